Background: an optimization exercise with open tools, aiming at small area, a short achievable clock period and few clock cycles per item. Do not read the settings as production practice. Where RTL was checked, it was by simulation tests only, not by an equivalence proof against the original. Order is by start time. A run may have started before the one above it ended, and the first run may already hold edits. Not every run is shown, and edits may drop behaviour that the tests do not exercise. The RTL of runs 2 to 7 and 10 to 12 was laid out without a check of its function.

==> design.v <==
module rm_encoder (
    input  wire       clk,
    input  wire       rst,
    input  wire       in_valid,
    input  wire [7:0] in_data,
    input  wire       in_eos,
    output wire       in_ready,
    output wire       out_valid,
    output wire [7:0] out_data,
    output wire       out_last,
    input  wire       out_ready
);
    localparam [2:0] S_LOAD  = 3'd0,   
                     S_SCAN  = 3'd1,   
                     S_COUNT = 3'd2,   
                     S_ENTRY = 3'd3,   
                     S_LIT   = 3'd4,   
                     S_TERM1 = 3'd5,   
                     S_TERM2 = 3'd6;   
    reg [2:0]   state;
    reg [255:0] chunk;       
    reg [4:0]   idx;         
    reg [2:0]   ncand;       
    reg [2:0]   k;           
    reg [2:0]   b;           
    reg [39:0]  cand_val;    
    reg [159:0] cand_mask;   
    reg [31:0]  pattern;     
    reg         parity;      
    wire [7:0] scan_val = chunk[255 - 8*idx -: 8];
    reg  [31:0] eq;           
    reg  [5:0]  eq_cnt;
    integer j;
    always @(*) begin
        eq_cnt = 6'd0;
        for (j = 0; j < 32; j = j + 1) begin
            eq[31 - j] = (chunk[255 - 8*j -: 8] == scan_val);
            eq_cnt = eq_cnt + {5'd0, eq[31 - j]};
        end
    end
    wire [31:0] earlier   = ~(32'hFFFF_FFFF >> idx);    
    wire        first_occ = ~|(eq & earlier);
    wire        is_cand   = (eq_cnt > 6'd5) && first_occ;
    wire [31:0] cur_mask = cand_mask[32*k +: 32];
    reg  [7:0]  entry_byte;
    always @(*) begin
        case (b)
            3'd0:    entry_byte = cand_val[8*k +: 8];
            3'd1:    entry_byte = cur_mask[31:24];
            3'd2:    entry_byte = cur_mask[23:16];
            3'd3:    entry_byte = cur_mask[15:8];
            default: entry_byte = cur_mask[7:0];
        endcase
    end
    wire lit_here = ~pattern[31 - idx];
    reg       ov;
    reg [7:0] od;
    reg       ol;
    always @(*) begin
        ov = 1'b0;
        od = 8'h00;
        ol = 1'b0;
        case (state)
            S_COUNT: begin ov = 1'b1; od = {5'd0, ncand}; end
            S_ENTRY: begin ov = 1'b1; od = entry_byte; end
            S_LIT:   begin ov = lit_here; od = chunk[255 - 8*idx -: 8]; end
            S_TERM1: begin ov = 1'b1; od = 8'hFF; ol = ~parity; end
            S_TERM2: begin ov = 1'b1; od = 8'hFF; ol = 1'b1; end
            default: ;
        endcase
    end
    assign out_valid = ov;
    assign out_data  = od;
    assign out_last  = ol;
    assign in_ready  = (state == S_LOAD);
    wire out_fire = ov && out_ready;
    always @(posedge clk) begin
        if (rst) begin
            state     <= S_LOAD;
            idx       <= 5'd0;
            ncand     <= 3'd0;
            k         <= 3'd0;
            b         <= 3'd0;
            pattern   <= 32'd0;
            parity    <= 1'b0;
            cand_val  <= 40'd0;
            cand_mask <= 160'd0;
            chunk     <= 256'd0;
        end else begin
            if (out_fire)
                parity <= ~parity;
            case (state)
                S_LOAD: begin
                    if (in_valid) begin
                        if (in_eos) begin
                            idx   <= 5'd0;
                            state <= S_TERM1;
                        end else begin
                            chunk <= {chunk[247:0], in_data};
                            idx   <= idx + 5'd1;
                            if (idx == 5'd31) begin
                                state   <= S_SCAN;
                                ncand   <= 3'd0;
                                pattern <= 32'd0;
                            end
                        end
                    end
                end
                S_SCAN: begin
                    if (is_cand) begin
                        cand_val[8*ncand +: 8]    <= scan_val;
                        cand_mask[32*ncand +: 32] <= eq;
                        pattern                   <= pattern | eq;
                        ncand                     <= ncand + 3'd1;
                    end
                    idx <= idx + 5'd1;
                    if (idx == 5'd31)
                        state <= S_COUNT;
                end
                S_COUNT: begin
                    if (out_fire) begin
                        k <= 3'd0;
                        b <= 3'd0;
                        state <= (ncand == 3'd0) ? S_LIT : S_ENTRY;
                    end
                end
                S_ENTRY: begin
                    if (out_fire) begin
                        if (b == 3'd4) begin
                            b <= 3'd0;
                            k <= k + 3'd1;
                            if (k == ncand - 3'd1)
                                state <= S_LIT;
                        end else begin
                            b <= b + 3'd1;
                        end
                    end
                end
                S_LIT: begin
                    if (out_fire || !lit_here) begin
                        idx <= idx + 5'd1;
                        if (idx == 5'd31)
                            state <= S_LOAD;
                    end
                end
                S_TERM1: begin
                    if (out_fire) begin
                        if (parity) begin
                            state <= S_TERM2;
                        end else begin
                            state  <= S_LOAD;
                            parity <= 1'b0;
                        end
                    end
                end
                S_TERM2: begin
                    if (out_fire) begin
                        state  <= S_LOAD;
                        parity <= 1'b0;
                    end
                end
                default: state <= S_LOAD;
            endcase
        end
    end
endmodule
==> run.sh <==
#!/bin/bash
# synth_recipe.tcl (not shown) runs the flow's synth.tcl, then flattens the netlist and writes it again
# the make line also repeats each setting of config.mk as NAME=value (left out here)
make -C /OpenROAD-flow-scripts/flow DESIGN_CONFIG=/design/flow/config.mk WORK_HOME=/design/flow/orfs CLKGATE_MAP_FILE= SYNTH_SCRIPT=/design/flow/synth_recipe.tcl finish
==> config.mk <==
export PLATFORM = sky130hd
export DESIGN_NAME = rm_encoder
export DESIGN_NICKNAME = rm_encoder
export VERILOG_FILES = /design/flow/design.v
export SDC_FILE = /design/flow/constraint.sdc
export NUM_CORES = 4
export LEC_CHECK = 0
export CAP_MARGIN = 20
export CORE_MARGIN = 2
export CORE_UTILIZATION = 40
export SLEW_MARGIN = 20
==> constraint.sdc <==
create_clock -name core_clock -period 11.0 [get_ports {clk}]
set_input_delay 2.2000 -clock core_clock [delete_from_list [all_inputs] [get_ports {clk}]]
set_output_delay 2.2000 -clock core_clock [all_outputs]
set_load 0.01 [all_outputs]
==> results by group, run 1 <==
Run
  – Number of max-cap violations: 0

Global routing
  – GRT Resource Usage Total: 26.6%
  – Largest net degree at the start of global routing: between 150 and 200
  – Global-route wire length before repair: 147 mm
  – Initial antenna violation count: 0
  – Total grt overflow: 0
  – Vias in the first global route: 23224

Setup path
  – Top delay family on crit path: adder cells
  – Critical Path RT: approximately 12000 ps
  – RR Startpoint: idx[1]$_SDFFE_PP0P_
  – Crit-path max cell delay: between 500 and 600 ps
  – Most frequent cell on the critical path: fa_1
  – CP max-delay cell: nor4b_2
  – CP max FO: 32
  – Critical Path AT: approximately 11000 ps
  – Worst Path Buf+Inv: 9
  – Setup CP Type: reg2reg
  – Setup crit end kind: register
  – Crit start category: register
  – CP Launch Point: idx[1]$_SDFFE_PP0P_

Route
  – Detailed Route WL: ~96 mm
  – Antenna viol nets, final: 0
  – Drt initial violations: approximately 3100
  – Post-route DRC: 0
  – Vias/cell: 6.05
  – Drt pass-1 iters: 9
  – Total number of vias: 24649
  – Wire per inst: 23.6 µm

Die
  – Core ar.: 0.0683 mm²
  – Row cnt: 96
  – # IOs: 24
  – Die footprint: 0.0709 mm²
  – Initial Utilization: 40.3%
  – Die Ht: 266 µm
  – Die Wd: 266 µm

Yosys
  – EDFF count, synth: 0
  – Synth Flop Type: dfxtp_1
  – Yosys reg bits: a little over 500
  – Sequential fraction of the synthesis area: 36.8%
  – Ys async rst share: 0%
  – Syn_nets: 3322
  – Yosys cell types: 95
  – Share of the synthesized area in the top cell type: 36.8%
  – Top post-synthesis cells by area: dfxtp_1, nand2_1, a21oi_1
  – Syn Inst Count: 3259
  – Synth warn: 1
  – Synthesized area: 0.0275 mm²
  – Syn_area_per_cell: roughly 8.4 µm²
  – Synth area leader: dfxtp_1

Layout
  – Most frequent cells in the layout: nand2_1, dfxtp_1, a21oi_1, mux2i_1, nor2_1
  – Area grow syn2layout: 9.87%
  – Most common cell after layout, fill and taps aside: nand2_1
  – Antenna cells: 0
  – # nets final: 3216
  – Share of cells above drive strength 1: 9.11%

CTS
  – Clock Latency Late Sink: 640 ps
  – CTS tree: built
  – Clk slew on worst S/H paths: about 70 ps
  – CTS Hold Bufs: 0
  – CTS Sinks: ~510
  – Clk buf depth: 3
  – CTS HTree Levels: 2
  – CTS Buf Count: 52
  – CTS root buf: clkbuf_16

STA
  – RSZ-0062 raised after global routing: no
  – Final Skew: 25.6 ps
  – Hold Vio Cnt, Final: 0
  – Least-Margin Pin Slew: 1170 ps
  – FMAX: 0.0946 GHz
  – Final Critical Period: 10570 ps
  – Total negative slack: 0 ps
  – Final setup fails: 0
  – Pins over their slew limit: 0
  – Max transition margin: 21.3%
  – Fin crit share: 96.1%

Min path
  – Worst min path class: reg2reg
  – Min-delay src: cand_mask[105]$_SDFFE_PP0P_

Placed design
  – Hpwl dp: roughly 66 mm
  – IO Port Bufs: 23
  – RePlAce Congestion: 1.08

Status
  – Status: finished clean
-- synthesized netlist by cell type (all sizes together) (7+ instances only) --
| library cell | count |
|---|---|
| a21o | 10 |
| a32o | 82 |
| nor2b | 19 |
| inv | 61 |
| fa | 24 |
| o31ai | 9 |
| dfxtp | 506 |
| a22o | 91 |
| o21ai | 124 |
| nand4 | 28 |
| mux4 | 22 |
| a21oi | 327 |
| or3 | 10 |
| nor2 | 146 |
| nand2b | 44 |
| nor4b | 8 |
| ha | 26 |
| nand2 | 576 |
| a221oi | 14 |
| a211oi | 24 |
| buf | 109 |
| xnor2 | 121 |
| o21a | 19 |
| and3 | 18 |
| clkbuf | 167 |
| o211ai | 8 |
| mux2i | 147 |
| mux2 | 27 |
| nor4 | 33 |
| a31oi | 25 |
| nor3 | 63 |
| o22ai | 56 |
| and2 | 7 |
| nand3 | 91 |
| xor2 | 89 |
| a22oi | 35 |
-- per-stage QoR --
stage / hold WS [ps] / std cells / setup slack (ps) / utilization, % / cell area (µm²)
2_1_floorplan: 432 / 3259 / 829 / - / 27500
3_3_place_gp: 444 / 3979 / 696 / 41.6 / 28400
3_5_place_dp: 453 / 3979 / 514 / 41.6 / 28400
4_1_cts: 466 / 4075 / 479 / 44.2 / 30200
5_1_grt: 476 / 4077 / 34.1 / 44.2 / 30200
6_report: 461 / 4077 / 426 / 44.2 / 30200
-- metal layers --
layer	wire, µm	share of wire [%]	global-route usage [%]
met5	0	0	0
met4	3500	3.6	9.41
met3	7520	7.8	4.20
met2	43500	45	42.2
met1	41700	43	36.5
-- final cells by class --
type | count | area, µm²
multi-input combinational | 2415 | 15900
timing repair buffer | 116 | 1030
clock buffer | 77 | 1560
fill | 6799 | 38100
inverter | 62 | 233
tap | 882 | 1100
clock inverter | 19 | 226
sequential | 506 | 10100
-- state kept, by name, summed over array words and instances (netlist names) --
name	cells
chunk	256
cand_mask	160
cand_val	40
pattern	32
idx	5
b	3
k	3
ncand	3
state	3
parity	1
-- worst min-delay path, cell delays in order, from the launching register on --
cell	delay (ps)
dfxtp_1	310
nand2b_1	60
o21ai_1	50
-- cell families (layout without fill, tap and decap cells) --
family	after synthesis	after routing	share of synthesized area, %
xor gates and xnor gates	210	210	6.71
and+or+nand+nor	1069	1069	17.8
buffers and inverters	338	274	5.75
DFF	506	506	36.8
adders and majority gates	50	50	2.93
AOI/OAI and AO/OA	890	890	21.7
muxes	196	196	8.25
-- worst paths after layout --
check	to	slack (ps)	cells after the start
max	cand_val[3]$_SDFFE_PP0P_	430	34
min	cand_mask[105]$_SDFFE_PP0P_	460	2
max reg2reg	cand_val[3]$_SDFFE_PP0P_	430	34
min reg2reg	cand_mask[105]$_SDFFE_PP0P_	460	2
-- repair_timing --
action	CTS	global route
resized for setup	0	2
setup buffers	0	2
endpoints found under the setup margin	0	181
Testbench counts, summed over its fixed seeds: cycles 96,377, bytes 29,871.
Power of run 1 is left out: the tool's default activity adds up to more than one toggle a clock period on the data nets, which glitch-free logic cannot reach.
==> run 2, diff against run 1 <==
==> design.v (replaced) <==
module rm_encoder (
    input  wire       clk,
    input  wire       rst,
    input  wire       in_valid,
    input  wire [7:0] in_data,
    input  wire       in_eos,
    output wire       in_ready,
    output wire       out_valid,
    output wire [7:0] out_data,
    output wire       out_last,
    input  wire       out_ready
);
    localparam [2:0] R_IDLE  = 3'd0,
                     R_COUNT = 3'd1,
                     R_ENTRY = 3'd2,
                     R_LIT   = 3'd3,
                     R_TERM1 = 3'd4,
                     R_TERM2 = 3'd5;
    reg [7:0]  data [0:31];
    reg [2:0]  cnt  [0:31];
    reg [31:0] first;          
    reg       rdy;             
    reg [4:0] w;               
    reg       wfull;           
    reg       pend;            
    reg [4:0] pend_pos;
    reg [7:0] cop;             
    reg [2:0] ncand;           
    reg [1:0] term_cnt;        
    reg [2:0] rs;
    reg [4:0] r;               
    reg [2:0] k;               
    reg [2:0] b;               
    reg       parity;          
    reg       ov, sv;
    reg [7:0] od, sd;
    reg       ol, sl;
    integer q;
    reg [31:0] eq;
    always @(*)
        for (q = 0; q < 32; q = q + 1)
            eq[q] = (data[q] == cop);
    reg [31:0] peq;            
    reg [2:0]  prev_cnt;
    always @(*) begin
        prev_cnt = 3'd0;
        for (q = 0; q < 32; q = q + 1) begin
            peq[q] = eq[q] & (q < pend_pos);
            prev_cnt = prev_cnt | (peq[q] ? cnt[q] : 3'd0);
        end
    end
    wire       prev_any  = |peq;
    wire [2:0] new_cnt   = !prev_any ? 3'b000 :
                           (prev_cnt == 3'b100) ? 3'b100 : {prev_cnt[1:0], ~prev_cnt[2]};
    wire       new_cand  = prev_any && (prev_cnt == 3'b110);
    wire       new_first = ~prev_any;
    reg [31:0] big, cand;
    always @(*)
        for (q = 0; q < 32; q = q + 1) begin
            big[q]  = cnt[q][2] & ~cnt[q][1];
            cand[q] = first[q] & big[q];
        end
    wire [31:0] pf0 = {cand[30:0], 1'b0};
    wire [31:0] pf1 = pf0 | {pf0[30:0], 1'b0};
    wire [31:0] pf2 = pf1 | {pf1[29:0], 2'b0};
    wire [31:0] pf3 = pf2 | {pf2[27:0], 4'b0};
    wire [31:0] pf4 = pf3 | {pf3[23:0], 8'b0};
    wire [31:0] below = pf4 | {pf4[15:0], 16'b0};
    wire [31:0] sel = cand & ~below;
    reg [31:0] rdec;
    always @(*)
        for (q = 0; q < 32; q = q + 1)
            rdec[q] = (r == q);
    wire [31:0] msel = (rs == R_ENTRY) ? sel : rdec;
    reg [7:0] mux_val;
    always @(*) begin
        mux_val = 8'd0;
        for (q = 0; q < 32; q = q + 1)
            mux_val = mux_val | (msel[q] ? data[q] : 8'd0);
    end
    wire lit_here = ~|(rdec & big);
    wire [2:0] ncand_now = ncand + {2'd0, pend & new_cand};
    reg       nv;
    reg [7:0] nd;
    reg       nl;
    always @(*) begin
        nv = 1'b0;
        nd = 8'h00;
        nl = 1'b0;
        case (rs)
            R_COUNT: begin nv = 1'b1; nd = {5'd0, ncand_now}; end
            R_ENTRY: begin
                nv = 1'b1;
                case (b)
                    3'd0:    nd = mux_val;
                    3'd1:    nd = {eq[0], eq[1], eq[2], eq[3], eq[4], eq[5], eq[6], eq[7]};
                    3'd2:    nd = {eq[8], eq[9], eq[10], eq[11], eq[12], eq[13], eq[14], eq[15]};
                    3'd3:    nd = {eq[16], eq[17], eq[18], eq[19], eq[20], eq[21], eq[22], eq[23]};
                    default: nd = {eq[24], eq[25], eq[26], eq[27], eq[28], eq[29], eq[30], eq[31]};
                endcase
            end
            R_LIT:   begin nv = lit_here; nd = mux_val; end
            R_TERM1: begin nv = 1'b1; nd = 8'hFF; nl = ~parity; end
            R_TERM2: begin nv = 1'b1; nd = 8'hFF; nl = 1'b1; end
            default: ;
        endcase
    end
    wire produce = ~sv;                
    wire adv     = produce | ~nv;      
    assign in_ready = rdy;
    wire in_fire  = in_valid && rdy;
    wire wr_byte  = in_fire && !in_eos;
    wire eos_fire = in_fire && in_eos;
    wire fill     = wr_byte && (w == 5'd31);    
    wire tdone = produce && ((rs == R_TERM1 && !parity) || rs == R_TERM2);
    wire [1:0] terms_left = term_cnt - {1'b0, tdone};
    wire [2:0] next_job = (terms_left != 2'd0) ? R_TERM1 :
                          (wfull || fill)      ? R_COUNT : R_IDLE;
    reg [2:0] rs_n;
    reg [4:0] r_n;
    reg       wfull_n;
    always @(*) begin
        rs_n    = rs;
        r_n     = r;
        case (rs)
            R_IDLE:  rs_n = next_job;
            R_COUNT: if (produce) begin
                r_n  = 5'd0;
                rs_n = (ncand_now == 3'd0) ? R_LIT : R_ENTRY;
            end
            R_ENTRY: if (produce && b == 3'd4 && k + 3'd1 == ncand)
                rs_n = R_LIT;
            R_LIT: if (adv) begin
                r_n = r + 5'd1;
                if (r == 5'd31)
                    rs_n = next_job;
            end
            R_TERM1: if (produce)
                rs_n = parity ? R_TERM2 : next_job;
            R_TERM2: if (produce)
                rs_n = next_job;
            default: rs_n = R_IDLE;
        endcase
        wfull_n = (wfull || fill) && !(rs_n == R_COUNT && rs != R_COUNT);
    end
    wire [4:0] w_n        = eos_fire ? 5'd0 : wr_byte ? w + 5'd1 : w;
    wire [1:0] term_cnt_n = term_cnt + {1'b0, eos_fire} - {1'b0, tdone};
    wire       sv_n       = ov && !out_ready && (sv || nv);
    wire       rdy_n      = !wfull_n && (term_cnt_n != 2'd3) &&
                            ((rs_n == R_IDLE) || (rs_n == R_TERM1) || (rs_n == R_TERM2) ||
                             ((rs_n == R_LIT) && ((w_n != r_n) || !sv_n)));
    assign out_valid = ov;
    assign out_data  = od;
    assign out_last  = ol;
    integer p;
    always @(posedge clk) begin
        for (p = 0; p < 32; p = p + 1)
            if (rdy && w == p)
                data[p] <= in_data;
    end
    always @(posedge clk) begin
        for (p = 0; p < 32; p = p + 1) begin
            if (pend && pend_pos == p) begin
                cnt[p]   <= new_cnt;
                first[p] <= new_first;
            end else begin
                if (pend && peq[p] && !big[p])
                    cnt[p] <= {cnt[p][1:0], ~cnt[p][2]};
                if (rs == R_ENTRY && b == 3'd0 && produce && sel[p])
                    first[p] <= 1'b0;
            end
        end
    end
    always @(posedge clk) begin
        if (rst) begin
            rdy      <= 1'b0;
            w        <= 5'd0;
            wfull    <= 1'b0;
            pend     <= 1'b0;
            pend_pos <= 5'd0;
            cop      <= 8'd0;
            ncand    <= 3'd0;
            term_cnt <= 2'd0;
            rs       <= R_IDLE;
            r        <= 5'd0;
            k        <= 3'd0;
            b        <= 3'd0;
            parity   <= 1'b0;
            ov       <= 1'b0;
            od       <= 8'd0;
            ol       <= 1'b0;
            sv       <= 1'b0;
            sd       <= 8'd0;
            sl       <= 1'b0;
        end else begin
            rdy      <= rdy_n;
            w        <= w_n;
            wfull    <= wfull_n;
            term_cnt <= term_cnt_n;
            rs       <= rs_n;
            r        <= r_n;
            pend <= wr_byte;
            if (wr_byte) begin
                pend_pos <= w;
                cop      <= in_data;
            end
            if (pend) begin
                if (pend_pos == 5'd0)
                    ncand <= 3'd0;
                else if (new_cand)
                    ncand <= ncand + 3'd1;
            end
            if (!ov || out_ready) begin
                if (sv) begin
                    ov <= 1'b1; od <= sd; ol <= sl;
                end else begin
                    ov <= nv; od <= nd; ol <= nl;
                end
            end else if (produce && nv) begin
                sd <= nd; sl <= nl;
            end
            sv <= sv_n;
            if (produce && nv)
                parity <= ~parity;
            if ((rs == R_TERM1 || rs == R_TERM2) && tdone)
                parity <= 1'b0;
            if (rs == R_COUNT && produce) begin
                k <= 3'd0;
                b <= 3'd0;
            end
            if (rs == R_ENTRY && produce) begin
                if (b == 3'd0)
                    cop <= mux_val;
                if (b == 3'd4) begin
                    b <= 3'd0;
                    k <= k + 3'd1;
                end else
                    b <= b + 3'd1;
            end
        end
    end
endmodule
==> run 2 against run 1 <==
Still clean. Worst setup slack better by 4400 ps. First-iteration DRC count grew 42%. Maximum frequency is 71% higher. Synthesized cell count fell by 22%. Global-route usage is 18 points higher. Sequential cell count fell by 61. Register-to-register slack gained 4400 ps. Utilization up 1.2 points. Cell area down 3.1%. Sequential share of layout area is 10 points higher. Critical path depth shrank 14. Highest routed layer is now met5.
==> results by group, run 2 <==
Status
  – Status: finished clean

Yosys
  – Synth top cells by count: edfxtp_1, nand2_1, nor2_1
  – Cell with the most instances after synthesis: edfxtp_1
  – Sequential fraction of the synthesis area: 48.9%
  – Syn_area_per_cell: 10.3 µm²
  – Syn_nets: around 2600
  – Top post-synthesis cells by area: edfxtp_1, xor2_1, dfxtp_1
  – Ys async rst share: 0%
  – Yosys reg bits: roughly 450
  – Share of the synthesized area in the top cell type: between 40% and 50%
  – Synth Flop Type: edfxtp_1
  – Syn Inst Count: 2535
  – EDFF count, synth: 384
  – Yosys cell types: between 80 and 90
  – Synth warn: 3
  – Synthesized area: 0.0261 mm²
  – Synth area leader: edfxtp_1

Layout
  – Largest regs: data (256), cnt (96), first (32)
  – Number of fill cells: 6219
  – Area grow syn2layout: 12.4%
  – Most frequent cells in the layout: edfxtp_1, nand2_1, nor2_1, xor2_1, xnor2_1
  – # nets final: 2612
  – Max reg flops: roughly 260
  – FF+latch area: 0.0128 mm²
  – Share of cells above drive strength 1: approximately 10%
  – Most common cell after layout, fill and taps aside: edfxtp_1
  – Multi-input logic area: 0.0126 mm²
  – Biggest register: data

Route
  – Antenna viol nets, final: 0
  – Total number of vias: 24993
  – Drt initial violations: 4400
  – Drt pass-1 iters: 9
  – Post-route DRC: 0
  – Wire per inst: 43.7 µm
  – Detailed Route WL: around 150 mm
  – Vias/cell: 7.20

Global routing
  – Global-route wire length before repair: between 200 and 250 mm
  – Largest net degree at the start of global routing: 72
  – Initial antenna violation count: 9
  – Vias in the first global route: 23358
  – GRT Resource Usage Total: 44.4%
  – Total grt overflow: 0

Setup path
  – CP max-delay cell: nor4_1
  – CP max FO: 18
  – R2r worst-path depth: 20
  – Critical Path RT: around 12000 ps
  – Crit start category: register
  – Worst r2r dst: rdy$_SDFF_PP0_
  – CP cell instances: buf_4 > xor2_1 > nor4_1 > o211ai_1 > o22ai_1 > a221oi_1 > and4_1 > a31oi_1 > nand3_1 > inv_1 > ha_1 > ha_1 > xor2_1 > nor3_1 > o21ai_0 > o21ai_0 > a31oi_1 > nor2_1 > xnor2_1 > a311oi_1
  – Setup CP Type: reg2reg
  – RR Startpoint: cop[6]$_SDFF_PP0_
  – R2R Setup Slk: between 4000 and 5000 ps
  – Setup crit end kind: register
  – Crit-path max cell delay: 1000 ps
  – Critical Path AT: between 6000 and 7000 ps

STA
  – Total negative slack: 0 ps
  – Fin crit share: between 50% and 60%
  – Least-Margin Pin Slew: 1240 ps
  – Final setup fails: 0
  – Hold Vio Cnt, Final: 0
  – RSZ-0062 raised after global routing: no
  – Pins over their slew limit: 0
  – Final Critical Period: ~6200 ps
  – Final Skew: 19.2 ps
  – Max transition margin: 16.7%
  – FMAX: 0.162 GHz

Die
  – Core ar.: 0.0645 mm²
  – # IOs: 24
  – Die footprint: 0.0672 mm²
  – Die Ht: 259 µm
  – Initial Utilization: 40.4%
  – Row cnt: 93
  – Die Wd: 259 µm

CTS
  – Clk slew on worst S/H paths: approximately 60 ps
  – Postcts setup bufs: 0
  – CTS root buf: clkbuf_16
  – CTS Hold Bufs: 0
  – CTS tree: built
  – Resize count post-CTS: 0
  – Clock Latency Late Sink: approximately 640 ps
  – CTS Sinks: 445
  – CTS HTree Levels: 2
  – CTS Buf Count: 51
  – Clk buf depth: 3

Min path
  – Worst min path class: reg2reg
  – Hold path depth: 2
  – Hold endpoint: od[6]$_SDFFE_PP0P_
  – Min-delay src: od[6]$_SDFFE_PP0P_

Placed design
  – Hpwl dp: about 120 mm
  – IO Port Bufs: 23
  – RePlAce Congestion: 1.11

Run
  – Number of max-cap violations: 0
## run 2: cell count changes in the layout (fill, tap and decap cells not counted), sizes merged, moves of 52 or more
cell    previous run  this run
xor2              89       165
dfxtp            506        61
edfxtp             0       384
a21oi            327        63
nand4             28        98
nor4              33        85
nand2            576       236
a32o              82        11
mux2i            147        36
a22o              91        31
## run 2: worst max-delay path by stage
stage	start	end	depth (start not counted)
final	cop[6]$_SDFF_PP0_	rdy$_SDFF_PP0_	20
after detailed placement	cop[6]$_SDFF_PP0_	rdy$_SDFF_PP0_	20
after floorplan	cop[4]$_SDFF_PP0_	rdy$_SDFF_PP0_	22
after global routing	cop[6]$_SDFF_PP0_	rdy$_SDFF_PP0_	20
after global placement	cop[6]$_SDFF_PP0_	rdy$_SDFF_PP0_	20
after CTS	cop[6]$_SDFF_PP0_	rdy$_SDFF_PP0_	20
## run 2: logic make-up (layout without fill, tap and decap cells)
family,Yosys count,count (layout),synth area share [%]
AO/OA/AOI/OAI,497,497,13.9
XOR/XNOR,274,274,9.21
other,0,2,0
AND/OR/NAND/NOR,1048,1048,21.6
flip-flops,445,445,48.9
buffers and inverters,196,276,3.14
adder cells (fa/ha/maj),23,23,1.10
multiplexers,52,52,2.07
## run 2: metal layers
metal,wire length (µm),track usage (%),vias to the layer above,share of wire [%]
met5,34,0,-,0.022
met4,13800,32.3,6,9.1
met3,18200,12.7,537,12
met2,63000,64.3,2121,42
met1,56700,56.6,12567,37
li1,-,-,9762,-
## run 2: layout make-up
cell class / instances / area share (%)
timing repair buffer: 123 / 3.34
clock buffer: 66 / 4.66
inverter: 61 / 0.782
tap: 855 / 3.65
sequential: 445 / 43.6
clock inverter: 26 / 1.01
antenna: 2 / 0.0171
multi-input combinational: 1894 / 43.0
## run 2: worst max-delay path, delay by kind of cell (launching register included)
kind / cells / cell delay, ps
adders and majority gates: 2 / 310
AOI/OAI and AO/OA: 8 / 1980
DFF: 1 / 770
and+or+nand+nor: 5 / 1810
xor gates and xnor gates: 3 / 460
buffers and inverters: 2 / 710
## run 2: stage by stage
stage | util [%] | hold WS, ps | area, µm² | worst slack, ps | instances
floorplan | - | 461 | 26100 | 7030 | 2535
global placement | 42.7 | 471 | 27500 | 5010 | 3374
detailed placement | 42.7 | 481 | 27500 | 5200 | 3374
CTS | 45.3 | 499 | 29200 | 5170 | 3466
global route | 45.4 | 522 | 29300 | 4660 | 3470
finish | 45.4 | 493 | 29300 | 4810 | 3472
Power of run 2 is not shown: the default activity estimate is doubtful for this run.
==> run 3, diff against run 2 <==
--- a/design.v
+++ b/design.v
@@ -42,17 +42,19 @@
             eq[q] = (data[q] == cop);
     reg [31:0] peq;            
     reg [2:0]  prev_cnt;
+    reg        new_cand;       
     always @(*) begin
         prev_cnt = 3'd0;
+        new_cand = 1'b0;
         for (q = 0; q < 32; q = q + 1) begin
             peq[q] = eq[q] & (q < pend_pos);
             prev_cnt = prev_cnt | (peq[q] ? cnt[q] : 3'd0);
+            new_cand = new_cand | (peq[q] & (cnt[q] == 3'b110));
         end
     end
     wire       prev_any  = |peq;
     wire [2:0] new_cnt   = !prev_any ? 3'b000 :
                            (prev_cnt == 3'b100) ? 3'b100 : {prev_cnt[1:0], ~prev_cnt[2]};
-    wire       new_cand  = prev_any && (prev_cnt == 3'b110);
     wire       new_first = ~prev_any;
     reg [31:0] big, cand;
     always @(*)
@@ -79,7 +81,8 @@
             mux_val = mux_val | (msel[q] ? data[q] : 8'd0);
     end
     wire lit_here = ~|(rdec & big);
-    wire [2:0] ncand_now = ncand + {2'd0, pend & new_cand};
+    wire [2:0] ncand_inc = ncand + 3'd1;
+    wire [2:0] ncand_now = (pend && new_cand) ? ncand_inc : ncand;
     reg       nv;
     reg [7:0] nd;
     reg       nl;
@@ -146,9 +149,11 @@
     wire [4:0] w_n        = eos_fire ? 5'd0 : wr_byte ? w + 5'd1 : w;
     wire [1:0] term_cnt_n = term_cnt + {1'b0, eos_fire} - {1'b0, tdone};
     wire       sv_n       = ov && !out_ready && (sv || nv);
-    wire       rdy_n      = !wfull_n && (term_cnt_n != 2'd3) &&
-                            ((rs_n == R_IDLE) || (rs_n == R_TERM1) || (rs_n == R_TERM2) ||
-                             ((rs_n == R_LIT) && ((w_n != r_n) || !sv_n)));
+    wire last_lit = (rs == R_LIT) && adv && (r == 5'd31);
+    wire rdy_n = !fill && !wfull && !term_cnt[1] &&
+                 ((rs == R_IDLE) || (rs == R_TERM1) || (rs == R_TERM2) || last_lit ||
+                  ((rs == R_LIT) && ((w_n != r_n) || !sv_n)) ||
+                  ((rs == R_ENTRY) && produce && (b == 3'd4) && (k + 3'd1 == ncand) && !sv_n));
     assign out_valid = ov;
     assign out_data  = od;
     assign out_last  = ol;
@@ -208,7 +213,7 @@
                 if (pend_pos == 5'd0)
                     ncand <= 3'd0;
                 else if (new_cand)
-                    ncand <= ncand + 3'd1;
+                    ncand <= ncand_inc;
             end
             if (!ov || out_ready) begin
                 if (sv) begin
==> run 3 against run 2 <==
Clock skew up 36 ps. Critical path depth down 8. Cell area up 0.59%. Non-clock buffer count down 10. First-iteration DRC count down 12%. Count of clock-buffer cells in the layout down 7. Sequential share of layout area down 0.26 points. Worst hold slack worse by 28 ps. Maximum frequency up 18%. Critical endpoint is now cnt[14][2]$_DFFE_PP_.
==> results by group, run 3 <==
Route
  – Drt initial violations: 3870
  – Wire per inst: 40.9 µm
  – Drt pass-1 iters: 6
  – Met2 WL: between 60 and 70 mm
  – Post-route DRC: 0
  – Total number of vias: 23808
  – Routed length on met1: roughly 56 mm
  – Antenna viol nets, final: 0
  – Vias/cell: ~7
  – DR top layer: met5
  – Detailed Route WL: 142 mm
  – DR WL met3: 14.0 mm

Yosys
  – Syn_nets: 2571
  – Synth area leader: edfxtp_1
  – Syn Inst Count: 2537
  – Synth warn: 3
  – Top post-synthesis cells by area: edfxtp_1, xor2_1, dfxtp_1
  – Synth top cells by count: edfxtp_1, nand2_1, xor2_1
  – Synthesized area: 0.0264 mm²
  – Synth Flop Type: edfxtp_1
  – Syn_area_per_cell: 10.4 µm²
  – EDFF count, synth: 384
  – Sequential fraction of the synthesis area: 48.4%
  – Ys async rst share: 0%
  – Cell with the most instances after synthesis: edfxtp_1
  – Yosys cell types: 99
  – Yosys reg bits: 445
  – Share of the synthesized area in the top cell type: 43.8%

Die
  – Core ar.: 0.0655 mm²
  – # IOs: 24
  – Die Ht: 261 µm
  – Initial Utilization: between 40% and 50%
  – Die Wd: 261 µm
  – Row cnt: 94
  – Die footprint: 0.0679 mm²

STA
  – Hold Vio Cnt, Final: 0
  – Fin crit share: 47.7%
  – Setup ws final: 5750 ps
  – Max transition margin: 9.40%
  – Pins over their slew limit: 0
  – Final Skew: between 50 and 60 ps
  – RSZ-0062 raised after global routing: no
  – FMAX: 0.191 GHz
  – Least-Margin Pin Slew: 1350 ps
  – Final setup fails: 0
  – Total negative slack: 0 ps
  – Final Critical Period: 5250 ps

Placed design
  – RePlAce Congestion: 1.07
  – Hpwl dp: 111 mm
  – IO Port Bufs: 23
  – Dpl ws: 5760 ps
  – Area after DPL: approximately 0.028 mm²

Setup path
  – RR Startpoint: cop[5]$_SDFF_PP0_
  – Most frequent cell on the critical path: buf_4
  – Worst r2r dst: cnt[14][2]$_DFFE_PP_
  – Crit-path max cell delay: roughly 1000 ps
  – Critical Path RT: 11350 ps
  – R2r worst-path depth: 12
  – Top delay family on crit path: simple AND/OR/NAND/NOR gates
  – Setup CP Type: reg2reg
  – R2R Setup Slk: between 5000 and 6000 ps
  – WP depth: 12
  – Setup crit end kind: register
  – Critical Path AT: around 5600 ps
  – CP max-delay cell: nor4_1
  – CP cell instances: buf_4 > xor2_1 > nor4_1 > and4b_1 > a22o_1 > a221oi_1 > and4_1 > nand4_1 > a2111oi_4 > a2111o_1 > buf_4 > mux2_2
  – Worst Path Buf+Inv: 2
  – CP Launch Point: cop[5]$_SDFF_PP0_
  – Worst setup path end: cnt[14][2]$_DFFE_PP_
  – Crit start category: register
  – CP max FO: 22

Global routing
  – Initial antenna violation count: 6
  – Largest net degree at the start of global routing: 72
  – Global-route wire length before repair: 192 mm
  – Total grt overflow: 0
  – GRT Resource Usage Total: 41.2%
  – Vias in the first global route: 22472

Layout
  – Most common cell after layout, fill and taps aside: edfxtp_1
  – Max reg flops: 256
  – Biggest register: data
  – # nets final: 2598
  – Most frequent cells in the layout: edfxtp_1, nand2_1, xor2_1, nor2_1, nand3_1
  – Number of fill cells: 6185
  – Area grow syn2layout: 11.8%
  – Share of cells above drive strength 1: ~11%
  – Util after Layout: 45.0%
  – Fin area: around 0.03 mm²
  – Largest regs: data (256), cnt (96), first (32)

CTS
  – Clk buf depth: 3
  – Clock Latency Late Sink: 650 ps
  – Resize count post-CTS: 0
  – CTS Sinks: 445
  – Clk slew on worst S/H paths: 70 ps
  – CTS root buf: clkbuf_16
  – CTS Buf Count: 50
  – CTS HTree Levels: 2
  – CTS Hold Bufs: 0
  – Postcts setup bufs: 0
  – CTS tree: built

Run
  – Number of max-cap violations: 0

Status
  – Status: finished clean

Min path
  – Worst min path class: reg2reg
==> run 3: changes by cell type after synthesis, sizes merged, moves of 9 or more <==
cell / delta
nand4: -28
xnor2: -25
nor2: -9
a22oi: +11
mux2: +17
a21oi: -12
xor2: +23
nand3: +31
inv: -21
nor2b: -13
==> run 3: routing by layer <==
| layer | track usage (%) | vias up |
|---|---|---|
| li1 | - | 9752 |
| met4 | 24.1 | 4 |
| met2 | 62.7 | 1652 |
| met5 | 0 | - |
| met3 | 8.28 | 367 |
| met1 | 54.5 | 12033 |
==> run 3: cell families (layout without fill, tap and decap cells) <==
kind of cell	after synthesis	in the layout	synth area share (%)
muxes	69	69	2.78
and+or+nand+nor	1054	1054	21.2
DFF	445	445	48.4
xor gates and xnor gates	272	272	9.07
buffers and inverters	179	244	3.34
AOI/OAI and AO/OA	497	497	14.2
adders and majority gates	21	21	0.997
other	0	1	0
==> run 3: worst register-to-register path: stages (launching register included) <==
cell and delay [ps]:
dfxtp_2 570, buf_4 490, xor2_1 150, nor4_1 1010, and4b_1 570, a22o_1 200, a221oi_1 100, and4_1 240
nand4_1 130, a2111oi_4 70, a2111o_1 740, buf_4 390, mux2_2 290
==> run 3: how the worst min path moves through the flow <==
stage	start	end	slack, ps	cells past startpoint
5_1_grt	pend_pos[3]$_SDFFE_PP0P_	pend_pos[3]$_SDFFE_PP0P_	500	2
6_report	pend_pos[3]$_SDFFE_PP0P_	pend_pos[3]$_SDFFE_PP0P_	460	2
3_5_place_dp	pend_pos[3]$_SDFFE_PP0P_	pend_pos[3]$_SDFFE_PP0P_	460	2
3_3_place_gp	pend_pos[3]$_SDFFE_PP0P_	pend_pos[3]$_SDFFE_PP0P_	460	2
2_1_floorplan	sl$_SDFFE_PP0P_	sl$_SDFFE_PP0P_	460	2
4_1_cts	pend_pos[3]$_SDFFE_PP0P_	pend_pos[3]$_SDFFE_PP0P_	460	2
==> run 3: layout make-up <==
type / count / area, µm² / area share, %
inverters: 41 / 154 / 0.522
clock buffers: 59 / 1320 / 4.47
multi-input cells: 1913 / 12900 / 43.7
clock inverters: 31 / 374 / 1.27
well taps: 864 / 1080 / 3.67
diodes: 1 / 2.50 / 0.00849
repair buffers: 113 / 896 / 3.04
flip-flops and latches: 445 / 12800 / 43.3
==> run 3: per-stage QoR <==
| stage | cells | hold slack, ps |
|---|---|---|
| floorplan | 2537 | 458 |
| global placement | 3374 | 461 |
| detailed placement | 3374 | 455 |
| CTS | 3464 | 464 |
| global route | 3466 | 502 |
| finish | 3467 | 465 |
Power of run 3 is not shown: the default activity estimate is doubtful for this run.
==> run 4, diff against run 3 <==
--- a/config.mk
+++ b/config.mk
@@ -8,4 +8,5 @@
 export CAP_MARGIN = 20
 export CORE_MARGIN = 2
 export CORE_UTILIZATION = 40
+export SETUP_SLACK_MARGIN = 5
 export SLEW_MARGIN = 20
==> run 4 against run 3 <==
Critical endpoint unchanged. First-iteration DRC count stayed put. Non-clock buffer count did not move. Worst setup slack is the same. Area after synthesis unchanged. Largest cell class unchanged. Count of clock-buffer cells in the layout unchanged. Worst hold slack unchanged. Utilization is the same. Sequential cell count is the same. Maximum frequency did not move.
==> results by group, run 4 <==
Status
  – Status: finished clean

Yosys
  – Syn Inst Count: 2537
  – Synth Flop Type: edfxtp_1
  – Synthesized area: 0.0264 mm²
  – Share of the synthesized area in the top cell type: between 40% and 50%
  – Compound-Gate Fraction of Synth Area: 14.2%
  – Adder-Cell Fraction of Synth Area: less than 1%
  – Ys async rst share: 0%
  – Synth warn: 3
  – Top post-synthesis cells by area: edfxtp_1, xor2_1, dfxtp_1
  – Synth area leader: edfxtp_1
  – Syn_area_per_cell: 10.4 µm²
  – Post-synthesis simple-gate area fraction: 21.2%
  – Syn_nets: 2571
  – Mux share of post-synthesis cell area: under 10%
  – Sequential fraction of the synthesis area: 48.4%
  – Yosys cell types: 99
  – Synth top cells by count: edfxtp_1, nand2_1, xor2_1
  – Yosys reg bits: about 450
  – Xor and xnor fraction of the mapped netlist area: a little under a tenth
  – Largest family of logic cells by synthesized area: simple AND/OR/NAND/NOR gates
  – EDFF count, synth: 384
  – Cell with the most instances after synthesis: edfxtp_1

Route
  – Drt pass-1 iters: 6
  – Drt initial violations: 3870
  – Vias/cell: 6.87
  – Total number of vias: around 24000
  – Post-route DRC: 0
  – Antenna viol nets, final: 0
  – Wire per inst: around 41 µm
  – Detailed Route WL: 142 mm

Layout
  – Fin cells: 3467
  – Max reg flops: approximately 260
  – Biggest register: data
  – Area grow syn2layout: 11.8%
  – Most common cell after layout, fill and taps aside: edfxtp_1
  – Largest regs: data (256), cnt (96), first (32)
  – Number of fill cells: 6185
  – # nets final: roughly 2600
  – Most frequent cells in the layout: edfxtp_1, nand2_1, xor2_1, nor2_1, nand3_1
  – Share of cells above drive strength 1: between 10 and 15%

Min path
  – Hold endpoint: pend_pos[3]$_SDFFE_PP0P_
  – Worst min path class: reg2reg
  – Hold path depth: 2
  – Min-delay src: pend_pos[3]$_SDFFE_PP0P_

Global routing
  – Initial antenna violation count: 6
  – Total grt overflow: 0
  – Global-route wire length before repair: ~190 mm
  – Vias in the first global route: 22472
  – Largest net degree at the start of global routing: 72
  – GRT Resource Usage Total: 41.2%

CTS
  – Clk buf depth: 3
  – Resize count post-CTS: 0
  – CTS Sinks: between 400 and 500
  – Clock Latency Late Sink: 650 ps
  – Postcts setup bufs: 0
  – CTS Hold Bufs: 0
  – CTS Buf Count: 50
  – CTS tree: built
  – Clk slew on worst S/H paths: about 70 ps
  – CTS HTree Levels: 2
  – CTS root buf: clkbuf_16

STA
  – Pins over their slew limit: 0
  – Final Critical Period: 5250 ps
  – Max transition margin: 9.40%
  – Least-Margin Pin Slew: between 1000 and 1500 ps
  – Fin crit share: roughly 48%
  – RSZ-0062 raised after global routing: no
  – FMAX: 0.191 GHz
  – Final Skew: 55.0 ps
  – Hold Vio Cnt, Final: 0
  – Total negative slack: 0 ps
  – Final setup fails: 0

Die
  – Die footprint: 0.0679 mm²
  – Die Wd: ~260 µm
  – Die Ht: 261 µm
  – # IOs: 24
  – Initial Utilization: 40.2%
  – Row cnt: 94
  – Core ar.: 0.0655 mm²

Placed design
  – RePlAce Congestion: 1.07
  – Hpwl dp: 111 mm
  – Placed instance count: 3374
  – IO Port Bufs: 23

Setup path
  – Setup crit end kind: register
  – Setup CP Type: reg2reg
  – Worst r2r dst: cnt[14][2]$_DFFE_PP_
  – Crit start category: register
  – Critical Path AT: 5600 ps
  – R2r worst-path depth: 12
  – Critical Path RT: 11350 ps
  – R2R Setup Slk: ~5800 ps
  – CP Launch Point: cop[5]$_SDFF_PP0_
  – RR Startpoint: cop[5]$_SDFF_PP0_
  – CP max FO: 22

Run
  – Number of max-cap violations: 0
-- run 4: cell counts in the layout (fill, tap and decap cells not counted) --
No cell type changed its count.
-- run 4: how the worst max path moves through the flow --
| stage | end | slack, ps | depth (start not counted) |
|---|---|---|---|
| 6_report | cnt[14][2]$_DFFE_PP_ | 5750 | 12 |
| 5_1_grt | sd[4]$_SDFFE_PP0P_ | 5710 | 12 |
| 4_1_cts | cnt[14][2]$_DFFE_PP_ | 5750 | 12 |
| 3_5_place_dp | rdy$_SDFF_PP0_ | 5760 | 11 |
| 3_3_place_gp | rdy$_SDFF_PP0_ | 5760 | 11 |
| 2_1_floorplan | rdy$_SDFF_PP0_ | 7210 | 8 |
-- run 4: kinds of logic after synthesis --
family	count (synthesis)
simple gates	1054
compound gates	497
flops	445
xor+xnor	272
buf+inv	179
mux	69
fa+ha+maj	21
-- run 4: per-stage QoR --
step / util, % / setup WS (ps) / instance area (µm²) / hold slack (ps)
6_report: 45.0 / 5750 / 29500 / 465
2_1_floorplan: - / 7210 / 26400 / 458
5_1_grt: 45.0 / 5710 / 29500 / 502
4_1_cts: 44.9 / 5750 / 29400 / 464
3_5_place_dp: 42.3 / 5760 / 27700 / 455
3_3_place_gp: 42.2 / 5760 / 27700 / 461
-- run 4: layer usage --
metal  vias to the layer above  global-route usage [%]  wire, µm
met4                         4                    24.1     10400
met1                     12033                    54.5     56000
met5                         -                       0        23
met2                      1652                    62.7     61400
li1                       9752                       -         -
met3                       367                    8.28     14000
-- run 4: layout make-up --
cell class              count  area [µm²]  area share (%)
repair buffers            113         896            3.04
inverters                  41         154           0.522
diodes                      1        2.50         0.00849
flip-flops and latches    445       12800            43.3
clock buffers              59        1320            4.47
multi-input cells        1913       12900            43.7
clock inverters            31         374            1.27
well taps                 864        1080            3.67
-- run 4: worst max-delay path: stages (launching register included) --
cell and delay [ps]:
dfxtp_2 570, buf_4 490, xor2_1 140, nor4_1 1010
and4b_1 570, a22o_1 200, a221oi_1 100, and4_1 240
nand4_1 130, a2111oi_4 70, a2111o_1 740, buf_4 380
mux2_2 290
Power of run 4 is not shown: the default activity estimate is doubtful for this run.
==> run 5, diff against run 4 <==
--- a/design.v
+++ b/design.v
@@ -17,7 +17,7 @@
                      R_TERM1 = 3'd4,
                      R_TERM2 = 3'd5;
     reg [7:0]  data [0:31];
-    reg [2:0]  cnt  [0:31];
+    reg [31:0] big;            
     reg [31:0] first;          
     reg       rdy;             
     reg [4:0] w;               
@@ -41,27 +41,19 @@
         for (q = 0; q < 32; q = q + 1)
             eq[q] = (data[q] == cop);
     reg [31:0] peq;            
-    reg [2:0]  prev_cnt;
-    reg        new_cand;       
-    always @(*) begin
-        prev_cnt = 3'd0;
-        new_cand = 1'b0;
+    reg [5:0]  nmatch;
+    always @(*) begin
+        nmatch = 6'd0;
         for (q = 0; q < 32; q = q + 1) begin
             peq[q] = eq[q] & (q < pend_pos);
-            prev_cnt = prev_cnt | (peq[q] ? cnt[q] : 3'd0);
-            new_cand = new_cand | (peq[q] & (cnt[q] == 3'b110));
+            nmatch = nmatch + {5'd0, peq[q]};
         end
     end
     wire       prev_any  = |peq;
-    wire [2:0] new_cnt   = !prev_any ? 3'b000 :
-                           (prev_cnt == 3'b100) ? 3'b100 : {prev_cnt[1:0], ~prev_cnt[2]};
+    wire       new_cand  = (nmatch == 6'd5);    
+    wire       new_big   = (nmatch >= 6'd5);
     wire       new_first = ~prev_any;
-    reg [31:0] big, cand;
-    always @(*)
-        for (q = 0; q < 32; q = q + 1) begin
-            big[q]  = cnt[q][2] & ~cnt[q][1];
-            cand[q] = first[q] & big[q];
-        end
+    wire [31:0] cand = first & big;
     wire [31:0] pf0 = {cand[30:0], 1'b0};
     wire [31:0] pf1 = pf0 | {pf0[30:0], 1'b0};
     wire [31:0] pf2 = pf1 | {pf1[29:0], 2'b0};
@@ -166,11 +158,11 @@
     always @(posedge clk) begin
         for (p = 0; p < 32; p = p + 1) begin
             if (pend && pend_pos == p) begin
-                cnt[p]   <= new_cnt;
+                big[p]   <= new_big;
                 first[p] <= new_first;
             end else begin
-                if (pend && peq[p] && !big[p])
-                    cnt[p] <= {cnt[p][1:0], ~cnt[p][2]};
+                if (pend && peq[p] && new_cand)
+                    big[p] <= 1'b1;
                 if (rs == R_ENTRY && b == 3'd0 && produce && sel[p])
                     first[p] <= 1'b0;
             end
--- a/config.mk
+++ b/config.mk
@@ -8,5 +8,4 @@
 export CAP_MARGIN = 20
 export CORE_MARGIN = 2
 export CORE_UTILIZATION = 40
-export SETUP_SLACK_MARGIN = 5
 export SLEW_MARGIN = 20
==> run 5 against run 4 <==
Highest routed layer unchanged. Utilization grew 0.10 points. Maximum frequency shrank 40%. Via count shrank 14%. Synthesized cell count shrank 14%. Still clean on timing, DRC and antenna.
==> results by group, run 5 <==
STA
  – Least-Margin Pin Slew: 1180 ps
  – RSZ-0062 raised after global routing: no
  – Final Critical Period: just under 9000 ps
  – Total negative slack: 0 ps
  – Max transition margin: between 20% and 30%
  – Hold Vio Cnt, Final: 0
  – Final Skew: 39.1 ps
  – Fin crit share: 80.0%
  – FMAX: 0.114 GHz
  – Pins over their slew limit: 0
  – Final setup fails: 0

Run
  – Number of max-cap violations: 0

Layout
  – Max reg flops: 256
  – # nets final: 2242
  – Biggest register: data
  – Share of cells above drive strength 1: 9.28%
  – Largest regs: data (256), big (32), first (32)
  – Most common cell after layout, fill and taps aside: edfxtp_1
  – Area grow syn2layout: 11.0%
  – Most frequent cells in the layout: edfxtp_1, xnor2_1, nor2_1, nand2_1, o21ai_0

Yosys
  – Compound-Gate Fraction of Synth Area: about 15%
  – Syn Inst Count: 2175
  – Syn_area_per_cell: between 10 and 15 µm²
  – Ys async rst share: 0%
  – Synth Flop Type: edfxtp_1
  – Synth top cells by count: edfxtp_1, xnor2_1, nor2_1
  – Top post-synthesis cells by area: edfxtp_1, xnor2_1, dfxtp_1
  – Yosys cell types: 93
  – Synth warn: 2
  – Sequential fraction of the synthesis area: between 40 and 50%
  – Synthesized area: 0.0225 mm²
  – Post-synthesis simple-gate area fraction: between 10% and 20%
  – Cell with the most instances after synthesis: edfxtp_1
  – Synth area leader: edfxtp_1
  – Share of the synthesized area in the top cell type: a little over two fifths
  – EDFF count, synth: 320
  – Yosys reg bits: 381
  – Adder-Cell Fraction of Synth Area: approximately 3.7%
  – Mux share of post-synthesis cell area: 0.517%
  – Syn_nets: ~2200
  – Largest family of logic cells by synthesized area: simple AND/OR/NAND/NOR gates
  – Xor and xnor fraction of the mapped netlist area: a little over a tenth

CTS
  – CTS Hold Bufs: 0
  – Clk slew on worst S/H paths: 60 ps
  – CTS root buf: clkbuf_16
  – Clk buf depth: 3
  – CTS tree: built
  – Resize count post-CTS: 0
  – Postcts setup bufs: 0
  – CTS Buf Count: 44
  – CTS HTree Levels: 2
  – CTS Sinks: 381
  – Clock Latency Late Sink: 620 ps

Route
  – Antenna viol nets, final: 0
  – Vias/cell: between 6 and 7
  – Post-route DRC: 0
  – Drt pass-1 iters: 7
  – Detailed Route WL: 115 mm
  – Total number of vias: just over 20000
  – Drt initial violations: 3682
  – Wire per inst: ~40 µm

Global routing
  – GRT Resource Usage Total: 39.5%
  – Initial antenna violation count: 8
  – Total grt overflow: 0
  – Global-route wire length before repair: roughly 160 mm
  – Vias in the first global route: ~19000
  – Largest net degree at the start of global routing: 66

Placed design
  – IO Port Bufs: 23
  – RePlAce Congestion: 1.08
  – Hpwl dp: 86.0 mm

Status
  – Status: finished clean

Die
  – Die Wd: 241 µm
  – Initial Utilization: 40.6%
  – Row cnt: 86
  – # IOs: 24
  – Die Ht: roughly 240 µm
  – Core ar.: 0.0554 mm²
  – Die footprint: 0.0582 mm²

Setup path
  – Setup CP Type: reg2reg
  – Critical Path RT: 11440 ps
  – Crit start category: register
  – Critical Path AT: 9240 ps
  – Setup crit end kind: register
  – CP max FO: 19

Min path
  – Worst min path class: reg2reg
-- run 5: changes by cell type after synthesis, sizes merged, moves of 31 or more --
cell	previous run	this run
edfxtp	384	320
nand2	244	162
nor4	87	41
nand2b	44	13
nor3	78	47
xor2	188	55
nand4	70	105
xnor2	84	220
nand3b	41	6
-- run 5: cells by family after synthesis --
logic type      Yosys count
buf+inv                 193
xor+xnor                275
fa+ha+maj                52
mux                      11
simple gates            788
flops                   381
compound gates          475
-- run 5: final timing paths --
path                                         start                  to  slack (ps)  depth (start not counted)
worst min-delay path            od[3]$_SDFFE_PP0P_  od[3]$_SDFFE_PP0P_         470                          2
worst max register to register   cop[1]$_SDFF_PP0_  od[0]$_SDFFE_PP0P_        2200                         24
worst min register to register  od[3]$_SDFFE_PP0P_  od[3]$_SDFFE_PP0P_         470                          2
worst max-delay path             cop[1]$_SDFF_PP0_  od[0]$_SDFFE_PP0P_        2200                         24
-- run 5: cell type report --
type,instances,area [µm²]
multi-input cells,1601,10900
clock buffers,53,1130
repair buffers,92,743
flip-flops and latches,381,10800
inverters,57,214
well taps,748,936
fillers,5242,30400
diodes,2,5.00
clock inverters,26,215
-- run 5: stage by stage --
step | cell area (µm²) | hold slack (ps) | worst slack (ps) | cells | utilization [%]
3_5_place_dp | 23600 | 450 | 2550 | 2879 | 42.6
5_1_grt | 25000 | 494 | 1970 | 2959 | 45.1
2_1_floorplan | 22500 | 452 | 3720 | 2175 | -
6_report | 25000 | 468 | 2200 | 2960 | 45.1
3_3_place_gp | 23600 | 455 | 2650 | 2879 | 42.6
4_1_cts | 25000 | 468 | 2500 | 2958 | 45.0
-- run 5: routing by layer --
metal / up-vias / part of all wire [%] / track usage, %
met4: 8 / 7.1 / 22.8
met5: - / 0.048 / 0
li1: 8233 / - / -
met3: 383 / 13 / 13.2
met1: 10179 / 38 / 52.4
met2: 1714 / 41 / 55.9
-- run 5: worst max-delay path, stage by stage (launching register included) --
cell and delay, ps:
dfxtp_2 850, buf_4 460, xnor2_1 160, nand4_1 140, nor2_1 470, o21ai_0 320
inv_1 140, fa_1 420, inv_1 110, fa_1 440, fa_1 540, fa_1 520
fa_1 520, fa_1 580, fa_1 220, fa_1 230, nand2_1 60, nor4_1 180
mux2i_1 270, nor4_2 890, xnor2_1 230, o21ai_0 130, o2bb2ai_1 170, a2111oi_0 440
nor3_1 100
Power of run 5 is not shown: the default activity estimate is doubtful for this run.
==> run 6, diff against run 5 <==
==> flow/run.sh (new file) <==
#!/bin/bash
bash standard.sh SETUP_SLACK_MARGIN=7 finish > standard.log 2>&1
==> standard.sh (new file) <==
#!/bin/bash
# synth_recipe.tcl (not shown) runs the flow's synth.tcl, then flattens the netlist and writes it again
# the make line also repeats each setting of config.mk as NAME=value (left out here)
make -C /OpenROAD-flow-scripts/flow DESIGN_CONFIG=/design/flow/config.mk WORK_HOME=/design/flow/orfs CLKGATE_MAP_FILE= SYNTH_SCRIPT=/design/flow/synth_recipe.tcl "${@:-finish}"
removed: run.sh
==> run 6 against run 5 <==
Still clean. Via count up 4.5%. Die area did not move. First-iteration DRC count decreased by 7.3%. Critical path depth fell by 4. Register-to-register slack gained 1700 ps. Maximum frequency increased by 24%. Utilization grew 3.8 points. Worst setup slack gained 1700 ps. Worst hold slack worse by 10 ps. Sequential share of layout area fell by 3.3 points. Routed wire length up 5.8%. Critical path type unchanged. Largest cell class unchanged.
==> results by group, run 6 <==
Status
  – Status: finished clean

Yosys
  – EDFF count, synth: 320
  – Synth warn: 2
  – Sequential fraction of the synthesis area: 48.1%
  – Syn Inst Count: 2175
  – Share of the synthesized area in the top cell type: 42.7%
  – Yosys cell types: 93
  – Synthesized area: approximately 0.023 mm²
  – Top post-synthesis cells by area: edfxtp_1, xnor2_1, dfxtp_1
  – Yosys reg bits: roughly 380
  – Ys async rst share: 0%
  – Cell with the most instances after synthesis: edfxtp_1
  – Synth area leader: edfxtp_1
  – Syn_area_per_cell: 10.3 µm²
  – Synth top cells by count: edfxtp_1, xnor2_1, nor2_1
  – Synth Flop Type: edfxtp_1
  – Syn_nets: 2240

Route
  – Drt pass-1 iters: 9
  – Total number of vias: 21449
  – Vias/cell: 6.97
  – Detailed Route WL: 122 mm
  – Wire per inst: 39.6 µm
  – Post-route DRC: 0
  – Antenna viol nets, final: 0
  – Drt initial violations: 3414

Die
  – Die footprint: 0.0582 mm²
  – Initial Utilization: 40.6%
  – Row cnt: 86
  – # IOs: 24
  – Die Wd: 241 µm
  – Die Ht: 241 µm
  – Core ar.: 0.0554 mm²

Placed design
  – RePlAce Congestion: 1.11
  – Hpwl dp: between 80 and 90 mm
  – IO Port Bufs: 23

CTS
  – CTS tree: built
  – Clk buf depth: 3
  – CTS HTree Levels: 2
  – CTS Hold Bufs: 0
  – Clock Latency Late Sink: 610 ps
  – CTS root buf: clkbuf_16
  – CTS Sinks: 381
  – Clk slew on worst S/H paths: 60 ps
  – CTS Buf Count: 43

Global routing
  – Global-route wire length before repair: 164 mm
  – Total grt overflow: 0
  – Initial antenna violation count: 6
  – GRT Resource Usage Total: between 40% and 50%
  – Largest net degree at the start of global routing: 66
  – Vias in the first global route: 20059

Setup path
  – CP cell instances: buf_4 > xnor2_1 > nand4_1 > nor2_4 > nand2_2 > fa_1 > fa_1 > fa_1 > fa_1 > fa_1 > fa_1 > fa_2 > fa_2 > nand2_4 > or4_4 > a21oi_2 > a211oi_2 > a2111oi_2 > buf_4 > a211oi_1
  – CP max-delay cell: or4_4
  – Crit-path max cell delay: just over 600 ps
  – Most frequent cell on the critical path: fa_1
  – Critical Path AT: 7560 ps
  – CP max FO: 7
  – Setup CP Type: reg2reg
  – R2r worst-path depth: 20
  – Crit start category: register
  – Setup crit end kind: register
  – Critical Path RT: 11440 ps
  – R2R Setup Slk: 3880 ps

Layout
  – Most common cell after layout, fill and taps aside: edfxtp_1
  – # nets final: 2361
  – Most frequent cells in the layout: edfxtp_1, xnor2_1, nor2_1, nand2_1, buf_4
  – Share of cells above drive strength 1: about a fifth
  – Number of fill cells: 5079
  – Largest regs: data (256), big (32), first (32)
  – Biggest register: data
  – Max reg flops: 256
  – Area grow syn2layout: 20.2%

STA
  – Final Critical Period: a little over 7000 ps
  – Fin crit share: 64.7%
  – Final setup fails: 0
  – FMAX: 0.140 GHz
  – Hold Vio Cnt, Final: 0
  – Pins over their slew limit: 0
  – Max transition margin: 23.7%
  – Final Skew: 32.4 ps
  – Least-Margin Pin Slew: 1140 ps
  – RSZ-0062 raised after global routing: yes
  – Total negative slack: 0 ps

Min path
  – Worst min path class: reg2reg
  – Hold path depth: 2

Run
  – Number of max-cap violations: 0
run 6: cell types whose count changed in the layout (fill, tap and decap cells not counted), moves of 14 or more:
cell     before  now
buf_4        69  147
o21ai_0     114   76
o21ai_2       0   31
nor2_1      187  167
buf_12        0   18
buf_6         0   16
nor2_4        0   14
run 6: worst paths after layout:
check                     start                  to
max           cop[2]$_SDFF_PP0_    rs[0]$_SDFF_PP0_
min          od[3]$_SDFFE_PP0P_  od[3]$_SDFFE_PP0P_
max reg2reg   cop[2]$_SDFF_PP0_    rs[0]$_SDFF_PP0_
min reg2reg  od[3]$_SDFFE_PP0P_  od[3]$_SDFFE_PP0P_
run 6: what timing repair did:
action,4_1_cts,5_1_grt
gates cloned,2,1
setup buffers,90,29
gates resized for setup,170,91
pin swaps,34,26
endpoints found under the setup margin,100,88
run 6: per-stage QoR:
step | utilization, % | worst slack, ps | hold slack, ps | instances | instance area (µm²)
floorplan | - | 4440 | 452 | 2175 | 22800
global placement | 42.7 | 2830 | 458 | 2877 | 23600
detailed placement | 42.7 | 2750 | 451 | 2877 | 23600
CTS | 47.9 | 4100 | 465 | 3044 | 26500
global route | 48.8 | 3750 | 486 | 3074 | 27100
finish | 48.8 | 3880 | 458 | 3076 | 27100
run 6: cell families after synthesis:
kind of cell | count (synthesis) | synth area share [%]
AND/OR/NAND/NOR | 788 | 18.2
AO/OA/AOI/OAI | 475 | 15.1
multiplexers | 11 | 0.517
adder cells (fa/ha/maj) | 52 | 3.66
buffers and inverters | 193 | 3.74
XOR/XNOR | 275 | 10.7
flip-flops | 381 | 48.1
run 6: area by class of cell:
class	instances	area, µm²	area share [%]
antenna	2	5.00	0.0185
clock buffer	53	1170	4.31
clock inverter	22	204	0.754
inverter	57	215	0.795
multi-input combinational	1603	11700	43.1
sequential	381	10900	40.1
tap	748	936	3.46
timing repair buffer	210	2000	7.37
run 6: per-layer routing:
metal	vias up	share of wire (%)	GRT usage [%]
li1	8474	-	-
met1	10663	37	52.7
met2	1821	42	61.7
met3	489	12	13.4
met4	2	7.9	24.7
met5	-	0.0098	0
run 6: worst max-delay path: cells and delay by family (launching register included):
kind | cells | cell delay, ps
buf+inv | 2 | 360
fa+ha+maj | 8 | 3980
flops | 1 | 470
compound gates | 4 | 580
xor+xnor | 1 | 120
simple gates | 5 | 1430
Power of run 6 is not shown: the default activity estimate is doubtful for this run.
==> run 7, diff against run 6 <==
--- a/design.v
+++ b/design.v
@@ -23,13 +23,11 @@
     reg [4:0] w;               
     reg       wfull;           
     reg       pend;            
-    reg [4:0] pend_pos;
     reg [7:0] cop;             
     reg [2:0] ncand;           
     reg [1:0] term_cnt;        
     reg [2:0] rs;
     reg [4:0] r;               
-    reg [2:0] k;               
     reg [2:0] b;               
     reg       parity;          
     reg       ov, sv;
@@ -40,19 +38,46 @@
     always @(*)
         for (q = 0; q < 32; q = q + 1)
             eq[q] = (data[q] == cop);
-    reg [31:0] peq;            
-    reg [5:0]  nmatch;
-    always @(*) begin
-        nmatch = 6'd0;
-        for (q = 0; q < 32; q = q + 1) begin
+    wire [4:0] pend_pos = w - 5'd1;
+    reg  [31:0] peq;           
+    always @(*)
+        for (q = 0; q < 32; q = q + 1)
             peq[q] = eq[q] & (q < pend_pos);
-            nmatch = nmatch + {5'd0, peq[q]};
-        end
-    end
-    wire       prev_any  = |peq;
-    wire       new_cand  = (nmatch == 6'd5);    
-    wire       new_big   = (nmatch >= 6'd5);
-    wire       new_first = ~prev_any;
+    function [5:0] th4;
+        input [3:0] v;
+        begin
+            th4[0] = |v;
+            th4[1] = (v[0] & v[1]) | (v[0] & v[2]) | (v[0] & v[3]) |
+                     (v[1] & v[2]) | (v[1] & v[3]) | (v[2] & v[3]);
+            th4[2] = (v[0] & v[1] & v[2]) | (v[0] & v[1] & v[3]) |
+                     (v[0] & v[2] & v[3]) | (v[1] & v[2] & v[3]);
+            th4[3] = &v;
+            th4[5:4] = 2'b00;
+        end
+    endfunction
+    function [5:0] thadd;
+        input [5:0] a;
+        input [5:0] c;
+        reg [6:0] x, y;
+        integer i, k;
+        begin
+            x = {a, 1'b1};
+            y = {c, 1'b1};
+            for (k = 1; k <= 6; k = k + 1) begin
+                thadd[k-1] = 1'b0;
+                for (i = 0; i <= k; i = i + 1)
+                    thadd[k-1] = thadd[k-1] | (x[i] & y[k-i]);
+            end
+        end
+    endfunction
+    wire [5:0] t8_0 = thadd(th4(peq[3:0]),   th4(peq[7:4]));
+    wire [5:0] t8_1 = thadd(th4(peq[11:8]),  th4(peq[15:12]));
+    wire [5:0] t8_2 = thadd(th4(peq[19:16]), th4(peq[23:20]));
+    wire [5:0] t8_3 = thadd(th4(peq[27:24]), th4(peq[31:28]));
+    wire [5:0] tsum = thadd(thadd(t8_0, t8_1), thadd(t8_2, t8_3));
+    wire       new_big   = tsum[4];                 
+    wire       new_cand  = tsum[4] & ~tsum[5];      
+    wire       new_first = ~|peq;
     wire [31:0] cand = first & big;
     wire [31:0] pf0 = {cand[30:0], 1'b0};
     wire [31:0] pf1 = pf0 | {pf0[30:0], 1'b0};
@@ -61,6 +86,7 @@
     wire [31:0] pf4 = pf3 | {pf3[23:0], 8'b0};
     wire [31:0] below = pf4 | {pf4[15:0], 16'b0};
     wire [31:0] sel = cand & ~below;
+    wire        more = |cand;    
     reg [31:0] rdec;
     always @(*)
         for (q = 0; q < 32; q = q + 1)
@@ -74,7 +100,6 @@
     end
     wire lit_here = ~|(rdec & big);
     wire [2:0] ncand_inc = ncand + 3'd1;
-    wire [2:0] ncand_now = (pend && new_cand) ? ncand_inc : ncand;
     reg       nv;
     reg [7:0] nd;
     reg       nl;
@@ -83,7 +108,7 @@
         nd = 8'h00;
         nl = 1'b0;
         case (rs)
-            R_COUNT: begin nv = 1'b1; nd = {5'd0, ncand_now}; end
+            R_COUNT: begin nv = 1'b1; nd = {5'd0, ncand}; end
             R_ENTRY: begin
                 nv = 1'b1;
                 case (b)
@@ -110,20 +135,20 @@
     wire tdone = produce && ((rs == R_TERM1 && !parity) || rs == R_TERM2);
     wire [1:0] terms_left = term_cnt - {1'b0, tdone};
     wire [2:0] next_job = (terms_left != 2'd0) ? R_TERM1 :
-                          (wfull || fill)      ? R_COUNT : R_IDLE;
+                          wfull                ? R_COUNT : R_IDLE;
+    wire last_entry = (rs == R_ENTRY) && produce && (b == 3'd4) && !more;
     reg [2:0] rs_n;
     reg [4:0] r_n;
-    reg       wfull_n;
     always @(*) begin
-        rs_n    = rs;
-        r_n     = r;
+        rs_n = rs;
+        r_n  = r;
         case (rs)
             R_IDLE:  rs_n = next_job;
             R_COUNT: if (produce) begin
                 r_n  = 5'd0;
-                rs_n = (ncand_now == 3'd0) ? R_LIT : R_ENTRY;
-            end
-            R_ENTRY: if (produce && b == 3'd4 && k + 3'd1 == ncand)
+                rs_n = (ncand == 3'd0) ? R_LIT : R_ENTRY;
+            end
+            R_ENTRY: if (last_entry)
                 rs_n = R_LIT;
             R_LIT: if (adv) begin
                 r_n = r + 5'd1;
@@ -136,8 +161,8 @@
                 rs_n = next_job;
             default: rs_n = R_IDLE;
         endcase
-        wfull_n = (wfull || fill) && !(rs_n == R_COUNT && rs != R_COUNT);
-    end
+    end
+    wire       take       = (rs_n == R_COUNT) && (rs != R_COUNT);
     wire [4:0] w_n        = eos_fire ? 5'd0 : wr_byte ? w + 5'd1 : w;
     wire [1:0] term_cnt_n = term_cnt + {1'b0, eos_fire} - {1'b0, tdone};
     wire       sv_n       = ov && !out_ready && (sv || nv);
@@ -145,7 +170,7 @@
     wire rdy_n = !fill && !wfull && !term_cnt[1] &&
                  ((rs == R_IDLE) || (rs == R_TERM1) || (rs == R_TERM2) || last_lit ||
                   ((rs == R_LIT) && ((w_n != r_n) || !sv_n)) ||
-                  ((rs == R_ENTRY) && produce && (b == 3'd4) && (k + 3'd1 == ncand) && !sv_n));
+                  (last_entry && !sv_n));
     assign out_valid = ov;
     assign out_data  = od;
     assign out_last  = ol;
@@ -174,13 +199,11 @@
             w        <= 5'd0;
             wfull    <= 1'b0;
             pend     <= 1'b0;
-            pend_pos <= 5'd0;
             cop      <= 8'd0;
             ncand    <= 3'd0;
             term_cnt <= 2'd0;
             rs       <= R_IDLE;
             r        <= 5'd0;
-            k        <= 3'd0;
             b        <= 3'd0;
             parity   <= 1'b0;
             ov       <= 1'b0;
@@ -192,15 +215,13 @@
         end else begin
             rdy      <= rdy_n;
             w        <= w_n;
-            wfull    <= wfull_n;
+            wfull    <= (wfull || fill) && !take;
             term_cnt <= term_cnt_n;
             rs       <= rs_n;
             r        <= r_n;
             pend <= wr_byte;
-            if (wr_byte) begin
-                pend_pos <= w;
-                cop      <= in_data;
-            end
+            if (wr_byte)
+                cop <= in_data;
             if (pend) begin
                 if (pend_pos == 5'd0)
                     ncand <= 3'd0;
@@ -221,18 +242,12 @@
                 parity <= ~parity;
             if ((rs == R_TERM1 || rs == R_TERM2) && tdone)
                 parity <= 1'b0;
-            if (rs == R_COUNT && produce) begin
-                k <= 3'd0;
+            if (rs == R_COUNT && produce)
                 b <= 3'd0;
-            end
             if (rs == R_ENTRY && produce) begin
                 if (b == 3'd0)
                     cop <= mux_val;
-                if (b == 3'd4) begin
-                    b <= 3'd0;
-                    k <= k + 3'd1;
-                end else
-                    b <= b + 3'd1;
+                b <= (b == 3'd4) ? 3'd0 : b + 3'd1;
             end
         end
     end
==> run.sh (new file) <==
#!/bin/bash
# synth_recipe.tcl (not shown) runs the flow's synth.tcl, then flattens the netlist and writes it again
# the make line also repeats each setting of config.mk as NAME=value (left out here)
make -C /OpenROAD-flow-scripts/flow DESIGN_CONFIG=/design/flow/config.mk WORK_HOME=/design/flow/orfs CLKGATE_MAP_FILE= SYNTH_SCRIPT=/design/flow/synth_recipe.tcl finish
removed: flow/run.sh
removed: standard.sh
==> run 7 against run 6 <==
First-iteration DRC count decreased by 22%. Routed wire length down 35%. Via count decreased by 14%. Worst hold slack worse by 6.9 ps.
==> results by group, run 7 <==
Status
  – Status: finished clean

Layout
  – Area grow syn2layout: 10.4%
  – # nets final: 2140
  – Most common cell after layout, fill and taps aside: edfxtp_1
  – Share of cells above drive strength 1: 7.95%
  – Util after Layout: 44.7%
  – Biggest register: data
  – Largest regs: data (256), big (32), first (32)
  – Most frequent cells in the layout: edfxtp_1, xnor2_1, nand2_1, nor2_1, o21ai_0
  – Fin cells: ~2800
  – Max reg flops: 256
  – Antenna cells: 0

Route
  – Post-route DRC: 0
  – Antenna viol nets, final: 0
  – Detailed Route WL: 79.1 mm
  – Vias/cell: 6.49
  – Total number of vias: between 15000 and 20000
  – Drt pass-1 iters: 7
  – Drt initial violations: 2671
  – Wire per inst: 27.9 µm

Yosys
  – Synth top cells by count: edfxtp_1, xnor2_1, nand2_1
  – Synth area leader: edfxtp_1
  – Ys async rst share: 0%
  – Top post-synthesis cells by area: edfxtp_1, xnor2_1, dfxtp_1
  – Share of the synthesized area in the top cell type: 44.0%
  – Yosys cell types: 97
  – Syn_area_per_cell: 10.4 µm²
  – Cell with the most instances after synthesis: edfxtp_1
  – EDFF count, synth: 320
  – Sequential fraction of the synthesis area: 48.9%
  – Synth warn: 2
  – Syn_nets: 2137
  – Synthesized area: 0.0218 mm²
  – Yosys reg bits: 373
  – Syn Inst Count: about 2100
  – Synth Flop Type: edfxtp_1

CTS
  – CTS Buf Count: 43
  – Clk buf depth: 3
  – Clock Latency Late Sink: 610 ps
  – CTS HTree Levels: 2
  – Resize count post-CTS: 0
  – Postcts setup bufs: 0
  – CTS Hold Bufs: 0
  – CTS Sinks: 373
  – CTS root buf: clkbuf_16
  – Clk slew on worst S/H paths: about 60 ps
  – CTS tree: built

Die
  – Core ar.: approximately 0.054 mm²
  – Initial Utilization: 40.5%
  – # IOs: 24
  – Die Wd: 238 µm
  – Die footprint: ~0.056 mm²
  – Row cnt: 85
  – Die Ht: 238 µm

Setup path
  – Worst r2r dst: ncand[1]$_SDFFE_PP0P_
  – Worst setup path end: ncand[1]$_SDFFE_PP0P_
  – CP Launch Point: w[0]$_SDFF_PP0_
  – Crit start category: register
  – Setup CP Type: reg2reg
  – R2r worst-path depth: 15
  – Setup crit end kind: register
  – Critical Path AT: approximately 7600 ps
  – RR Startpoint: w[0]$_SDFF_PP0_
  – R2R Setup Slk: between 3000 and 4000 ps
  – Critical Path RT: 11420 ps
  – CP max FO: 35

Global routing
  – Total grt overflow: 0
  – Global-route wire length before repair: ~120 mm
  – GRT Resource Usage Total: 27.6%
  – Largest net degree at the start of global routing: 54
  – Initial antenna violation count: 2
  – Vias in the first global route: 17438

STA
  – Least-Margin Pin Slew: 1180 ps
  – Final Critical Period: 7170 ps
  – Final Skew: about 37 ps
  – Hold Vio Cnt, Final: 0
  – Fin crit share: between 60% and 70%
  – Total negative slack: 0 ps
  – RSZ-0062 raised after global routing: no
  – Max transition margin: 21.2%
  – Pins over their slew limit: 0
  – FMAX: 0.140 GHz
  – Final setup fails: 0
  – Setup ws final: between 3000 and 4000 ps

Placed design
  – Placed instance count: 2755
  – RePlAce Congestion: 1.05
  – Hpwl dp: 58.7 mm
  – IO Port Bufs: 23
  – Dpl ws: 4010 ps

Min path
  – Worst min path class: reg2reg

Run
  – Number of max-cap violations: 0
-- run 7: changes by cell type in the layout (fill, tap and decap cells not counted), moves of 21 or more --
cell,before,now
a22o_1,32,6
o21ai_2,31,4
nor2_1,167,146
nand2_1,152,203
fa_1,21,0
a211oi_1,13,39
buf_4,147,47
nand3_1,108,80
-- run 7: logic make-up (layout without fill, tap and decap cells) --
kind of cell	after synthesis	count (layout)	synth area share (%)
buffers and inverters	158	196	3.60
XOR/XNOR	269	269	10.8
AND/OR/NAND/NOR	744	744	17.1
flip-flops	373	373	48.9
adder cells (fa/ha/maj)	28	28	1.55
AO/OA/AOI/OAI	516	516	17.4
multiplexers	13	13	0.619
-- run 7: metrics by stage --
step / hold slack (ps) / cell area [µm²]
floorplan: 451 / 21800
global placement: 442 / 22700
detailed placement: 446 / 22700
CTS: 454 / 24100
global route: 466 / 24100
finish: 451 / 24100
-- run 7: worst min-delay path by stage --
| stage | start | endpoint | slack, ps | cells past startpoint |
|---|---|---|---|---|
| floorplan | sd[1]$_SDFFE_PP0P_ | sd[1]$_SDFFE_PP0P_ | 450 | 2 |
| global placement | od[1]$_SDFFE_PP0P_ | od[1]$_SDFFE_PP0P_ | 440 | 2 |
| detailed placement | od[7]$_SDFFE_PP0P_ | od[7]$_SDFFE_PP0P_ | 450 | 2 |
| CTS | od[7]$_SDFFE_PP0P_ | od[7]$_SDFFE_PP0P_ | 450 | 2 |
| global route | od[2]$_SDFFE_PP0P_ | od[2]$_SDFFE_PP0P_ | 470 | 2 |
| finish | od[4]$_SDFFE_PP0P_ | od[4]$_SDFFE_PP0P_ | 450 | 2 |
-- run 7: worst max-delay path: stages, from the launching register on --
cell,delay [ps]
dfxtp_1,1050
inv_1,280
ha_1,650
nor3b_1,310
xnor2_1,570
nor3_1,270
a221oi_2,410
nand2_1,270
a211oi_2,440
nor2_1,110
a2111o_1,350
a2111oi_0,400
o2111a_1,980
nand4b_4,560
mux2i_1,240
nor3_1,70
-- run 7: cell type report --
cell class | count | area (µm²)
clock buffers | 62 | 1160
clock inverters | 18 | 205
fillers | 5058 | 29800
inverters | 46 | 173
multi-input cells | 1570 | 10400
flip-flops and latches | 373 | 10700
well taps | 696 | 871
repair buffers | 70 | 578
-- run 7: routing by layer --
| layer | GRT usage (%) | share of wire, % |
|---|---|---|
| met2 | 43.0 | 45 |
| met3 | 4.67 | 9.5 |
| met4 | 11.8 | 4.1 |
| met1 | 38.1 | 41 |
| met5 | 0 | 0.010 |
Power of run 7 is not shown: the default activity estimate is doubtful for this run.
==> run 8, diff against run 7 <==
--- a/design.v
+++ b/design.v
@@ -23,6 +23,7 @@
     reg [4:0] w;               
     reg       wfull;           
     reg       pend;            
+    reg [4:0] pend_pos;
     reg [7:0] cop;             
     reg [2:0] ncand;           
     reg [1:0] term_cnt;        
@@ -38,7 +39,6 @@
     always @(*)
         for (q = 0; q < 32; q = q + 1)
             eq[q] = (data[q] == cop);
-    wire [4:0] pend_pos = w - 5'd1;
     reg  [31:0] peq;           
     always @(*)
         for (q = 0; q < 32; q = q + 1)
@@ -199,6 +199,7 @@
             w        <= 5'd0;
             wfull    <= 1'b0;
             pend     <= 1'b0;
+            pend_pos <= 5'd0;
             cop      <= 8'd0;
             ncand    <= 3'd0;
             term_cnt <= 2'd0;
@@ -220,8 +221,10 @@
             rs       <= rs_n;
             r        <= r_n;
             pend <= wr_byte;
-            if (wr_byte)
-                cop <= in_data;
+            if (wr_byte) begin
+                pend_pos <= w;
+                cop      <= in_data;
+            end
             if (pend) begin
                 if (pend_pos == 5'd0)
                     ncand <= 3'd0;
==> flow/run.sh (new file) <==
#!/bin/bash
bash standard.sh SETUP_SLACK_MARGIN=7 finish > standard.log 2>&1
==> standard.sh (new file) <==
#!/bin/bash
# synth_recipe.tcl (not shown) runs the flow's synth.tcl, then flattens the netlist and writes it again
# the make line also repeats each setting of config.mk as NAME=value (left out here)
make -C /OpenROAD-flow-scripts/flow DESIGN_CONFIG=/design/flow/config.mk WORK_HOME=/design/flow/orfs CLKGATE_MAP_FILE= SYNTH_SCRIPT=/design/flow/synth_recipe.tcl "${@:-finish}"
removed: run.sh
==> run 8 against run 7 <==
Routed wire length up 7.9%. Clock skew down 11 ps. Non-clock buffer count up 129. Die area down 1.9%. Maximum frequency up 67%. Utilization up 5.7 points. Register-to-register slack better by 2900 ps. Sequential cell count up 5. Synthesized cell count down 3.7%. Count of clock-buffer cells in the layout down 15. Worst hold slack better by 36 ps. Cell area up 10%.
==> results by group, run 8 <==
Min path
  – Worst min path class: reg2reg

Setup path
  – Critical Path RT: 11260 ps
  – Crit start category: register
  – Setup crit end kind: register
  – Setup CP Type: reg2reg
  – R2R Setup Slk: around 6700 ps
  – CP max FO: 7
  – Critical Path AT: about 4500 ps

Yosys
  – Synth top cells by count: edfxtp_1, nand2_1, xnor2_1
  – Yosys reg bits: roughly 380
  – Yosys cell types: 83
  – Sequential fraction of the synthesis area: roughly half
  – Top post-synthesis cells by area: edfxtp_1, xnor2_1, dfxtp_1
  – Synthesized area: 0.0214 mm²
  – Mux share of post-synthesis cell area: 0.251%
  – Syn_nets: 2057
  – Adder-Cell Fraction of Synth Area: 1.37%
  – Xor and xnor fraction of the mapped netlist area: 11.0%
  – Compound-Gate Fraction of Synth Area: 15.2%
  – Synth warn: 2
  – EDFF count, synth: 320
  – Ys async rst share: 0%
  – Syn Inst Count: 2023
  – Share of the synthesized area in the top cell type: between 40 and 50%
  – Synth Flop Type: edfxtp_1
  – Cell with the most instances after synthesis: edfxtp_1
  – Syn_area_per_cell: roughly 11 µm²
  – Post-synthesis simple-gate area fraction: 17.4%
  – Synth area leader: edfxtp_1
  – Largest family of logic cells by synthesized area: simple AND/OR/NAND/NOR gates

STA
  – Hold Vio Cnt, Final: 0
  – Final Skew: around 25 ps
  – Final Critical Period: 4280 ps
  – RSZ-0062 raised after global routing: yes
  – Least-Margin Pin Slew: 1140 ps
  – Fin crit share: 38.9%
  – Total negative slack: 0 ps
  – Pins over their slew limit: 0
  – Max transition margin: 24.3%
  – Final setup fails: 0
  – Hold WS: slightly below 500 ps
  – FMAX: 0.234 GHz

Layout
  – Most frequent cells in the layout: edfxtp_1, nand2_1, xnor2_1, nor2_1, buf_4
  – Number of fill cells: 4621
  – Antenna cells: 0
  – Largest regs: data (256), big (32), first (32)
  – Max reg flops: 256
  – # nets final: 2197
  – Share of cells above drive strength 1: 22.9%
  – Biggest register: data
  – Most common cell after layout, fill and taps aside: edfxtp_1
  – Area grow syn2layout: 24.2%

CTS
  – CTS HTree Levels: 2
  – CTS tree: built
  – CTS root buf: clkbuf_16
  – CTS Sinks: 378
  – Clock Latency Late Sink: just under 600 ps
  – Clk slew on worst S/H paths: 60 ps
  – CTS Buf Count: 42
  – Clk buf depth: 3

Route
  – Drt initial violations: 2619
  – Vias/cell: about 6.6
  – Detailed Route WL: 85.3 mm
  – Wire per inst: 29.6 µm
  – Total number of vias: 18876
  – Post-route DRC: 0
  – Drt pass-1 iters: 7
  – Antenna viol nets, final: 0

Global routing
  – Vias in the first global route: 17621
  – Global-route wire length before repair: 120 mm
  – Initial antenna violation count: 0
  – Largest net degree at the start of global routing: 61
  – GRT Resource Usage Total: 29.2%
  – Total grt overflow: 0

Die
  – Row cnt: 84
  – Core ar.: between 0.05 and 0.06 mm²
  – # IOs: 24
  – Initial Utilization: between 40% and 50%
  – Die Ht: 235 µm
  – Die footprint: 0.0554 mm²
  – Die Wd: 235 µm

Placed design
  – IO Port Bufs: 23
  – Hpwl dp: 56.7 mm
  – RePlAce Congestion: between 1 and 1.5

Status
  – Status: finished clean

Run
  – Number of max-cap violations: 0
run 8: changes by cell type in the layout (fill, tap and decap cells not counted), moves of 15 or more:
cell	before	now
buf_12	0	26
nor3_1	50	23
dfxtp_4	0	15
o21ai_0	94	54
xnor2_1	207	190
o21ai_2	4	27
a211oi_1	39	13
buf_4	47	133
nand4_1	87	102
and3_1	30	10
run 8: layout make-up:
type	instances	area, µm²	share of cell area [%]
inverters	47	185	0.697
well taps	688	861	3.24
flip-flops and latches	378	10800	40.8
clock inverters	27	273	1.03
repair buffers	199	2130	8.03
clock buffers	47	1090	4.11
multi-input cells	1495	11200	42.1
run 8: path summary, 6_finish.rpt:
check,cells past startpoint,end,startpoint
worst max register to register,14,big[6]$_SDFFCE_PN1P_,cop[5]$_SDFF_PP0_
worst max-delay path,14,big[6]$_SDFFCE_PN1P_,cop[5]$_SDFF_PP0_
worst min-delay path,2,sl$_SDFFE_PP0P_,sl$_SDFFE_PP0P_
worst min register to register,2,sl$_SDFFE_PP0P_,sl$_SDFFE_PP0P_
run 8: what timing repair did:
action,CTS,global route
hold buffers,0,0
cloned,12,5
pin swaps,47,45
resized for setup,227,122
setup buffers,67,51
setup endpoints to repair,91,73
run 8: cells by family (layout without fill, tap and decap cells):
family | Yosys count | after routing
flip-flops | 378 | 378
AND/OR/NAND/NOR | 744 | 745
buffers and inverters | 157 | 320
adder cells (fa/ha/maj) | 24 | 24
AO/OA/AOI/OAI | 447 | 453
multiplexers | 5 | 5
XOR/XNOR | 268 | 268
run 8: routing by layer:
metal  track usage, %  wire length, µm
met5                0                0
met4             16.6             5730
met3             6.16             9280
met2             44.6            37400
met1             38.7            32900
run 8: critical path: stages (launching register included):
cell	delay, ps
dfxtp_4	410
buf_12	170
buf_12	120
xor2_4	150
nor2_4	80
and4b_2	300
nor4_4	360
a31oi_2	110
a2111oi_4	480
o2111ai_2	250
a222oi_1	490
o2111ai_2	230
buf_6	190
a211o_4	360
o41ai_4	230
run 8: through the flow:
| step | std cells | instance area [µm²] | worst slack (ps) | utilization, % |
|---|---|---|---|---|
| 6_report | 2881 | 26600 | 6720 | 50.4 |
| 2_1_floorplan | 2023 | 21400 | 7120 | - |
| 3_5_place_dp | 2672 | 22100 | 5520 | 42.0 |
| 4_1_cts | 2825 | 25500 | 6880 | 48.3 |
| 5_1_grt | 2881 | 26600 | 6660 | 50.4 |
| 3_3_place_gp | 2672 | 22100 | 5650 | 41.9 |
Testbench counts for the RTL of run 8, summed over its fixed seeds: cycles 40,456, bytes 29,871.
Power of run 8 is not shown: the default activity estimate is doubtful for this run.
==> run 9, diff against run 8 <==
==> flow/run.sh (replaced) <==
#!/bin/bash
bash standard.sh SETUP_SLACK_MARGIN=6 finish > standard.log 2>&1
==> run 9 against run 8 <==
Still clean on timing, DRC and antenna. Synthesized cell count unchanged. Worst hold slack about the same. Global-route usage is 2.0 points lower. Sequential cell count stayed put. Critical endpoint is now big[12]$_SDFFCE_PN1P_. Via count down 6.3%. First-iteration DRC count decreased by 6.3%. Area after synthesis is the same. Non-clock buffer count shrank 128. Utilization fell by 5.4 points. Critical path depth shrank 2. Worst setup slack worse by 610 ps.
==> results by group, run 9 <==
Status
  – Status: finished clean

Global routing
  – Largest net degree at the start of global routing: 61
  – Vias in the first global route: 16696
  – Global-route wire length before repair: ~110 mm
  – Total grt overflow: 0
  – Initial antenna violation count: 0
  – GRT Resource Usage Total: 27.2%

Setup path
  – Critical Path RT: 11240 ps
  – Crit start category: register
  – R2R Setup Slk: 6110 ps
  – Worst r2r dst: big[12]$_SDFFCE_PN1P_
  – RR Startpoint: cop[7]$_SDFF_PP0_
  – R2r worst-path depth: 12
  – Setup crit end kind: register
  – Critical Path AT: 5130 ps
  – CP max FO: 35
  – Setup CP Type: reg2reg

Layout
  – Multi-input logic area: 0.00992 mm²
  – Max reg flops: 256
  – Area grow syn2layout: 10.9%
  – Antenna cells: 0
  – Biggest register: data
  – Number of fill cells: 4925
  – Share of cells above drive strength 1: between 10% and 20%
  – Largest regs: data (256), big (32), first (32)
  – Most frequent cells in the layout: edfxtp_1, nand2_1, xnor2_1, nor2_1, nand4_1
  – # nets final: 2062
  – FF+latch area: 0.0108 mm²
  – Most common cell after layout, fill and taps aside: edfxtp_1
  – Fin area: 0.0237 mm²

Run
  – Number of max-cap violations: 0

STA
  – Final Skew: around 26 ps
  – Max transition margin: between 10% and 20%
  – Total negative slack: 0 ps
  – Fin crit share: 44.5%
  – Final setup fails: 0
  – Least-Margin Pin Slew: 1260 ps
  – Final Critical Period: 4890 ps
  – FMAX: roughly 0.2 GHz
  – Pins over their slew limit: 0
  – RSZ-0062 raised after global routing: yes
  – Hold Vio Cnt, Final: 0

CTS
  – CTS Hold Bufs: 0
  – CTS HTree Levels: 2
  – CTS Sinks: about 380
  – CTS tree: built
  – CTS Buf Count: 42
  – Clock Latency Late Sink: 590 ps
  – Clk buf depth: 3
  – Clk slew on worst S/H paths: 70 ps
  – Postcts setup bufs: 0
  – CTS root buf: clkbuf_16

Yosys
  – Synthesized area: around 0.021 mm²
  – Cell with the most instances after synthesis: edfxtp_1
  – Synth top cells by count: edfxtp_1, nand2_1, xnor2_1
  – Synth warn: 2
  – Yosys reg bits: 378
  – EDFF count, synth: 320
  – Syn Inst Count: 2023
  – Synth Flop Type: edfxtp_1
  – Ys async rst share: 0%
  – Sequential fraction of the synthesis area: 50.3%
  – Synth area leader: edfxtp_1
  – Top post-synthesis cells by area: edfxtp_1, xnor2_1, dfxtp_1
  – Share of the synthesized area in the top cell type: 44.9%
  – Syn_area_per_cell: between 10 and 15 µm²
  – Yosys cell types: a little over 80
  – Syn_nets: around 2100

Route
  – Vias/cell: 6.44
  – Total number of vias: 17689
  – Detailed Route WL: 77.3 mm
  – Antenna viol nets, final: 0
  – Drt pass-1 iters: 9
  – Post-route DRC: 0
  – Wire per inst: 28.1 µm
  – Drt initial violations: 2455

Die
  – Initial Utilization: 40.5%
  – Die footprint: 0.0554 mm²
  – Die Ht: 235 µm
  – Core ar.: 0.0528 mm²
  – Die Wd: between 200 and 250 µm
  – # IOs: 24
  – Row cnt: 84

Placed design
  – IO Port Bufs: 23
  – RePlAce Congestion: ~1
  – Hpwl dp: 56.7 mm
  – Area after DPL: 0.0221 mm²

Min path
  – Worst min path class: reg2reg
  – Min-delay src: sl$_SDFFE_PP0P_
  – Hold endpoint: sl$_SDFFE_PP0P_
  – Hold path depth: 2
-- run 9: cell counts after synthesis --
Identical to the previous run, type by type.
-- run 9: timing repair --
item,in CTS,in global routing
gates resized for setup,13,27
pin swaps,0,1
setup endpoints to repair,55,55
cloned,0,0
-- run 9: metrics by stage --
stage | setup slack [ps] | instances | hold WS (ps) | utilization [%]
after floorplan | 7120 | 2023 | 451 | -
after detailed placement | 5520 | 2672 | 481 | 42.0
final | 6110 | 2746 | 487 | 45.0
after global routing | 5980 | 2746 | 525 | 45.0
after global placement | 5650 | 2672 | 465 | 41.9
after CTS | 5970 | 2746 | 490 | 44.6
-- run 9: worst max path at each step --
stage	start	to	slack (ps)
after floorplan	cop[2]$_SDFF_PP0_	big[12]$_SDFFCE_PN1P_	7120
after global placement	cop[7]$_SDFF_PP0_	big[24]$_SDFFCE_PN1P_	5650
after detailed placement	cop[2]$_SDFF_PP0_	big[12]$_SDFFCE_PN1P_	5520
after CTS	cop[1]$_SDFF_PP0_	big[12]$_SDFFCE_PN1P_	5970
after global routing	big[0]$_SDFFCE_PN1P_	od[6]$_SDFFE_PP0P_	5980
final	cop[7]$_SDFF_PP0_	big[12]$_SDFFCE_PN1P_	6110
-- run 9: cells by family after synthesis --
logic type,after synthesis,share of synthesized area (%)
buffers and inverters,157,4.50
and+or+nand+nor,744,17.4
muxes,5,0.251
AOI/OAI and AO/OA,447,15.2
DFF,378,50.3
xor gates and xnor gates,268,11.0
adders and majority gates,24,1.37
-- run 9: cell type report --
cell class / instances / area share (%)
flip-flops and latches: 378 / 45.5
multi-input cells: 1488 / 41.8
clock buffers: 47 / 4.60
well taps: 688 / 3.63
repair buffers: 71 / 2.53
clock inverters: 27 / 1.15
inverters: 47 / 0.744
-- run 9: worst max-delay path, stage by stage, from the launching register on --
cell       delay [ps]
dfxtp_4           560
buf_4             410
xor2_1            130
nor4_1            590
nand4_1           450
or2_2             470
a41oi_1           360
a2111oi_4          90
o2111ai_1         240
a2111oi_1          90
and3_1            200
a211o_4           510
o41ai_1           410
-- run 9: per-layer routing --
layer | vias up | part of all wire (%) | global-route usage (%)
met1 | 8683 | 42 | 38.5
met2 | 1097 | 44 | 41.6
met3 | 203 | 9.1 | 3.67
met4 | 0 | 4.8 | 12.5
met5 | - | 0 | 0
li1 | 7706 | - | -
Power of run 9 is not shown: the default activity estimate is doubtful for this run.
==> run 10, diff against run 9 <==
--- a/design.v
+++ b/design.v
@@ -100,6 +100,7 @@
     end
     wire lit_here = ~|(rdec & big);
     wire [2:0] ncand_inc = ncand + 3'd1;
+    wire [2:0] ncand_now = (pend && new_cand) ? ncand_inc : ncand;
     reg       nv;
     reg [7:0] nd;
     reg       nl;
@@ -108,7 +109,7 @@
         nd = 8'h00;
         nl = 1'b0;
         case (rs)
-            R_COUNT: begin nv = 1'b1; nd = {5'd0, ncand}; end
+            R_COUNT: begin nv = 1'b1; nd = {5'd0, ncand_now}; end
             R_ENTRY: begin
                 nv = 1'b1;
                 case (b)
@@ -135,7 +136,7 @@
     wire tdone = produce && ((rs == R_TERM1 && !parity) || rs == R_TERM2);
     wire [1:0] terms_left = term_cnt - {1'b0, tdone};
     wire [2:0] next_job = (terms_left != 2'd0) ? R_TERM1 :
-                          wfull                ? R_COUNT : R_IDLE;
+                          (wfull || fill)      ? R_COUNT : R_IDLE;
     wire last_entry = (rs == R_ENTRY) && produce && (b == 3'd4) && !more;
     reg [2:0] rs_n;
     reg [4:0] r_n;
@@ -146,7 +147,7 @@
             R_IDLE:  rs_n = next_job;
             R_COUNT: if (produce) begin
                 r_n  = 5'd0;
-                rs_n = (ncand == 3'd0) ? R_LIT : R_ENTRY;
+                rs_n = (ncand_now == 3'd0) ? R_LIT : R_ENTRY;
             end
             R_ENTRY: if (last_entry)
                 rs_n = R_LIT;
==> flow/run.sh (replaced) <==
#!/bin/bash
bash standard.sh SETUP_SLACK_MARGIN=7 finish > standard.log 2>&1
==> run 10 against run 9 <==
Register-to-register slack improved by 400 ps. Cell area increased by 18%. Worst hold slack got worse by 35 ps. Sequential cell count unchanged. Count of clock-buffer cells in the layout increased by 8. Worst setup slack gained 400 ps. First-iteration DRC count grew 43%. Die area grew 4.6%. Final cell count is 13% higher. Via count increased by 15%. Global-route usage up 3.6 points. Utilization increased by 5.9 points. Critical endpoint is now od[2]$_SDFFE_PP0P_. Largest cell class is now multi-input gates. Highest routed layer unchanged.
==> results by group, run 10 <==
Status
  – Status: finished clean

STA
  – Hold Vio Cnt, Final: 0
  – Fin crit share: 40.9%
  – Final Critical Period: 4490 ps
  – Pins over their slew limit: 0
  – Max transition margin: roughly 18%
  – Least-Margin Pin Slew: around 1200 ps
  – RSZ-0062 raised after global routing: yes
  – FMAX: 0.222 GHz
  – Final Skew: between 20 and 25 ps
  – Final setup fails: 0
  – Total negative slack: 0 ps
  – Hold WS: 452 ps

Setup path
  – Setup CP Type: reg2reg
  – Worst Path Buf+Inv: 5
  – RR Startpoint: cop[4]$_SDFF_PP0_
  – Critical Path RT: roughly 12000 ps
  – Most frequent cell on the critical path: buf_4
  – Crit-path max cell delay: around 580 ps
  – CP max FO: 6
  – R2R Setup Slk: 6510 ps
  – Crit start category: register
  – R2r worst-path depth: 19
  – Worst r2r dst: od[2]$_SDFFE_PP0P_
  – Top delay family on crit path: compound AO/OA/AOI/OAI gates
  – Critical Path AT: 5000 ps
  – CP max-delay cell: or4_4
  – CP cell instances: buf_12 > buf_12 > xnor2_1 > nand4_1 > a2111oi_2 > buf_4 > buf_4 > o21ai_0 > o221ai_2 > a2111oi_4 > nor2_1 > a2111oi_2 > buf_4 > o22a_1 > o211ai_4 > or4_4 > a21oi_4 > o311ai_2 > a21oi_1
  – Setup crit end kind: register

Layout
  – Share of cells above drive strength 1: 25.7%
  – # nets final: 2359
  – Biggest register: data
  – Most frequent cells in the layout: edfxtp_1, nand2_1, nor2_1, buf_4, xnor2_1
  – Util after Layout: 50.8%
  – Area grow syn2layout: 25.3%
  – Max reg flops: 256
  – Largest regs: data (256), big (32), first (32)
  – Antenna cells: 0
  – Fin cells: 3104
  – Most common cell after layout, fill and taps aside: edfxtp_1

Route
  – Vias/cell: 6.57
  – Antenna viol nets, final: 0
  – Detailed Route WL: 91.8 mm
  – Total number of vias: 20408
  – Wire per inst: 29.6 µm
  – Drt initial violations: 3500
  – Drt pass-1 iters: 7
  – Post-route DRC: 0

Yosys
  – Yosys cell types: 104
  – Syn_nets: approximately 2200
  – Top post-synthesis cells by area: edfxtp_1, xnor2_1, dfxtp_1
  – Synth warn: 2
  – Synth area leader: edfxtp_1
  – Synth top cells by count: edfxtp_1, nand2_1, nor2_1
  – EDFF count, synth: 320
  – Yosys reg bits: 378
  – Ys async rst share: 0%
  – Synthesized area: 0.0224 mm²
  – Synth Flop Type: edfxtp_1
  – Share of the synthesized area in the top cell type: 42.9%
  – Syn_area_per_cell: around 10 µm²
  – Sequential fraction of the synthesis area: 48.1%
  – Syn Inst Count: 2146
  – Cell with the most instances after synthesis: edfxtp_1

CTS
  – CTS HTree Levels: 2
  – CTS Sinks: 378
  – Clk slew on worst S/H paths: 60 ps
  – CTS tree: built
  – Clk buf depth: 3
  – CTS Buf Count: 41
  – CTS root buf: clkbuf_16
  – Clock Latency Late Sink: 590 ps

Min path
  – Worst min path class: reg2reg
  – Hold path depth: 2
  – Min-delay src: od[3]$_SDFFE_PP0P_
  – Hold endpoint: od[3]$_SDFFE_PP0P_

Run
  – Number of max-cap violations: 0

Die
  – Row cnt: 86
  – Core ar.: 0.0552 mm²
  – # IOs: 24
  – Die Ht: about 240 µm
  – Initial Utilization: 40.6%
  – Die footprint: 0.0579 mm²
  – Die Wd: about 240 µm

Global routing
  – GRT Resource Usage Total: between 30% and 40%
  – Global-route wire length before repair: 130 mm
  – Initial antenna violation count: 0
  – Largest net degree at the start of global routing: 59
  – Vias in the first global route: 19262
  – Total grt overflow: 0

Placed design
  – Placed instance count: 2845
  – RePlAce Congestion: a little under 1
  – IO Port Bufs: 23
  – Hpwl dp: 61.9 mm
run 10: changes by cell type after synthesis, moves of 13 or more:
cell,change
xor2_1,+39
nand4_1,-20
nor2_1,+28
nand3_1,+13
xnor2_1,-42
or3_1,+18
run 10: tightest hold or removal path, delay by kind of cell (launching register included):
| family | cells | cell delay, ps |
|---|---|---|
| and+or+nand+nor | 1 | 50 |
| DFF | 1 | 310 |
| AOI/OAI and AO/OA | 1 | 50 |
run 10: metrics by stage:
step | worst slack [ps] | cell area, µm²
floorplan | 6980 | 22400
CTS | 6640 | 27300
global placement | 5350 | 23100
finish | 6510 | 28100
detailed placement | 5360 | 23100
global route | 6320 | 28100
run 10: metal layers:
metal | track usage (%) | vias up | wire length, µm
li1 | - | 8555 | -
met5 | 0 | - | 0
met4 | 16.0 | 0 | 5670
met3 | 7.15 | 325 | 11000
met1 | 41.6 | 9999 | 35400
met2 | 46.2 | 1529 | 39700
run 10: timing repair:
action / in CTS / in global routing
gates cloned: 15 / 3
gates resized for setup: 361 / 69
endpoints found under the setup margin: 121 / 84
pin swaps: 105 / 42
hold buffers: 0 / 0
setup buffers: 131 / 37
run 10: final cells by class:
cell class | count | area [µm²]
inverter | 45 | 174
tap | 748 | 936
timing repair buffer | 252 | 2650
clock buffer | 55 | 1090
fill | 4769 | 27100
sequential | 378 | 10800
multi-input combinational | 1608 | 12300
clock inverter | 18 | 116
run 10: how the worst max path moves through the flow:
stage                                         from                   end  slack [ps]  cells past startpoint
final                            cop[4]$_SDFF_PP0_    od[2]$_SDFFE_PP0P_        6510                     19
after global routing             cop[7]$_SDFF_PP0_    od[2]$_SDFFE_PP0P_        6320                     19
after CTS                        cop[5]$_SDFF_PP0_    od[2]$_SDFFE_PP0P_        6640                     16
after detailed placement  pend_pos[4]$_SDFFE_PP0P_  big[4]$_SDFFCE_PN1P_        5360                     13
after global placement    pend_pos[4]$_SDFFE_PP0P_  big[4]$_SDFFCE_PN1P_        5350                     13
after floorplan                           in_valid        rdy$_SDFF_PP0_        6980                     10
run 10: cell families (layout without fill, tap and decap cells):
family / count (synthesis) / after routing / share of synthesized area [%]
simple gates: 806 / 809 / 18.0
compound gates: 500 / 500 / 17.0
flops: 378 / 378 / 48.1
xor+xnor: 265 / 265 / 10.4
buf+inv: 163 / 370 / 4.82
fa+ha+maj: 30 / 30 / 1.57
mux: 4 / 4 / 0.184
Power of run 10 is not shown: the default activity estimate is doubtful for this run.
==> run 11, diff against run 10 <==
--- a/design.v
+++ b/design.v
@@ -100,7 +100,6 @@
     end
     wire lit_here = ~|(rdec & big);
     wire [2:0] ncand_inc = ncand + 3'd1;
-    wire [2:0] ncand_now = (pend && new_cand) ? ncand_inc : ncand;
     reg       nv;
     reg [7:0] nd;
     reg       nl;
@@ -109,7 +108,7 @@
         nd = 8'h00;
         nl = 1'b0;
         case (rs)
-            R_COUNT: begin nv = 1'b1; nd = {5'd0, ncand_now}; end
+            R_COUNT: begin nv = 1'b1; nd = {5'd0, ncand}; end
             R_ENTRY: begin
                 nv = 1'b1;
                 case (b)
@@ -136,7 +135,7 @@
     wire tdone = produce && ((rs == R_TERM1 && !parity) || rs == R_TERM2);
     wire [1:0] terms_left = term_cnt - {1'b0, tdone};
     wire [2:0] next_job = (terms_left != 2'd0) ? R_TERM1 :
-                          (wfull || fill)      ? R_COUNT : R_IDLE;
+                          wfull                ? R_COUNT : R_IDLE;
     wire last_entry = (rs == R_ENTRY) && produce && (b == 3'd4) && !more;
     reg [2:0] rs_n;
     reg [4:0] r_n;
@@ -147,7 +146,7 @@
             R_IDLE:  rs_n = next_job;
             R_COUNT: if (produce) begin
                 r_n  = 5'd0;
-                rs_n = (ncand_now == 3'd0) ? R_LIT : R_ENTRY;
+                rs_n = (ncand == 3'd0) ? R_LIT : R_ENTRY;
             end
             R_ENTRY: if (last_entry)
                 rs_n = R_LIT;
@@ -200,59 +199,54 @@
             w        <= 5'd0;
             wfull    <= 1'b0;
             pend     <= 1'b0;
-            pend_pos <= 5'd0;
-            cop      <= 8'd0;
-            ncand    <= 3'd0;
             term_cnt <= 2'd0;
             rs       <= R_IDLE;
-            r        <= 5'd0;
-            b        <= 3'd0;
             parity   <= 1'b0;
             ov       <= 1'b0;
-            od       <= 8'd0;
-            ol       <= 1'b0;
             sv       <= 1'b0;
-            sd       <= 8'd0;
-            sl       <= 1'b0;
         end else begin
             rdy      <= rdy_n;
             w        <= w_n;
             wfull    <= (wfull || fill) && !take;
             term_cnt <= term_cnt_n;
             rs       <= rs_n;
-            r        <= r_n;
-            pend <= wr_byte;
-            if (wr_byte) begin
-                pend_pos <= w;
-                cop      <= in_data;
-            end
-            if (pend) begin
-                if (pend_pos == 5'd0)
-                    ncand <= 3'd0;
-                else if (new_cand)
-                    ncand <= ncand_inc;
-            end
-            if (!ov || out_ready) begin
-                if (sv) begin
-                    ov <= 1'b1; od <= sd; ol <= sl;
-                end else begin
-                    ov <= nv; od <= nd; ol <= nl;
-                end
-            end else if (produce && nv) begin
-                sd <= nd; sl <= nl;
-            end
+            pend     <= wr_byte;
+            if (!ov || out_ready)
+                ov <= sv || nv;
             sv <= sv_n;
             if (produce && nv)
                 parity <= ~parity;
             if ((rs == R_TERM1 || rs == R_TERM2) && tdone)
                 parity <= 1'b0;
-            if (rs == R_COUNT && produce)
-                b <= 3'd0;
-            if (rs == R_ENTRY && produce) begin
-                if (b == 3'd0)
-                    cop <= mux_val;
-                b <= (b == 3'd4) ? 3'd0 : b + 3'd1;
-            end
+        end
+    end
+    always @(posedge clk) begin
+        r <= r_n;
+        if (wr_byte) begin
+            pend_pos <= w;
+            cop      <= in_data;
+        end
+        if (pend) begin
+            if (pend_pos == 5'd0)
+                ncand <= 3'd0;
+            else if (new_cand)
+                ncand <= ncand_inc;
+        end
+        if (!ov || out_ready) begin
+            if (sv) begin
+                od <= sd; ol <= sl;
+            end else begin
+                od <= nd; ol <= nl;
+            end
+        end else if (produce && nv) begin
+            sd <= nd; sl <= nl;
+        end
+        if (rs == R_COUNT && produce)
+            b <= 3'd0;
+        if (rs == R_ENTRY && produce) begin
+            if (b == 3'd0)
+                cop <= mux_val;
+            b <= (b == 3'd4) ? 3'd0 : b + 3'd1;
         end
     end
 endmodule
--- a/config.mk
+++ b/config.mk
@@ -8,4 +8,5 @@
 export CAP_MARGIN = 20
 export CORE_MARGIN = 2
 export CORE_UTILIZATION = 40
+export CTS_BUF_LIST = sky130_fd_sc_hd__clkbuf_8
 export SLEW_MARGIN = 20
==> run 11 against run 10 <==
Cell area fell by 0.70%. Die area rose by 0.79%. Global-route usage fell by 0.68 points. Maximum frequency rose by 0.58%. Final cell count rose by 1.0%. Via count rose by 1.1%. Routed wire length fell by 0.56%. Register-to-register slack improved by 30 ps. Still clean. Critical path type unchanged. Critical path depth did not move.
==> results by group, run 11 <==
Die
  – Core ar.: roughly 0.056 mm²
  – Initial Utilization: 40.3%
  – Row cnt: 87
  – Die Wd: 242 µm
  – Die Ht: approximately 240 µm
  – Die footprint: 0.0584 mm²
  – # IOs: 24

Yosys
  – Syn Inst Count: 2124
  – Top post-synthesis cells by area: edfxtp_1, xor2_1, xnor2_1
  – Synthesized area: 0.0226 mm²
  – Ys async rst share: 0%
  – Cell with the most instances after synthesis: edfxtp_1
  – Share of the synthesized area in the top cell type: 46.4%
  – Sequential fraction of the synthesis area: between 40 and 50%
  – Yosys reg bits: 378
  – Synth Flop Type: edfxtp_1
  – EDFF count, synth: 349
  – Yosys cell types: slightly above 90
  – Syn_nets: 2158
  – Synth warn: 2
  – Synth top cells by count: edfxtp_1, nand2_1, nor2_1
  – Synth area leader: edfxtp_1
  – Syn_area_per_cell: 10.6 µm²

Route
  – Total number of vias: 20624
  – Vias/cell: 6.58
  – Drt pass-1 iters: 9
  – Drt initial violations: approximately 3200
  – Detailed Route WL: 91.2 mm
  – Wire per inst: 29.1 µm
  – Antenna viol nets, final: 0
  – Post-route DRC: 0

CTS
  – Clk slew on worst S/H paths: 60 ps
  – CTS Sinks: 378
  – CTS root buf: clkbuf_8
  – CTS tree: built
  – CTS HTree Levels: 3
  – CTS Hold Bufs: 0
  – Clock Latency Late Sink: 680 ps
  – Clk buf depth: 3
  – CTS Buf Count: 67

STA
  – Least-Margin Pin Slew: approximately 1200 ps
  – Hold WS: 518 ps
  – RSZ-0062 raised after global routing: yes
  – Final Skew: 44.0 ps
  – Max transition margin: 21.4%
  – Final Critical Period: around 4500 ps
  – FMAX: around 0.22 GHz
  – Final setup fails: 0
  – Pins over their slew limit: 0
  – Hold Vio Cnt, Final: 0
  – Total negative slack: 0 ps
  – Fin crit share: a little over 40%
  – Setup ws final: 6530 ps

Global routing
  – Total grt overflow: 0
  – Initial antenna violation count: 1
  – Largest net degree at the start of global routing: 34
  – Global-route wire length before repair: between 100 and 150 mm
  – Vias in the first global route: 19621
  – GRT Resource Usage Total: approximately 30%

Setup path
  – CP cell instances: buf_12 > buf_4 > xor2_2 > nor4_2 > o211ai_1 > buf_4 > buf_4 > nor3_2 > a221oi_4 > o221ai_1 > a211o_1 > a2111oi_4 > buf_4 > buf_4 > o221ai_4 > buf_12 > nor3_4 > buf_12 > a32o_1
  – CP max FO: 14
  – Critical Path AT: 4900 ps
  – Worst Path Buf+Inv: 8
  – Crit-path max cell delay: 560 ps
  – CP max-delay cell: nor4_2
  – Most frequent cell on the critical path: buf_4
  – Top delay family on crit path: compound AO/OA/AOI/OAI gates
  – Crit start category: register
  – Setup CP Type: reg2reg
  – Setup crit end kind: register
  – Critical Path RT: 11430 ps

Placed design
  – Hpwl dp: between 60 and 70 mm
  – RePlAce Congestion: a little under 1
  – IO Port Bufs: 23
  – Dpl ws: between 5000 and 6000 ps

Layout
  – Biggest register: data
  – Largest regs: data (256), big (32), first (32)
  – Area grow syn2layout: 23.4%
  – Max reg flops: 256
  – # nets final: 2362
  – Most frequent cells in the layout: edfxtp_1, nand2_1, nor2_1, buf_4, xor2_1
  – Most common cell after layout, fill and taps aside: edfxtp_1
  – Share of cells above drive strength 1: 23.6%

Run
  – Number of max-cap violations: 0

Min path
  – Worst min path class: reg2reg

Status
  – Status: finished clean
run 11: area by class of cell:
class | count | area [µm²]
clock inverters | 46 | 287
multi-input cells | 1611 | 12100
well taps | 756 | 946
fillers | 5001 | 28200
clock buffers | 72 | 991
flip-flops and latches | 378 | 11100
repair buffers | 240 | 2350
diodes | 2 | 5.00
inverters | 30 | 115
run 11: logic make-up (layout without fill, tap and decap cells):
family | after synthesis | count (layout) | share of synthesized area, %
AO/OA/AOI/OAI | 504 | 504 | 16.8
adder cells (fa/ha/maj) | 24 | 24 | 1.30
other | 0 | 2 | 0
flip-flops | 378 | 378 | 49.0
buffers and inverters | 140 | 388 | 3.97
XOR/XNOR | 266 | 266 | 10.3
AND/OR/NAND/NOR | 785 | 790 | 17.2
multiplexers | 27 | 27 | 1.35
run 11: tightest hold or removal path: stages, from the launching register on:
cell and delay [ps]:
dfxtp_1 340, mux2i_1 70, nor2_1 70
run 11: path summary, 6_finish.rpt:
path,from,to,slack (ps),depth (start not counted)
max,cop[3]$_DFF_P_,big[6]$_SDFFCE_PN1P_,6530,19
min,parity$_SDFFE_PP0P_,parity$_SDFFE_PP0P_,520,2
max reg2reg,cop[3]$_DFF_P_,big[6]$_SDFFCE_PN1P_,6530,19
min reg2reg,parity$_SDFFE_PP0P_,parity$_SDFFE_PP0P_,520,2
run 11: stage by stage:
stage | area (µm²) | std cells | utilization [%]
after floorplan | 22700 | 2124 | -
after global placement | 23500 | 2846 | 41.9
after detailed placement | 23500 | 2846 | 41.9
final | 27900 | 3135 | 49.7
after global routing | 27900 | 3134 | 49.7
after CTS | 27000 | 3088 | 48.2
run 11: routing by layer:
| metal | wire, µm | vias up | global-route usage, % | share of wire [%] |
|---|---|---|---|---|
| met5 | 0 | - | 0.0817 | 0 |
| met2 | 39900 | 1592 | 45.6 | 44 |
| met1 | 35500 | 10086 | 40.2 | 39 |
| li1 | - | 8646 | - | - |
| met3 | 11300 | 300 | 8.00 | 12 |
| met4 | 4540 | 0 | 14.2 | 5.0 |
run 11: repair_timing:
| action | 4_1_cts | 5_1_grt |
|---|---|---|
| cloned | 12 | 1 |
| setup buffers | 112 | 44 |
| gates resized for setup | 216 | 85 |
| setup endpoints to repair | 130 | 83 |
| pin swaps | 65 | 28 |
Power of run 11 is not shown: the default activity estimate is doubtful for this run.
==> run 12, diff against run 11 <==
--- a/config.mk
+++ b/config.mk
@@ -8,5 +8,4 @@
 export CAP_MARGIN = 20
 export CORE_MARGIN = 2
 export CORE_UTILIZATION = 40
-export CTS_BUF_LIST = sky130_fd_sc_hd__clkbuf_8
 export SLEW_MARGIN = 20
==> run 12 against run 11 <==
Sequential cell count did not move. Critical path type unchanged. Final cell count decreased by 1.1%. Routed wire length up 1.2%.
==> results by group, run 12 <==
Die
  – Die Wd: 242 µm
  – Die footprint: 0.0584 mm²
  – Core ar.: 0.0561 mm²
  – Die Ht: 242 µm
  – Row cnt: slightly below 90
  – # IOs: 24
  – Initial Utilization: 40.3%

Setup path
  – Setup crit end kind: register
  – Crit start category: register
  – R2r worst-path depth: 16
  – RR Startpoint: cop[1]$_DFF_P_
  – Worst r2r dst: big[9]$_SDFFCE_PN1P_
  – CP max FO: 13
  – Critical Path RT: 11350 ps
  – R2R Setup Slk: 6550 ps
  – Critical Path AT: roughly 4800 ps
  – Setup CP Type: reg2reg

Global routing
  – Largest net degree at the start of global routing: 34
  – Global-route wire length before repair: around 130 mm
  – Initial antenna violation count: 1
  – Vias in the first global route: 19453
  – GRT Resource Usage Total: 30.0%
  – Total grt overflow: 0

STA
  – FMAX: 0.225 GHz
  – Pins over their slew limit: 0
  – RSZ-0062 raised after global routing: yes
  – Least-Margin Pin Slew: 1240 ps
  – Final setup fails: 0
  – Max transition margin: 16.7%
  – Final Skew: just under 20 ps
  – Final Critical Period: between 4000 and 5000 ps
  – Fin crit share: 40.4%
  – Total negative slack: 0 ps
  – Hold Vio Cnt, Final: 0

Yosys
  – Synth warn: 2
  – Synthesized area: 0.0226 mm²
  – Sequential fraction of the synthesis area: 49.0%
  – Syn_area_per_cell: 10.6 µm²
  – Share of the synthesized area in the top cell type: a little under half
  – Top post-synthesis cells by area: edfxtp_1, xor2_1, xnor2_1
  – Cell with the most instances after synthesis: edfxtp_1
  – Yosys cell types: 93
  – EDFF count, synth: 349
  – Syn_nets: 2158
  – Syn Inst Count: between 2000 and 2500
  – Ys async rst share: 0%
  – Synth area leader: edfxtp_1
  – Yosys reg bits: 378
  – Synth Flop Type: edfxtp_1
  – Synth top cells by count: edfxtp_1, nand2_1, nor2_1

Layout
  – Most common cell after layout, fill and taps aside: edfxtp_1
  – FF+latch area: 0.0111 mm²
  – Share of cells above drive strength 1: 24.6%
  – Biggest register: data
  – Number of fill cells: 4822
  – Largest regs: data (256), big (32), first (32)
  – Fin cells: 3100
  – Most frequent cells in the layout: edfxtp_1, nand2_1, nor2_1, buf_4, xor2_1
  – Max reg flops: ~260
  – Util after Layout: 51.1%
  – Multi-input logic area: 0.0125 mm²
  – # nets final: 2345
  – Antenna cells: 0
  – Area grow syn2layout: 26.8%

Min path
  – Hold path depth: 2
  – Hold endpoint: parity$_SDFFE_PP0P_
  – Worst min path class: reg2reg
  – Min-delay src: parity$_SDFFE_PP0P_

Placed design
  – Placed instance count: 2846
  – Hpwl dp: 61.5 mm
  – RePlAce Congestion: 0.979
  – IO Port Bufs: 23

CTS
  – Clk buf depth: 3
  – CTS Buf Count: 42
  – CTS HTree Levels: 2
  – Clock Latency Late Sink: about 600 ps
  – CTS root buf: clkbuf_16
  – Clk slew on worst S/H paths: 60 ps
  – CTS Sinks: 378
  – CTS tree: built
  – CTS Hold Bufs: 0

Route
  – Wire per inst: 29.8 µm
  – Antenna viol nets, final: 0
  – Vias/cell: 6.63
  – Post-route DRC: 0
  – Drt initial violations: slightly above 3000
  – Detailed Route WL: 92.3 mm
  – Total number of vias: 20560
  – Drt pass-1 iters: 9

Status
  – Status: finished clean

Run
  – Number of max-cap violations: 0
## run 12: worst max path at each step
stage                               start                    end  slack (ps)
floorplan           pend_pos[0]$_DFFE_PP_  big[10]$_SDFFCE_PN1P_        6970
global placement    pend_pos[4]$_DFFE_PP_   big[4]$_SDFFCE_PN1P_        5440
detailed placement  pend_pos[4]$_DFFE_PP_   big[4]$_SDFFCE_PN1P_        5300
CTS                 pend_pos[2]$_DFFE_PP_  big[16]$_SDFFCE_PN1P_        6630
global route               cop[3]$_DFF_P_   big[9]$_SDFFCE_PN1P_        6470
finish                     cop[1]$_DFF_P_   big[9]$_SDFFCE_PN1P_        6550
## run 12: area by class of cell
class | count | area share [%]
Tap cell | 756 | 3.30
Sequential cell | 378 | 38.8
Timing Repair Buffer | 248 | 8.96
Clock inverter | 27 | 1.16
Inverter | 30 | 0.402
Clock buffer | 50 | 3.78
Multi-Input combinational cell | 1611 | 43.6
## run 12: kinds of logic (layout without fill, tap and decap cells)
logic type,count (synthesis),after routing,synth area share [%]
AND/OR/NAND/NOR,785,790,17.2
AO/OA/AOI/OAI,504,504,16.8
flip-flops,378,378,49.0
XOR/XNOR,266,266,10.3
buffers and inverters,140,355,3.97
multiplexers,27,27,1.35
adder cells (fa/ha/maj),24,24,1.30
## run 12: through the flow
step	worst slack, ps	area, µm²	hold WS, ps
2_1_floorplan	6970	22700	476
3_3_place_gp	5440	23500	494
3_5_place_dp	5300	23500	505
4_1_cts	6630	27300	518
5_1_grt	6470	28600	552
6_report	6550	28600	524
## run 12: what timing repair did
action,in CTS,in global routing
gates cloned,13,4
pin swaps,63,49
setup buffers,100,60
endpoints found under the setup margin,131,82
gates resized for setup,251,124
## run 12: worst max-delay path, cell delays in order, from the launching register on
cell and delay [ps]:
dfxtp_4 390, buf_12 200, xor2_2 210, nor4_4 90, buf_4 160, o2111a_2 240, or4_4 590, buf_6 150
buf_4 130, a2111oi_4 340, nor2_2 100, a2111oi_4 310, buf_4 170, o21ai_4 70, buf_12 160, or4_4 590
a41o_1 280
## run 12: per-layer routing
metal / part of all wire [%] / global-route usage [%]
met3: 12 / 7.09
met5: 0 / 0
met2: 43 / 45.0
met1: 39 / 40.5
met4: 5.8 / 14.8
Power of run 12 is not shown: the default activity estimate is doubtful for this run.
==> run 13, diff against run 12 <==
==> design.v: back to that of run 8 <==
==> flow/run.sh (replaced) <==
#!/bin/bash
bash standard.sh SETUP_SLACK_MARGIN=7.5 finish > standard.log 2>&1
--- a/config.mk
+++ b/config.mk
@@ -8,4 +8,5 @@
 export CAP_MARGIN = 20
 export CORE_MARGIN = 2
 export CORE_UTILIZATION = 40
+export CTS_BUF_LIST = sky130_fd_sc_hd__clkbuf_8
 export SLEW_MARGIN = 20
==> run 13 against run 12 <==
Non-clock buffer count rose by 97. Cell area increased by 0.27%. Critical endpoint is now ncand[2]$_SDFFE_PP0P_. Highest routed layer unchanged. Count of clock-buffer cells in the layout increased by 19.
==> results by group, run 13 <==
Run
  – Number of max-cap violations: 0

Placed design
  – Dpl ws: 5730 ps
  – IO Port Bufs: 23
  – Hpwl dp: 57.1 mm
  – RePlAce Congestion: 1.04

CTS
  – CTS HTree Levels: 3
  – Clk buf depth: 3
  – CTS root buf: clkbuf_8
  – CTS Hold Bufs: 0
  – CTS Sinks: 378
  – CTS tree: built
  – Clk slew on worst S/H paths: 70 ps
  – CTS Buf Count: 67
  – Clock Latency Late Sink: 660 ps

Global routing
  – Total grt overflow: 0
  – GRT Resource Usage Total: 31.7%
  – Global-route wire length before repair: 130 mm
  – Vias in the first global route: 19416
  – Initial antenna violation count: 1
  – Largest net degree at the start of global routing: 61

Route
  – Wire per inst: 29.5 µm
  – Post-route DRC: 0
  – Total number of vias: 19902
  – Drt pass-1 iters: 12
  – Drt initial violations: about 3200
  – Vias/cell: 6.48
  – Antenna viol nets, final: 0
  – Detailed Route WL: 90.5 mm

Yosys
  – Top post-synthesis cells by area: edfxtp_1, xnor2_1, dfxtp_1
  – Share of the synthesized area in the top cell type: 44.9%
  – Ys async rst share: 0%
  – Yosys reg bits: 378
  – Syn_nets: 2057
  – Synth Flop Type: edfxtp_1
  – Sequential fraction of the synthesis area: 50.3%
  – EDFF count, synth: 320
  – Synthesized area: 0.0214 mm²
  – Syn Inst Count: 2023
  – Yosys cell types: 83
  – Synth area leader: edfxtp_1
  – Synth top cells by count: edfxtp_1, nand2_1, xnor2_1
  – Synth warn: 2
  – Syn_area_per_cell: ~11 µm²
  – Cell with the most instances after synthesis: edfxtp_1

Status
  – Status: finished clean

Layout
  – Most frequent cells in the layout: edfxtp_1, buf_4, xnor2_1, nand2_1, nor2_1
  – Multi-input logic area: roughly 0.012 mm²
  – Number of fill cells: 4433
  – # nets final: 2362
  – Largest regs: data (256), big (32), first (32)
  – Max reg flops: 256
  – Biggest register: data
  – FF+latch area: 0.0108 mm²
  – Area grow syn2layout: 34.1%
  – Antenna cells: 0
  – Most common cell after layout, fill and taps aside: edfxtp_1
  – Share of cells above drive strength 1: 32.2%

Die
  – # IOs: 24
  – Core ar.: 0.0528 mm²
  – Die footprint: 0.0554 mm²
  – Row cnt: 84
  – Die Wd: 235 µm
  – Initial Utilization: approximately 40%
  – Die Ht: 235 µm

Setup path
  – Top delay family on crit path: compound AO/OA/AOI/OAI gates
  – Setup CP Type: reg2reg
  – Crit-path max cell delay: 570 ps
  – Worst Path Buf+Inv: 4
  – CP max FO: 8
  – Critical Path RT: roughly 12000 ps
  – Setup crit end kind: register
  – CP max-delay cell: or4_4
  – CP cell instances: buf_12 > buf_16 > xnor2_1 > nand4_1 > nor3_4 > or4_4 > buf_4 > a2111oi_4 > o22ai_1 > a2111oi_4 > o2111ai_1 > a211o_4 > buf_12 > or3_1 > a211oi_2
  – Critical Path AT: 4840 ps
  – Crit start category: register

STA
  – RSZ-0062 raised after global routing: yes
  – Least-Margin Pin Slew: 1060 ps
  – FMAX: 0.235 GHz
  – Total negative slack: 0 ps
  – Fin crit share: 38.7%
  – Max transition margin: around 29%
  – Setup ws final: 6740 ps
  – Pins over their slew limit: 0
  – Final setup fails: 0
  – Final Critical Period: 4260 ps
  – Final Skew: 30.7 ps
  – Hold Vio Cnt, Final: 0

Min path
  – Worst min path class: reg2reg
run 13: through the flow:
step	std cells	hold WS, ps	util [%]	area (µm²)
after global placement	2662	466	42.3	22300
after CTS	2980	482	51.7	27300
after global routing	3070	509	54.4	28700
after floorplan	2023	451	-	21700
final	3070	482	54.4	28700
after detailed placement	2662	474	42.3	22300
run 13: kinds of logic (layout without fill, tap and decap cells):
kind of cell / Yosys count / in the layout / synth area share [%]
xor+xnor: 268 / 268 / 11.0
fa+ha+maj: 24 / 24 / 1.37
buf+inv: 157 / 515 / 4.50
compound gates: 447 / 447 / 15.2
flops: 378 / 378 / 50.3
simple gates: 744 / 745 / 17.4
mux: 5 / 5 / 0.251
run 13: routing by layer:
| layer | wire length [µm] | share of wire, % | GRT usage (%) |
|---|---|---|---|
| met5 | 0 | 0 | 0 |
| met2 | 40000 | 44 | 48.6 |
| met3 | 10900 | 12 | 9.51 |
| met1 | 32500 | 36 | 38.3 |
| met4 | 7200 | 8.0 | 22.3 |
run 13: worst reg2reg max path, cell delays in order, from the launching register on:
cell	delay [ps]
dfxtp_4	380
buf_12	140
buf_16	150
xnor2_1	140
nand4_1	270
nor3_4	150
or4_4	570
buf_4	170
a2111oi_4	380
o22ai_1	180
a2111oi_4	370
o2111ai_1	190
a211o_4	410
buf_12	180
or3_1	330
a211oi_2	170
run 13: final timing paths:
| path | from | endpoint | slack (ps) | depth (start not counted) |
|---|---|---|---|---|
| worst max register to register | cop[1]$_SDFF_PP0_ | ncand[2]$_SDFFE_PP0P_ | 6740 | 15 |
| worst min register to register | sl$_SDFFE_PP0P_ | sl$_SDFFE_PP0P_ | 480 | 2 |
| worst min-delay path | sl$_SDFFE_PP0P_ | sl$_SDFFE_PP0P_ | 480 | 2 |
| worst max-delay path | cop[1]$_SDFF_PP0_ | ncand[2]$_SDFFE_PP0P_ | 6740 | 15 |
run 13: timing repair:
item	4_1_cts	5_1_grt
setup endpoints to repair	142	92
gates cloned	21	0
endpoints found under the hold margin	0	0
resized for setup	370	134
setup buffers	174	90
pin swaps	98	101
run 13: final cells by class:
type	instances	share of cell area, %
repair buffers	345	12.5
flip-flops and latches	378	37.8
multi-input cells	1489	41.4
inverters	47	0.671
well taps	688	3.00
clock buffers	69	3.31
clock inverters	54	1.38
Testbench counts for the RTL of run 13, summed over its fixed seeds: cycles 40,456, bytes 29,871.
Power of run 13 is not shown: the default activity estimate is doubtful for this run.
==> run 14, diff against run 13 <==
==> flow/run.sh (replaced) <==
#!/bin/bash
bash standard.sh SETUP_SLACK_MARGIN=7 finish > standard.log 2>&1
--- a/config.mk
+++ b/config.mk
@@ -7,6 +7,6 @@
 export LEC_CHECK = 0
 export CAP_MARGIN = 20
 export CORE_MARGIN = 2
-export CORE_UTILIZATION = 40
+export CORE_UTILIZATION = 65
 export CTS_BUF_LIST = sky130_fd_sc_hd__clkbuf_8
 export SLEW_MARGIN = 20
==> run 14 against run 13 <==
Still clean on timing, DRC and antenna. Register-to-register slack got worse by 80 ps. Sequential share of layout area increased by 4.1 points. Non-clock buffer count decreased by 143. Cell area decreased by 10%. Utilization increased by 25 points. Critical path type unchanged.
==> results by group, run 14 <==
Status
  – Status: finished clean

Setup path
  – Worst Path Buf+Inv: 2
  – Crit-path max cell delay: 470 ps
  – Critical Path RT: 11560 ps
  – Crit start category: register
  – CP max-delay cell: a222oi_1
  – Top delay family on crit path: compound AO/OA/AOI/OAI gates
  – RR Startpoint: big[0]$_SDFFCE_PN1P_
  – Setup CP Type: reg2reg
  – CP cell instances: a222oi_1 > buf_4 > buf_4 > and3_1 > nand2_2 > o31ai_4 > a222oi_1 > nand4_1 > a221oi_2 > nand4_1 > a221o_1 > a221oi_2 > o21ai_1 > a22o_1
  – Critical Path AT: 4890 ps
  – Setup crit end kind: register
  – CP max FO: 8
  – CP Launch Point: big[0]$_SDFFCE_PN1P_

STA
  – Final Critical Period: 4340 ps
  – Max transition margin: 22.0%
  – Least-Margin Pin Slew: 1170 ps
  – Hold WS: 486 ps
  – Final setup fails: 0
  – Total negative slack: 0 ps
  – FMAX: about 0.23 GHz
  – Final Skew: 51.4 ps
  – Hold Vio Cnt, Final: 0
  – Pins over their slew limit: 0
  – RSZ-0062 raised after global routing: yes
  – Fin crit share: roughly two fifths

Die
  – Initial Utilization: ~66%
  – Die Ht: 185 µm
  – Die Wd: 185 µm
  – Core ar.: ~0.032 mm²
  – Die footprint: around 0.034 mm²
  – # IOs: 24
  – Row cnt: 66

Layout
  – Max reg flops: about 260
  – # nets final: 2218
  – Share of cells above drive strength 1: 22.7%
  – Biggest register: data
  – Antenna cells: 0
  – Area grow syn2layout: 20.7%
  – Most common cell after layout, fill and taps aside: edfxtp_1
  – Largest regs: data (256), big (32), first (32)
  – Most frequent cells in the layout: edfxtp_1, nand2_1, xnor2_1, nor2_1, buf_4

Yosys
  – Syn Inst Count: 2023
  – Top post-synthesis cells by area: edfxtp_1, xnor2_1, dfxtp_1
  – Ys async rst share: 0%
  – Cell with the most instances after synthesis: edfxtp_1
  – Synth Flop Type: edfxtp_1
  – EDFF count, synth: 320
  – Share of the synthesized area in the top cell type: 44.9%
  – Synth warn: 2
  – Synth top cells by count: edfxtp_1, nand2_1, xnor2_1
  – Yosys reg bits: 378
  – Yosys cell types: 83
  – Sequential fraction of the synthesis area: 50.3%
  – Synth area leader: edfxtp_1
  – Synthesized area: 0.0214 mm²
  – Syn_nets: 2057
  – Syn_area_per_cell: 10.6 µm²

CTS
  – CTS HTree Levels: 2
  – Clk slew on worst S/H paths: 70 ps
  – CTS Hold Bufs: 0
  – CTS Sinks: 378
  – CTS Buf Count: 60
  – CTS root buf: clkbuf_8
  – CTS tree: built
  – Clk buf depth: 3
  – Clock Latency Late Sink: 700 ps

Placed design
  – Hpwl dp: 54.7 mm
  – RePlAce Congestion: between 1 and 1.5
  – IO Port Bufs: 23

Global routing
  – Total grt overflow: 0
  – Global-route wire length before repair: ~120 mm
  – Largest net degree at the start of global routing: 61
  – Vias in the first global route: 18642
  – Initial antenna violation count: 1
  – GRT Resource Usage Total: just under 50%

Route
  – Detailed Route WL: ~86 mm
  – Total number of vias: 20141
  – Drt initial violations: 4014
  – Wire per inst: ~32 µm
  – Post-route DRC: 0
  – Vias/cell: between 7 and 8
  – Drt pass-1 iters: 11
  – Antenna viol nets, final: 0

Min path
  – Min-delay src: sl$_SDFFE_PP0P_
  – Worst min path class: reg2reg

Run
  – Number of max-cap violations: 0
run 14: cell counts after synthesis:
Identical to the previous run, type by type.
run 14: path summary, 6_finish.rpt:
| path | slack (ps) | to | depth (start not counted) |
|---|---|---|---|
| hold reg to reg | 490 | sl$_SDFFE_PP0P_ | 2 |
| hold / removal | 490 | sl$_SDFFE_PP0P_ | 2 |
| setup / recovery | 6660 | od[6]$_SDFFE_PP0P_ | 14 |
| setup reg to reg | 6660 | od[6]$_SDFFE_PP0P_ | 14 |
run 14: kinds of logic (layout without fill, tap and decap cells):
| family | Yosys count | count (layout) | share of synthesized area (%) |
|---|---|---|---|
| DFF | 378 | 378 | 50.3 |
| buffers and inverters | 157 | 357 | 4.50 |
| AOI/OAI and AO/OA | 447 | 452 | 15.2 |
| muxes | 5 | 5 | 0.251 |
| xor gates and xnor gates | 268 | 268 | 11.0 |
| and+or+nand+nor | 744 | 746 | 17.4 |
| adders and majority gates | 24 | 24 | 1.37 |
run 14: timing repair:
| action | in CTS | in global routing |
|---|---|---|
| pin swaps | 48 | 59 |
| gates cloned | 15 | 4 |
| resized for setup | 215 | 112 |
| setup buffers | 58 | 62 |
| endpoints found under the setup margin | 87 | 86 |
run 14: through the flow:
step,instance area (µm²),util (%),std cells,setup WS [ps]
detailed placement,21800,67.2,2425,5390
global route,25800,79.6,2672,6690
CTS,24800,76.4,2606,6910
global placement,21800,67.1,2425,5460
floorplan,21400,-,2023,7120
finish,25800,79.6,2672,6660
run 14: per-layer routing:
| metal | routed length (µm) | vias up | track usage, % |
|---|---|---|---|
| met5 | 13 | - | 0 |
| met2 | 36000 | 2077 | 71.6 |
| met1 | 28100 | 9376 | 60.5 |
| li1 | - | 8045 | - |
| met4 | 8300 | 2 | 32.9 |
| met3 | 13700 | 641 | 15.3 |
run 14: area by class of cell:
type / count / area, µm²
Multi-Input combinational cell: 1495 / 11100
Fill cell: 1944 / 6630
Inverter: 47 / 185
Sequential cell: 378 / 10800
Timing Repair Buffer: 202 / 2060
Clock inverter: 44 / 251
Clock buffer: 64 / 881
Tap cell: 442 / 553
run 14: worst register-to-register path, cell delays in order, from the launching register on:
cell,delay [ps]
edfxtp_1,460
a222oi_1,140
buf_4,170
buf_4,140
and3_1,190
nand2_2,210
o31ai_4,220
a222oi_1,470
nand4_1,260
a221oi_2,340
nand4_1,430
a221o_1,460
a221oi_2,360
o21ai_1,110
a22o_1,240
Power of run 14 is not shown: the default activity estimate is doubtful for this run.
==> run 15, diff against run 14 <==
==> flow/run.sh (replaced) <==
#!/bin/bash
bash standard.sh SETUP_SLACK_MARGIN=6.5 finish > standard.log 2>&1
--- a/config.mk
+++ b/config.mk
@@ -7,6 +7,6 @@
 export LEC_CHECK = 0
 export CAP_MARGIN = 20
 export CORE_MARGIN = 2
-export CORE_UTILIZATION = 65
+export CORE_UTILIZATION = 55
 export CTS_BUF_LIST = sky130_fd_sc_hd__clkbuf_8
 export SLEW_MARGIN = 20
==> run 15 against run 14 <==
Still clean. Routed wire length shrank 6.5%. Synthesized cell count is the same. Sequential cell count is the same. Clock skew grew 10 ps. Worst hold slack lost 1.3 ps. Sequential share of layout area grew 2.4 points. Cell area shrank 5.6%. Non-clock buffer count shrank 60. Critical endpoint is now ncand[2]$_SDFFE_PP0P_. Largest cell class is now flip-flops and latches. Highest routed layer is now met4.
==> results by group, run 15 <==
Yosys
  – Cell with the most instances after synthesis: edfxtp_1
  – Yosys reg bits: 378
  – Synth area leader: edfxtp_1
  – Post-synthesis simple-gate area fraction: 17.4%
  – Syn_nets: 2057
  – Mux share of post-synthesis cell area: less than 1%
  – Adder-Cell Fraction of Synth Area: 1.37%
  – Syn_area_per_cell: approximately 11 µm²
  – Sequential fraction of the synthesis area: roughly half
  – Yosys cell types: 83
  – Xor and xnor fraction of the mapped netlist area: 11.0%
  – Synthesized area: between 0.02 and 0.025 mm²
  – Synth warn: 2
  – Largest family of logic cells by synthesized area: simple AND/OR/NAND/NOR gates
  – Synth top cells by count: edfxtp_1, nand2_1, xnor2_1
  – Synth Flop Type: edfxtp_1
  – Compound-Gate Fraction of Synth Area: 15.2%
  – Syn Inst Count: 2023
  – Ys async rst share: 0%
  – Top post-synthesis cells by area: edfxtp_1, xnor2_1, dfxtp_1
  – EDFF count, synth: 320
  – Share of the synthesized area in the top cell type: 44.9%

Layout
  – Area grow syn2layout: 14.0%
  – Antenna cells: 0
  – Fin area: around 0.024 mm²
  – Most frequent cells in the layout: edfxtp_1, nand2_1, xnor2_1, nor2_1, buf_4
  – Fin cells: 2682
  – Max reg flops: around 260
  – Biggest register: data
  – Number of fill cells: around 3200
  – Largest regs: data (256), big (32), first (32)
  – # nets final: 2155
  – Most common cell after layout, fill and taps aside: edfxtp_1
  – Share of cells above drive strength 1: 15.7%

Setup path
  – Setup CP Type: reg2reg
  – Setup crit end kind: register
  – Most frequent cell on the critical path: nor3_1
  – Top delay family on crit path: simple AND/OR/NAND/NOR gates
  – Crit-path max cell delay: 760 ps
  – Critical Path RT: 11560 ps
  – CP cell instances: buf_4 > xor2_1 > nor4_1 > and4b_1 > a21oi_1 > a21oi_2 > nor3_1 > o2111ai_1 > nor3_1 > o221a_2 > a211o_4 > or3_1 > a211oi_1
  – Worst Path Buf+Inv: 1
  – Crit start category: register
  – Critical Path AT: 5080 ps
  – CP max-delay cell: nor4_1
  – CP max FO: 14

Global routing
  – GRT Resource Usage Total: between 30% and 40%
  – Global-route wire length before repair: 112 mm
  – Total grt overflow: 0
  – Largest net degree at the start of global routing: 61
  – Vias in the first global route: 16872
  – Initial antenna violation count: 1

Route
  – Wire per inst: 30.0 µm
  – Total number of vias: between 15000 and 20000
  – Vias/cell: 6.94
  – Drt pass-1 iters: 10
  – Drt initial violations: 2637
  – Post-route DRC: 0
  – Detailed Route WL: 80.5 mm
  – Antenna viol nets, final: 0

Placed design
  – Placed instance count: roughly 2500
  – IO Port Bufs: 23
  – Dpl ws: about 5500 ps
  – Area after DPL: 0.0219 mm²
  – Hpwl dp: 55.8 mm
  – RePlAce Congestion: slightly above 1

Die
  – Die Ht: between 200 and 250 µm
  – # IOs: 24
  – Die footprint: approximately 0.04 mm²
  – Core ar.: 0.0386 mm²
  – Row cnt: 72
  – Initial Utilization: between 50 and 60%
  – Die Wd: 201 µm

STA
  – Final Critical Period: 4510 ps
  – Hold Vio Cnt, Final: 0
  – Final Skew: 61.6 ps
  – Least-Margin Pin Slew: 1120 ps
  – Pins over their slew limit: 0
  – Max transition margin: 24.8%
  – Final setup fails: 0
  – FMAX: 0.222 GHz
  – Total negative slack: 0 ps
  – Setup ws final: roughly 6500 ps
  – RSZ-0062 raised after global routing: yes
  – Fin crit share: 41.0%

CTS
  – Clk slew on worst S/H paths: 60 ps
  – CTS root buf: clkbuf_8
  – CTS tree: built
  – CTS Sinks: 378
  – CTS HTree Levels: 2
  – Clk buf depth: 3
  – Clock Latency Late Sink: around 700 ps
  – CTS Buf Count: approximately 60

Min path
  – Worst min path class: reg2reg

Run
  – Number of max-cap violations: 0

Status
  – Status: finished clean
run 15: layer usage:
layer	up-vias	wire (µm)	track usage [%]
met4	0	5510	20.3
met1	8985	30400	51.3
li1	7910	-	-
met5	-	0	0
met3	310	9540	7.26
met2	1398	35000	57.2
run 15: repair_timing:
| action | CTS | global route |
|---|---|---|
| setup endpoints to repair | 73 | 74 |
| gates resized for setup | 51 | 71 |
| pin swaps | 2 | 13 |
| setup buffers | 2 | 62 |
| hold buffers | 0 | 0 |
| cloned | 1 | 7 |
run 15: worst reg2reg max path, cell delays in order (launching register included):
cell and delay, ps:
dfxtp_4 500, buf_4 200, xor2_1 70, nor4_1 760, and4b_1 520, a21oi_1 100, a21oi_2 340, nor3_1 180
o2111ai_1 290, nor3_1 90, o221a_2 360, a211o_4 410, or3_1 340, a211oi_1 230
run 15: path summary, 6_finish.rpt:
path | from | end | slack, ps | depth (start not counted)
min reg2reg | sl$_SDFFE_PP0P_ | sl$_SDFFE_PP0P_ | 490 | 2
max | cop[6]$_SDFF_PP0_ | ncand[2]$_SDFFE_PP0P_ | 6490 | 13
max reg2reg | cop[6]$_SDFF_PP0_ | ncand[2]$_SDFFE_PP0P_ | 6490 | 13
min | sl$_SDFFE_PP0P_ | sl$_SDFFE_PP0P_ | 490 | 2
run 15: cell type report:
type | count | area, µm² | share of cell area (%)
clock buffer | 63 | 867 | 3.56
clock inverter | 43 | 318 | 1.30
inverter | 47 | 180 | 0.739
multi-input combinational | 1491 | 10200 | 42.0
sequential | 378 | 10800 | 44.3
tap | 518 | 648 | 2.66
timing repair buffer | 142 | 1330 | 5.47
run 15: logic make-up after synthesis:
group           after synthesis
buf+inv                     157
fa+ha+maj                    24
compound gates              447
simple gates                744
mux                           5
flops                       378
xor+xnor                    268
run 15: through the flow:
step	util, %	hold slack [ps]
after floorplan	-	451
after global placement	56.8	465
after detailed placement	56.9	476
after CTS	60.7	485
after global routing	63.2	505
final	63.2	485
Power of run 15 is not shown: the default activity estimate is doubtful for this run.
==> run 16, diff against run 15 <==
--- a/design.v
+++ b/design.v
@@ -19,17 +19,23 @@
     reg [7:0]  data [0:31];
     reg [31:0] big;            
     reg [31:0] first;          
-    reg       rdy;             
-    reg [4:0] w;               
-    reg       wfull;           
-    reg       pend;            
-    reg [4:0] pend_pos;
-    reg [7:0] cop;             
-    reg [2:0] ncand;           
-    reg [1:0] term_cnt;        
+    reg        rdy;            
+    reg [4:0]  w;              
+    reg        wfull;          
+    reg        pend;           
+    reg [4:0]  pend_pos;
+    reg [7:0]  cop;            
+    reg        pend2;          
+    reg [4:0]  pos2;
+    reg [31:0] peq2;           
+    reg [2:0]  ncand;          
+    reg [1:0]  term_cnt;       
     reg [2:0] rs;
     reg [4:0] r;               
     reg [2:0] b;               
+    reg [7:0] cval;            
+    reg [7:0] lval;            
+    reg       llit;            
     reg       parity;          
     reg       ov, sv;
     reg [7:0] od, sd;
@@ -39,7 +45,7 @@
     always @(*)
         for (q = 0; q < 32; q = q + 1)
             eq[q] = (data[q] == cop);
-    reg  [31:0] peq;           
+    reg  [31:0] peq;
     always @(*)
         for (q = 0; q < 32; q = q + 1)
             peq[q] = eq[q] & (q < pend_pos);
@@ -70,14 +76,14 @@
             end
         end
     endfunction
-    wire [5:0] t8_0 = thadd(th4(peq[3:0]),   th4(peq[7:4]));
-    wire [5:0] t8_1 = thadd(th4(peq[11:8]),  th4(peq[15:12]));
-    wire [5:0] t8_2 = thadd(th4(peq[19:16]), th4(peq[23:20]));
-    wire [5:0] t8_3 = thadd(th4(peq[27:24]), th4(peq[31:28]));
+    wire [5:0] t8_0 = thadd(th4(peq2[3:0]),   th4(peq2[7:4]));
+    wire [5:0] t8_1 = thadd(th4(peq2[11:8]),  th4(peq2[15:12]));
+    wire [5:0] t8_2 = thadd(th4(peq2[19:16]), th4(peq2[23:20]));
+    wire [5:0] t8_3 = thadd(th4(peq2[27:24]), th4(peq2[31:28]));
     wire [5:0] tsum = thadd(thadd(t8_0, t8_1), thadd(t8_2, t8_3));
     wire       new_big   = tsum[4];                 
     wire       new_cand  = tsum[4] & ~tsum[5];      
-    wire       new_first = ~|peq;
+    wire       new_first = ~|peq2;
     wire [31:0] cand = first & big;
     wire [31:0] pf0 = {cand[30:0], 1'b0};
     wire [31:0] pf1 = pf0 | {pf0[30:0], 1'b0};
@@ -87,18 +93,19 @@
     wire [31:0] below = pf4 | {pf4[15:0], 16'b0};
     wire [31:0] sel = cand & ~below;
     wire        more = |cand;    
-    reg [31:0] rdec;
+    reg [31:0] rnext;          
     always @(*)
         for (q = 0; q < 32; q = q + 1)
-            rdec[q] = (r == q);
-    wire [31:0] msel = (rs == R_ENTRY) ? sel : rdec;
+            rnext[q] = (r == ((q + 31) % 32));
+    wire use_sel = ((rs == R_COUNT) && (ncand != 3'd0)) || ((rs == R_ENTRY) && more);
+    wire [31:0] msel = use_sel ? sel : (rs == R_LIT) ? rnext : 32'd1;
     reg [7:0] mux_val;
     always @(*) begin
         mux_val = 8'd0;
         for (q = 0; q < 32; q = q + 1)
             mux_val = mux_val | (msel[q] ? data[q] : 8'd0);
     end
-    wire lit_here = ~|(rdec & big);
+    wire lit_next = ~|(((rs == R_LIT) ? rnext : 32'd1) & big);
     wire [2:0] ncand_inc = ncand + 3'd1;
     reg       nv;
     reg [7:0] nd;
@@ -112,14 +119,14 @@
             R_ENTRY: begin
                 nv = 1'b1;
                 case (b)
-                    3'd0:    nd = mux_val;
+                    3'd0:    nd = cval;
                     3'd1:    nd = {eq[0], eq[1], eq[2], eq[3], eq[4], eq[5], eq[6], eq[7]};
                     3'd2:    nd = {eq[8], eq[9], eq[10], eq[11], eq[12], eq[13], eq[14], eq[15]};
                     3'd3:    nd = {eq[16], eq[17], eq[18], eq[19], eq[20], eq[21], eq[22], eq[23]};
                     default: nd = {eq[24], eq[25], eq[26], eq[27], eq[28], eq[29], eq[30], eq[31]};
                 endcase
             end
-            R_LIT:   begin nv = lit_here; nd = mux_val; end
+            R_LIT:   begin nv = llit; nd = lval; end
             R_TERM1: begin nv = 1'b1; nd = 8'hFF; nl = ~parity; end
             R_TERM2: begin nv = 1'b1; nd = 8'hFF; nl = 1'b1; end
             default: ;
@@ -135,7 +142,7 @@
     wire tdone = produce && ((rs == R_TERM1 && !parity) || rs == R_TERM2);
     wire [1:0] terms_left = term_cnt - {1'b0, tdone};
     wire [2:0] next_job = (terms_left != 2'd0) ? R_TERM1 :
-                          wfull                ? R_COUNT : R_IDLE;
+                          (wfull && !pend)     ? R_COUNT : R_IDLE;
     wire last_entry = (rs == R_ENTRY) && produce && (b == 3'd4) && !more;
     reg [2:0] rs_n;
     reg [4:0] r_n;
@@ -182,11 +189,11 @@
     end
     always @(posedge clk) begin
         for (p = 0; p < 32; p = p + 1) begin
-            if (pend && pend_pos == p) begin
+            if (pend2 && pos2 == p) begin
                 big[p]   <= new_big;
                 first[p] <= new_first;
             end else begin
-                if (pend && peq[p] && new_cand)
+                if (pend2 && peq2[p] && new_cand)
                     big[p] <= 1'b1;
                 if (rs == R_ENTRY && b == 3'd0 && produce && sel[p])
                     first[p] <= 1'b0;
@@ -199,59 +206,64 @@
             w        <= 5'd0;
             wfull    <= 1'b0;
             pend     <= 1'b0;
-            pend_pos <= 5'd0;
-            cop      <= 8'd0;
-            ncand    <= 3'd0;
+            pend2    <= 1'b0;
             term_cnt <= 2'd0;
             rs       <= R_IDLE;
-            r        <= 5'd0;
-            b        <= 3'd0;
             parity   <= 1'b0;
             ov       <= 1'b0;
-            od       <= 8'd0;
-            ol       <= 1'b0;
             sv       <= 1'b0;
-            sd       <= 8'd0;
-            sl       <= 1'b0;
         end else begin
             rdy      <= rdy_n;
             w        <= w_n;
             wfull    <= (wfull || fill) && !take;
             term_cnt <= term_cnt_n;
             rs       <= rs_n;
-            r        <= r_n;
-            pend <= wr_byte;
-            if (wr_byte) begin
-                pend_pos <= w;
-                cop      <= in_data;
-            end
-            if (pend) begin
-                if (pend_pos == 5'd0)
-                    ncand <= 3'd0;
-                else if (new_cand)
-                    ncand <= ncand_inc;
-            end
-            if (!ov || out_ready) begin
-                if (sv) begin
-                    ov <= 1'b1; od <= sd; ol <= sl;
-                end else begin
-                    ov <= nv; od <= nd; ol <= nl;
-                end
-            end else if (produce && nv) begin
-                sd <= nd; sl <= nl;
-            end
+            pend     <= wr_byte;
+            pend2    <= pend;
+            if (!ov || out_ready)
+                ov <= sv || nv;
             sv <= sv_n;
             if (produce && nv)
                 parity <= ~parity;
             if ((rs == R_TERM1 || rs == R_TERM2) && tdone)
                 parity <= 1'b0;
-            if (rs == R_COUNT && produce)
-                b <= 3'd0;
-            if (rs == R_ENTRY && produce) begin
-                if (b == 3'd0)
-                    cop <= mux_val;
-                b <= (b == 3'd4) ? 3'd0 : b + 3'd1;
-            end
+        end
+    end
+    always @(posedge clk) begin
+        r    <= r_n;
+        pos2 <= pend_pos;
+        peq2 <= peq;
+        if (wr_byte) begin
+            pend_pos <= w;
+            cop      <= in_data;
+        end
+        if (pend2) begin
+            if (pos2 == 5'd0)
+                ncand <= 3'd0;
+            else if (new_cand)
+                ncand <= ncand_inc;
+        end
+        if (!ov || out_ready) begin
+            if (sv) begin
+                od <= sd; ol <= sl;
+            end else begin
+                od <= nd; ol <= nl;
+            end
+        end else if (produce && nv) begin
+            sd <= nd; sl <= nl;
+        end
+        if (use_sel)
+            cval <= mux_val;
+        if (rs != R_LIT || adv) begin
+            lval <= mux_val;
+            llit <= lit_next;
+        end
+        if (rs == R_COUNT && produce)
+            b <= 3'd0;
+        if (rs == R_ENTRY && produce) begin
+            if (b == 3'd0)
+                cop <= cval;
+            b <= (b == 3'd4) ? 3'd0 : b + 3'd1;
         end
     end
 endmodule
==> flow/run.sh (replaced) <==
#!/bin/bash
bash standard.sh SETUP_SLACK_MARGIN=7 finish > standard.log 2>&1
==> run 16 against run 15 <==
Still clean. Sequential cell count up 54. Count of clock-buffer cells in the layout up 18. Die area up 9.6%. Utilization down 1.7 points. Largest cell class unchanged.
==> results by group, run 16 <==
STA
  – Fin crit share: 37.2%
  – RSZ-0062 raised after global routing: no
  – Setup ws final: between 6000 and 7000 ps
  – Pins over their slew limit: 0
  – Max transition margin: 18.2%
  – Hold Vio Cnt, Final: 0
  – Final setup fails: 0
  – Final Critical Period: roughly 4100 ps
  – Least-Margin Pin Slew: around 1200 ps
  – FMAX: ~0.24 GHz
  – Final Skew: 38.3 ps
  – Total negative slack: 0 ps

Route
  – Detailed Route WL: 93.7 mm
  – Drt pass-1 iters: 9
  – Post-route DRC: 0
  – Vias/cell: 7.21
  – Total number of vias: 20489
  – Antenna viol nets, final: 0
  – Drt initial violations: 3733
  – Wire per inst: roughly 33 µm

Yosys
  – Share of the synthesized area in the top cell type: between 40% and 50%
  – Top post-synthesis cells by area: edfxtp_1, xor2_1, dfxtp_1
  – Ys async rst share: 0%
  – Syn_nets: 2251
  – Xor and xnor fraction of the mapped netlist area: between 9 and 10%
  – Syn Inst Count: 2217
  – Yosys cell types: 89
  – Mux share of post-synthesis cell area: 0.863%
  – EDFF count, synth: 366
  – Cell with the most instances after synthesis: edfxtp_1
  – Post-synthesis simple-gate area fraction: between 15 and 20%
  – Synth warn: 2
  – Synthesized area: 0.0235 mm²
  – Adder-Cell Fraction of Synth Area: 1.51%
  – Synth Flop Type: edfxtp_1
  – Syn_area_per_cell: around 11 µm²
  – Yosys reg bits: approximately 430
  – Compound-Gate Fraction of Synth Area: about 16%
  – Synth top cells by count: edfxtp_1, nand2_1, xor2_1
  – Synth area leader: edfxtp_1
  – Largest family of logic cells by synthesized area: simple AND/OR/NAND/NOR gates
  – Sequential fraction of the synthesis area: between 50 and 60%

Setup path
  – Setup CP Type: reg2reg
  – RR Startpoint: big[10]$_SDFFCE_PN1P_
  – Crit-path max cell delay: 970 ps
  – Critical Path RT: 11530 ps
  – CP cell instances: a222oi_1 > and4_1 > and4_1 > nand3_1 > o22ai_1 > a22oi_1 > nand4_1 > nor3_1 > nand2_1
  – WP depth: 9
  – Setup crit end kind: register
  – Worst Path Buf+Inv: 0
  – Crit start category: register
  – R2r worst-path depth: 9
  – CP Launch Point: big[10]$_SDFFCE_PN1P_
  – Most frequent cell on the critical path: and4_1
  – Critical Path AT: 4630 ps
  – CP max-delay cell: o22ai_1
  – CP max FO: 8
  – Top delay family on crit path: compound AO/OA/AOI/OAI gates

Run
  – Number of max-cap violations: 0

Layout
  – Antenna cells: 0
  – Max reg flops: 256
  – # nets final: ~2300
  – Most common cell after layout, fill and taps aside: edfxtp_1
  – Share of cells above drive strength 1: 11.5%
  – Area grow syn2layout: 10.1%
  – Biggest register: data
  – Most frequent cells in the layout: edfxtp_1, nand2_1, xor2_1, nor2_1, xnor2_1
  – Fin cells: between 2000 and 3000
  – Largest regs: data (256), big (32), first (32)

Die
  – Core ar.: 0.0420 mm²
  – Initial Utilization: 55.9%
  – Die Ht: 211 µm
  – Row cnt: 75
  – # IOs: 24
  – Die Wd: 211 µm
  – Die footprint: 0.0444 mm²

Min path
  – Min-delay src: pend$_SDFF_PP0_
  – Worst min path class: reg2reg
  – Hold path depth: 1

CTS
  – CTS tree: built
  – CTS HTree Levels: 3
  – Clock Latency Late Sink: 680 ps
  – CTS Buf Count: 74
  – CTS Sinks: 432
  – CTS root buf: clkbuf_8
  – Clk buf depth: 3
  – Clk slew on worst S/H paths: 60 ps
  – CTS Hold Bufs: 0

Placed design
  – Hpwl dp: 68.6 mm
  – Dpl ws: roughly 6100 ps
  – IO Port Bufs: 23
  – Placed instance count: ~2700
  – RePlAce Congestion: 1.06

Global routing
  – Vias in the first global route: 18955
  – Largest net degree at the start of global routing: 38
  – GRT Resource Usage Total: roughly 42%
  – Global-route wire length before repair: 133 mm
  – Initial antenna violation count: 2
  – Total grt overflow: 0

Status
  – Status: finished clean
## run 16: changes by cell type in the layout (fill, tap and decap cells not counted), sizes merged, moves of 13 or more
cell,before,now
a21oi,60,75
buf,115,63
clkbuf,68,81
edfxtp,320,366
nand2,200,242
nand3,80,93
nand4,104,55
nor4,34,64
xnor2,191,94
xor2,77,171
## run 16: kinds of logic after synthesis
| family | Yosys count |
|---|---|
| AO/OA/AOI/OAI | 511 |
| XOR/XNOR | 265 |
| adder cells (fa/ha/maj) | 30 |
| buffers and inverters | 169 |
| flip-flops | 432 |
| multiplexers | 18 |
| AND/OR/NAND/NOR | 792 |
## run 16: timing repair
| item | 4_1_cts | 5_1_grt |
|---|---|---|
| setup buffers | 1 | 11 |
| endpoints found under the setup margin | 44 | 26 |
| resized for setup | 9 | 14 |
| pin swaps | 1 | 3 |
## run 16: stage by stage
| stage | utilization, % | instance area [µm²] | hold WS (ps) |
|---|---|---|---|
| 6_report | 61.6 | 25900 | 458 |
| 5_1_grt | 61.6 | 25900 | 474 |
| 4_1_cts | 61.2 | 25700 | 462 |
| 3_5_place_dp | 57.7 | 24300 | 463 |
| 3_3_place_gp | 57.7 | 24300 | 453 |
| 2_1_floorplan | - | 23500 | 346 |
## run 16: area by class of cell
| class | instances | area (µm²) |
|---|---|---|
| clock buffers | 81 | 1110 |
| clock inverters | 51 | 289 |
| fillers | 3440 | 16200 |
| inverters | 35 | 135 |
| multi-input cells | 1616 | 10600 |
| flip-flops and latches | 432 | 12300 |
| well taps | 539 | 674 |
| repair buffers | 86 | 726 |
## run 16: worst register-to-register path, cell delays in order (launching register included)
cell,delay [ps]
edfxtp_1,480
a222oi_1,580
and4_1,410
and4_1,290
nand3_1,310
o22ai_1,980
a22oi_1,410
nand4_1,300
nor3_1,90
nand2_1,110
## run 16: worst paths after layout
path / end / slack, ps
min reg2reg: pend2$_SDFF_PP0_ / 460
max reg2reg: cval[5]$_DFFE_PN_ / 6900
max: cval[5]$_DFFE_PN_ / 6900
min: pend2$_SDFF_PP0_ / 460
## run 16: routing by layer
metal	vias to the layer above	wire length (µm)	GRT usage (%)
met1	9872	34000	55.7
met4	2	7530	27.9
met3	389	12800	11.1
met2	1722	39300	61.2
met5	-	13	0
li1	8504	-	-
Testbench counts for the RTL of run 16, summed over its fixed seeds: cycles 41,344, bytes 29,871.
Power of run 16 is not shown: the default activity estimate is doubtful for this run.
==> run 17, diff against run 16 <==
==> design.v: back to that of run 8 <==
==> flow/run.sh (replaced) <==
#!/bin/bash
bash standard.sh SETUP_SLACK_MARGIN=7 MATCH_CELL_FOOTPRINT=0 finish > standard.log 2>&1
==> run 17 against run 16 <==
Global-route usage shrank 2.0 points. First-iteration DRC count decreased by 28%. Non-clock buffer count up 115. Count of clock-buffer cells in the layout is 18 lower. Worst hold slack gained 26 ps. Utilization is 5.3 points higher. Worst setup slack worse by 83 ps. Sequential cell count decreased by 54. Still clean. Highest routed layer is now met4. Via count decreased by 6.7%.
==> results by group, run 17 <==
Status
  – Status: finished clean

STA
  – Hold Vio Cnt, Final: 0
  – Pins over their slew limit: 0
  – Max transition margin: about 28%
  – Final setup fails: 0
  – Fin crit share: a little under two fifths
  – Final Critical Period: 4180 ps
  – FMAX: 0.239 GHz
  – Final Skew: 62.9 ps
  – RSZ-0062 raised after global routing: yes
  – Least-Margin Pin Slew: roughly 1100 ps
  – Total negative slack: 0 ps

Layout
  – Largest regs: data (256), big (32), first (32)
  – Number of fill cells: 3037
  – FF+latch area: roughly 0.011 mm²
  – Biggest register: data
  – Most frequent cells in the layout: edfxtp_1, nand2_1, xnor2_1, nor2_1, buf_4
  – Antenna cells: 0
  – # nets final: 2215
  – Max reg flops: roughly 260
  – Multi-input logic area: 0.0109 mm²
  – Area grow syn2layout: 20.5%
  – Share of cells above drive strength 1: 21.5%
  – Most common cell after layout, fill and taps aside: edfxtp_1

Yosys
  – Ys async rst share: 0%
  – Synth top cells by count: edfxtp_1, nand2_1, xnor2_1
  – Synthesized area: 0.0214 mm²
  – Yosys cell types: 83
  – Syn_area_per_cell: 10.6 µm²
  – Top post-synthesis cells by area: edfxtp_1, xnor2_1, dfxtp_1
  – Sequential fraction of the synthesis area: 50.3%
  – Xor and xnor fraction of the mapped netlist area: 11.0%
  – Syn_nets: 2057
  – Adder-Cell Fraction of Synth Area: 1.37%
  – Share of the synthesized area in the top cell type: 44.9%
  – Compound-Gate Fraction of Synth Area: 15.2%
  – EDFF count, synth: 320
  – Synth area leader: edfxtp_1
  – Post-synthesis simple-gate area fraction: 17.4%
  – Synth warn: 2
  – Syn Inst Count: 2023
  – Largest family of logic cells by synthesized area: simple AND/OR/NAND/NOR gates
  – Cell with the most instances after synthesis: edfxtp_1
  – Mux share of post-synthesis cell area: 0.251%
  – Synth Flop Type: edfxtp_1
  – Yosys reg bits: about 380

CTS
  – Clk buf depth: 3
  – CTS Hold Bufs: 0
  – CTS Sinks: 378
  – Clock Latency Late Sink: 710 ps
  – CTS Buf Count: 61
  – CTS HTree Levels: 2
  – CTS tree: built
  – Clk slew on worst S/H paths: 60 ps
  – CTS root buf: clkbuf_8

Global routing
  – Largest net degree at the start of global routing: 61
  – Total grt overflow: 0
  – GRT Resource Usage Total: about two fifths
  – Vias in the first global route: between 15000 and 20000
  – Initial antenna violation count: 1
  – Global-route wire length before repair: around 120 mm

Placed design
  – RePlAce Congestion: 1.01
  – IO Port Bufs: 23
  – Hpwl dp: 55.8 mm

Die
  – Row cnt: 72
  – Initial Utilization: 55.5%
  – Die footprint: 0.0405 mm²
  – Die Ht: 201 µm
  – Die Wd: 201 µm
  – Core ar.: 0.0386 mm²
  – # IOs: 24

Route
  – Total number of vias: 19113
  – Vias/cell: 6.97
  – Drt initial violations: 2703
  – Drt pass-1 iters: 9
  – Detailed Route WL: roughly 84 mm
  – Antenna viol nets, final: 0
  – Post-route DRC: 0
  – Wire per inst: 30.8 µm

Setup path
  – Setup crit end kind: register
  – CP max FO: 11
  – Critical Path RT: 11580 ps
  – Crit start category: register
  – Critical Path AT: 4760 ps
  – Setup CP Type: reg2reg

Run
  – Number of max-cap violations: 0

Min path
  – Worst min path class: reg2reg
run 17: changes by cell type after synthesis, sizes merged, moves of 13 or more:
cell    previous run  this run
a21oi             75        60
buf               31        48
clkbuf           103        62
edfxtp           366       320
nand2            242       200
nand3             93        80
nand4             55       104
nor4              64        34
xnor2             94       191
xor2             171        77
run 17: kinds of logic (layout without fill, tap and decap cells):
kind of cell,Yosys count,count (layout)
multiplexers,5,5
XOR/XNOR,268,268
buffers and inverters,157,354
AND/OR/NAND/NOR,744,745
AO/OA/AOI/OAI,447,450
flip-flops,378,378
adder cells (fa/ha/maj),24,24
run 17: critical path, stage by stage, from the launching register on:
cell	delay (ps)
dfxtp_4	450
clkbuf_16	230
buf_12	130
xnor2_1	120
nand4_1	200
or4_4	550
or2_2	390
a41oi_2	300
a2111oi_4	90
a21oi_1	210
nor3_2	80
o221a_2	330
a211o_4	430
or3_4	350
a211oi_2	210
run 17: cell type report:
class                      instances  area share, %
clock inverter                    43           1.23
clock buffer                      63           3.36
multi-input combinational       1492           42.3
sequential                       378           42.0
tap                              518           2.51
timing repair buffer             201           7.93
inverter                          47          0.713
run 17: path summary, 6_finish.rpt:
path                                        start               endpoint  slack, ps  cells past startpoint
worst min-delay path              sl$_SDFFE_PP0P_        sl$_SDFFE_PP0P_        480                      2
worst min register to register    sl$_SDFFE_PP0P_        sl$_SDFFE_PP0P_        480                      2
worst max-delay path            cop[4]$_SDFF_PP0_  ncand[2]$_SDFFE_PP0P_       6820                     14
worst max register to register  cop[4]$_SDFF_PP0_  ncand[2]$_SDFFE_PP0P_       6820                     14
run 17: repair_timing:
item / CTS / global route
setup buffers: 50 / 66
endpoints found under the setup margin: 87 / 84
gates cloned: 12 / 4
resized for setup: 195 / 84
pin swaps: 41 / 53
run 17: metrics by stage:
step | cell area (µm²) | instances | hold slack [ps] | utilization, % | worst slack (ps)
2_1_floorplan | 21400 | 2023 | 451 | - | 7120
3_3_place_gp | 21900 | 2504 | 465 | 56.8 | 5540
3_5_place_dp | 21900 | 2504 | 476 | 56.9 | 5460
4_1_cts | 24800 | 2672 | 485 | 64.2 | 6890
5_1_grt | 25800 | 2742 | 505 | 66.9 | 6680
6_report | 25800 | 2742 | 484 | 66.9 | 6820
run 17: routing by layer:
layer | share of wire, % | global-route usage (%) | vias up
met5 | 0 | 0 | -
met3 | 12 | 9.12 | 375
met1 | 36 | 53.2 | 9234
li1 | - | - | 8034
met2 | 43 | 60.3 | 1470
met4 | 8.0 | 24.6 | 0
Testbench counts for the RTL of run 17, summed over its fixed seeds: cycles 40,456, bytes 29,871.
Power of run 17 is not shown: the default activity estimate is doubtful for this run.
==> run 18, diff against run 17 <==
==> flow/run.sh (replaced) <==
#!/bin/bash
bash standard.sh SETUP_SLACK_MARGIN=7 finish > standard.log 2>&1
==> run 18 against run 17 <==
Worst setup slack got worse by 20 ps. Clock skew is 3.9 ps higher. Cell area up 0.24%. Global-route usage shrank 0.28 points. Sequential share of layout area decreased by 0.11 points. Register-to-register slack lost 20 ps. Synthesized cell count unchanged. Final cell count increased by 0.15%. Critical path depth unchanged. First-iteration DRC count is 6.3% higher. Area after synthesis is the same. Sequential cell count did not move.
==> results by group, run 18 <==
Layout
  – Max reg flops: 256
  – Area grow syn2layout: 20.8%
  – Antenna cells: 0
  – # nets final: ~2200
  – Share of cells above drive strength 1: between 20 and 25%
  – Most frequent cells in the layout: edfxtp_1, xnor2_1, nand2_1, nor2_1, buf_4
  – Biggest register: data
  – Largest regs: data (256), big (32), first (32)
  – Most common cell after layout, fill and taps aside: edfxtp_1

Status
  – Status: finished clean

Yosys
  – EDFF count, synth: 320
  – Syn_nets: 2057
  – Yosys reg bits: 378
  – Synth warn: 2
  – Yosys cell types: 83
  – Sequential fraction of the synthesis area: 50.3%
  – Ys async rst share: 0%
  – Synth Flop Type: edfxtp_1
  – Synth area leader: edfxtp_1
  – Synthesized area: 0.0214 mm²
  – Syn Inst Count: 2023
  – Synth top cells by count: edfxtp_1, nand2_1, xnor2_1
  – Syn_area_per_cell: 10.6 µm²
  – Top post-synthesis cells by area: edfxtp_1, xnor2_1, dfxtp_1
  – Cell with the most instances after synthesis: edfxtp_1
  – Share of the synthesized area in the top cell type: 44.9%

Die
  – Core ar.: 0.0386 mm²
  – Die Wd: 201 µm
  – Row cnt: 72
  – Die Ht: 201 µm
  – # IOs: 24
  – Initial Utilization: 55.5%
  – Die footprint: 0.0405 mm²

Setup path
  – Critical Path RT: 11580 ps
  – Crit start category: register
  – Setup crit end kind: register
  – Setup CP Type: reg2reg
  – CP max FO: 8
  – Critical Path AT: 4780 ps

Placed design
  – Hpwl dp: 55.8 mm
  – RePlAce Congestion: 1.01
  – Dpl ws: 5460 ps
  – IO Port Bufs: 23

Global routing
  – Largest net degree at the start of global routing: 61
  – Global-route wire length before repair: 118 mm
  – Total grt overflow: 0
  – Initial antenna violation count: 1
  – GRT Resource Usage Total: 39.9%
  – Vias in the first global route: 17474

CTS
  – CTS Hold Bufs: 0
  – Clk slew on worst S/H paths: 60 ps
  – CTS Buf Count: 61
  – Clock Latency Late Sink: 720 ps
  – CTS root buf: clkbuf_8
  – CTS Sinks: between 300 and 400
  – Clk buf depth: 3
  – CTS tree: built
  – CTS HTree Levels: 2

Route
  – Vias/cell: between 6 and 7
  – Post-route DRC: 0
  – Total number of vias: between 15000 and 20000
  – Drt initial violations: ~2900
  – Drt pass-1 iters: 9
  – Wire per inst: 30.6 µm
  – Detailed Route WL: between 80 and 90 mm
  – Antenna viol nets, final: 0

STA
  – Final Critical Period: 4200 ps
  – FMAX: between 0.2 and 0.25 GHz
  – Total negative slack: 0 ps
  – Final Skew: 66.8 ps
  – Setup ws final: 6800 ps
  – Hold Vio Cnt, Final: 0
  – Final setup fails: 0
  – Pins over their slew limit: 0
  – Fin crit share: 38.2%
  – RSZ-0062 raised after global routing: yes
  – Max transition margin: 25.0%
  – Least-Margin Pin Slew: about 1100 ps

Min path
  – Worst min path class: reg2reg

Run
  – Number of max-cap violations: 0
[run 18: cell type report]
type	count	area [µm²]
Clock buffer	63	867
Inverter	47	185
Sequential cell	378	10800
Tap cell	518	648
Fill cell	3038	12700
Timing Repair Buffer	204	2090
Clock inverter	43	318
Timing Repair inverter	1	5.00
Multi-Input combinational cell	1492	10900
[run 18: worst max-delay path, stage by stage (launching register included)]
cell and delay, ps:
dfxtp_4 410, buf_16 170, buf_4 160, xnor2_1 160
nand4_1 210, or4_4 640, maj3_1 400, nor2_1 200
a2111oi_4 100, a21oi_1 250, nor3_2 90, o221a_2 330
a211o_4 430, or3_4 350, a211oi_2 170
[run 18: through the flow]
step / instances / instance area (µm²) / utilization [%] / hold WS [ps]
after global placement: 2504 / 21900 / 56.8 / 465
final: 2746 / 25900 / 67.0 / 484
after global routing: 2746 / 25900 / 67.0 / 505
after floorplan: 2023 / 21400 / - / 451
after detailed placement: 2504 / 21900 / 56.9 / 476
after CTS: 2664 / 24600 / 63.9 / 485
[run 18: repair_timing]
item / in CTS / in global routing
resized for setup: 180 / 113
endpoints found under the setup margin: 87 / 84
pin swaps: 44 / 68
gates cloned: 11 / 5
setup buffers: 43 / 77
endpoints found under the hold margin: 0 / 0
[run 18: worst paths after layout]
check | start | endpoint | slack [ps] | cells after the start
worst max-delay path | cop[4]$_SDFF_PP0_ | ncand[2]$_SDFFE_PP0P_ | 6800 | 14
worst min-delay path | sl$_SDFFE_PP0P_ | sl$_SDFFE_PP0P_ | 480 | 2
worst max register to register | cop[4]$_SDFF_PP0_ | ncand[2]$_SDFFE_PP0P_ | 6800 | 14
worst min register to register | sl$_SDFFE_PP0P_ | sl$_SDFFE_PP0P_ | 480 | 2
[run 18: cells by family (layout without fill, tap and decap cells)]
logic type      Yosys count  after routing  share of synthesized area (%)
fa+ha+maj                24             24                           1.37
flops                   378            378                           50.3
mux                       5              5                          0.251
xor+xnor                268            268                           11.0
buf+inv                 157            358                           4.50
simple gates            744            745                           17.4
compound gates          447            450                           15.2
[run 18: metal layers]
| layer | routed length (µm) | vias up | part of all wire, % | GRT usage [%] |
|---|---|---|---|---|
| li1 | - | 8037 | - | - |
| met1 | 31000 | 9304 | 37 | 52.9 |
| met2 | 36400 | 1483 | 43 | 60.5 |
| met3 | 10100 | 351 | 12 | 8.49 |
| met4 | 6590 | 0 | 7.8 | 23.8 |
| met5 | 0 | - | 0 | 0 |
Power of run 18 is not shown: the default activity estimate is doubtful for this run.
==> run 19, diff against run 18 <==
==> design.v: back to that of run 16 <==
==> flow/run.sh (replaced) <==
#!/bin/bash
bash standard.sh SETUP_SLACK_MARGIN=7 MATCH_CELL_FOOTPRINT=0 finish > standard.log 2>&1
==> run 19 against run 18 <==
Final cell count grew 3.5%. Sequential share of layout area is 5.7 points higher. Area after synthesis is 9.8% higher. Still clean on timing, DRC and antenna. Register-to-register slack better by 280 ps. Utilization fell by 5.4 points. Worst hold slack worse by 28 ps. First-iteration DRC count rose by 26%. Sequential cell count rose by 54. Count of clock-buffer cells in the layout is 18 higher. Clock skew fell by 31 ps. Critical path depth down 13.
==> results by group, run 19 <==
Status
  – Status: finished clean

CTS
  – CTS Sinks: 432
  – CTS Buf Count: between 70 and 80
  – CTS tree: built
  – CTS root buf: clkbuf_8
  – CTS Hold Bufs: 0
  – Clk buf depth: 3
  – CTS HTree Levels: 3
  – Clock Latency Late Sink: 680 ps
  – Clk slew on worst S/H paths: 60 ps

Layout
  – Multi-input logic area: 0.0106 mm²
  – Number of fill cells: approximately 3400
  – Antenna cells: 0
  – FF+latch area: 0.0123 mm²
  – Most frequent cells in the layout: edfxtp_1, nand2_1, xor2_1, nor2_1, xnor2_1
  – Area grow syn2layout: 10.3%
  – Most common cell after layout, fill and taps aside: edfxtp_1
  – Biggest register: data
  – Share of cells above drive strength 1: 11.6%
  – Largest regs: data (256), big (32), first (32)
  – Max reg flops: 256
  – # nets final: about 2300

Yosys
  – Cell with the most instances after synthesis: edfxtp_1
  – Yosys reg bits: 432
  – Syn_area_per_cell: 10.6 µm²
  – Synth top cells by count: edfxtp_1, nand2_1, xor2_1
  – Share of the synthesized area in the top cell type: 46.8%
  – Synth warn: 2
  – Syn Inst Count: 2217
  – Sequential fraction of the synthesis area: a little over half
  – Synth area leader: edfxtp_1
  – Syn_nets: 2251
  – Synth Flop Type: edfxtp_1
  – EDFF count, synth: 366
  – Ys async rst share: 0%
  – Synthesized area: approximately 0.024 mm²
  – Yosys cell types: 89
  – Top post-synthesis cells by area: edfxtp_1, xor2_1, dfxtp_1

Setup path
  – Crit-path max cell delay: between 500 and 600 ps
  – RR Startpoint: r[2]$_DFF_P_
  – Setup CP Type: reg2out
  – CP Launch Point: rdy$_SDFF_PP0_
  – R2R Setup Slk: between 7000 and 8000 ps
  – Worst Path Buf+Inv: 1
  – CP cell instances: clkdlybuf4s50_1
  – Setup crit end kind: primary output
  – Top delay family on crit path: buffers and inverters
  – R2r worst-path depth: 9
  – CP max FO: 14
  – WP depth: 1
  – Critical Path AT: around 1700 ps
  – Critical Path RT: between 8000 and 9000 ps
  – CP max-delay cell: clkdlybuf4s50_1
  – Crit start category: register

Route
  – Drt initial violations: 3629
  – Drt pass-1 iters: 8
  – Total number of vias: 20431
  – Antenna viol nets, final: 0
  – Post-route DRC: 0
  – Vias/cell: about 7.2
  – Detailed Route WL: 94.3 mm
  – Wire per inst: 33.2 µm

Die
  – Die footprint: 0.0444 mm²
  – Row cnt: 75
  – Initial Utilization: 55.9%
  – Core ar.: 0.0420 mm²
  – Die Wd: 211 µm
  – # IOs: 24
  – Die Ht: 211 µm

Global routing
  – Total grt overflow: 0
  – GRT Resource Usage Total: 42.2%
  – Initial antenna violation count: 3
  – Largest net degree at the start of global routing: 38
  – Global-route wire length before repair: about 130 mm
  – Vias in the first global route: around 19000

STA
  – Total negative slack: 0 ps
  – FMAX: ~0.25 GHz
  – Pins over their slew limit: 0
  – Least-Margin Pin Slew: 1210 ps
  – Fin crit share: 35.7%
  – Final Skew: 35.8 ps
  – RSZ-0062 raised after global routing: no
  – Final setup fails: 0
  – Max transition margin: between 10% and 20%
  – Final Critical Period: 3920 ps
  – Hold Vio Cnt, Final: 0

Placed design
  – Hpwl dp: 68.6 mm
  – IO Port Bufs: 23
  – RePlAce Congestion: 1.06

Min path
  – Worst min path class: reg2reg
  – Hold path depth: 1
  – Min-delay src: pend$_SDFF_PP0_

Run
  – Number of max-cap violations: 0
run 19: cell count changes in the layout (fill, tap and decap cells not counted), sizes merged, moves of 12 or more:
cell	previous run	this run
xor2	77	171
nor2b	33	21
xnor2	191	94
nand2	200	242
nand3	80	93
or2	25	13
a222oi	38	26
buf	179	63
nor4	34	64
nand4	104	55
clkbuf	66	84
edfxtp	320	366
a21oi	60	75
run 19: kinds of logic after synthesis:
group                      share of synthesized area, %
AOI/OAI and AO/OA                                  15.9
DFF                                                52.4
xor gates and xnor gates                           9.88
buffers and inverters                              2.92
muxes                                             0.863
adders and majority gates                          1.51
and+or+nand+nor                                    16.5
run 19: repair_timing:
action                                  4_1_cts  5_1_grt
hold endpoints to repair                      0        0
cloned                                        0        1
setup buffers                                 1       11
endpoints found under the setup margin       44       48
pin swaps                                     1        3
resized for setup                             9       17
run 19: through the flow:
step           cells  setup WS (ps)  instance area, µm²  util, %  hold WS, ps
6_report        2843           7080               25900     61.7          457
5_1_grt         2843           6990               25900     61.7          474
4_1_cts         2829           7000               25700     61.2          462
3_5_place_dp    2696           6110               24300     57.7          463
3_3_place_gp    2695           6170               24300     57.7          453
2_1_floorplan   2217           7340               23500        -          346
run 19: worst paths after layout:
check | to
setup reg to reg | cval[3]$_DFFE_PN_
setup / recovery | in_ready
hold / removal | pend2$_SDFF_PP0_
hold reg to reg | pend2$_SDFF_PP0_
run 19: routing by layer:
metal  up-vias  global-route usage (%)  wire [µm]
met1      9845                    55.2      34200
met3       409                    11.8      12700
met2      1684                    61.4      39700
met4         4                    28.1       7640
met5         -                       0         34
li1       8489                       -          -
run 19: final cells by class:
cell class	count	area share [%]
flip-flops and latches	432	47.6
repair buffers	89	2.92
inverters	35	0.521
multi-input cells	1616	41.0
well taps	539	2.60
clock inverters	51	1.12
clock buffers	81	4.30
Testbench counts for the RTL of run 19, summed over its fixed seeds: cycles 41,344, bytes 29,871.
Power of run 19 is not shown: the default activity estimate is doubtful for this run.
==> run 20, diff against run 19 <==
==> flow/run.sh (replaced) <==
#!/bin/bash
bash standard.sh SETUP_SLACK_MARGIN=7.3 MATCH_CELL_FOOTPRINT=0 finish > standard.log 2>&1
==> run 20 against run 19 <==
Cell area increased by 1.8%. Die area unchanged. Utilization increased by 1.1 points. Worst setup slack better by 190 ps. Worst hold slack improved by 1.7 ps. Critical path depth is 7 higher. Routed wire length up 1.3%. Clock skew up 3.3 ps.
==> results by group, run 20 <==
Yosys
  – Synth Flop Type: edfxtp_1
  – Ys async rst share: 0%
  – Yosys reg bits: between 400 and 500
  – Cell with the most instances after synthesis: edfxtp_1
  – Top post-synthesis cells by area: edfxtp_1, xor2_1, dfxtp_1
  – Sequential fraction of the synthesis area: roughly 52%
  – Synth top cells by count: edfxtp_1, nand2_1, xor2_1
  – Syn_area_per_cell: 10.6 µm²
  – Syn Inst Count: 2217
  – Synth warn: 2
  – Yosys cell types: between 80 and 90
  – Synth area leader: edfxtp_1
  – Synthesized area: approximately 0.024 mm²
  – EDFF count, synth: 366
  – Share of the synthesized area in the top cell type: 46.8%
  – Syn_nets: between 2000 and 2500

Layout
  – Max reg flops: 256
  – Most common cell after layout, fill and taps aside: edfxtp_1
  – # nets final: around 2300
  – Fin cells: 2855
  – Share of cells above drive strength 1: 13.9%
  – Multi-input logic area: 0.0109 mm²
  – Number of fill cells: 3410
  – Area grow syn2layout: 12.3%
  – Biggest register: data
  – Largest regs: data (256), big (32), first (32)
  – Most frequent cells in the layout: edfxtp_1, nand2_1, xor2_1, nor2_1, xnor2_1
  – FF+latch area: approximately 0.012 mm²
  – Antenna cells: 0

STA
  – Final Skew: 39.1 ps
  – Hold Vio Cnt, Final: 0
  – Final setup fails: 0
  – Hold WS: 458 ps
  – Fin crit share: ~34%
  – Least-Margin Pin Slew: about 1200 ps
  – Max transition margin: 22.2%
  – Pins over their slew limit: 0
  – FMAX: 0.268 GHz
  – RSZ-0062 raised after global routing: no
  – Final Critical Period: 3740 ps
  – Total negative slack: 0 ps

Route
  – Antenna viol nets, final: 0
  – Vias/cell: 7.22
  – Total number of vias: 20623
  – Wire per inst: roughly 33 µm
  – Drt pass-1 iters: 7
  – Post-route DRC: 0
  – Drt initial violations: 3471
  – Detailed Route WL: roughly 96 mm

Global routing
  – Largest net degree at the start of global routing: 38
  – Total grt overflow: 0
  – GRT Resource Usage Total: 42.3%
  – Vias in the first global route: around 19000
  – Global-route wire length before repair: around 130 mm
  – Initial antenna violation count: 2

CTS
  – CTS HTree Levels: 3
  – Clk slew on worst S/H paths: 60 ps
  – CTS Sinks: 432
  – CTS tree: built
  – CTS root buf: clkbuf_8
  – Clk buf depth: 3
  – Clock Latency Late Sink: 680 ps
  – CTS Buf Count: 74

Min path
  – Worst min path class: reg2reg

Setup path
  – Crit start category: register
  – CP max FO: 24
  – Critical Path RT: 11540 ps
  – Setup CP Type: reg2reg
  – Critical Path AT: 4280 ps
  – Setup crit end kind: register

Die
  – Row cnt: 75
  – Die Ht: 211 µm
  – Initial Utilization: 55.9%
  – # IOs: 24
  – Die footprint: 0.0444 mm²
  – Die Wd: ~210 µm
  – Core ar.: 0.0420 mm²

Placed design
  – Hpwl dp: 68.6 mm
  – RePlAce Congestion: 1.06
  – IO Port Bufs: 23
  – Placed instance count: 2696

Run
  – Number of max-cap violations: 0

Status
  – Status: finished clean
==> run 20: cell counts after synthesis <==
Identical to the previous run, type by type.
==> run 20: routing by layer <==
| layer | wire, µm | part of all wire (%) | track usage, % | up-vias |
|---|---|---|---|---|
| li1 | - | - | - | 8526 |
| met1 | 33900 | 35 | 55.2 | 9891 |
| met2 | 40100 | 42 | 62.1 | 1755 |
| met3 | 13100 | 14 | 11.0 | 447 |
| met4 | 8420 | 8.8 | 29.0 | 4 |
| met5 | 24 | 0.025 | 0 | - |
==> run 20: final timing paths <==
kind	start	endpoint	slack [ps]	cells after the start
min reg2reg	pend$_SDFF_PP0_	pend2$_SDFF_PP0_	460	1
max reg2reg	cop[5]$_DFF_P_	od[5]$_DFFE_PP_	7260	8
min	pend$_SDFF_PP0_	pend2$_SDFF_PP0_	460	1
max	cop[5]$_DFF_P_	od[5]$_DFFE_PP_	7260	8
==> run 20: cells by family after synthesis <==
kind of cell,share of synthesized area [%]
and+or+nand+nor,16.5
adders and majority gates,1.51
DFF,52.4
buffers and inverters,2.92
muxes,0.863
xor gates and xnor gates,9.88
AOI/OAI and AO/OA,15.9
==> run 20: final cells by class <==
cell class              instances  share of cell area (%)
multi-input cells            1618                    41.3
clock buffers                  81                    4.23
well taps                     539                    2.56
clock inverters                51                    1.10
repair buffers                 99                    3.48
flip-flops and latches        432                    46.8
inverters                      35                   0.526
==> run 20: worst max-delay path: stages, from the launching register on <==
cell and delay, ps:
dfxtp_2 570, buf_4 540, xor2_1 120, nor4_1 740, a21oi_1 500, o31ai_1 670
nand2_1 120, nand2_1 120, mux2_2 160
==> run 20: what timing repair did <==
action	in CTS	in global routing
resized for setup	43	55
hold buffers	0	0
pin swaps	4	16
setup buffers	6	13
gates cloned	2	4
setup endpoints to repair	64	52
==> run 20: metrics by stage <==
step / setup slack [ps] / util [%] / instance area, µm²
floorplan: 7340 / - / 23500
global placement: 6170 / 57.7 / 24300
detailed placement: 6110 / 57.7 / 24300
CTS: 7230 / 61.7 / 25900
global route: 7250 / 62.8 / 26400
finish: 7260 / 62.8 / 26400
Power of run 20 is not shown: the default activity estimate is doubtful for this run.
==> run 21, diff against run 20 <==
==> flow/run.sh (replaced) <==
#!/bin/bash
bash standard.sh SETUP_SLACK_MARGIN=7.6 MATCH_CELL_FOOTPRINT=0 finish > standard.log 2>&1
==> run 21 against run 20 <==
Critical path depth unchanged. Worst hold slack better by 18 ps. Cell area up 3.0%. Clock skew up 9.7 ps. Die area unchanged. Maximum frequency up 5.1%. Highest routed layer unchanged.
==> results by group, run 21 <==
Setup path
  – RR Startpoint: cop[2]$_DFF_P_
  – R2R Setup Slk: around 7400 ps
  – CP Launch Point: cop[2]$_DFF_P_
  – Crit-path max cell delay: around 1100 ps
  – Setup crit end kind: register
  – CP max FO: 33
  – Most frequent cell on the critical path: nand2_1
  – Setup CP Type: reg2reg
  – CP cell instances: buf_4 > xor2_1 > nor4_1 > a21oi_1 > o31ai_1 > nand2_1 > nand2_1 > mux2_2
  – CP max-delay cell: nor4_1
  – Crit start category: register
  – R2r worst-path depth: 8
  – Worst r2r dst: od[6]$_DFFE_PP_
  – Critical Path AT: 4100 ps
  – Critical Path RT: 11550 ps

Yosys
  – Syn_nets: 2251
  – Synth top cells by count: edfxtp_1, nand2_1, xor2_1
  – Yosys cell types: 89
  – Cell with the most instances after synthesis: edfxtp_1
  – Syn_area_per_cell: 10.6 µm²
  – Synth area leader: edfxtp_1
  – Syn Inst Count: between 2000 and 2500
  – Synth warn: 2
  – EDFF count, synth: 366
  – Sequential fraction of the synthesis area: 52.4%
  – Synth Flop Type: edfxtp_1
  – Synthesized area: 0.0235 mm²
  – Yosys reg bits: roughly 430
  – Top post-synthesis cells by area: edfxtp_1, xor2_1, dfxtp_1
  – Share of the synthesized area in the top cell type: 46.8%
  – Ys async rst share: 0%

CTS
  – CTS tree: built
  – Clock Latency Late Sink: 700 ps
  – CTS HTree Levels: 3
  – CTS Buf Count: 77
  – CTS Sinks: 432
  – CTS root buf: clkbuf_8
  – Clk buf depth: 3
  – Clk slew on worst S/H paths: around 60 ps

Route
  – Drt pass-1 iters: 9
  – Drt initial violations: 3713
  – Detailed Route WL: between 90 and 100 mm
  – Vias/cell: roughly 7
  – Wire per inst: 33.3 µm
  – Antenna viol nets, final: 0
  – Post-route DRC: 0
  – Total number of vias: 20844

STA
  – Pins over their slew limit: 0
  – Fin crit share: 32.3%
  – Hold Vio Cnt, Final: 0
  – Total negative slack: 0 ps
  – Final Critical Period: 3560 ps
  – Final setup fails: 0
  – Final Skew: between 40 and 50 ps
  – Max transition margin: 12.7%
  – FMAX: 0.281 GHz
  – Least-Margin Pin Slew: 1300 ps
  – RSZ-0062 raised after global routing: yes

Placed design
  – RePlAce Congestion: 1.09
  – Area after DPL: 0.0243 mm²
  – IO Port Bufs: 23
  – Hpwl dp: 66.5 mm

Layout
  – # nets final: around 2300
  – Fin area: 0.0272 mm²
  – Area grow syn2layout: 15.7%
  – Most common cell after layout, fill and taps aside: edfxtp_1
  – Largest regs: data (256), big (32), first (32)
  – Max reg flops: about 260
  – Most frequent cells in the layout: edfxtp_1, nand2_1, xor2_1, nor2_1, xnor2_1
  – Number of fill cells: between 3000 and 4000
  – Share of cells above drive strength 1: 18.1%
  – Biggest register: data

Die
  – Row cnt: 75
  – Die Ht: 211 µm
  – Initial Utilization: 55.9%
  – # IOs: 24
  – Core ar.: 0.0420 mm²
  – Die footprint: 0.0444 mm²
  – Die Wd: 211 µm

Min path
  – Min-delay src: pend$_SDFF_PP0_
  – Hold path depth: 1
  – Worst min path class: reg2reg
  – Hold endpoint: pend2$_SDFF_PP0_

Global routing
  – GRT Resource Usage Total: a little over two fifths
  – Largest net degree at the start of global routing: 38
  – Initial antenna violation count: 5
  – Global-route wire length before repair: 134 mm
  – Total grt overflow: 0
  – Vias in the first global route: 19240

Status
  – Status: finished clean

Run
  – Number of max-cap violations: 0
[run 21: cell counts after synthesis]
Identical to the previous run, type by type.
[run 21: per-stage QoR]
step | utilization (%) | std cells | worst slack (ps) | hold slack (ps)
3_3_place_gp | 57.7 | 2693 | 6290 | 464
2_1_floorplan | - | 2217 | 7480 | 346
3_5_place_dp | 57.7 | 2693 | 6260 | 463
4_1_cts | 62.8 | 2862 | 7450 | 475
5_1_grt | 64.7 | 2894 | 7450 | 492
6_report | 64.7 | 2895 | 7440 | 476
[run 21: kinds of logic after synthesis]
group | count (synthesis) | synth area share, %
multiplexers | 18 | 0.863
AND/OR/NAND/NOR | 792 | 16.5
AO/OA/AOI/OAI | 511 | 15.9
buffers and inverters | 169 | 2.92
adder cells (fa/ha/maj) | 30 | 1.51
flip-flops | 432 | 52.4
XOR/XNOR | 265 | 9.88
[run 21: timing repair]
item / in CTS / in global routing
hold buffers: 0 / 0
gates cloned: 5 / 4
endpoints found under the setup margin: 96 / 103
pin swaps: 53 / 45
resized for setup: 122 / 96
setup buffers: 23 / 26
[run 21: layout make-up]
class | count | area [µm²] | share of cell area (%)
flip-flops and latches | 432 | 12300 | 45.4
multi-input cells | 1621 | 11500 | 42.4
clock buffers | 81 | 1110 | 4.10
repair buffers | 125 | 1070 | 3.93
well taps | 539 | 674 | 2.48
clock inverters | 60 | 300 | 1.10
inverters | 35 | 143 | 0.525
diodes | 2 | 5.00 | 0.0184
[run 21: worst max path at each step]
| stage | endpoint |
|---|---|
| floorplan | rdy$_SDFF_PP0_ |
| global placement | rdy$_SDFF_PP0_ |
| detailed placement | rdy$_SDFF_PP0_ |
| CTS | big[8]$_SDFFCE_PN1P_ |
| global route | big[4]$_SDFFCE_PN1P_ |
| finish | od[6]$_DFFE_PP_ |
[run 21: worst max-delay path, delay by kind of cell (launching register included)]
| kind | cells | cell delay (ps) |
|---|---|---|
| multiplexers | 1 | 150 |
| flip-flops | 1 | 310 |
| AND/OR/NAND/NOR | 3 | 1380 |
| AO/OA/AOI/OAI | 2 | 800 |
| buffers and inverters | 1 | 560 |
| XOR/XNOR | 1 | 140 |
[run 21: routing by layer]
metal  up-vias  GRT usage [%]  share of wire (%)
li1       8595              -                  -
met1     10004           54.4                 35
met4         6           29.5                8.6
met5         -              0              0.044
met2      1794           63.1                 43
met3       445           11.4                 13
Power of run 21 is not shown: the default activity estimate is doubtful for this run.
==> run 22, diff against run 21 <==
==> flow/run.sh (replaced) <==
#!/bin/bash
bash standard.sh SETUP_SLACK_MARGIN=8 MATCH_CELL_FOOTPRINT=0 finish > standard.log 2>&1
==> run 22 against run 21 <==
Global-route usage grew 1.0 points. Worst hold slack gained 35 ps. Sequential share of layout area shrank 1.9 points. Via count grew 1.3%. Utilization grew 2.8 points. Critical path depth grew 3. Maximum frequency grew 1.1%. Critical endpoint is now big[23]$_SDFFCE_PN1P_.
==> results by group, run 22 <==
Layout
  – Share of cells above drive strength 1: 23.0%
  – Most common cell after layout, fill and taps aside: edfxtp_1
  – Number of fill cells: 3166
  – Multi-input logic area: between 0.01 and 0.015 mm²
  – Largest regs: data (256), big (32), first (32)
  – Area grow syn2layout: 20.7%
  – FF+latch area: 0.0124 mm²
  – # nets final: 2362
  – Most frequent cells in the layout: edfxtp_1, nand2_1, xor2_1, nor2_1, buf_4
  – Biggest register: data
  – Max reg flops: 256

Route
  – Drt initial violations: 4016
  – Drt pass-1 iters: 8
  – Total number of vias: 21112
  – Post-route DRC: 0
  – Detailed Route WL: ~98 mm
  – Antenna viol nets, final: 0
  – Wire per inst: 33.3 µm
  – Vias/cell: 7.21

Yosys
  – EDFF count, synth: 366
  – Synth warn: 2
  – Largest family of logic cells by synthesized area: simple AND/OR/NAND/NOR gates
  – Synth top cells by count: edfxtp_1, nand2_1, xor2_1
  – Share of the synthesized area in the top cell type: 46.8%
  – Syn_area_per_cell: approximately 11 µm²
  – Syn_nets: roughly 2300
  – Compound-Gate Fraction of Synth Area: 15.9%
  – Mux share of post-synthesis cell area: 0.863%
  – Syn Inst Count: 2217
  – Yosys reg bits: ~430
  – Cell with the most instances after synthesis: edfxtp_1
  – Synthesized area: 0.0235 mm²
  – Post-synthesis simple-gate area fraction: 16.5%
  – Ys async rst share: 0%
  – Yosys cell types: 89
  – Sequential fraction of the synthesis area: 52.4%
  – Xor and xnor fraction of the mapped netlist area: 9.88%
  – Synth Flop Type: edfxtp_1
  – Top post-synthesis cells by area: edfxtp_1, xor2_1, dfxtp_1
  – Synth area leader: edfxtp_1
  – Adder-Cell Fraction of Synth Area: ~1.5%

STA
  – Fin crit share: 32.0%
  – Final Critical Period: 3520 ps
  – Hold Vio Cnt, Final: 0
  – Hold WS: 512 ps
  – Pins over their slew limit: 0
  – Final setup fails: 0
  – Total negative slack: 0 ps
  – Final Skew: 29.6 ps
  – FMAX: roughly 0.28 GHz
  – Least-Margin Pin Slew: 1110 ps
  – RSZ-0062 raised after global routing: yes
  – Max transition margin: 25.9%

CTS
  – CTS Sinks: approximately 430
  – CTS Hold Bufs: 0
  – CTS root buf: clkbuf_8
  – Clk buf depth: 3
  – CTS tree: built
  – Clock Latency Late Sink: 680 ps
  – Clk slew on worst S/H paths: 60 ps
  – CTS HTree Levels: 3
  – CTS Buf Count: 72

Die
  – # IOs: 24
  – Die Ht: 211 µm
  – Core ar.: 0.0420 mm²
  – Initial Utilization: 55.9%
  – Row cnt: between 70 and 80
  – Die Wd: 211 µm
  – Die footprint: approximately 0.044 mm²

Global routing
  – Global-route wire length before repair: 138 mm
  – Total grt overflow: 0
  – Vias in the first global route: 19868
  – Initial antenna violation count: 7
  – GRT Resource Usage Total: about 44%
  – Largest net degree at the start of global routing: 38

Setup path
  – Crit start category: register
  – Critical Path AT: 3890 ps
  – Setup crit end kind: register
  – Critical Path RT: 11370 ps
  – Setup CP Type: reg2reg
  – CP max FO: 5

Placed design
  – RePlAce Congestion: between 1 and 1.5
  – IO Port Bufs: 23
  – Hpwl dp: 67.7 mm

Status
  – Status: finished clean

Run
  – Number of max-cap violations: 0

Min path
  – Worst min path class: reg2reg
[run 22: cell counts after synthesis]
No cell type changed its count.
[run 22: final cells by class]
type                    count  share of cell area [%]
clock inverters            48                    1.24
clock buffers              84                    4.07
diodes                      5                  0.0441
flip-flops and latches    432                    43.5
well taps                 539                    2.38
multi-input cells        1619                    42.5
inverters                  35                   0.503
repair buffers            168                    5.67
[run 22: cells by family after synthesis]
family | after synthesis
adders and majority gates | 30
DFF | 432
buffers and inverters | 169
muxes | 18
xor gates and xnor gates | 265
AOI/OAI and AO/OA | 511
and+or+nand+nor | 792
[run 22: through the flow]
| step | utilization (%) | setup slack [ps] | cell area (µm²) | instances |
|---|---|---|---|---|
| floorplan | - | 7510 | 23900 | 2217 |
| global placement | 58.4 | 6450 | 24600 | 2693 |
| detailed placement | 58.5 | 6400 | 24600 | 2693 |
| CTS | 65.8 | 7440 | 27700 | 2900 |
| global route | 67.5 | 7380 | 28400 | 2926 |
| finish | 67.5 | 7480 | 28400 | 2930 |
[run 22: critical path, cell delays in order (launching register included)]
cell and delay, ps:
dfxtp_4 340, or4_4 560, maj3_2 320, a211o_1 290, buf_4 160, a221oi_4 270, a31oi_2 170, a2111oi_4 470
buf_4 220, nand3b_4 130, clkbuf_16 200, o21ai_2 110
[run 22: worst paths after layout]
check / startpoint / end / slack (ps) / depth (start not counted)
worst max-delay path: peq2[25]$_DFF_P_ / big[23]$_SDFFCE_PN1P_ / 7480 / 11
worst min-delay path: pend$_SDFF_PP0_ / pend2$_SDFF_PP0_ / 510 / 1
worst max register to register: peq2[25]$_DFF_P_ / big[23]$_SDFFCE_PN1P_ / 7480 / 11
worst min register to register: pend$_SDFF_PP0_ / pend2$_SDFF_PP0_ / 510 / 1
[run 22: repair_timing]
action | 4_1_cts | 5_1_grt
gates resized for setup | 230 | 101
pin swaps | 57 | 40
hold endpoints to repair | 0 | 0
cloned | 6 | 3
setup buffers | 69 | 21
endpoints found under the setup margin | 184 | 181
[run 22: layer usage]
metal / share of wire, % / global-route usage [%]
met3: 14 / 14.1
met2: 42 / 65.2
met4: 8.5 / 27.5
met1: 35 / 54.7
met5: 0.027 / 0.111
Power of run 22 is not shown: the default activity estimate is doubtful for this run.

==> separate check: timing with driven ports <==
The flow's constraints put no driver on any port. The routed layouts listed below were extracted and timed again, unchanged, in two steps.
Step 1: set_driving_cell puts a clkbuf_16 on clk and a buf_2 on each other input, an assumption about the parent block.
Step 2 moves the port delays by t, midway between the first and last clock arrival at a register: inputs arrive t later, outputs are due t later. That takes back most of the time a late clock gives input paths.
Slacks: ideal ports / drivers / drivers and shift; pairs: ideal ports / drivers.
| run | t (ns) | setup WS [ns] | worst hold slack (ns) | worst setup path after step 2 | clock arrival spread, ns |
|---|---|---|---|---|---|
| run 1 | 0.692 | 0.426 / 0.426 / 0.426 | 0.461 / 0.461 / 0.461 | register to register | 0.026 / 0.026 |
| run 2 | 0.698 | 4.808 / 4.808 / 4.808 | 0.493 / 0.493 / 0.493 | register to register | 0.020 / 0.020 |
| run 3 | 0.690 | 5.751 / 5.751 / 5.751 | 0.465 / 0.465 / 0.465 | register to register | 0.055 / 0.055 |
| run 4 | 0.690 | 5.751 / 5.751 / 5.751 | 0.465 / 0.465 / 0.465 | register to register | 0.055 / 0.055 |
| run 5 | 0.665 | 2.199 / 2.199 / 2.199 | 0.468 / 0.468 / 0.468 | register to register | 0.039 / 0.039 |
| run 6 | 0.659 | 3.880 / 3.880 / 3.880 | 0.458 / 0.458 / 0.458 | register to register | 0.033 / 0.033 |
| run 7 | 0.651 | 3.834 / 3.834 / 3.834 | 0.451 / 0.451 / 0.451 | register to register | 0.038 / 0.037 |
| run 8 | 0.633 | 6.719 / 6.719 / 6.553 | 0.486 / 0.486 / 0.486 | input to register | 0.026 / 0.025 |
| run 9 | 0.634 | 6.106 / 6.106 / 6.106 | 0.487 / 0.487 / 0.487 | register to register | 0.026 / 0.026 |
| run 10 | 0.639 | 6.505 / 6.505 / 6.171 | 0.452 / 0.452 / 0.452 | input to register | 0.026 / 0.026 |
| run 11 | 0.717 | 6.531 / 6.531 / 6.466 | 0.518 / 0.518 / 0.518 | input to register | 0.044 / 0.044 |
| run 12 | 0.651 | 6.553 / 6.553 / 6.553 | 0.524 / 0.524 / 0.524 | register to register | 0.020 / 0.020 |
| run 13 | 0.711 | 6.744 / 6.744 / 6.744 | 0.482 / 0.482 / 0.482 | register to register | 0.045 / 0.046 |
| run 14 | 0.734 | 6.664 / 6.664 / 6.484 | 0.486 / 0.486 / 0.486 | input to register | 0.051 / 0.051 |
| run 15 | 0.726 | 6.488 / 6.488 / 6.292 | 0.485 / 0.485 / 0.485 | input to register | 0.061 / 0.061 |
| run 16 | 0.714 | 6.903 / 6.903 / 6.509 | 0.458 / 0.458 / 0.458 | input to register | 0.039 / 0.038 |
| run 17 | 0.728 | 6.820 / 6.820 / 6.422 | 0.484 / 0.484 / 0.484 | input to register | 0.063 / 0.063 |
| run 18 | 0.742 | 6.800 / 6.800 / 6.382 | 0.484 / 0.484 / 0.484 | input to register | 0.067 / 0.067 |
| run 19 | 0.714 | 7.077 / 7.025 / 6.506 | 0.457 / 0.457 / 0.457 | input to register | 0.036 / 0.035 |
| run 20 | 0.714 | 7.263 / 7.263 / 6.764 | 0.458 / 0.458 / 0.458 | input to register | 0.040 / 0.039 |
| run 21 | 0.724 | 7.444 / 7.444 / 7.086 | 0.476 / 0.476 / 0.476 | input to register | 0.051 / 0.050 |
| run 22 | 0.723 | 7.481 / 7.481 / 7.256 | 0.512 / 0.512 / 0.512 | input to register | 0.036 / 0.036 |
After both steps every run listed still meets setup and hold. The setup slack of run 19, which loses most, moves by -0.052 ns with the drivers and by -0.571 ns with both steps.
